This design comes from an exercise in tuning for small area, a short achievable clock period and few clock cycles on the open sky130 flow, not from production work.
Where RTL was checked, it was by simulation tests only, not by an equivalence proof against the original.
Order is by start time. A run may have started before the one above it ended, and the first run may already hold edits.
The series may have gaps, and a smaller design here may also do less where the tests do not look.
Function not checked in runs 5 and 6: the RTL went through the layout flow alone.
No activity file was given, so power comes from the tool's default toggle rates.

[flow/design.v]
module frame_rx (
    input  wire        clk,
    input  wire        rst,
    input  wire        cmd_valid,
    output wire        cmd_ready,
    input  wire [15:0] cmd_word,
    input  wire [7:0]  rx_avail,
    input  wire        rx_err,
    input  wire        rx_valid,
    input  wire [7:0]  rx_data,
    output wire        rx_ready,
    output reg         rsp_valid,
    output reg  [1:0]  rsp_status,
    output reg  [31:0] rsp_data,
    output reg         ev_valid,
    output reg         ev_hdr,
    output reg  [7:0]  ev_port,
    output reg  [7:0]  ev_data
);
    localparam [7:0] HM0 = 8'hA5, HM1 = 8'h5A;
    localparam [7:0] TM0 = 8'hC3, TM1 = 8'h3C;
    localparam [15:0] CRC_MAGIC = 16'hDBFA;    
    localparam [1:0] ST_OK = 2'd0, ST_IO_ERROR = 2'd1, ST_ILLEGAL = 2'd2;
    localparam [1:0] R_SYNC = 2'd0, R_HDR = 2'd1, R_BODY = 2'd2;
    function [15:0] crc_byte(input [15:0] c, input [7:0] d);
        integer k;
        reg [15:0] x;
        begin
            x = c ^ {8'h00, d};
            for (k = 0; k < 8; k = k + 1)
                x = x[0] ? ((x >> 1) ^ 16'hA001) : (x >> 1);
            crc_byte = x;
        end
    endfunction
    reg        busy;           
    reg        rd_act;         
    reg [6:0]  rd_left;
    reg [6:0]  free_r;         
    reg        rx_vq;
    reg [7:0]  rx_q;
    reg [7:0]  mem [0:63];
    reg [6:0]  wr;             
    reg [6:0]  cur;            
    reg [6:0]  head;           
    reg [1:0]  rs;
    reg        hold, hold_a5;  
    reg [2:0]  pos;            
    reg        sz_bad;
    reg [5:0]  h_size;
    reg [7:0]  h_port;
    reg [15:0] h_crc;
    reg [15:0] crc;
    reg [5:0]  rem;            
    reg        t0_ok, crc_ok;
    reg        tr_a5;          
    reg        m_found;        
    reg [6:0]  m_pos;
    reg        port_ok;
    reg        q_valid;
    reg [5:0]  q_ptr, q_size;
    reg [7:0]  q_port;
    reg [5:0]  d_ptr, d_left;
    reg        i_msgs, i_crc, i_size, i_trl, i_norx;
    reg [6:0]  a_drop, a_bytes;
    reg [31:0] ctr_rcv_msgs, ctr_rcv_bytes, ctr_dropped, ctr_crc_err;
    reg [31:0] ctr_size_err, ctr_trailer_err, ctr_no_receiver;
    reg [255:0] port_reg;
    wire [7:0] arg = cmd_word[15:8];
    wire is_process  = (cmd_word == 16'h0001);
    wire is_register = (cmd_word[7:0] == 8'h02);
    wire is_read     = (cmd_word[7:0] == 8'h03) && (arg < 8'd7);
    wire is_clear    = (cmd_word == 16'h0004);
    wire [6:0] take  = ({1'b0, rx_avail} < {1'b0, free_r}) ? rx_avail[6:0] : free_r;
    assign cmd_ready = !busy;
    assign rx_ready  = rd_act;
    reg [31:0] ctr_sel;
    always @(*) begin
        case (arg[2:0])
            3'd0: ctr_sel = ctr_rcv_msgs;
            3'd1: ctr_sel = ctr_rcv_bytes;
            3'd2: ctr_sel = ctr_dropped;
            3'd3: ctr_sel = ctr_crc_err;
            3'd4: ctr_sel = ctr_size_err;
            3'd5: ctr_sel = ctr_trailer_err;
            default: ctr_sel = ctr_no_receiver;
        endcase
    end
    wire f_last   = (rs == R_BODY) && (rem == 6'd1);
    wire hdr_go   = q_valid && (d_left == 6'd0);
    wire stall    = f_last && q_valid && !hdr_go;
    wire       behind = (cur != wr);
    wire       c_rd   = behind && !stall;
    wire [5:0] raddr  = c_rd ? cur[5:0] : d_ptr;
    wire [7:0] rdata  = mem[raddr];
    wire [7:0] bin    = behind ? rdata : rx_q;
    wire       have   = behind | rx_vq;
    wire b_a5 = (bin == HM0);
    wire b_5a = (bin == HM1);
    wire b_c3 = (bin == TM0);
    wire b_3c = (bin == TM1);
    wire beat_go = (d_left != 6'd0) && !c_rd;
    wire hdr_end  = (rs == R_HDR) && (pos == 3'd5);
    wire step     = have && !stall;
    wire tr_ok    = t0_ok && b_3c;
    wire ok_frame = f_last && tr_ok && crc_ok;
    wire fail     = (hdr_end && sz_bad) || (f_last && !(tr_ok && crc_ok));
    wire pair_now = tr_a5 && b_5a;
    wire found    = m_found || pair_now;
    wire [6:0] k  = m_found ? m_pos : (cur - 7'd1);
    wire push     = step && ok_frame && port_ok;
    wire [15:0] crc_d   = crc_byte(crc, ((rs == R_HDR) && pos[2]) ? 8'h00 : bin);
    wire [15:0] crc_trl = crc_byte(crc_byte(crc, TM0), TM1);
    wire cur_done = !behind && (!rx_vq || (step && !push && !(fail && m_found)));
    wire q_next   = push || (q_valid && !hdr_go);
    wire d_zero   = beat_go ? (d_left == 6'd1) : hdr_go ? (q_size == 6'd0) : (d_left == 6'd0);
    wire fin      = busy && !rd_act && cur_done && !q_next && d_zero;
    always @(posedge clk) begin
        if (rx_vq)
            mem[wr[5:0]] <= rx_q;
    end
    always @(posedge clk) begin
        rx_q <= rx_data;
        port_ok <= port_reg[h_port];
    end
    always @(posedge clk) begin
        if (rst) begin
            busy <= 1'b0;
            free_r <= 7'd64;
            rd_act <= 1'b0;
            rd_left <= 7'd0;
            rx_vq <= 1'b0;
            wr <= 7'd0;
            cur <= 7'd0;
            head <= 7'd0;
            rs <= R_SYNC;
            hold <= 1'b0;
            q_valid <= 1'b0;
            d_left <= 6'd0;
            i_msgs <= 1'b0;
            i_crc <= 1'b0;
            i_size <= 1'b0;
            i_trl <= 1'b0;
            i_norx <= 1'b0;
            a_drop <= 7'd0;
            a_bytes <= 7'd0;
            ctr_rcv_msgs <= 32'd0;
            ctr_rcv_bytes <= 32'd0;
            ctr_dropped <= 32'd0;
            ctr_crc_err <= 32'd0;
            ctr_size_err <= 32'd0;
            ctr_trailer_err <= 32'd0;
            ctr_no_receiver <= 32'd0;
            port_reg <= 256'd0;
            rsp_valid <= 1'b0;
            rsp_status <= 2'd0;
            rsp_data <= 32'd0;
            ev_valid <= 1'b0;
            ev_hdr <= 1'b0;
            ev_port <= 8'd0;
            ev_data <= 8'd0;
        end else begin
            rsp_valid <= 1'b0;
            ev_valid <= 1'b0;
            ev_hdr <= 1'b0;
            free_r <= 7'd64 - (wr - head);
            i_msgs <= 1'b0;
            i_crc <= 1'b0;
            i_size <= 1'b0;
            i_trl <= 1'b0;
            i_norx <= 1'b0;
            a_drop <= 7'd0;
            a_bytes <= 7'd0;
            ctr_rcv_msgs <= ctr_rcv_msgs + {31'd0, i_msgs};
            ctr_rcv_bytes <= ctr_rcv_bytes + {25'd0, a_bytes};
            ctr_dropped <= ctr_dropped + {25'd0, a_drop};
            ctr_crc_err <= ctr_crc_err + {31'd0, i_crc};
            ctr_size_err <= ctr_size_err + {31'd0, i_size};
            ctr_trailer_err <= ctr_trailer_err + {31'd0, i_trl};
            ctr_no_receiver <= ctr_no_receiver + {31'd0, i_norx};
            if (!busy) begin
                if (cmd_valid) begin
                    rsp_data <= 32'd0;
                    rsp_status <= ST_OK;
                    if (is_process) begin
                        if (rx_err) begin
                            rsp_status <= ST_IO_ERROR;
                            rsp_valid <= 1'b1;
                        end else begin
                            busy <= 1'b1;
                            rd_left <= take;
                            rd_act <= (take != 7'd0);
                        end
                    end else if (is_register) begin
                        port_reg[arg] <= 1'b1;
                        rsp_valid <= 1'b1;
                    end else if (is_read) begin
                        rsp_data <= ctr_sel;
                        rsp_valid <= 1'b1;
                    end else if (is_clear) begin
                        ctr_rcv_msgs <= 32'd0;
                        ctr_rcv_bytes <= 32'd0;
                        ctr_dropped <= 32'd0;
                        ctr_crc_err <= 32'd0;
                        ctr_size_err <= 32'd0;
                        ctr_trailer_err <= 32'd0;
                        ctr_no_receiver <= 32'd0;
                        rsp_valid <= 1'b1;
                    end else begin
                        rsp_status <= ST_ILLEGAL;
                        rsp_valid <= 1'b1;
                    end
                end
            end else if (fin) begin
                busy <= 1'b0;
                rsp_valid <= 1'b1;
            end
            rx_vq <= rd_act && rx_valid;
            if (rd_act && rx_valid) begin
                rd_left <= rd_left - 7'd1;
                if (rd_left == 7'd1)
                    rd_act <= 1'b0;
            end
            if (rx_vq)
                wr <= wr + 7'd1;
            if (beat_go) begin
                ev_valid <= 1'b1;
                ev_data <= rdata;
                d_ptr <= d_ptr + 6'd1;
                d_left <= d_left - 6'd1;
            end else if (hdr_go) begin
                ev_valid <= 1'b1;
                ev_hdr <= 1'b1;
                ev_port <= q_port;
                ev_data <= {2'b00, q_size};
                d_ptr <= q_ptr;
                d_left <= q_size;
            end
            q_valid <= q_next;
            if (step) begin
                cur <= cur + 7'd1;
                if (rs == R_SYNC) begin
                    if (hold && hold_a5 && b_5a) begin
                        rs <= R_HDR;
                        hold <= 1'b0;
                        pos <= 3'd2;
                        crc <= CRC_MAGIC;
                        tr_a5 <= 1'b0;
                        m_found <= 1'b0;
                    end else begin
                        if (hold)
                            a_drop <= 7'd1;
                        hold <= 1'b1;
                        hold_a5 <= b_a5;
                        head <= cur;
                    end
                end else begin
                    pos <= pos + 3'd1;
                    crc <= crc_d;
                    tr_a5 <= b_a5;
                    if (!m_found && pair_now) begin
                        m_found <= 1'b1;
                        m_pos <= cur - 7'd1;
                    end
                    if (rs == R_HDR) begin
                        case (pos[1:0])
                            2'd2: begin
                                sz_bad <= (bin > 8'd56);
                                h_size <= bin[5:0];
                            end
                            2'd3: h_port <= bin;
                            2'd0: h_crc[7:0] <= bin;
                            default: h_crc[15:8] <= bin;
                        endcase
                        if (hdr_end && !sz_bad) begin
                            rs <= R_BODY;
                            rem <= h_size + 6'd2;
                        end
                    end else begin
                        rem <= rem - 6'd1;
                        if (rem == 6'd2) begin
                            t0_ok <= b_c3;
                            crc_ok <= (crc_trl == h_crc);
                        end
                    end
                    if (fail) begin
                        i_size <= hdr_end;
                        i_trl <= f_last && !tr_ok;
                        i_crc <= f_last && tr_ok;
                        if (found) begin
                            a_drop <= k - head + 7'd0;
                            head <= k;
                            cur <= k + 7'd2;
                            rs <= R_HDR;
                            pos <= 3'd2;
                            crc <= CRC_MAGIC;
                            tr_a5 <= 1'b0;
                            m_found <= 1'b0;
                        end else begin
                            a_drop <= cur - head;
                            head <= cur;
                            hold <= 1'b1;
                            hold_a5 <= b_a5;
                            rs <= R_SYNC;
                        end
                    end else if (ok_frame) begin
                        i_msgs <= 1'b1;
                        a_bytes <= {1'b0, h_size} + 7'd8;
                        i_norx <= !port_ok;
                        head <= cur + 7'd1;
                        rs <= R_SYNC;
                        hold <= 1'b0;
                    end
                    if (push) begin
                        q_ptr <= head[5:0] + 6'd6;
                        q_size <= h_size;
                        q_port <= h_port;
                    end
                end
            end
        end
    end
endmodule
[flow/run.sh]
#!/bin/bash
# synth_recipe.tcl (not shown) runs the flow's synth.tcl, then flattens the netlist and writes it again
# the make line also repeats each setting of config.mk as NAME=value (left out here)
make -C /OpenROAD-flow-scripts/flow DESIGN_CONFIG=/design/flow/config.mk WORK_HOME=/design/flow/orfs CLKGATE_MAP_FILE= SYNTH_SCRIPT=/design/flow/synth_recipe.tcl finish
[flow/config.mk]
export PLATFORM = sky130hd
export DESIGN_NAME = frame_rx
export DESIGN_NICKNAME = frame_rx
export VERILOG_FILES = /design/flow/design.v
export SDC_FILE = /design/flow/constraint.sdc
export NUM_CORES = 4
export LEC_CHECK = 0
export CAP_MARGIN = 20
export CORE_MARGIN = 2
export CORE_UTILIZATION = 40
export PLACE_DENSITY = 0.6
export SLEW_MARGIN = 20
[flow/constraint.sdc]
create_clock -name core_clock -period 10.0 [get_ports {clk}]
set_input_delay 2.0000 -clock core_clock [delete_from_list [all_inputs] [get_ports {clk}]]
set_output_delay 2.0000 -clock core_clock [all_outputs]
set_load 0.01 [all_outputs]
==> metrics.cfg, run 1 <==
[run_status]
status=finished clean

[die]
die_x_um=367
dieArea_um2=135000
initial_core_util_pct=40.2
io_pins=92
num_rows=133
core-area_um2=131000
die_y_um=367

[clock_network]
htreeDepth=4
postCtsHoldBufs=0
cts_made_buffers=132
cts_tree=built
ctsResizeCount=0
cts_root_buffer=clkbuf_16
clkTransAtPathRegs_ns=0.06
cts_sinks=1215
cts_buffer_depth=3
cts_setup_buffers=0
clk_latency_ns=0.77

[yosys]
yosysUniqueCellTypes=106
syn_nets=4874
ys_warn_count=1
syn_area_um2=52700
ys_seq_area_share_pct=57.7
synth-edff-count=606
synth_area_per_cell_um2=11.1
synth-main-ff-cell=dfxtp_1
netlist_instances=4759
ys_ff_latch=1215
async_flop_share_pct=0

[sta]
finalSetupTns_ns=0
timing.fmax_ghz=0.124
period_share_pct=80.8
slew_headroom_pct=24.8
setup_viol=0
finalCriticalPeriod_ns=8.08
slew_viol_final=0
final-hold-violation-count=0
hold_slack_ns=0.449
worstMarginPinSlew_ns=1.12
rsz0062_at_grt=false
finClkSkew_ns=0.0333

[pwr]
p_total_mw=14.5
leakagePower_nw=20.5
power.density_nw_per_um2=242
vdd_ir_drop_max_uv=284

[drt]
vias=37300
routed_via_density=5.61
drt-met1-wl_mm=65.6
drtAntennaViolNets=0
drt_iter0_markers=3760
wl_per_cell_um=22.0
wl_met3_mm=9.39
routed.top_layer=met4
met2_length_mm=66.8
first_pass_iters=7
drc=0
finalWirelength_mm=146

[cells_and_area]
insertedDiodeCount=0
fin_cells=6638
final_area_um2=59700
fin_nets=4897
largest_reg_flops=512
drive_gt1_share_pct=9.44
syn2layout_area_growth_pct=13.4

[critical_path]
path_class=reg -> reg
endpoint_kind=register
worstPathArrival_ns=8.72
crit_required_ns=10.64
crit_path_start=rem[1]$_DFFE_PP_
r2r-start=rem[1]$_DFFE_PP_
r2r_setup_slack_ns=1.92
critPathMaxFanout=26
worstSetupStartpointType=register

[grt]
grt_pass1_vias=35700
antenna_found_initial=0
grt_max_degree=207
gr-usage-all-layers_pct=21.3
grt_pass1_wl_mm=223
grt-ovfl-total=0

[place]
dpl-instance-area_um2=55300
io_buffers=91
place_hpwl_mm=95.9
dp.cells=6399
gp_congestion=0.875

[min_path]
worstHoldStart=rsp_data[15]$_SDFFE_PP0P_
min_path_type=reg -> reg

[flow_run]
cap_viol_max_count=0

## layout make-up
| type | count | area (um2) |
|---|---|---|
| inverters | 93 | 349 |
| well taps | 1755 | 2200 |
| repair buffers | 175 | 1560 |
| multi-input cells | 3165 | 20800 |
| clock inverters | 55 | 671 |
| clock buffers | 180 | 3690 |
| flip-flops and latches | 1215 | 30400 |
| fillers | 12200 | 71400 |
## cell families (layout without fill, tap and decap cells)
kind of cell	after synthesis	in the layout	synth area share, %
AOI/OAI and AO/OA	873	873	11.2
xor gates and xnor gates	322	322	5.43
adders and majority gates	78	78	1.91
buffers and inverters	379	503	3.11
DFF	1215	1215	57.7
muxes	218	218	6.23
and+or+nand+nor	1674	1674	14.5
## power breakdown
part           internal, mW  switching [mW]  leakage [nW]
sequential             5.34          0.0998          10.4
combinational          1.38            2.72          7.97
clock                  2.92            2.00          2.13
## synth_stat cells, types with 26 or more instances
| master | number | area share (%) |
|---|---|---|
| a211oi_1 | 126 | 1.8 |
| a21oi_1 | 357 | 3.4 |
| a221oi_1 | 26 | 0.43 |
| a222oi_1 | 30 | 0.57 |
| a31oi_1 | 27 | 0.32 |
| and3_1 | 187 | 2.2 |
| buf_2 | 48 | 0.46 |
| clkbuf_1 | 193 | 1.4 |
| dfxtp_1 | 609 | 23 |
| edfxtp_1 | 606 | 35 |
| ha_1 | 74 | 1.8 |
| inv_1 | 86 | 0.61 |
| mux2i_1 | 113 | 2.1 |
| mux4_2 | 85 | 3.6 |
| nand2_1 | 371 | 2.6 |
| nand3_1 | 162 | 1.5 |
| nand4_1 | 33 | 0.39 |
| nor2_1 | 718 | 5.1 |
| nor2b_1 | 26 | 0.31 |
| nor3_1 | 55 | 0.52 |
| o211ai_1 | 36 | 0.51 |
| o21ai_0 | 66 | 0.63 |
| xnor2_1 | 153 | 2.5 |
| xor2_1 | 166 | 2.8 |
## critical path, cell delays in order, from the launching register on
cell	delay, ns
edfxtp_1	0.42
inv_1	0.10
ha_1	0.19
nand2b_4	0.07
or4_1	0.79
o22ai_4	0.82
mux2i_4	0.83
buf_4	0.39
a211oi_1	0.07
o41ai_1	0.50
o2111ai_1	0.31
mux2_2	0.40
a41oi_2	0.40
nor3b_2	0.16
a31oi_2	0.66
mux2_2	0.43
ha_1	0.32
a21o_1	0.19
a21oi_1	0.22
o21bai_1	0.11
a21oi_1	0.20
xnor2_1	0.16
xnor2_1	0.15
nor2_1	0.05
## placed cells by master, fill, tap and decap left out, drive strengths merged, types with 26 or more instances in the layout
master	count
nor2	720
dfxtp	609
edfxtp	606
nand2	372
a21oi	358
and3	187
clkbuf	181
xor2	166
nand3	162
xnor2	154
a211oi	126
mux2i	115
inv	99
clkdlybuf4s50	89
mux4	85
buf	85
ha	74
o21ai	70
nor3	56
o211ai	36
clkinv	35
nand4	33
a222oi	30
a31oi	28
a221oi	26
nor2b	26
## stage by stage
stage               setup slack [ns]  util, %
floorplan                       3.88        -
global placement                1.73     42.2
detailed placement              2.03     42.2
CTS                             2.03     45.5
global route                    1.53     45.5
finish                          1.92     45.5
## worst paths after layout
path | to | cells past startpoint
setup reg to reg | a_drop[6]$_SDFF_PP0_ | 23
setup / recovery | a_drop[6]$_SDFF_PP0_ | 23
hold reg to reg | rsp_data[15]$_SDFFE_PP0P_ | 2
hold / removal | rsp_data[15]$_SDFFE_PP0P_ | 2
## per-layer routing
layer / vias to the layer above / global-route usage, %
met4: 0 / 6.65
met5: - / 0
li1: 17300 / -
met1: 18400 / 30.4
met3: 234 / 3.65
met2: 1267 / 33.1
Testbench counts, summed over its fixed seeds: cycles 46,953.
==> inputs of run 2 (changes only) <==
--- a/flow/design.v
+++ b/flow/design.v
@@ -36,12 +36,17 @@
     reg        rd_act;         
     reg [6:0]  rd_left;
     reg [6:0]  free_r;         
+    reg        reg_pend, clr_pend;
+    reg [7:0]  reg_arg;
     reg        rx_vq;
     reg [7:0]  rx_q;
     reg [7:0]  mem [0:63];
     reg [6:0]  wr;             
     reg [6:0]  cur;            
     reg [6:0]  head;           
+    reg        behind;         
+    reg        cb_ok;          
+    reg [7:0]  cb;
     reg [1:0]  rs;
     reg        hold, hold_a5;  
     reg [2:0]  pos;            
@@ -60,6 +65,7 @@
     reg [5:0]  q_ptr, q_size;
     reg [7:0]  q_port;
     reg [5:0]  d_ptr, d_left;
+    reg        d_busy;         
     reg        i_msgs, i_crc, i_size, i_trl, i_norx;
     reg [6:0]  a_drop, a_bytes;
     reg [31:0] ctr_rcv_msgs, ctr_rcv_bytes, ctr_dropped, ctr_crc_err;
@@ -85,21 +91,15 @@
             default: ctr_sel = ctr_no_receiver;
         endcase
     end
-    wire f_last   = (rs == R_BODY) && (rem == 6'd1);
-    wire hdr_go   = q_valid && (d_left == 6'd0);
-    wire stall    = f_last && q_valid && !hdr_go;
-    wire       behind = (cur != wr);
-    wire       c_rd   = behind && !stall;
-    wire [5:0] raddr  = c_rd ? cur[5:0] : d_ptr;
-    wire [7:0] rdata  = mem[raddr];
-    wire [7:0] bin    = behind ? rdata : rx_q;
-    wire       have   = behind | rx_vq;
+    wire [7:0] bin  = behind ? cb : rx_q;
+    wire       have = behind ? cb_ok : rx_vq;
     wire b_a5 = (bin == HM0);
     wire b_5a = (bin == HM1);
     wire b_c3 = (bin == TM0);
     wire b_3c = (bin == TM1);
-    wire beat_go = (d_left != 6'd0) && !c_rd;
+    wire f_last   = (rs == R_BODY) && (rem == 6'd1);
     wire hdr_end  = (rs == R_HDR) && (pos == 3'd5);
+    wire stall    = f_last && q_valid && d_busy;
     wire step     = have && !stall;
     wire tr_ok    = t0_ok && b_3c;
     wire ok_frame = f_last && tr_ok && crc_ok;
@@ -108,12 +108,22 @@
     wire found    = m_found || pair_now;
     wire [6:0] k  = m_found ? m_pos : (cur - 7'd1);
     wire push     = step && ok_frame && port_ok;
+    wire jump     = step && fail && m_found;      
+    wire disp_idle = !d_busy && !q_valid;
+    wire hdr_now  = push && disp_idle;            
+    wire hdr_go   = q_valid && !d_busy;           
     wire [15:0] crc_d   = crc_byte(crc, ((rs == R_HDR) && pos[2]) ? 8'h00 : bin);
     wire [15:0] crc_trl = crc_byte(crc_byte(crc, TM0), TM1);
-    wire cur_done = !behind && (!rx_vq || (step && !push && !(fail && m_found)));
-    wire q_next   = push || (q_valid && !hdr_go);
-    wire d_zero   = beat_go ? (d_left == 6'd1) : hdr_go ? (q_size == 6'd0) : (d_left == 6'd0);
-    wire fin      = busy && !rd_act && cur_done && !q_next && d_zero;
+    wire [6:0] c_next = cur + {6'd0, step};
+    wire [6:0] w_next = wr + {6'd0, rx_vq};
+    wire [5:0] raddr  = d_busy ? d_ptr : c_next[5:0];
+    wire [7:0] rdata  = mem[raddr];
+    wire behind_next  = jump || (c_next != w_next);
+    wire [5:0] dl_next = d_busy ? d_left - 6'd1 :
+                         hdr_go ? q_size :
+                         hdr_now ? h_size : 6'd0;
+    wire q_next   = (push && !disp_idle) || (q_valid && d_busy);
+    wire fin = busy && !rd_act && !behind_next && !q_next && (dl_next == 6'd0);
     always @(posedge clk) begin
         if (rx_vq)
             mem[wr[5:0]] <= rx_q;
@@ -121,6 +131,11 @@
     always @(posedge clk) begin
         rx_q <= rx_data;
         port_ok <= port_reg[h_port];
+        reg_arg <= arg;
+        if (c_next == wr)
+            cb <= rx_q;
+        else if (!d_busy)
+            cb <= rdata;
     end
     always @(posedge clk) begin
         if (rst) begin
@@ -128,14 +143,19 @@
             free_r <= 7'd64;
             rd_act <= 1'b0;
             rd_left <= 7'd0;
+            reg_pend <= 1'b0;
+            clr_pend <= 1'b0;
             rx_vq <= 1'b0;
             wr <= 7'd0;
             cur <= 7'd0;
             head <= 7'd0;
+            behind <= 1'b0;
+            cb_ok <= 1'b0;
             rs <= R_SYNC;
             hold <= 1'b0;
             q_valid <= 1'b0;
             d_left <= 6'd0;
+            d_busy <= 1'b0;
             i_msgs <= 1'b0;
             i_crc <= 1'b0;
             i_size <= 1'b0;
@@ -163,6 +183,8 @@
             ev_valid <= 1'b0;
             ev_hdr <= 1'b0;
             free_r <= 7'd64 - (wr - head);
+            reg_pend <= 1'b0;
+            clr_pend <= 1'b0;
             i_msgs <= 1'b0;
             i_crc <= 1'b0;
             i_size <= 1'b0;
@@ -170,13 +192,25 @@
             i_norx <= 1'b0;
             a_drop <= 7'd0;
             a_bytes <= 7'd0;
-            ctr_rcv_msgs <= ctr_rcv_msgs + {31'd0, i_msgs};
-            ctr_rcv_bytes <= ctr_rcv_bytes + {25'd0, a_bytes};
-            ctr_dropped <= ctr_dropped + {25'd0, a_drop};
-            ctr_crc_err <= ctr_crc_err + {31'd0, i_crc};
-            ctr_size_err <= ctr_size_err + {31'd0, i_size};
-            ctr_trailer_err <= ctr_trailer_err + {31'd0, i_trl};
-            ctr_no_receiver <= ctr_no_receiver + {31'd0, i_norx};
+            if (clr_pend) begin
+                ctr_rcv_msgs <= 32'd0;
+                ctr_rcv_bytes <= 32'd0;
+                ctr_dropped <= 32'd0;
+                ctr_crc_err <= 32'd0;
+                ctr_size_err <= 32'd0;
+                ctr_trailer_err <= 32'd0;
+                ctr_no_receiver <= 32'd0;
+            end else begin
+                ctr_rcv_msgs <= ctr_rcv_msgs + {31'd0, i_msgs};
+                ctr_rcv_bytes <= ctr_rcv_bytes + {25'd0, a_bytes};
+                ctr_dropped <= ctr_dropped + {25'd0, a_drop};
+                ctr_crc_err <= ctr_crc_err + {31'd0, i_crc};
+                ctr_size_err <= ctr_size_err + {31'd0, i_size};
+                ctr_trailer_err <= ctr_trailer_err + {31'd0, i_trl};
+                ctr_no_receiver <= ctr_no_receiver + {31'd0, i_norx};
+            end
+            if (reg_pend)
+                port_reg[reg_arg] <= 1'b1;
             if (!busy) begin
                 if (cmd_valid) begin
                     rsp_data <= 32'd0;
@@ -191,19 +225,13 @@
                             rd_act <= (take != 7'd0);
                         end
                     end else if (is_register) begin
-                        port_reg[arg] <= 1'b1;
+                        reg_pend <= 1'b1;
                         rsp_valid <= 1'b1;
                     end else if (is_read) begin
                         rsp_data <= ctr_sel;
                         rsp_valid <= 1'b1;
                     end else if (is_clear) begin
-                        ctr_rcv_msgs <= 32'd0;
-                        ctr_rcv_bytes <= 32'd0;
-                        ctr_dropped <= 32'd0;
-                        ctr_crc_err <= 32'd0;
-                        ctr_size_err <= 32'd0;
-                        ctr_trailer_err <= 32'd0;
-                        ctr_no_receiver <= 32'd0;
+                        clr_pend <= 1'b1;
                         rsp_valid <= 1'b1;
                     end else begin
                         rsp_status <= ST_ILLEGAL;
@@ -220,24 +248,36 @@
                 if (rd_left == 7'd1)
                     rd_act <= 1'b0;
             end
-            if (rx_vq)
-                wr <= wr + 7'd1;
-            if (beat_go) begin
+            wr <= w_next;
+            behind <= behind_next;
+            cb_ok <= behind_next && !jump && (!d_busy || (behind && cb_ok && !step));
+            d_left <= dl_next;
+            d_busy <= (dl_next != 6'd0);
+            q_valid <= q_next;
+            if (d_busy) begin
                 ev_valid <= 1'b1;
                 ev_data <= rdata;
                 d_ptr <= d_ptr + 6'd1;
-                d_left <= d_left - 6'd1;
             end else if (hdr_go) begin
                 ev_valid <= 1'b1;
                 ev_hdr <= 1'b1;
                 ev_port <= q_port;
                 ev_data <= {2'b00, q_size};
                 d_ptr <= q_ptr;
-                d_left <= q_size;
+            end else if (hdr_now) begin
+                ev_valid <= 1'b1;
+                ev_hdr <= 1'b1;
+                ev_port <= h_port;
+                ev_data <= {2'b00, h_size};
+                d_ptr <= head[5:0] + 6'd6;
             end
-            q_valid <= q_next;
+            if (push && !disp_idle) begin
+                q_ptr <= head[5:0] + 6'd6;
+                q_size <= h_size;
+                q_port <= h_port;
+            end
+            cur <= c_next;
             if (step) begin
-                cur <= cur + 7'd1;
                 if (rs == R_SYNC) begin
                     if (hold && hold_a5 && b_5a) begin
                         rs <= R_HDR;
@@ -287,7 +327,7 @@
                         i_trl <= f_last && !tr_ok;
                         i_crc <= f_last && tr_ok;
                         if (found) begin
-                            a_drop <= k - head + 7'd0;
+                            a_drop <= k - head;
                             head <= k;
                             cur <= k + 7'd2;
                             rs <= R_HDR;
@@ -310,11 +350,6 @@
                         rs <= R_SYNC;
                         hold <= 1'b0;
                     end
-                    if (push) begin
-                        q_ptr <= head[5:0] + 6'd6;
-                        q_size <= h_size;
-                        q_port <= h_port;
-                    end
                 end
             end
         end
--- a/flow/config.mk
+++ b/flow/config.mk
@@ -9,4 +9,5 @@
 export CORE_MARGIN = 2
 export CORE_UTILIZATION = 40
 export PLACE_DENSITY = 0.6
+export SETUP_SLACK_MARGIN = 5
 export SLEW_MARGIN = 20
==> run 2 against run 1 <==
  * Via count shrank 2.0%
  * Total power shrank 15%
  * Core utilization grew 0.22 points
  * Wire length shrank 2.4%
  * Sequential share of layout area shrank 0.11 points
  * Clock skew shrank 0.0034 ns
  * Hold slack gained 0.0010 ns
  * Combinational power shrank 59%
  * Worst setup slack gained 3.2 ns
==> metrics.cfg, run 2 <==
[run_status]
status=finished clean

[clock_network]
clkTransAtPathRegs_ns=0.06  ; about the same
cts_made_buffers=134  ; +1.5%
clk_latency_ns=0.78  ; about the same
cts_tree=built
postCtsHoldBufs=0  ; unchanged
cts_buffer_depth=3  ; unchanged
htreeDepth=4  ; unchanged
cts_root_buffer=clkbuf_16
cts_sinks=1236  ; +1.7%

[die]
die_x_um=369  ; +0.66%
dieArea_um2=136000  ; +1.3%
initial_core_util_pct=40.1  ; about the same
num_rows=134  ; +0.75%
die_y_um=369  ; +0.66%
io_pins=92  ; unchanged
core-area_um2=133000  ; +1.4%

[sta]
worstMarginPinSlew_ns=1.08  ; -0.0432 ns
final-hold-violation-count=0  ; unchanged
period_share_pct=48.5  ; -32 points
slew_headroom_pct=27.6  ; +2.8 points
hold_slack_ns=0.450  ; +0.00101 ns
rsz0062_at_grt=false
finalCriticalPeriod_ns=4.85  ; -3.22 ns
finClkSkew_ns=0.0299  ; -0.00340 ns
timing.fmax_ghz=0.206  ; +66%
slew_viol_final=0  ; unchanged
setup_viol=0  ; unchanged
finalSetupTns_ns=0  ; unchanged

[yosys]
synth_top_area_share_pct=34.5  ; about the same
netlist_instances=4596  ; -3.4%
synth-edff-count=614  ; +1.3%
syn_nets=4709  ; -3.4%
synth_area_leaders=edfxtp_1 (35%), dfxtp_1 (23%), mux4_2 (8.0%)
synth_area_per_cell_um2=11.6  ; +4.9%
ys_warn_count=1  ; unchanged
async_flop_share_pct=0  ; unchanged
ys_ff_latch=1236  ; +1.7%
yosys.area.top_type=edfxtp_1
synthTopCellsByCount=nor2_1 (739), dfxtp_1 (622), edfxtp_1 (614)
synth_most_common_cell=nor2_1
yosysUniqueCellTypes=88  ; -17%
ys_seq_area_share_pct=57.9  ; +0.17 points
syn_area_um2=53400  ; +1.3%
synth-main-ff-cell=dfxtp_1

[min_path]
worstHoldStart=rsp_data[5]$_SDFFE_PP0P_
min_path_type=reg -> reg

[critical_path]
crit_path_start=rem[2]$_DFFE_PP_
worstSetupStartpointType=register
cp_slowest_cell=mux4_2
worstPathArrival_ns=5.38  ; -3.34 ns
critPathMaxFanout=28  ; +7.7%
path_cells=nor4_2 -> and4b_2 -> nand3_1 -> nand2_1 -> inv_2 -> ha_1 -> mux2i_4 -> clkbuf_16 -> mux4_2 -> mux2i_1 -> a22oi_1 -> nand3_1 -> o21ai_0 -> mux2_2
cp_common_cell=nand3_1
crit_required_ns=10.53  ; -0.11 ns
path_class=reg -> reg
r2r-start=rem[2]$_DFFE_PP_
endpoint_kind=register
slowest_delay_ns=0.56  ; -0.27 ns

[grt]
grt_pass1_wl_mm=218  ; -2.0%
grt_pass1_vias=35400  ; -0.83%
gr-usage-all-layers_pct=20.8  ; -0.56 points
antenna_found_initial=3  ; +3
grt-ovfl-total=0  ; unchanged
grt_max_degree=111  ; -46%

[cells_and_area]
fillers=12100  ; -0.62%
multi_input_area_um2=21300  ; +2.0%
final_area_um2=60800  ; +1.9%
mostFrequentLayoutCells=nor2_1 (722), edfxtp_1 (614), dfxtp_1 (613)
largest_reg_flops=512  ; unchanged
fin_nets=4744  ; -3.1%
seq_area_um2=30900  ; +1.7%
syn2layout_area_growth_pct=13.9
drive_gt1_share_pct=11.7  ; +2.3 points
fin_cells=6504  ; -2.0%
final_common_cell=nor2_1

[drt]
drc=0  ; unchanged
vias=36500  ; -2.0%
first_pass_iters=5  ; -2
wl_per_cell_um=21.9  ; -0.34%
drtAntennaViolNets=0  ; unchanged
drt_iter0_markers=3450  ; -8.2%
routed_via_density=5.62  ; about the same
finalWirelength_mm=143  ; -2.4%

[place]
io_buffers=91  ; unchanged
dpl-instance-area_um2=56000  ; +1.2%
place_hpwl_mm=90.8  ; -5.2%
gp_congestion=0.825  ; -5.7%
dp.cells=6256  ; -2.2%

[pwr]
p_total_mw=12.3  ; -15%
leakagePower_nw=20.8  ; +1.6%
power.density_nw_per_um2=202  ; -17%
vdd_ir_drop_max_uv=154  ; -46%

[flow_run]
cap_viol_max_count=0  ; unchanged

run 2: changes by cell type after synthesis, moves of 29 or more:
| cell | before | now |
|---|---|---|
| o21ai_0 | 66 | 101 |
| a222oi_1 | 30 | 1 |
| and3_1 | 187 | 54 |
| or3_1 | 23 | 52 |
| xnor2_1 | 153 | 120 |
| a211oi_1 | 126 | 35 |
| o22ai_1 | 1 | 40 |
| mux4_2 | 85 | 190 |
| nand2_1 | 371 | 288 |
run 2: repair_timing:
action                     in CTS  in global routing
resized for setup               3                 10
setup endpoints to repair      13                 23
gates cloned                    3                  1
setup buffers                   0                  2
run 2: cell type report:
cell class | instances | area share (%)
Antenna cell | 1 | 0.00411
Clock buffer | 177 | 6.08
Clock inverter | 63 | 1.51
Inverter | 85 | 0.525
Multi-Input combinational cell | 3021 | 34.9
Sequential cell | 1236 | 50.8
Tap cell | 1768 | 3.64
Timing Repair Buffer | 153 | 2.49
run 2: per-layer routing:
layer | track usage [%] | wire, um | vias to the layer above
li1 | - | - | 16900
met1 | 29.2 | 64100 | 18100
met2 | 32.6 | 65600 | 1235
met3 | 3.71 | 9440 | 238
met4 | 6.27 | 3580 | 0
met5 | 0 | 0 | -
run 2: worst max-delay path: cells and delay by family (launching register included):
| kind | cells | cell delay (ns) |
|---|---|---|
| compound gates | 2 | 0.36 |
| fa+ha+maj | 1 | 0.42 |
| buf+inv | 2 | 0.48 |
| flops | 1 | 0.45 |
| mux | 4 | 1.54 |
| simple gates | 5 | 1.28 |
run 2: cells by family after synthesis:
kind of cell / share of synthesized area (%)
adders and majority gates: 1.86
buffers and inverters: 2.60
DFF: 57.9
AOI/OAI and AO/OA: 9.18
and+or+nand+nor: 12.8
xor gates and xnor gates: 5.02
muxes: 10.7
run 2: report_power, final:
group | switching [mW] | internal [mW] | total (mW)
Sequential | 0.0715 | 5.35 | 5.42
Combinational | 1.01 | 0.665 | 1.68
Clock | 2.10 | 3.09 | 5.19
Total | 3.19 | 9.10 | 12.3
run 2: worst paths after layout:
| kind | endpoint | slack (ns) | cells past startpoint |
|---|---|---|---|
| hold reg to reg | rsp_data[5]$_SDFFE_PP0P_ | 0.45 | 2 |
| setup / recovery | cb[5]$_DFFE_PP_ | 5.15 | 14 |
| hold / removal | rsp_data[5]$_SDFFE_PP0P_ | 0.45 | 2 |
| setup reg to reg | cb[5]$_DFFE_PP_ | 5.15 | 14 |
run 2: metrics by stage:
step | setup slack, ns | util [%]
floorplan | 5.85 | -
global placement | 4.77 | 42.1
detailed placement | 4.76 | 42.1
CTS | 5.00 | 45.7
global route | 4.98 | 45.7
finish | 5.15 | 45.7
Testbench counts for the RTL of run 2, summed over its fixed seeds: cycles 46,664.
==> inputs of run 3 (changes only) <==
==> flow/flow/run.sh (new file) <==
#!/bin/bash
set -euo pipefail
bash standard.sh SETUP_SLACK_MARGIN=7 finish > std_flow.log 2>&1
==> flow/standard.sh (new file) <==
#!/bin/bash
# synth_recipe.tcl (not shown) runs the flow's synth.tcl, then flattens the netlist and writes it again
# the make line also repeats each setting of config.mk as NAME=value (left out here)
make -C /OpenROAD-flow-scripts/flow DESIGN_CONFIG=/design/flow/config.mk WORK_HOME=/design/flow/orfs CLKGATE_MAP_FILE= SYNTH_SCRIPT=/design/flow/synth_recipe.tcl "${@:-finish}"
removed: flow/run.sh
==> run 3 against run 2 <==
  * Area after synthesis stayed put
  * Clock power decreased by 3%
  * Final area is 7.8% higher
  * Non-clock buffer count grew 210
  * Fmax up 24%
  * Wire length is 12% higher
  * Clock-buffer cell count increased by 4
  * Combinational power increased by 46%
  * Critical path type unchanged
  * Largest cell class unchanged
  * Largest power group unchanged
  * Highest routed layer is now met5
==> metrics.cfg, run 3 <==
[grt]
gr-usage-all-layers_pct=22.9  ; +2.2 points
grt_max_degree=110  ; -0.90%
grt_pass1_wl_mm=236  ; +8.1%
grt_pass1_vias=36900  ; +4.2%
grt-ovfl-total=0  ; unchanged
antenna_found_initial=12  ; +9

[yosys]
syn_nets=4709  ; unchanged
syn_area_um2=53400  ; unchanged
synth_area_per_cell_um2=11.6  ; unchanged
synthTopCellsByCount=nor2_1 (739), dfxtp_1 (622), edfxtp_1 (614)
async_flop_share_pct=0  ; unchanged
yosys.area.top_type=edfxtp_1
ys_ff_latch=1236  ; unchanged
ys_warn_count=1  ; unchanged
synth-main-ff-cell=dfxtp_1
synth_area_leaders=edfxtp_1 (35%), dfxtp_1 (23%), mux4_2 (8.0%)
netlist_instances=4596  ; unchanged
yosysUniqueCellTypes=88  ; unchanged
synth_most_common_cell=nor2_1
synth-edff-count=614  ; unchanged
synth_top_area_share_pct=34.5  ; unchanged
ys_seq_area_share_pct=57.9  ; unchanged

[drt]
drt_iter0_markers=3724  ; +7.9%
routed_via_density=5.71  ; +1.6%
drc=0  ; unchanged
drtAntennaViolNets=0  ; unchanged
wl_per_cell_um=23.8  ; +8.3%
finalWirelength_mm=160  ; +12%
first_pass_iters=5  ; unchanged
vias=38400  ; +5.2%

[cells_and_area]
syn2layout_area_growth_pct=22.8
drive_gt1_share_pct=22.4  ; +11 points
final_common_cell=nor2_1
fin_nets=4962  ; +4.6%
largest_reg_flops=512  ; unchanged
mostFrequentLayoutCells=nor2_1 (672), edfxtp_1 (614), dfxtp_1 (554)
fin_util_pct=49.3  ; +3.6 points
final_area_um2=65600  ; +7.8%

[critical_path]
r2r_setup_slack_ns=6.09  ; +0.95 ns
worstSetupStartpointType=register
crit_required_ns=10.53  ; about the same
endpoint_kind=register
worstPathArrival_ns=4.44  ; -0.94 ns
path_class=reg -> reg
critPathMaxFanout=8  ; -71%

[clock_network]
htreeDepth=4  ; unchanged
cts_tree=built
cts_buffer_depth=3  ; unchanged
postCtsHoldBufs=0  ; unchanged
clk_latency_ns=0.79  ; about the same
cts_root_buffer=clkbuf_16
clkTransAtPathRegs_ns=0.06  ; about the same
cts_sinks=1236  ; unchanged
cts_made_buffers=138  ; +3.0%

[sta]
setup_viol=0  ; unchanged
slew_viol_final=0  ; unchanged
finalCriticalPeriod_ns=3.91  ; -0.946 ns
timing.fmax_ghz=0.256  ; +24%
final-hold-violation-count=0  ; unchanged
slew_headroom_pct=15.9  ; -12 points
worstMarginPinSlew_ns=1.26  ; +0.177 ns
finalSetupTns_ns=0  ; unchanged
hold_slack_ns=0.463  ; +0.0125 ns
period_share_pct=39.1  ; -9.5 points
finClkSkew_ns=0.0389  ; +0.00905 ns
rsz0062_at_grt=true

[pwr]
leakagePower_nw=22.8  ; +9.7%
p_total_mw=12.9  ; +5.1%
vdd_ir_drop_max_uv=121  ; -21%
power.density_nw_per_um2=197  ; -2.6%

[die]
io_pins=92  ; unchanged
num_rows=134  ; unchanged
die_x_um=369  ; unchanged
die_y_um=369  ; unchanged
initial_core_util_pct=40.1  ; unchanged
dieArea_um2=136000  ; unchanged
core-area_um2=133000  ; unchanged

[place]
io_buffers=91  ; unchanged
place_hpwl_mm=95.8  ; +5.5%
dpl-instance-area_um2=56400  ; +0.73%
gp_congestion=0.839  ; +1.7%

[min_path]
min_path_type=reg -> reg

[run_status]
status=finished clean

[flow_run]
cap_viol_max_count=0  ; unchanged

run 3: changes by cell type in the layout (fill, tap and decap cells not counted), moves of 17 or more:
| cell | change |
|---|---|
| mux2i_1 | -23 |
| buf_4 | +100 |
| buf_12 | +38 |
| nand2_1 | -17 |
| dfxtp_4 | +30 |
| dfxtp_1 | -59 |
| nor2_2 | +31 |
| dfxtp_2 | +29 |
| buf_16 | +31 |
| nor2_1 | -50 |
| clkdlybuf4s50_1 | -70 |
| nor2_4 | +19 |
| buf_6 | +81 |
run 3: final timing paths:
path / start / depth (start not counted) / to
max: rem[4]$_DFFE_PP_ / 16 / cb[6]$_DFFE_PP_
max reg2reg: rem[4]$_DFFE_PP_ / 16 / cb[6]$_DFFE_PP_
min reg2reg: port_reg[15]$_SDFFE_PP0P_ / 2 / port_reg[15]$_SDFFE_PP0P_
min: port_reg[15]$_SDFFE_PP0P_ / 2 / port_reg[15]$_SDFFE_PP0P_
run 3: area by class of cell:
class	count	area, um2
clock inverters	71	757
clock buffers	181	3760
well taps	1768	2210
inverters	85	334
multi-input cells	3025	22900
fillers	11600	67400
flip-flops and latches	1236	31000
repair buffers	363	4550
diodes	3	7.51
run 3: timing repair:
action                     CTS  global route
gates resized for setup    652           170
setup endpoints to repair  386           440
pin swaps                   79            93
cloned                      32             6
setup buffers              119            56
run 3: cells by family (layout without fill, tap and decap cells):
| group | after synthesis | count (layout) | synth area share, % |
|---|---|---|---|
| mux | 325 | 325 | 10.7 |
| flops | 1236 | 1236 | 57.9 |
| compound gates | 799 | 800 | 9.18 |
| fa+ha+maj | 77 | 77 | 1.86 |
| buf+inv | 339 | 700 | 2.60 |
| other cells | 0 | 3 | 0 |
| simple gates | 1522 | 1525 | 12.8 |
| xor+xnor | 298 | 298 | 5.02 |
run 3: routing by layer:
metal  global-route usage [%]  up-vias  part of all wire, %
met5                        0        -                0.041
met4                     6.55       10                  2.5
met3                     4.17      293                  7.8
met2                     36.9     1484                   47
met1                     31.6    19300                   42
li1                         -    17400                    -
run 3: critical path: stages (launching register included):
cell and delay, ns:
edfxtp_1 0.46, nor4_4 0.33, and4b_2 0.31, nand3_4 0.09, nand2_4 0.13, inv_8 0.04
ha_4 0.25, mux2i_4 0.22, buf_12 0.18, buf_16 0.16, buf_12 0.12, mux4_2 0.48
mux2i_1 0.24, a32o_1 0.28, a41oi_2 0.12, nand2_1 0.16, o22ai_2 0.07
run 3: stage by stage:
stage	std cells	setup slack, ns
floorplan	4596	6.20
global placement	6261	5.00
detailed placement	6261	4.88
CTS	6664	6.16
global route	6731	5.98
finish	6732	6.09
run 3: power by group:
group	switching, mW	total, mW	internal [mW]
combinational	1.29	2.45	1.16
sequential	0.0783	5.43	5.35
clock	2.14	5.03	2.89
total	3.51	12.9	9.40
==> inputs of run 4 (changes only) <==
==> flow/run.sh (new file) <==
#!/bin/bash
# synth_recipe.tcl (not shown) runs the flow's synth.tcl, then flattens the netlist and writes it again
# the make line also repeats each setting of config.mk as NAME=value (left out here)
make -C /OpenROAD-flow-scripts/flow DESIGN_CONFIG=/design/flow/config.mk WORK_HOME=/design/flow/orfs CLKGATE_MAP_FILE= SYNTH_SCRIPT=/design/flow/synth_recipe.tcl finish
--- a/flow/config.mk
+++ b/flow/config.mk
@@ -7,7 +7,8 @@
 export LEC_CHECK = 0
 export CAP_MARGIN = 20
 export CORE_MARGIN = 2
-export CORE_UTILIZATION = 40
-export PLACE_DENSITY = 0.6
+export CORE_UTILIZATION = 55
+export PLACE_DENSITY = 0.7
 export SETUP_SLACK_MARGIN = 5
 export SLEW_MARGIN = 20
+export TNS_END_PERCENT = 100
removed: flow/flow/run.sh
removed: flow/standard.sh
==> run 4 against run 3 <==
  * Via count fell by 3.9%
  * Combinational power fell by 31%
  * Sequential cell count did not move
  * Total power fell by 9.0%
  * Final cell count fell by 11%
  * Worst setup slack got worse by 0.86 ns
  * Critical path depth rose by 1
  * Wire length fell by 13%
  * Hold slack got worse by 0.012 ns
==> metrics.cfg, run 4 <==
[pwr]
power.density_nw_per_um2=197  ; about the same
p_total_mw=11.8  ; -9.0%
vdd_ir_drop_max_uv=181  ; +50%
p_seq_share_pct=46.0  ; +3.9 points
switching_share_pct=25.9  ; -1.3 points
power_frac_clock_pct=39.7  ; +0.7 points
internal-power_mw=8.71  ; -7.3%
leakagePower_nw=20.6  ; -9.9%
power_frac_comb_pct=14.4  ; -4.6 points
switching_power_mw=3.04  ; -13%

[place]
place_hpwl_mm=89.4  ; -6.6%
gp_congestion=0.871  ; +3.8%
io_buffers=91  ; unchanged

[grt]
grt_pass1_vias=34800  ; -5.6%
grt_max_degree=107  ; -2.7%
grt_pass1_wl_mm=211  ; -10%
antenna_found_initial=0  ; -12
gr-usage-all-layers_pct=27.6  ; +4.7 points
grt-ovfl-total=0  ; unchanged

[yosys]
syn_nets=4709  ; unchanged
syn_area_um2=53400  ; unchanged
synthTopCellsByCount=nor2_1 (739), dfxtp_1 (622), edfxtp_1 (614)
yosys.area.top_type=edfxtp_1
ys_ff_latch=1236  ; unchanged
synth_area_per_cell_um2=11.6  ; unchanged
netlist_instances=4596  ; unchanged
synth_most_common_cell=nor2_1
yosysUniqueCellTypes=88  ; unchanged
synth-edff-count=614  ; unchanged
async_flop_share_pct=0  ; unchanged
synth-main-ff-cell=dfxtp_1
synth_area_leaders=edfxtp_1 (35%), dfxtp_1 (23%), mux4_2 (8.0%)
synth_top_area_share_pct=34.5  ; unchanged
ys_seq_area_share_pct=57.9  ; unchanged
ys_warn_count=1  ; unchanged

[cells_and_area]
final_common_cell=nor2_1
fin_util_pct=61.9  ; +13 points
fin_nets=4734  ; -4.6%
drive_gt1_share_pct=11.5  ; -11 points
mostFrequentLayoutCells=nor2_1 (726), edfxtp_1 (614), dfxtp_1 (613)
largest_reg_flops=512  ; unchanged
syn2layout_area_growth_pct=11.8
insertedDiodeCount=0  ; -3

[critical_path]
worstSetupStartpointType=register
endpoint_kind=register
cp_top_family=simple AND/OR/NAND/NOR gates
crit_required_ns=10.56  ; +0.03 ns
path_class=reg -> reg
path_cells=nor4_1 -> and4b_1 -> nand3_1 -> nand2_1 -> inv_2 -> ha_1 -> ha_1 -> mux2i_4 -> buf_12 -> buf_6 -> mux4_2 -> mux2i_1 -> mux2i_1 -> nand2_1 -> o2111ai_1 -> nand2_1 -> a211oi_1
r2r-start=rem[2]$_DFFE_PP_
crit_path_start=rem[2]$_DFFE_PP_
cp_common_cell=nand2_1
slowest_delay_ns=0.45  ; -0.03 ns
worstPathArrival_ns=5.32  ; +0.88 ns
cp.depth=17  ; +1
cp_slowest_cell=edfxtp_1
path_buf_inv=3  ; -1
reg2reg_depth=17  ; +1
critPathMaxFanout=37  ; +29

[die]
die_x_um=316  ; -15%
core-area_um2=96400  ; -27%
die_y_um=316  ; -15%
io_pins=92  ; unchanged
num_rows=114  ; -15%
initial_core_util_pct=55.4  ; +15 points
dieArea_um2=99500  ; -27%

[min_path]
min_path_cells=2  ; unchanged
min_path_type=reg -> reg
worstHoldStart=rsp_data[10]$_SDFFE_PP0P_

[sta]
finalSetupTns_ns=0  ; unchanged
worstMarginPinSlew_ns=1.19  ; -0.0696 ns
timing.fmax_ghz=0.210  ; -18%
slew_headroom_pct=20.6  ; +4.7 points
setup_viol=0  ; unchanged
rsz0062_at_grt=true
finClkSkew_ns=0.0276  ; -0.0113 ns
period_share_pct=47.6  ; +8.6 points
finalCriticalPeriod_ns=4.76  ; +0.855 ns
slew_viol_final=0  ; unchanged
final-hold-violation-count=0  ; unchanged

[drt]
first_pass_iters=6  ; +1
finalWirelength_mm=140  ; -13%
routed_via_density=6.15  ; +7.8%
drt_iter0_markers=4400  ; +18%
drtAntennaViolNets=0  ; unchanged
wl_per_cell_um=23.3  ; -1.9%
vias=36900  ; -3.9%
drc=0  ; unchanged

[clock_network]
clk_latency_ns=0.72  ; -0.07 ns
cts_tree=built
cts_buffer_depth=3  ; unchanged
clkTransAtPathRegs_ns=0.06  ; about the same
cts_root_buffer=clkbuf_16
htreeDepth=3  ; -1
cts_made_buffers=119  ; -14%
cts_sinks=1236  ; unchanged

[run_status]
status=finished clean

[flow_run]
cap_viol_max_count=0  ; unchanged

run 4: worst min-delay path: stages, from the launching register on:
cell	delay, ns
dfxtp_1	0.30
nand2_1	0.05
a21oi_1	0.05
run 4: power groups by stage:
stage / Combinational, mW / Sequential [mW] / Clock [mW]
2_1_floorplan: 1.07 / 5.50 / 0
3_3_place_gp: 1.55 / 5.51 / 0
3_5_place_dp: 1.56 / 5.51 / 0
4_1_cts: 1.62 / 5.40 / 4.71
5_1_grt: 1.77 / 5.40 / 4.92
6_report: 1.69 / 5.40 / 4.66
run 4: kinds of logic after synthesis:
logic type                 count (synthesis)  synth area share, %
AOI/OAI and AO/OA                        799                 9.18
xor gates and xnor gates                 298                 5.02
adders and majority gates                 77                 1.86
buffers and inverters                    339                 2.60
DFF                                     1236                 57.9
muxes                                    325                 10.7
and+or+nand+nor                         1522                 12.8
run 4: metrics by stage:
stage | instances | instance area [um2] | hold slack, ns | setup WS, ns
global placement | 5765 | 55400 | 0.439 | 4.89
CTS | 5991 | 59500 | 0.451 | 5.02
global route | 5999 | 59700 | 0.476 | 4.96
floorplan | 4596 | 53400 | 0.400 | 5.85
finish | 5999 | 59700 | 0.451 | 5.24
detailed placement | 5766 | 55400 | 0.445 | 4.84
run 4: area by class of cell:
cell class	instances	area [um2]
fill	7507	36800
clock inverter	73	802
sequential	1236	30900
timing repair buffer	158	1520
inverter	85	319
multi-input combinational	3021	21300
clock buffer	150	3260
tap	1276	1600
run 4: path summary, 6_finish.rpt:
kind,to,slack (ns)
hold / removal,rsp_data[10]$_SDFFE_PP0P_,0.45
setup / recovery,ev_data[0]$_SDFFE_PP0N_,5.24
setup reg to reg,ev_data[0]$_SDFFE_PP0N_,5.24
hold reg to reg,rsp_data[10]$_SDFFE_PP0P_,0.45
run 4: layer usage:
layer | GRT usage [%] | up-vias | wire, um
met4 | 10.4 | 0 | 5580
met3 | 4.47 | 324 | 10800
met5 | 0 | - | 0
li1 | - | 16900 | -
met1 | 38.0 | 18100 | 57300
met2 | 44.4 | 1587 | 66200
run 4: what timing repair did:
action                     in CTS  in global routing
cloned                          2                  4
setup endpoints to repair       8                 15
hold buffers                    0                  0
gates resized for setup         2                 13
setup buffers                   0                  4
==> inputs of run 5 (changes only) <==
--- a/flow/design.v
+++ b/flow/design.v
@@ -35,9 +35,9 @@
     reg        busy;           
     reg        rd_act;         
     reg [6:0]  rd_left;
-    reg [6:0]  free_r;         
-    reg        reg_pend, clr_pend;
+    reg        clr_pend, reg_pend;
     reg [7:0]  reg_arg;
+    reg [6:0]  free_r;         
     reg        rx_vq;
     reg [7:0]  rx_q;
     reg [7:0]  mem [0:63];
@@ -56,6 +56,8 @@
     reg [15:0] h_crc;
     reg [15:0] crc;
     reg [5:0]  rem;            
+    reg        h5;             
+    reg        t0_r, last_r;   
     reg        t0_ok, crc_ok;
     reg        tr_a5;          
     reg        m_found;        
@@ -67,7 +69,7 @@
     reg [5:0]  d_ptr, d_left;
     reg        d_busy;         
     reg        i_msgs, i_crc, i_size, i_trl, i_norx;
-    reg [6:0]  a_drop, a_bytes;
+    reg [6:0]  a_drop;
     reg [31:0] ctr_rcv_msgs, ctr_rcv_bytes, ctr_dropped, ctr_crc_err;
     reg [31:0] ctr_size_err, ctr_trailer_err, ctr_no_receiver;
     reg [255:0] port_reg;
@@ -97,8 +99,8 @@
     wire b_5a = (bin == HM1);
     wire b_c3 = (bin == TM0);
     wire b_3c = (bin == TM1);
-    wire f_last   = (rs == R_BODY) && (rem == 6'd1);
-    wire hdr_end  = (rs == R_HDR) && (pos == 3'd5);
+    wire f_last   = last_r;
+    wire hdr_end  = h5;
     wire stall    = f_last && q_valid && d_busy;
     wire step     = have && !stall;
     wire tr_ok    = t0_ok && b_3c;
@@ -116,7 +118,8 @@
     wire [15:0] crc_trl = crc_byte(crc_byte(crc, TM0), TM1);
     wire [6:0] c_next = cur + {6'd0, step};
     wire [6:0] w_next = wr + {6'd0, rx_vq};
-    wire [5:0] raddr  = d_busy ? d_ptr : c_next[5:0];
+    wire [6:0] c_ra   = cur + {6'd0, behind && cb_ok};
+    wire [5:0] raddr  = d_busy ? d_ptr : c_ra[5:0];
     wire [7:0] rdata  = mem[raddr];
     wire behind_next  = jump || (c_next != w_next);
     wire [5:0] dl_next = d_busy ? d_left - 6'd1 :
@@ -132,10 +135,12 @@
         rx_q <= rx_data;
         port_ok <= port_reg[h_port];
         reg_arg <= arg;
-        if (c_next == wr)
-            cb <= rx_q;
-        else if (!d_busy)
-            cb <= rdata;
+        if (!(behind && cb_ok && !step)) begin
+            if (c_ra == wr)
+                cb <= rx_q;
+            else
+                cb <= rdata;
+        end
     end
     always @(posedge clk) begin
         if (rst) begin
@@ -143,8 +148,8 @@
             free_r <= 7'd64;
             rd_act <= 1'b0;
             rd_left <= 7'd0;
-            reg_pend <= 1'b0;
             clr_pend <= 1'b0;
+            reg_pend <= 1'b0;
             rx_vq <= 1'b0;
             wr <= 7'd0;
             cur <= 7'd0;
@@ -153,6 +158,9 @@
             cb_ok <= 1'b0;
             rs <= R_SYNC;
             hold <= 1'b0;
+            h5 <= 1'b0;
+            t0_r <= 1'b0;
+            last_r <= 1'b0;
             q_valid <= 1'b0;
             d_left <= 6'd0;
             d_busy <= 1'b0;
@@ -162,7 +170,6 @@
             i_trl <= 1'b0;
             i_norx <= 1'b0;
             a_drop <= 7'd0;
-            a_bytes <= 7'd0;
             ctr_rcv_msgs <= 32'd0;
             ctr_rcv_bytes <= 32'd0;
             ctr_dropped <= 32'd0;
@@ -182,16 +189,17 @@
             rsp_valid <= 1'b0;
             ev_valid <= 1'b0;
             ev_hdr <= 1'b0;
-            free_r <= 7'd64 - (wr - head);
-            reg_pend <= 1'b0;
             clr_pend <= 1'b0;
+            reg_pend <= 1'b0;
+            free_r <= 7'd64 - (wr - head);
+            if (reg_pend)
+                port_reg[reg_arg] <= 1'b1;
             i_msgs <= 1'b0;
             i_crc <= 1'b0;
             i_size <= 1'b0;
             i_trl <= 1'b0;
             i_norx <= 1'b0;
             a_drop <= 7'd0;
-            a_bytes <= 7'd0;
             if (clr_pend) begin
                 ctr_rcv_msgs <= 32'd0;
                 ctr_rcv_bytes <= 32'd0;
@@ -202,15 +210,13 @@
                 ctr_no_receiver <= 32'd0;
             end else begin
                 ctr_rcv_msgs <= ctr_rcv_msgs + {31'd0, i_msgs};
-                ctr_rcv_bytes <= ctr_rcv_bytes + {25'd0, a_bytes};
+                ctr_rcv_bytes <= ctr_rcv_bytes + (i_msgs ? {26'd0, h_size} + 32'd8 : 32'd0);
                 ctr_dropped <= ctr_dropped + {25'd0, a_drop};
                 ctr_crc_err <= ctr_crc_err + {31'd0, i_crc};
                 ctr_size_err <= ctr_size_err + {31'd0, i_size};
                 ctr_trailer_err <= ctr_trailer_err + {31'd0, i_trl};
                 ctr_no_receiver <= ctr_no_receiver + {31'd0, i_norx};
             end
-            if (reg_pend)
-                port_reg[reg_arg] <= 1'b1;
             if (!busy) begin
                 if (cmd_valid) begin
                     rsp_data <= 32'd0;
@@ -250,7 +256,7 @@
             end
             wr <= w_next;
             behind <= behind_next;
-            cb_ok <= behind_next && !jump && (!d_busy || (behind && cb_ok && !step));
+            cb_ok <= behind_next && !jump && (behind && cb_ok && !step || !d_busy);
             d_left <= dl_next;
             d_busy <= (dl_next != 6'd0);
             q_valid <= q_next;
@@ -295,6 +301,7 @@
                     end
                 end else begin
                     pos <= pos + 3'd1;
+                    h5 <= (rs == R_HDR) && (pos == 3'd4);
                     crc <= crc_d;
                     tr_a5 <= b_a5;
                     if (!m_found && pair_now) begin
@@ -314,14 +321,22 @@
                         if (hdr_end && !sz_bad) begin
                             rs <= R_BODY;
                             rem <= h_size + 6'd2;
+                            t0_r <= (h_size == 6'd0);
                         end
                     end else begin
                         rem <= rem - 6'd1;
-                        if (rem == 6'd2) begin
+                        t0_r <= (rem == 6'd3);
+                        last_r <= (rem == 6'd2);
+                        if (t0_r) begin
                             t0_ok <= b_c3;
                             crc_ok <= (crc_trl == h_crc);
                         end
                     end
+                    if (fail || ok_frame) begin
+                        h5 <= 1'b0;
+                        t0_r <= 1'b0;
+                        last_r <= 1'b0;
+                    end
                     if (fail) begin
                         i_size <= hdr_end;
                         i_trl <= f_last && !tr_ok;
@@ -344,7 +359,6 @@
                         end
                     end else if (ok_frame) begin
                         i_msgs <= 1'b1;
-                        a_bytes <= {1'b0, h_size} + 7'd8;
                         i_norx <= !port_ok;
                         head <= cur + 7'd1;
                         rs <= R_SYNC;
==> flow/flow/run.sh (new file) <==
#!/bin/bash
set -euo pipefail
bash standard.sh SETUP_SLACK_MARGIN=6.7 finish > std_flow.log 2>&1
==> flow/standard.sh (new file) <==
#!/bin/bash
# synth_recipe.tcl (not shown) runs the flow's synth.tcl, then flattens the netlist and writes it again
# the make line also repeats each setting of config.mk as NAME=value (left out here)
make -C /OpenROAD-flow-scripts/flow DESIGN_CONFIG=/design/flow/config.mk WORK_HOME=/design/flow/orfs CLKGATE_MAP_FILE= SYNTH_SCRIPT=/design/flow/synth_recipe.tcl "${@:-finish}"
--- a/flow/config.mk
+++ b/flow/config.mk
@@ -8,6 +8,8 @@
 export CAP_MARGIN = 20
 export CORE_MARGIN = 2
 export CORE_UTILIZATION = 55
+export CTS_CLUSTER_DIAMETER = 150
+export CTS_CLUSTER_SIZE = 30
 export PLACE_DENSITY = 0.7
 export SETUP_SLACK_MARGIN = 5
 export SLEW_MARGIN = 20
removed: flow/run.sh
==> run 5 against run 4 <==
  * Clock skew rose by 0.011 ns
  * Via count rose by 3.2%
  * Combinational power fell by 32%
  * Clock-buffer cell count fell by 77
  * Worst setup slack improved by 1.4 ns
  * Non-clock buffer count rose by 87
  * Register-to-register slack improved by 1.4 ns
  * Clock power fell by 47%
  * Critical endpoint is now a_drop[6]$_SDFF_PP0_
  * Die area rose by 1.1%
  * Total power fell by 23%
  * Wire length rose by 5.9%
  * Sequential cell count fell by 4
  * Still clean on timing, DRC and antenna
==> metrics.cfg, run 5 <==
[run_status]
status=finished clean

[yosys]
syn_area_um2=54000  ; +1.1%
synth_most_common_cell=nor2_1
synth-edff-count=614  ; unchanged
ys_seq_area_share_pct=57.1  ; -0.80 points
synth_top_area_share_pct=34.2  ; -0.39 points
netlist_instances=4722  ; +2.7%
syn_nets=4837  ; +2.7%
ys_warn_count=1  ; unchanged
synth_area_leaders=edfxtp_1 (34%), dfxtp_1 (23%), mux4_2 (7.5%)
synth_area_per_cell_um2=11.4  ; -1.6%
yosys.area.top_type=edfxtp_1
yosysUniqueCellTypes=73  ; -17%
async_flop_share_pct=0  ; unchanged
ys_ff_latch=1232  ; -0.32%
synthTopCellsByCount=nor2_1 (672), dfxtp_1 (618), edfxtp_1 (614)
synth-main-ff-cell=dfxtp_1

[die]
core-area_um2=97000  ; +0.59%
num_rows=114  ; unchanged
initial_core_util_pct=55.7  ; +0.30 points
io_pins=92  ; unchanged
die_x_um=317  ; +0.56%
dieArea_um2=101000  ; +1.1%
die_y_um=317  ; +0.56%

[grt]
gr-usage-all-layers_pct=28.7  ; +1.1 points
met2_usage_pct=45.6  ; +1.2 points
antenna_found_initial=2  ; +2
grt_use_met1_pct=41.0  ; +2.9 points
grt_max_degree=107  ; unchanged
grt_pass1_wl_mm=221  ; +4.3%
use_met3_pct=4.44  ; -0.032 points
grt-ovfl-total=0  ; unchanged
grt_pass1_vias=35600  ; +2.2%
top_usage_layer=met2

[cells_and_area]
final_common_cell=nor2_1
syn2layout_area_growth_pct=10.5
fin_nets=4851  ; +2.5%
fillers=7652  ; +1.9%
drive_gt1_share_pct=14.8  ; +3.3 points
seq_area_um2=31000  ; +0.18%
largest_reg_flops=512  ; unchanged
insertedDiodeCount=0  ; unchanged
mostFrequentLayoutCells=nor2_1 (661), edfxtp_1 (614), dfxtp_1 (551)
final_area_um2=59700  ; about the same
fin_util_pct=61.5  ; -0.37 points
fin_cells=6040  ; +0.68%
multi_input_area_um2=22600  ; +6.2%

[clock_network]
cts_made_buffers=47  ; -61%
cts_sinks=1232  ; -0.32%
cts_tree=built
clkTransAtPathRegs_ns=0.12  ; +0.06 ns
htreeDepth=2  ; -1
postCtsHoldBufs=0  ; unchanged
clk_latency_ns=0.71  ; about the same
cts_root_buffer=clkbuf_16
cts_buffer_depth=3  ; unchanged

[sta]
timing.fmax_ghz=0.301  ; +43%
finalCriticalPeriod_ns=3.33  ; -1.43 ns
setup_ws_ns=6.67  ; +1.43 ns
slew_viol_final=0  ; unchanged
period_share_pct=33.3  ; -14 points
final-hold-violation-count=0  ; unchanged
slew_headroom_pct=23.9  ; +3.3 points
setup_viol=0  ; unchanged
hold_slack_ns=0.454  ; +0.00292 ns
worstMarginPinSlew_ns=1.14  ; -0.0453 ns
finClkSkew_ns=0.0383  ; +0.0107 ns
finalSetupTns_ns=0  ; unchanged
rsz0062_at_grt=true

[critical_path]
worstPathArrival_ns=3.89  ; -1.43 ns
r2r_setup_slack_ns=6.67  ; +1.43 ns
worstSetupStartpointType=register
crit_required_ns=10.57  ; about the same
path_class=reg -> reg
critPathMaxFanout=9  ; -76%
endpoint_kind=register

[flow_run]
cap_viol_max_count=0  ; unchanged

[min_path]
min_path_type=reg -> reg

[place]
dp.cells=5849  ; +1.4%
io_buffers=91  ; unchanged
place_hpwl_mm=89.6  ; +0.16%
gp_congestion=0.898  ; +3.1%
dpl-instance-area_um2=56000  ; +1.1%
place_ws_ns=4.86  ; +0.0216 ns

[pwr]
p_total_mw=8.99  ; -23%
vdd_ir_drop_max_uv=191  ; +5.2%
leakagePower_nw=20.7  ; +0.57%
power.density_nw_per_um2=151  ; -23%

[drt]
first_pass_iters=7  ; +1
drc=0  ; unchanged
drtAntennaViolNets=0  ; unchanged
drt_iter0_markers=4056  ; -7.8%
routed_via_density=6.31  ; +2.5%
vias=38100  ; +3.2%
wl_per_cell_um=24.5  ; +5.2%
finalWirelength_mm=148  ; +5.9%

## run 5: area by class of cell
type,count,share of cell area [%]
tap,1276,2.68
sequential,1232,51.9
timing repair buffer,245,4.67
clock inverter,4,0.147
timing repair inverter,2,0.0252
clock buffer,73,2.17
multi-input combinational,3119,37.8
inverter,89,0.585
## run 5: what timing repair did
item / in CTS / in global routing
cloned: 22 / 7
setup buffers: 53 / 31
pin swaps: 25 / 59
setup endpoints to repair: 608 / 320
resized for setup: 407 / 114
hold endpoints to repair: 0 / 0
## run 5: worst paths after layout
kind	startpoint	end	depth (start not counted)
setup / recovery	behind$_SDFF_PP0_	a_drop[6]$_SDFF_PP0_	17
hold / removal	port_ok$_DFF_P_	i_norx$_SDFF_PP0_	1
setup reg to reg	behind$_SDFF_PP0_	a_drop[6]$_SDFF_PP0_	17
hold reg to reg	port_ok$_DFF_P_	i_norx$_SDFF_PP0_	1
## run 5: kinds of logic after synthesis
family                     Yosys count  synth area share, %
adders and majority gates           78                 1.86
xor gates and xnor gates           269                 4.42
and+or+nand+nor                   1476                 12.6
buffers and inverters              378                 2.76
AOI/OAI and AO/OA                  899                 9.79
muxes                              390                 11.5
DFF                               1232                 57.1
## run 5: where the power goes
part / switching, mW / internal, mW / total [mW]
clock: 1.56 / 0.924 / 2.48
combinational: 0.688 / 0.466 / 1.15
sequential: 0.0452 / 5.31 / 5.36
total: 2.29 / 6.70 / 8.99
## run 5: critical path: stages, from the launching register on
cell and delay (ns):
dfxtp_4 0.38, buf_4 0.17, nand3b_1 0.21, o2bb2a_2 0.36, nand3_4 0.11, xnor2_2 0.15
nor2_1 0.07, a21oi_2 0.17, ha_2 0.21, inv_2 0.05, fa_2 0.39, a21o_1 0.20
a21oi_2 0.15, o21bai_1 0.08, a21oi_1 0.15, xnor2_1 0.15, xnor2_1 0.16, nor2_1 0.05
## run 5: per-layer routing
layer  vias up  share of wire, %
met1     18800                41
met5         -                 0
met2      1769                47
met4         0               3.2
met3       261               9.0
li1      17300                 -
==> inputs of run 6 (changes only) <==
--- a/flow/design.v
+++ b/flow/design.v
@@ -32,6 +32,30 @@
             crc_byte = x;
         end
     endfunction
+    function [31:0] inc32(input [31:0] c, input ci);
+        integer g, b;
+        reg cy, run;
+        begin
+            run = ci;
+            for (g = 0; g < 4; g = g + 1) begin
+                cy = run;
+                for (b = 0; b < 8; b = b + 1) begin
+                    inc32[8*g+b] = c[8*g+b] ^ cy;
+                    cy = c[8*g+b] & cy;
+                end
+                run = run & (&c[8*g +: 8]);
+            end
+        end
+    endfunction
+    function [31:0] add7(input [31:0] c, input [6:0] a);
+        reg [7:0] lo;
+        reg [31:0] up;
+        begin
+            lo = {1'b0, c[6:0]} + {1'b0, a};
+            up = inc32({7'd0, c[31:7]}, lo[7]);
+            add7 = {up[24:0], lo[6:0]};
+        end
+    endfunction
     reg        busy;           
     reg        rd_act;         
     reg [6:0]  rd_left;
@@ -68,6 +92,7 @@
     reg [7:0]  q_port;
     reg [5:0]  d_ptr, d_left;
     reg        d_busy;         
+    reg        pre_hdr;        
     reg        i_msgs, i_crc, i_size, i_trl, i_norx;
     reg [6:0]  a_drop;
     reg [31:0] ctr_rcv_msgs, ctr_rcv_bytes, ctr_dropped, ctr_crc_err;
@@ -81,16 +106,24 @@
     wire [6:0] take  = ({1'b0, rx_avail} < {1'b0, free_r}) ? rx_avail[6:0] : free_r;
     assign cmd_ready = !busy;
     assign rx_ready  = rd_act;
+    wire [31:0] n_msgs  = clr_pend ? 32'd0 : inc32(ctr_rcv_msgs, i_msgs);
+    wire [31:0] n_bytes = clr_pend ? 32'd0 :
+                          add7(ctr_rcv_bytes, i_msgs ? {1'b0, h_size} + 7'd8 : 7'd0);
+    wire [31:0] n_drop  = clr_pend ? 32'd0 : add7(ctr_dropped, a_drop);
+    wire [31:0] n_crc   = clr_pend ? 32'd0 : inc32(ctr_crc_err, i_crc);
+    wire [31:0] n_size  = clr_pend ? 32'd0 : inc32(ctr_size_err, i_size);
+    wire [31:0] n_trl   = clr_pend ? 32'd0 : inc32(ctr_trailer_err, i_trl);
+    wire [31:0] n_norx  = clr_pend ? 32'd0 : inc32(ctr_no_receiver, i_norx);
     reg [31:0] ctr_sel;
     always @(*) begin
         case (arg[2:0])
-            3'd0: ctr_sel = ctr_rcv_msgs;
-            3'd1: ctr_sel = ctr_rcv_bytes;
-            3'd2: ctr_sel = ctr_dropped;
-            3'd3: ctr_sel = ctr_crc_err;
-            3'd4: ctr_sel = ctr_size_err;
-            3'd5: ctr_sel = ctr_trailer_err;
-            default: ctr_sel = ctr_no_receiver;
+            3'd0: ctr_sel = n_msgs;
+            3'd1: ctr_sel = n_bytes;
+            3'd2: ctr_sel = n_drop;
+            3'd3: ctr_sel = n_crc;
+            3'd4: ctr_sel = n_size;
+            3'd5: ctr_sel = n_trl;
+            default: ctr_sel = n_norx;
         endcase
     end
     wire [7:0] bin  = behind ? cb : rx_q;
@@ -109,13 +142,17 @@
     wire pair_now = tr_a5 && b_5a;
     wire found    = m_found || pair_now;
     wire [6:0] k  = m_found ? m_pos : (cur - 7'd1);
-    wire push     = step && ok_frame && port_ok;
+    wire push     = step && ok_frame && port_ok && !pre_hdr;
     wire jump     = step && fail && m_found;      
     wire disp_idle = !d_busy && !q_valid;
     wire hdr_now  = push && disp_idle;            
     wire hdr_go   = q_valid && !d_busy;           
     wire [15:0] crc_d   = crc_byte(crc, ((rs == R_HDR) && pos[2]) ? 8'h00 : bin);
     wire [15:0] crc_trl = crc_byte(crc_byte(crc, TM0), TM1);
+    wire [6:0] head_n = !step ? head :
+                        (rs == R_SYNC) ? ((hold && hold_a5 && b_5a) ? head : cur) :
+                        fail ? (found ? k : cur) :
+                        ok_frame ? cur + 7'd1 : head;
     wire [6:0] c_next = cur + {6'd0, step};
     wire [6:0] w_next = wr + {6'd0, rx_vq};
     wire [6:0] c_ra   = cur + {6'd0, behind && cb_ok};
@@ -126,6 +163,15 @@
                          hdr_go ? q_size :
                          hdr_now ? h_size : 6'd0;
     wire q_next   = (push && !disp_idle) || (q_valid && d_busy);
+    wire pre_ok    = !behind && rx_vq && !stall && t0_r && b_c3 &&
+                     (crc_trl == h_crc) && port_ok && disp_idle;
+    wire early_hdr = pre_ok && rd_act && rx_valid && (rx_data == TM1);
+    wire calm_next = rx_vq ? (!stall && ((rs == R_SYNC) || (rs == R_HDR && !pos[2]) ||
+                                         (rs == R_BODY && !t0_r && !last_r)))
+                           : ((rs == R_SYNC) || (rs == R_HDR && !h5) ||
+                              (rs == R_BODY && !last_r));
+    wire early_fin = busy && rd_act && rx_valid && (rd_left == 7'd1) && !behind &&
+                     calm_next && !q_next && (dl_next == 6'd0);
     wire fin = busy && !rd_act && !behind_next && !q_next && (dl_next == 6'd0);
     always @(posedge clk) begin
         if (rx_vq)
@@ -164,6 +210,7 @@
             q_valid <= 1'b0;
             d_left <= 6'd0;
             d_busy <= 1'b0;
+            pre_hdr <= 1'b0;
             i_msgs <= 1'b0;
             i_crc <= 1'b0;
             i_size <= 1'b0;
@@ -191,7 +238,7 @@
             ev_hdr <= 1'b0;
             clr_pend <= 1'b0;
             reg_pend <= 1'b0;
-            free_r <= 7'd64 - (wr - head);
+            free_r <= 7'd64 - (w_next - head_n);
             if (reg_pend)
                 port_reg[reg_arg] <= 1'b1;
             i_msgs <= 1'b0;
@@ -200,23 +247,13 @@
             i_trl <= 1'b0;
             i_norx <= 1'b0;
             a_drop <= 7'd0;
-            if (clr_pend) begin
-                ctr_rcv_msgs <= 32'd0;
-                ctr_rcv_bytes <= 32'd0;
-                ctr_dropped <= 32'd0;
-                ctr_crc_err <= 32'd0;
-                ctr_size_err <= 32'd0;
-                ctr_trailer_err <= 32'd0;
-                ctr_no_receiver <= 32'd0;
-            end else begin
-                ctr_rcv_msgs <= ctr_rcv_msgs + {31'd0, i_msgs};
-                ctr_rcv_bytes <= ctr_rcv_bytes + (i_msgs ? {26'd0, h_size} + 32'd8 : 32'd0);
-                ctr_dropped <= ctr_dropped + {25'd0, a_drop};
-                ctr_crc_err <= ctr_crc_err + {31'd0, i_crc};
-                ctr_size_err <= ctr_size_err + {31'd0, i_size};
-                ctr_trailer_err <= ctr_trailer_err + {31'd0, i_trl};
-                ctr_no_receiver <= ctr_no_receiver + {31'd0, i_norx};
-            end
+            ctr_rcv_msgs <= n_msgs;
+            ctr_rcv_bytes <= n_bytes;
+            ctr_dropped <= n_drop;
+            ctr_crc_err <= n_crc;
+            ctr_size_err <= n_size;
+            ctr_trailer_err <= n_trl;
+            ctr_no_receiver <= n_norx;
             if (!busy) begin
                 if (cmd_valid) begin
                     rsp_data <= 32'd0;
@@ -244,7 +281,7 @@
                         rsp_valid <= 1'b1;
                     end
                 end
-            end else if (fin) begin
+            end else if (fin || early_fin) begin
                 busy <= 1'b0;
                 rsp_valid <= 1'b1;
             end
@@ -260,6 +297,7 @@
             d_left <= dl_next;
             d_busy <= (dl_next != 6'd0);
             q_valid <= q_next;
+            pre_hdr <= early_hdr;
             if (d_busy) begin
                 ev_valid <= 1'b1;
                 ev_data <= rdata;
@@ -270,19 +308,24 @@
                 ev_port <= q_port;
                 ev_data <= {2'b00, q_size};
                 d_ptr <= q_ptr;
-            end else if (hdr_now) begin
+            end else if (hdr_now || early_hdr) begin
                 ev_valid <= 1'b1;
                 ev_hdr <= 1'b1;
                 ev_port <= h_port;
                 ev_data <= {2'b00, h_size};
                 d_ptr <= head[5:0] + 6'd6;
             end
+            if (early_hdr) begin
+                d_left <= h_size;
+                d_busy <= (h_size != 6'd0);
+            end
             if (push && !disp_idle) begin
                 q_ptr <= head[5:0] + 6'd6;
                 q_size <= h_size;
                 q_port <= h_port;
             end
             cur <= c_next;
+            head <= head_n;
             if (step) begin
                 if (rs == R_SYNC) begin
                     if (hold && hold_a5 && b_5a) begin
@@ -297,7 +340,6 @@
                             a_drop <= 7'd1;
                         hold <= 1'b1;
                         hold_a5 <= b_a5;
-                        head <= cur;
                     end
                 end else begin
                     pos <= pos + 3'd1;
@@ -343,7 +385,6 @@
                         i_crc <= f_last && tr_ok;
                         if (found) begin
                             a_drop <= k - head;
-                            head <= k;
                             cur <= k + 7'd2;
                             rs <= R_HDR;
                             pos <= 3'd2;
@@ -352,7 +393,6 @@
                             m_found <= 1'b0;
                         end else begin
                             a_drop <= cur - head;
-                            head <= cur;
                             hold <= 1'b1;
                             hold_a5 <= b_a5;
                             rs <= R_SYNC;
@@ -360,7 +400,6 @@
                     end else if (ok_frame) begin
                         i_msgs <= 1'b1;
                         i_norx <= !port_ok;
-                        head <= cur + 7'd1;
                         rs <= R_SYNC;
                         hold <= 1'b0;
                     end
--- a/flow/config.mk
+++ b/flow/config.mk
@@ -8,8 +8,8 @@
 export CAP_MARGIN = 20
 export CORE_MARGIN = 2
 export CORE_UTILIZATION = 55
-export CTS_CLUSTER_DIAMETER = 150
-export CTS_CLUSTER_SIZE = 30
+export CTS_CLUSTER_DIAMETER = 120
+export CTS_CLUSTER_SIZE = 24
 export PLACE_DENSITY = 0.7
 export SETUP_SLACK_MARGIN = 5
 export SLEW_MARGIN = 20
==> run 6 against run 5 <==
  * Clock-buffer cell count up 15
  * Clock skew down 0.0090 ns
  * Highest routed layer is now met5
  * Total power up 2.0%
  * Via count down 2.0%
  * Fmax down 19%
==> metrics.cfg, run 6 <==
[clock_network]
clk_latency_ns=0.72  ; about the same
cts_sinks=1233  ; +0.081%
cts_root_buffer=clkbuf_16
clkTransAtPathRegs_ns=0.11  ; about the same
cts_made_buffers=57  ; +21%
cts_tree=built
cts_buffer_depth=3  ; unchanged
htreeDepth=2  ; unchanged

[drt]
drt_iter0_markers=4314  ; +6.4%
vias=37400  ; -2.0%
finalWirelength_mm=153  ; +3.0%
drc=0  ; unchanged
first_pass_iters=6  ; -1
wl_per_cell_um=25.8  ; +5.0%
routed_via_density=6.30  ; about the same
drtAntennaViolNets=0  ; unchanged

[sta]
setup_ws_ns=5.91  ; -0.763 ns
finalSetupTns_ns=0  ; unchanged
slew_headroom_pct=21.5  ; -2.4 points
period_share_pct=40.9  ; +7.6 points
final-hold-violation-count=0  ; unchanged
timing.fmax_ghz=0.244  ; -19%
setup_viol=0  ; unchanged
hold_slack_ns=0.455  ; +0.00130 ns
slew_viol_final=0  ; unchanged
rsz0062_at_grt=true
worstMarginPinSlew_ns=1.17  ; +0.0317 ns
finClkSkew_ns=0.0293  ; -0.00899 ns
finalCriticalPeriod_ns=4.09  ; +0.763 ns

[cells_and_area]
mostFrequentLayoutCells=edfxtp_1 (614), nor2_1 (561), dfxtp_1 (544)
fin_nets=4903  ; +1.1%
largest_reg_flops=512  ; unchanged
fin_cells=5925  ; -1.9%
final_common_cell=edfxtp_1
drive_gt1_share_pct=22.9  ; +8.1 points
syn2layout_area_growth_pct=15.3

[critical_path]
cp_slowest_cell=edfxtp_1
path_cells=and2_4 -> ha_4 -> a21o_1 -> a21oi_2 -> o21bai_1 -> a2111o_1 -> and2_4 -> nand2_4 -> nor2_2 -> ha_2 -> ha_4 -> ha_4 -> ha_4 -> ha_4 -> ha_4 -> ha_4 -> a31oi_4 -> o211ai_1 -> o211ai_1 -> a21oi_1
worstPathArrival_ns=4.73  ; +0.84 ns
endpoint_kind=register
worstSetupStartpointType=register
cp_top_family=compound AO/OA/AOI/OAI gates
cp_common_cell=ha_4
path_class=reg -> reg
crit_required_ns=10.64  ; +0.07 ns
path_buf_inv=0  ; -2
critPathMaxFanout=2  ; -7
slowest_delay_ns=0.49  ; +0.10 ns

[place]
place_hpwl_mm=93.5  ; +4.4%
dp.cells=5658  ; -3.3%
gp_congestion=0.930  ; +3.5%
io_buffers=91  ; unchanged
place_ws_ns=4.99  ; +0.134 ns

[yosys]
yosysUniqueCellTypes=87  ; +19%
synth_most_common_cell=dfxtp_1
synth_top_area_share_pct=34.2  ; about the same
ys_seq_area_share_pct=57.1  ; +0.060 points
async_flop_share_pct=0  ; unchanged
synthTopCellsByCount=dfxtp_1 (619), edfxtp_1 (614), nor2_1 (594)
synth_area_per_cell_um2=12.0  ; +4.8%
yosys.area.top_type=edfxtp_1
synth-edff-count=614  ; unchanged
syn_nets=4790  ; -0.97%
ys_warn_count=1  ; unchanged
syn_area_um2=54000  ; about the same
ys_ff_latch=1233  ; +0.081%
netlist_instances=4503  ; -4.6%
synth-main-ff-cell=dfxtp_1
synth_area_leaders=edfxtp_1 (34%), dfxtp_1 (23%), mux4_2 (8.1%)

[die]
io_pins=92  ; unchanged
dieArea_um2=101000  ; about the same
num_rows=114  ; unchanged
die_y_um=317  ; about the same
die_x_um=317  ; about the same
core-area_um2=97000  ; unchanged
initial_core_util_pct=55.6  ; about the same

[grt]
grt_max_degree=95  ; -11%
antenna_found_initial=2  ; unchanged
grt_pass1_wl_mm=221  ; +0.28%
grt_pass1_vias=35500  ; -0.32%
grt-ovfl-total=0  ; unchanged
gr-usage-all-layers_pct=29.2  ; +0.50 points

[pwr]
vdd_ir_drop_max_uv=182  ; -4.8%
p_total_mw=9.17  ; +2.0%
leakagePower_nw=22.5  ; +8.7%
power.density_nw_per_um2=147  ; -2.2%

[run_status]
status=finished clean

[flow_run]
cap_viol_max_count=0  ; unchanged

[min_path]
min_path_type=reg -> reg

run 6: worst register-to-register path, cell delays in order (launching register included):
cell and delay [ns]:
edfxtp_1 0.49, and2_4 0.21, ha_4 0.21, a21o_1 0.16
a21oi_2 0.15, o21bai_1 0.12, a2111o_1 0.41, and2_4 0.19
nand2_4 0.07, nor2_2 0.04, ha_2 0.18, ha_4 0.16
ha_4 0.16, ha_4 0.16, ha_4 0.16, ha_4 0.16
ha_4 0.28, a31oi_4 0.08, o211ai_1 0.29, o211ai_1 0.18
a21oi_1 0.16
run 6: through the flow:
step / util, % / instance area, um2
final: 64.1 / 62200
after global routing: 64.1 / 62200
after CTS: 62.2 / 60400
after detailed placement: 58.3 / 56600
after global placement: 58.2 / 56500
after floorplan: - / 54700
run 6: area by class of cell:
type	instances	area, um2
flip-flops and latches	1233	31000
well taps	1276	1600
clock buffers	88	1590
inverters	82	337
repair inverters	1	5.00
fillers	7273	34800
multi-input cells	2922	24400
repair buffers	319	3280
clock inverters	3	31.3
diodes	1	2.50
run 6: layer usage:
metal | vias to the layer above | share of wire, % | track usage, %
li1 | 16700 | - | -
met4 | 4 | 4.9 | 12.2
met1 | 18600 | 40 | 40.0
met2 | 1753 | 47 | 47.0
met3 | 365 | 8.3 | 4.25
met5 | - | 0.020 | 0
run 6: kinds of logic after synthesis:
family,count (synthesis),share of synthesized area [%]
AOI/OAI and AO/OA,774,8.75
DFF,1233,57.1
and+or+nand+nor,1415,12.5
adders and majority gates,252,5.89
buffers and inverters,353,2.59
muxes,305,10.2
xor gates and xnor gates,171,2.91
run 6: path summary, 6_finish.rpt:
path | startpoint | endpoint | slack (ns) | depth (start not counted)
max | h_size[1]$_DFFE_PP_ | rsp_data[29]$_SDFFE_PP0P_ | 5.91 | 20
min | rsp_data[13]$_SDFFE_PP0P_ | rsp_data[13]$_SDFFE_PP0P_ | 0.46 | 2
max reg2reg | h_size[1]$_DFFE_PP_ | rsp_data[29]$_SDFFE_PP0P_ | 5.91 | 20
min reg2reg | rsp_data[13]$_SDFFE_PP0P_ | rsp_data[13]$_SDFFE_PP0P_ | 0.46 | 2
run 6: power breakdown:
part / leakage, nW / total (mW) / switching [mW] / internal (mW)
logic: 11.1 / 1.13 / 0.676 / 0.454
clock network: 0.777 / 2.69 / 1.59 / 1.10
registers: 10.6 / 5.35 / 0.0430 / 5.31
total: 22.5 / 9.17 / 2.31 / 6.86
run 6: what timing repair did:
| item | 4_1_cts | 5_1_grt |
|---|---|---|
| cloned | 12 | 14 |
| setup buffers | 99 | 49 |
| hold buffers | 0 | 0 |
| gates resized for setup | 567 | 274 |
| pin swaps | 117 | 130 |
| setup endpoints to repair | 391 | 155 |
==> inputs of run 7 (changes only) <==
--- a/flow/design.v
+++ b/flow/design.v
@@ -73,7 +73,7 @@
     reg [7:0]  cb;
     reg [1:0]  rs;
     reg        hold, hold_a5;  
-    reg [2:0]  pos;            
+    reg [5:0]  off;            
     reg        sz_bad;
     reg [5:0]  h_size;
     reg [7:0]  h_port;
@@ -86,6 +86,7 @@
     reg        tr_a5;          
     reg        m_found;        
     reg [6:0]  m_pos;
+    reg [5:0]  m_off;          
     reg        port_ok;
     reg        q_valid;
     reg [5:0]  q_ptr, q_size;
@@ -94,7 +95,7 @@
     reg        d_busy;         
     reg        pre_hdr;        
     reg        i_msgs, i_crc, i_size, i_trl, i_norx;
-    reg [6:0]  a_drop;
+    reg [6:0]  a_drop, a_bytes;
     reg [31:0] ctr_rcv_msgs, ctr_rcv_bytes, ctr_dropped, ctr_crc_err;
     reg [31:0] ctr_size_err, ctr_trailer_err, ctr_no_receiver;
     reg [255:0] port_reg;
@@ -107,23 +108,23 @@
     assign cmd_ready = !busy;
     assign rx_ready  = rd_act;
     wire [31:0] n_msgs  = clr_pend ? 32'd0 : inc32(ctr_rcv_msgs, i_msgs);
-    wire [31:0] n_bytes = clr_pend ? 32'd0 :
-                          add7(ctr_rcv_bytes, i_msgs ? {1'b0, h_size} + 7'd8 : 7'd0);
+    wire [31:0] n_bytes = clr_pend ? 32'd0 : add7(ctr_rcv_bytes, a_bytes);
     wire [31:0] n_drop  = clr_pend ? 32'd0 : add7(ctr_dropped, a_drop);
     wire [31:0] n_crc   = clr_pend ? 32'd0 : inc32(ctr_crc_err, i_crc);
     wire [31:0] n_size  = clr_pend ? 32'd0 : inc32(ctr_size_err, i_size);
     wire [31:0] n_trl   = clr_pend ? 32'd0 : inc32(ctr_trailer_err, i_trl);
     wire [31:0] n_norx  = clr_pend ? 32'd0 : inc32(ctr_no_receiver, i_norx);
+    wire [31:0] rd_drop = inc32(ctr_dropped, a_drop[0]);
     reg [31:0] ctr_sel;
     always @(*) begin
         case (arg[2:0])
-            3'd0: ctr_sel = n_msgs;
-            3'd1: ctr_sel = n_bytes;
-            3'd2: ctr_sel = n_drop;
-            3'd3: ctr_sel = n_crc;
-            3'd4: ctr_sel = n_size;
-            3'd5: ctr_sel = n_trl;
-            default: ctr_sel = n_norx;
+            3'd0: ctr_sel = ctr_rcv_msgs;
+            3'd1: ctr_sel = ctr_rcv_bytes;
+            3'd2: ctr_sel = rd_drop;
+            3'd3: ctr_sel = ctr_crc_err;
+            3'd4: ctr_sel = ctr_size_err;
+            3'd5: ctr_sel = ctr_trailer_err;
+            default: ctr_sel = ctr_no_receiver;
         endcase
     end
     wire [7:0] bin  = behind ? cb : rx_q;
@@ -147,7 +148,7 @@
     wire disp_idle = !d_busy && !q_valid;
     wire hdr_now  = push && disp_idle;            
     wire hdr_go   = q_valid && !d_busy;           
-    wire [15:0] crc_d   = crc_byte(crc, ((rs == R_HDR) && pos[2]) ? 8'h00 : bin);
+    wire [15:0] crc_d   = crc_byte(crc, ((rs == R_HDR) && off[2]) ? 8'h00 : bin);
     wire [15:0] crc_trl = crc_byte(crc_byte(crc, TM0), TM1);
     wire [6:0] head_n = !step ? head :
                         (rs == R_SYNC) ? ((hold && hold_a5 && b_5a) ? head : cur) :
@@ -166,7 +167,7 @@
     wire pre_ok    = !behind && rx_vq && !stall && t0_r && b_c3 &&
                      (crc_trl == h_crc) && port_ok && disp_idle;
     wire early_hdr = pre_ok && rd_act && rx_valid && (rx_data == TM1);
-    wire calm_next = rx_vq ? (!stall && ((rs == R_SYNC) || (rs == R_HDR && !pos[2]) ||
+    wire calm_next = rx_vq ? (!stall && ((rs == R_SYNC) || (rs == R_HDR && !off[2]) ||
                                          (rs == R_BODY && !t0_r && !last_r)))
                            : ((rs == R_SYNC) || (rs == R_HDR && !h5) ||
                               (rs == R_BODY && !last_r));
@@ -217,6 +218,7 @@
             i_trl <= 1'b0;
             i_norx <= 1'b0;
             a_drop <= 7'd0;
+            a_bytes <= 7'd0;
             ctr_rcv_msgs <= 32'd0;
             ctr_rcv_bytes <= 32'd0;
             ctr_dropped <= 32'd0;
@@ -238,7 +240,8 @@
             ev_hdr <= 1'b0;
             clr_pend <= 1'b0;
             reg_pend <= 1'b0;
-            free_r <= 7'd64 - (w_next - head_n);
+            free_r <= 7'd64 - (w_next - ((step && rs == R_SYNC && !(hold && hold_a5 && b_5a)) ?
+                                         cur : head));
             if (reg_pend)
                 port_reg[reg_arg] <= 1'b1;
             i_msgs <= 1'b0;
@@ -247,6 +250,7 @@
             i_trl <= 1'b0;
             i_norx <= 1'b0;
             a_drop <= 7'd0;
+            a_bytes <= 7'd0;
             ctr_rcv_msgs <= n_msgs;
             ctr_rcv_bytes <= n_bytes;
             ctr_dropped <= n_drop;
@@ -331,7 +335,7 @@
                     if (hold && hold_a5 && b_5a) begin
                         rs <= R_HDR;
                         hold <= 1'b0;
-                        pos <= 3'd2;
+                        off <= 6'd2;
                         crc <= CRC_MAGIC;
                         tr_a5 <= 1'b0;
                         m_found <= 1'b0;
@@ -342,16 +346,17 @@
                         hold_a5 <= b_a5;
                     end
                 end else begin
-                    pos <= pos + 3'd1;
-                    h5 <= (rs == R_HDR) && (pos == 3'd4);
+                    off <= off + 6'd1;
+                    h5 <= (rs == R_HDR) && (off == 6'd4);
                     crc <= crc_d;
                     tr_a5 <= b_a5;
                     if (!m_found && pair_now) begin
                         m_found <= 1'b1;
                         m_pos <= cur - 7'd1;
+                        m_off <= off - 6'd1;
                     end
                     if (rs == R_HDR) begin
-                        case (pos[1:0])
+                        case (off[1:0])
                             2'd2: begin
                                 sz_bad <= (bin > 8'd56);
                                 h_size <= bin[5:0];
@@ -384,21 +389,22 @@
                         i_trl <= f_last && !tr_ok;
                         i_crc <= f_last && tr_ok;
                         if (found) begin
-                            a_drop <= k - head;
+                            a_drop <= {1'b0, m_found ? m_off : off - 6'd1};
                             cur <= k + 7'd2;
                             rs <= R_HDR;
-                            pos <= 3'd2;
+                            off <= 6'd2;
                             crc <= CRC_MAGIC;
                             tr_a5 <= 1'b0;
                             m_found <= 1'b0;
                         end else begin
-                            a_drop <= cur - head;
+                            a_drop <= {1'b0, off};
                             hold <= 1'b1;
                             hold_a5 <= b_a5;
                             rs <= R_SYNC;
                         end
                     end else if (ok_frame) begin
                         i_msgs <= 1'b1;
+                        a_bytes <= {1'b0, h_size} + 7'd8;
                         i_norx <= !port_ok;
                         rs <= R_SYNC;
                         hold <= 1'b0;
--- a/flow/config.mk
+++ b/flow/config.mk
@@ -8,8 +8,6 @@
 export CAP_MARGIN = 20
 export CORE_MARGIN = 2
 export CORE_UTILIZATION = 55
-export CTS_CLUSTER_DIAMETER = 120
-export CTS_CLUSTER_SIZE = 24
 export PLACE_DENSITY = 0.7
 export SETUP_SLACK_MARGIN = 5
 export SLEW_MARGIN = 20
==> run 7 against run 6 <==
  * Sequential cell count grew 15
  * Still clean on timing, DRC and antenna
  * First-iteration DRC count decreased by 13%
  * Sequential share of layout area shrank 0.90 points
  * Area after synthesis grew 0.61%
==> metrics.cfg, run 7 <==
[run_status]
status=finished clean

[critical_path]
slowest_delay_ns=0.46  ; -0.03 ns
cp_top_family=simple AND/OR/NAND/NOR gates
crit_required_ns=10.61  ; -0.03 ns
path_buf_inv=1  ; +1
worstSetupStartpointType=register
r2r-start=cb[1]$_DFFE_PN_
worstPathArrival_ns=4.22  ; -0.51 ns
path_cells=and3b_1 -> o211ai_1 -> nor3_4 -> and3_4 -> nand2b_4 -> nor2_4 -> buf_6 -> mux2_4 -> ha_4 -> ha_4 -> a21o_1 -> a21o_1 -> a21oi_2 -> xnor2_1 -> xnor2_1 -> nand2_1
critPathMaxFanout=8  ; +6
path_class=reg -> reg
crit_path_start=cb[1]$_DFFE_PN_
cp_slowest_cell=edfxtp_1
endpoint_kind=register

[clock_network]
htreeDepth=4  ; +2
cts_sinks=1248  ; +1.2%
cts_buffer_depth=3  ; unchanged
cts_made_buffers=132  ; +130%
clk_latency_ns=0.77  ; +0.05 ns
cts_tree=built
cts_root_buffer=clkbuf_16
clkTransAtPathRegs_ns=0.06  ; -0.05 ns

[sta]
period_share_pct=36.0  ; -4.9 points
finalSetupTns_ns=0  ; unchanged
rsz0062_at_grt=true
finalCriticalPeriod_ns=3.60  ; -0.489 ns
timing.fmax_ghz=0.278  ; +14%
finClkSkew_ns=0.0320  ; +0.00269 ns
worstMarginPinSlew_ns=1.06  ; -0.108 ns
slew_headroom_pct=28.8  ; +7.3 points
slew_viol_final=0  ; unchanged
final-hold-violation-count=0  ; unchanged
setup_viol=0  ; unchanged

[cells_and_area]
fin_cells=5996  ; +1.2%
fin_nets=4912  ; +0.18%
final_area_um2=64100  ; +3.0%
mostFrequentLayoutCells=edfxtp_1 (623), nor2_1 (562), dfxtp_1 (562)
drive_gt1_share_pct=20.7  ; -2.2 points
syn2layout_area_growth_pct=18.0
largest_reg_flops=512  ; unchanged
fin_util_pct=65.3  ; +1.2 points
final_common_cell=edfxtp_1
insertedDiodeCount=0  ; -1

[pwr]
p_total_mw=11.5  ; +25%
leakagePower_nw=24.1  ; +7.1%
vdd_ir_drop_max_uv=147  ; -19%
power.density_nw_per_um2=179  ; +21%

[yosys]
synth_area_leaders=edfxtp_1 (34%), dfxtp_1 (23%), mux4_2 (7.9%)
synth_most_common_cell=dfxtp_1
ys_warn_count=1  ; unchanged
synth-main-ff-cell=dfxtp_1
yosys.area.top_type=edfxtp_1
synth_top_area_share_pct=34.5  ; +0.29 points
syn_nets=4747  ; -0.90%
synthTopCellsByCount=dfxtp_1 (625), edfxtp_1 (623), nor2_1 (584)
ys_seq_area_share_pct=57.5  ; +0.37 points
async_flop_share_pct=0  ; unchanged
netlist_instances=4441  ; -1.4%
ys_ff_latch=1248  ; +1.2%
synth_area_per_cell_um2=12.2  ; +2.0%
synth-edff-count=623  ; +1.5%
syn_area_um2=54300  ; +0.61%
yosysUniqueCellTypes=95  ; +9.2%

[place]
io_buffers=91  ; unchanged
gp_congestion=0.909  ; -2.2%
dpl-instance-area_um2=56500  ; -0.18%
place_hpwl_mm=89.0  ; -4.8%
dp.cells=5616  ; -0.74%

[grt]
grt_pass1_wl_mm=226  ; +2.1%
grt_pass1_vias=36200  ; +2.0%
grt-ovfl-total=0  ; unchanged
grt_max_degree=202  ; +110%
antenna_found_initial=1  ; -1
gr-usage-all-layers_pct=29.3  ; +0.11 points

[drt]
vias=37200  ; -0.29%
drtAntennaViolNets=0  ; unchanged
first_pass_iters=8  ; +2
routed_via_density=6.21  ; -1.5%
drc=0  ; unchanged
drt_iter0_markers=3773  ; -13%
finalWirelength_mm=152  ; -0.44%
wl_per_cell_um=25.3  ; -1.6%

[die]
die_x_um=318  ; +0.30%
core-area_um2=98100  ; +1.2%
die_y_um=318  ; +0.30%
dieArea_um2=101000  ; +0.60%
num_rows=115  ; +0.88%
io_pins=92  ; unchanged
initial_core_util_pct=55.3  ; -0.31 points

[min_path]
min_path_type=reg -> reg
worstHoldStart=head[6]$_SDFFE_PP0P_

[flow_run]
cap_viol_max_count=0  ; unchanged

-- run 7: cell types whose count changed in the layout (fill, tap and decap cells not counted), sizes merged, moves of 12 or more --
cell | previous run | this run
a211oi | 48 | 23
bufinv | 0 | 14
mux2i | 65 | 135
ha | 246 | 266
o22ai | 32 | 49
nor2 | 598 | 586
clkbuf | 111 | 183
mux2 | 48 | 28
and2 | 233 | 205
clkdlybuf4s15 | 15 | 3
a21oi | 396 | 346
buf | 265 | 242
nor3 | 61 | 78
clkinv | 3 | 39
-- run 7: cell type report --
class,instances,area [um2]
Clock inverter,62,741
Sequential cell,1248,31400
Inverter,67,264
Multi-Input combinational cell,2877,23200
Timing Repair inverter,2,12.5
Tap cell,1287,1610
Fill cell,7148,34100
Timing Repair Buffer,278,3220
Clock buffer,175,3680
-- run 7: worst reg2reg max path, cell delays in order (launching register included) --
cell and delay (ns):
edfxtp_1 0.46, and3b_1 0.22, o211ai_1 0.31, nor3_4 0.06, and3_4 0.19, nand2b_4 0.15
nor2_4 0.27, buf_6 0.15, mux2_4 0.30, ha_4 0.27, ha_4 0.20, a21o_1 0.20
a21o_1 0.17, a21oi_2 0.13, xnor2_1 0.14, xnor2_1 0.13, nand2_1 0.10
-- run 7: cells by family after synthesis --
group           share of synthesized area, %
xor+xnor                                2.95
flops                                   57.5
compound gates                          7.95
mux                                     11.0
buf+inv                                 2.41
simple gates                            11.9
fa+ha+maj                               6.26
-- run 7: where the power goes --
part	switching, mW	leakage, nW	total, mW	internal (mW)
logic	0.625	11.2	1.04	0.412
registers	0.0290	10.7	5.40	5.38
clock network	2.06	2.17	5.02	2.96
total	2.71	24.1	11.5	8.75
-- run 7: timing repair --
action	in CTS	in global routing
setup buffers	81	36
hold buffers	0	0
endpoints found under the setup margin	347	300
gates cloned	18	7
resized for setup	496	162
pin swaps	50	62
-- run 7: per-stage QoR --
stage	setup slack [ns]	hold slack, ns
2_1_floorplan	6.15	0.406
3_3_place_gp	4.87	0.439
3_5_place_dp	4.85	0.443
4_1_cts	6.38	0.451
5_1_grt	6.21	0.481
6_report	6.40	0.455
-- run 7: worst paths after layout --
| path | to | slack, ns | cells past startpoint |
|---|---|---|---|
| setup / recovery | free_r[6]$_SDFF_PP1_ | 6.40 | 16 |
| hold / removal | head[6]$_SDFFE_PP0P_ | 0.45 | 2 |
| setup reg to reg | free_r[6]$_SDFF_PP1_ | 6.40 | 16 |
| hold reg to reg | head[6]$_SDFFE_PP0P_ | 0.45 | 2 |
-- run 7: metal layers --
metal  share of wire, %  global-route usage, %  up-vias
met5             0.0086                      0        -
met4                4.8                   13.0        2
met3                8.8                   5.55      385
met2                 47                   47.4     1865
met1                 39                   38.7    18400
li1                   -                      -    16600
Testbench counts for the RTL of run 7, summed over its fixed seeds: cycles 46,051.
==> inputs of run 8 (changes only) <==
--- a/flow/design.v
+++ b/flow/design.v
@@ -57,6 +57,7 @@
         end
     endfunction
     reg        busy;           
+    reg        cmd_rdy;        
     reg        rd_act;         
     reg [6:0]  rd_left;
     reg        clr_pend, reg_pend;
@@ -105,7 +106,7 @@
     wire is_read     = (cmd_word[7:0] == 8'h03) && (arg < 8'd7);
     wire is_clear    = (cmd_word == 16'h0004);
     wire [6:0] take  = ({1'b0, rx_avail} < {1'b0, free_r}) ? rx_avail[6:0] : free_r;
-    assign cmd_ready = !busy;
+    assign cmd_ready = cmd_rdy;
     assign rx_ready  = rd_act;
     wire [31:0] n_msgs  = clr_pend ? 32'd0 : inc32(ctr_rcv_msgs, i_msgs);
     wire [31:0] n_bytes = clr_pend ? 32'd0 : add7(ctr_rcv_bytes, a_bytes);
@@ -192,6 +193,7 @@
     always @(posedge clk) begin
         if (rst) begin
             busy <= 1'b0;
+            cmd_rdy <= 1'b1;
             free_r <= 7'd64;
             rd_act <= 1'b0;
             rd_left <= 7'd0;
@@ -240,8 +242,8 @@
             ev_hdr <= 1'b0;
             clr_pend <= 1'b0;
             reg_pend <= 1'b0;
-            free_r <= 7'd64 - (w_next - ((step && rs == R_SYNC && !(hold && hold_a5 && b_5a)) ?
-                                         cur : head));
+            free_r <= (step && rs == R_SYNC && !(hold && hold_a5 && b_5a)) ?
+                      7'd64 - (w_next - cur) : 7'd64 - (w_next - head);
             if (reg_pend)
                 port_reg[reg_arg] <= 1'b1;
             i_msgs <= 1'b0;
@@ -268,6 +270,7 @@
                             rsp_valid <= 1'b1;
                         end else begin
                             busy <= 1'b1;
+                            cmd_rdy <= 1'b0;
                             rd_left <= take;
                             rd_act <= (take != 7'd0);
                         end
@@ -287,6 +290,7 @@
                 end
             end else if (fin || early_fin) begin
                 busy <= 1'b0;
+                cmd_rdy <= 1'b1;
                 rsp_valid <= 1'b1;
             end
             rx_vq <= rd_act && rx_valid;
--- a/flow/config.mk
+++ b/flow/config.mk
@@ -8,6 +8,8 @@
 export CAP_MARGIN = 20
 export CORE_MARGIN = 2
 export CORE_UTILIZATION = 55
+export CTS_CLUSTER_DIAMETER = 120
+export CTS_CLUSTER_SIZE = 24
 export PLACE_DENSITY = 0.7
 export SETUP_SLACK_MARGIN = 5
 export SLEW_MARGIN = 20
==> run 8 against run 7 <==
  * Still clean on timing, DRC and antenna
  * Hold slack lost 0.0080 ns
  * Total power shrank 20%
  * Critical path depth shrank 3
  * Sequential power is essentially flat
  * Die area grew 0.55%
  * Global-route usage shrank 1.8 points
  * Final area shrank 3.6%
  * Fmax grew 5.8%
  * Critical path type unchanged
==> metrics.cfg, run 8 <==
[run_status]
status=finished clean

[drt]
drtAntennaViolNets=0  ; unchanged
wl_per_cell_um=25.2  ; -0.75%
drt_iter0_markers=4248  ; +13%
routed_via_density=6.30  ; +1.4%
finalWirelength_mm=147  ; -3.6%
vias=36700  ; -1.5%
first_pass_iters=6  ; -2
drc=0  ; unchanged

[die]
dieArea_um2=102000  ; +0.55%
die_x_um=319  ; +0.28%
die_y_um=319  ; +0.28%
initial_core_util_pct=55.5  ; +0.15 points
io_pins=92  ; unchanged
core-area_um2=98400  ; +0.29%
num_rows=115  ; unchanged

[clock_network]
cts_made_buffers=58  ; -56%
cts_tree=built
clkTransAtPathRegs_ns=0.10  ; +0.04 ns
clk_latency_ns=0.72  ; -0.05 ns
postCtsHoldBufs=0  ; unchanged
cts_buffer_depth=3  ; unchanged
cts_sinks=1249  ; +0.080%
htreeDepth=2  ; -2
cts_root_buffer=clkbuf_16

[sta]
final-hold-violation-count=0  ; unchanged
hold_slack_ns=0.446  ; -0.00802 ns
finalSetupTns_ns=0  ; unchanged
slew_viol_final=0  ; unchanged
finClkSkew_ns=0.0312  ; -0.000837 ns
worstMarginPinSlew_ns=1.14  ; +0.0730 ns
slew_headroom_pct=24.0  ; -4.8 points
finalCriticalPeriod_ns=3.40  ; -0.199 ns
timing.fmax_ghz=0.294  ; +5.8%
rsz0062_at_grt=true
period_share_pct=34.0  ; -2.0 points
setup_viol=0  ; unchanged

[yosys]
synth_area_per_cell_um2=12.3  ; +0.90%
synth_most_common_cell=dfxtp_1
syn_nets=4744  ; -0.063%
netlist_instances=4426  ; -0.34%
synth_top_area_share_pct=34.3  ; -0.19 points
yosysUniqueCellTypes=83  ; -13%
ys_seq_area_share_pct=57.2  ; -0.28 points
yosys.area.top_type=edfxtp_1
ys_ff_latch=1249  ; +0.080%
synth_area_leaders=edfxtp_1 (34%), dfxtp_1 (23%), mux4_2 (8.1%)
syn_area_um2=54600  ; +0.56%
async_flop_share_pct=0  ; unchanged
synthTopCellsByCount=dfxtp_1 (626), edfxtp_1 (623), nor2_1 (570)
ys_warn_count=1  ; unchanged
synth-edff-count=623  ; unchanged
synth-main-ff-cell=dfxtp_1

[place]
io_buffers=91  ; unchanged
dp.cells=5596  ; -0.36%
place_hpwl_mm=88.5  ; -0.64%
gp_congestion=0.880  ; -3.1%

[critical_path]
critPathMaxFanout=7  ; -1
crit_required_ns=10.48  ; -0.13 ns
worstPathArrival_ns=3.88  ; -0.34 ns
endpoint_kind=register
worstSetupStartpointType=register
path_class=reg -> reg

[pwr]
power.density_nw_per_um2=149  ; -17%
vdd_ir_drop_max_uv=144  ; -2.1%
leakagePower_nw=22.7  ; -5.5%
power_frac_clock_pct=29.7  ; -14 points
switching_power_mw=2.28  ; -16%
p_seq_share_pct=58.7  ; +12 points
power_frac_comb_pct=11.6  ; +2.6 points
switching_share_pct=24.8  ; +1.2 points
p_total_mw=9.21  ; -20%
internal-power_mw=6.92  ; -21%

[cells_and_area]
fin_cells=5825  ; -2.9%
syn2layout_area_growth_pct=13.2
fin_util_pct=62.8  ; -2.5 points
largest_reg_flops=512  ; unchanged
drive_gt1_share_pct=19.9  ; -0.76 points
fin_nets=4822  ; -1.8%
mostFrequentLayoutCells=edfxtp_1 (623), dfxtp_1 (544), nor2_1 (541)
final_common_cell=edfxtp_1

[flow_run]
cap_viol_max_count=0  ; unchanged

[grt]
antenna_found_initial=3  ; +2
grt_pass1_wl_mm=215  ; -4.7%
grt_max_degree=125  ; -38%
grt-ovfl-total=0  ; unchanged
grt_pass1_vias=34700  ; -4.1%
gr-usage-all-layers_pct=27.6  ; -1.8 points

[min_path]
min_path_type=reg -> reg

==> run 8: cell types whose count changed in the layout (fill, tap and decap cells not counted), moves of 22 or more <==
cell / previous run / this run
dfxtp_2: 40 / 62
nand3_1: 77 / 48
a21oi_1: 337 / 384
clkinv_2: 23 / 0
clkbuf_16: 142 / 67
a22oi_1: 13 / 41
nand2_1: 219 / 141
==> run 8: power groups by stage <==
stage               Combinational (mW)  Sequential [mW]  Clock [mW]
floorplan                        0.519             5.53           0
global placement                 0.774             5.53           0
detailed placement               0.779             5.53           0
CTS                              0.949             5.40        2.77
global route                      1.10             5.40        2.93
finish                            1.07             5.40        2.74
==> run 8: cell families (layout without fill, tap and decap cells) <==
family                   after synthesis  count (layout)  synth area share [%]
AND/OR/NAND/NOR                     1263            1266                  11.1
AO/OA/AOI/OAI                        732             733                  8.08
other                                  0               1                     0
adder cells (fa/ha/maj)              282             282                  6.51
flip-flops                          1249            1249                  57.2
XOR/XNOR                             184             184                  3.03
buffers and inverters                328             435                  2.38
multiplexers                         388             388                  11.7
==> run 8: cell type report <==
class                           count  area, um2
Timing Repair Buffer              276       3060
Inverter                           66        262
Fill cell                        7475      36600
Sequential cell                  1249      31400
Tap cell                         1287       1610
Clock inverter                      3       62.6
Multi-Input combinational cell   2853      23800
Clock buffer                       90       1590
Antenna cell                        1       2.50
==> run 8: critical path: stages, from the launching register on <==
cell     delay [ns]
dfxtp_4        0.36
and2_4         0.14
ha_4           0.22
nor2b_4        0.13
a21oi_4        0.13
buf_12         0.16
buf_12         0.16
buf_16         0.18
mux4_2         0.54
mux2i_2        0.27
mux2i_1        0.21
mux2i_1        0.18
mux2i_1        0.16
mux2_2         0.31
==> run 8: per-stage QoR <==
| step | setup WS, ns | cell area [um2] |
|---|---|---|
| after floorplan | 6.15 | 54900 |
| after global placement | 5.11 | 56700 |
| after detailed placement | 5.08 | 56700 |
| after CTS | 6.60 | 60100 |
| after global routing | 6.54 | 61800 |
| final | 6.60 | 61800 |
==> run 8: final timing paths <==
path	endpoint	slack [ns]	cells past startpoint	start
max	cb[6]$_DFFE_PN_	6.60	13	behind$_SDFF_PP0_
min	q_ptr[0]$_DFFE_PP_	0.45	0	head[0]$_SDFFE_PP0P_
max reg2reg	cb[6]$_DFFE_PN_	6.60	13	behind$_SDFF_PP0_
min reg2reg	q_ptr[0]$_DFFE_PP_	0.45	0	head[0]$_SDFFE_PP0P_
==> run 8: metal layers <==
| metal | up-vias | global-route usage (%) | routed length (um) |
|---|---|---|---|
| met5 | - | 0 | 12 |
| met4 | 2 | 7.46 | 4260 |
| met3 | 268 | 4.45 | 13600 |
| met2 | 1757 | 42.6 | 66500 |
| met1 | 18300 | 40.6 | 62200 |
| li1 | 16400 | - | - |
==> run 8: timing repair <==
item,in CTS,in global routing
gates resized for setup,509,216
endpoints found under the setup margin,384,355
setup buffers,57,47
pin swaps,59,70
hold endpoints to repair,0,0
gates cloned,20,11
Testbench counts for the RTL of run 8, summed over its fixed seeds: cycles 46,051.
==> inputs of run 9 (changes only) <==
--- a/flow/design.v
+++ b/flow/design.v
@@ -57,7 +57,6 @@
         end
     endfunction
     reg        busy;           
-    reg        cmd_rdy;        
     reg        rd_act;         
     reg [6:0]  rd_left;
     reg        clr_pend, reg_pend;
@@ -74,7 +73,7 @@
     reg [7:0]  cb;
     reg [1:0]  rs;
     reg        hold, hold_a5;  
-    reg [5:0]  off;            
+    reg [2:0]  pos;            
     reg        sz_bad;
     reg [5:0]  h_size;
     reg [7:0]  h_port;
@@ -87,16 +86,14 @@
     reg        tr_a5;          
     reg        m_found;        
     reg [6:0]  m_pos;
-    reg [5:0]  m_off;          
     reg        port_ok;
     reg        q_valid;
     reg [5:0]  q_ptr, q_size;
     reg [7:0]  q_port;
     reg [5:0]  d_ptr, d_left;
     reg        d_busy;         
-    reg        pre_hdr;        
     reg        i_msgs, i_crc, i_size, i_trl, i_norx;
-    reg [6:0]  a_drop, a_bytes;
+    reg [6:0]  a_drop;
     reg [31:0] ctr_rcv_msgs, ctr_rcv_bytes, ctr_dropped, ctr_crc_err;
     reg [31:0] ctr_size_err, ctr_trailer_err, ctr_no_receiver;
     reg [255:0] port_reg;
@@ -106,22 +103,14 @@
     wire is_read     = (cmd_word[7:0] == 8'h03) && (arg < 8'd7);
     wire is_clear    = (cmd_word == 16'h0004);
     wire [6:0] take  = ({1'b0, rx_avail} < {1'b0, free_r}) ? rx_avail[6:0] : free_r;
-    assign cmd_ready = cmd_rdy;
+    assign cmd_ready = !busy;
     assign rx_ready  = rd_act;
-    wire [31:0] n_msgs  = clr_pend ? 32'd0 : inc32(ctr_rcv_msgs, i_msgs);
-    wire [31:0] n_bytes = clr_pend ? 32'd0 : add7(ctr_rcv_bytes, a_bytes);
-    wire [31:0] n_drop  = clr_pend ? 32'd0 : add7(ctr_dropped, a_drop);
-    wire [31:0] n_crc   = clr_pend ? 32'd0 : inc32(ctr_crc_err, i_crc);
-    wire [31:0] n_size  = clr_pend ? 32'd0 : inc32(ctr_size_err, i_size);
-    wire [31:0] n_trl   = clr_pend ? 32'd0 : inc32(ctr_trailer_err, i_trl);
-    wire [31:0] n_norx  = clr_pend ? 32'd0 : inc32(ctr_no_receiver, i_norx);
-    wire [31:0] rd_drop = inc32(ctr_dropped, a_drop[0]);
     reg [31:0] ctr_sel;
     always @(*) begin
         case (arg[2:0])
             3'd0: ctr_sel = ctr_rcv_msgs;
             3'd1: ctr_sel = ctr_rcv_bytes;
-            3'd2: ctr_sel = rd_drop;
+            3'd2: ctr_sel = ctr_dropped;
             3'd3: ctr_sel = ctr_crc_err;
             3'd4: ctr_sel = ctr_size_err;
             3'd5: ctr_sel = ctr_trailer_err;
@@ -144,17 +133,13 @@
     wire pair_now = tr_a5 && b_5a;
     wire found    = m_found || pair_now;
     wire [6:0] k  = m_found ? m_pos : (cur - 7'd1);
-    wire push     = step && ok_frame && port_ok && !pre_hdr;
+    wire push     = step && ok_frame && port_ok;
     wire jump     = step && fail && m_found;      
     wire disp_idle = !d_busy && !q_valid;
     wire hdr_now  = push && disp_idle;            
     wire hdr_go   = q_valid && !d_busy;           
-    wire [15:0] crc_d   = crc_byte(crc, ((rs == R_HDR) && off[2]) ? 8'h00 : bin);
+    wire [15:0] crc_d   = crc_byte(crc, ((rs == R_HDR) && pos[2]) ? 8'h00 : bin);
     wire [15:0] crc_trl = crc_byte(crc_byte(crc, TM0), TM1);
-    wire [6:0] head_n = !step ? head :
-                        (rs == R_SYNC) ? ((hold && hold_a5 && b_5a) ? head : cur) :
-                        fail ? (found ? k : cur) :
-                        ok_frame ? cur + 7'd1 : head;
     wire [6:0] c_next = cur + {6'd0, step};
     wire [6:0] w_next = wr + {6'd0, rx_vq};
     wire [6:0] c_ra   = cur + {6'd0, behind && cb_ok};
@@ -165,15 +150,6 @@
                          hdr_go ? q_size :
                          hdr_now ? h_size : 6'd0;
     wire q_next   = (push && !disp_idle) || (q_valid && d_busy);
-    wire pre_ok    = !behind && rx_vq && !stall && t0_r && b_c3 &&
-                     (crc_trl == h_crc) && port_ok && disp_idle;
-    wire early_hdr = pre_ok && rd_act && rx_valid && (rx_data == TM1);
-    wire calm_next = rx_vq ? (!stall && ((rs == R_SYNC) || (rs == R_HDR && !off[2]) ||
-                                         (rs == R_BODY && !t0_r && !last_r)))
-                           : ((rs == R_SYNC) || (rs == R_HDR && !h5) ||
-                              (rs == R_BODY && !last_r));
-    wire early_fin = busy && rd_act && rx_valid && (rd_left == 7'd1) && !behind &&
-                     calm_next && !q_next && (dl_next == 6'd0);
     wire fin = busy && !rd_act && !behind_next && !q_next && (dl_next == 6'd0);
     always @(posedge clk) begin
         if (rx_vq)
@@ -193,7 +169,6 @@
     always @(posedge clk) begin
         if (rst) begin
             busy <= 1'b0;
-            cmd_rdy <= 1'b1;
             free_r <= 7'd64;
             rd_act <= 1'b0;
             rd_left <= 7'd0;
@@ -213,14 +188,12 @@
             q_valid <= 1'b0;
             d_left <= 6'd0;
             d_busy <= 1'b0;
-            pre_hdr <= 1'b0;
             i_msgs <= 1'b0;
             i_crc <= 1'b0;
             i_size <= 1'b0;
             i_trl <= 1'b0;
             i_norx <= 1'b0;
             a_drop <= 7'd0;
-            a_bytes <= 7'd0;
             ctr_rcv_msgs <= 32'd0;
             ctr_rcv_bytes <= 32'd0;
             ctr_dropped <= 32'd0;
@@ -242,8 +215,7 @@
             ev_hdr <= 1'b0;
             clr_pend <= 1'b0;
             reg_pend <= 1'b0;
-            free_r <= (step && rs == R_SYNC && !(hold && hold_a5 && b_5a)) ?
-                      7'd64 - (w_next - cur) : 7'd64 - (w_next - head);
+            free_r <= 7'd64 - (wr - head);
             if (reg_pend)
                 port_reg[reg_arg] <= 1'b1;
             i_msgs <= 1'b0;
@@ -252,14 +224,23 @@
             i_trl <= 1'b0;
             i_norx <= 1'b0;
             a_drop <= 7'd0;
-            a_bytes <= 7'd0;
-            ctr_rcv_msgs <= n_msgs;
-            ctr_rcv_bytes <= n_bytes;
-            ctr_dropped <= n_drop;
-            ctr_crc_err <= n_crc;
-            ctr_size_err <= n_size;
-            ctr_trailer_err <= n_trl;
-            ctr_no_receiver <= n_norx;
+            if (clr_pend) begin
+                ctr_rcv_msgs <= 32'd0;
+                ctr_rcv_bytes <= 32'd0;
+                ctr_dropped <= 32'd0;
+                ctr_crc_err <= 32'd0;
+                ctr_size_err <= 32'd0;
+                ctr_trailer_err <= 32'd0;
+                ctr_no_receiver <= 32'd0;
+            end else begin
+                ctr_rcv_msgs <= inc32(ctr_rcv_msgs, i_msgs);
+                ctr_rcv_bytes <= add7(ctr_rcv_bytes, i_msgs ? {1'b0, h_size} + 7'd8 : 7'd0);
+                ctr_dropped <= add7(ctr_dropped, a_drop);
+                ctr_crc_err <= inc32(ctr_crc_err, i_crc);
+                ctr_size_err <= inc32(ctr_size_err, i_size);
+                ctr_trailer_err <= inc32(ctr_trailer_err, i_trl);
+                ctr_no_receiver <= inc32(ctr_no_receiver, i_norx);
+            end
             if (!busy) begin
                 if (cmd_valid) begin
                     rsp_data <= 32'd0;
@@ -270,7 +251,6 @@
                             rsp_valid <= 1'b1;
                         end else begin
                             busy <= 1'b1;
-                            cmd_rdy <= 1'b0;
                             rd_left <= take;
                             rd_act <= (take != 7'd0);
                         end
@@ -288,9 +268,8 @@
                         rsp_valid <= 1'b1;
                     end
                 end
-            end else if (fin || early_fin) begin
+            end else if (fin) begin
                 busy <= 1'b0;
-                cmd_rdy <= 1'b1;
                 rsp_valid <= 1'b1;
             end
             rx_vq <= rd_act && rx_valid;
@@ -305,7 +284,6 @@
             d_left <= dl_next;
             d_busy <= (dl_next != 6'd0);
             q_valid <= q_next;
-            pre_hdr <= early_hdr;
             if (d_busy) begin
                 ev_valid <= 1'b1;
                 ev_data <= rdata;
@@ -316,30 +294,25 @@
                 ev_port <= q_port;
                 ev_data <= {2'b00, q_size};
                 d_ptr <= q_ptr;
-            end else if (hdr_now || early_hdr) begin
+            end else if (hdr_now) begin
                 ev_valid <= 1'b1;
                 ev_hdr <= 1'b1;
                 ev_port <= h_port;
                 ev_data <= {2'b00, h_size};
                 d_ptr <= head[5:0] + 6'd6;
             end
-            if (early_hdr) begin
-                d_left <= h_size;
-                d_busy <= (h_size != 6'd0);
-            end
             if (push && !disp_idle) begin
                 q_ptr <= head[5:0] + 6'd6;
                 q_size <= h_size;
                 q_port <= h_port;
             end
             cur <= c_next;
-            head <= head_n;
             if (step) begin
                 if (rs == R_SYNC) begin
                     if (hold && hold_a5 && b_5a) begin
                         rs <= R_HDR;
                         hold <= 1'b0;
-                        off <= 6'd2;
+                        pos <= 3'd2;
                         crc <= CRC_MAGIC;
                         tr_a5 <= 1'b0;
                         m_found <= 1'b0;
@@ -348,19 +321,19 @@
                             a_drop <= 7'd1;
                         hold <= 1'b1;
                         hold_a5 <= b_a5;
+                        head <= cur;
                     end
                 end else begin
-                    off <= off + 6'd1;
-                    h5 <= (rs == R_HDR) && (off == 6'd4);
+                    pos <= pos + 3'd1;
+                    h5 <= (rs == R_HDR) && (pos == 3'd4);
                     crc <= crc_d;
                     tr_a5 <= b_a5;
                     if (!m_found && pair_now) begin
                         m_found <= 1'b1;
                         m_pos <= cur - 7'd1;
-                        m_off <= off - 6'd1;
                     end
                     if (rs == R_HDR) begin
-                        case (off[1:0])
+                        case (pos[1:0])
                             2'd2: begin
                                 sz_bad <= (bin > 8'd56);
                                 h_size <= bin[5:0];
@@ -393,23 +366,25 @@
                         i_trl <= f_last && !tr_ok;
                         i_crc <= f_last && tr_ok;
                         if (found) begin
-                            a_drop <= {1'b0, m_found ? m_off : off - 6'd1};
+                            a_drop <= k - head;
+                            head <= k;
                             cur <= k + 7'd2;
                             rs <= R_HDR;
-                            off <= 6'd2;
+                            pos <= 3'd2;
                             crc <= CRC_MAGIC;
                             tr_a5 <= 1'b0;
                             m_found <= 1'b0;
                         end else begin
-                            a_drop <= {1'b0, off};
+                            a_drop <= cur - head;
+                            head <= cur;
                             hold <= 1'b1;
                             hold_a5 <= b_a5;
                             rs <= R_SYNC;
                         end
                     end else if (ok_frame) begin
                         i_msgs <= 1'b1;
-                        a_bytes <= {1'b0, h_size} + 7'd8;
                         i_norx <= !port_ok;
+                        head <= cur + 7'd1;
                         rs <= R_SYNC;
                         hold <= 1'b0;
                     end
==> run 9 against run 8 <==
  * Sequential share of layout area up 0.91 points
  * Combinational power down 11%
  * Critical path depth up 5
  * Clock skew up 0.0092 ns
  * Total power down 2.8%
  * Hold slack better by 0.020 ns
  * Area after synthesis down 2.6%
==> metrics.cfg, run 9 <==
[die]
die_y_um=315  ; -1.3%
die_x_um=315  ; -1.3%
io_pins=92  ; unchanged
core-area_um2=96300  ; -2.2%
initial_core_util_pct=55.2  ; -0.25 points
num_rows=114  ; -0.87%
dieArea_um2=99200  ; -2.6%

[cells_and_area]
syn2layout_area_growth_pct=12.5
drive_gt1_share_pct=19.6  ; -0.32 points
fin_cells=5709  ; -2.0%
final_area_um2=59800  ; -3.2%
mostFrequentLayoutCells=edfxtp_1 (614), nor2_1 (556), dfxtp_1 (550)
final_common_cell=edfxtp_1
largest_reg_flops=512  ; unchanged
fin_nets=4689  ; -2.8%

[clock_network]
cts_made_buffers=57  ; -1.7%
clk_latency_ns=0.71  ; about the same
cts_sinks=1232  ; -1.4%
postCtsHoldBufs=0  ; unchanged
clkTransAtPathRegs_ns=0.10  ; about the same
cts_root_buffer=clkbuf_16
cts_buffer_depth=3  ; unchanged
htreeDepth=2  ; unchanged
cts_tree=built

[drt]
drt-met1-wl_mm=57.1  ; -8.2%
wl_per_cell_um=24.0  ; -4.5%
drt_iter0_markers=3509  ; -17%
wl_met3_mm=9.92  ; -27%
finalWirelength_mm=137  ; -6.4%
routed.top_layer=met4
drc=0  ; unchanged
routed_via_density=6.11  ; -3.0%
first_pass_iters=5  ; -1
met2_length_mm=65.3  ; -1.9%
drtAntennaViolNets=0  ; unchanged
vias=34900  ; -5.0%

[grt]
grt-ovfl-total=0  ; unchanged
grt_pass1_vias=33600  ; -3.3%
grt_max_degree=182  ; +46%
antenna_found_initial=0  ; -3
grt_pass1_wl_mm=206  ; -4.2%
gr-usage-all-layers_pct=27.2  ; -0.31 points

[pwr]
internal-power_mw=6.79  ; -2.0%
switching_share_pct=24.2  ; -0.65 points
power_frac_comb_pct=10.6  ; -1.0 points
switching_power_mw=2.16  ; -5.4%
power_frac_clock_pct=29.7  ; about the same
leakagePower_nw=21.7  ; -4.7%
vdd_ir_drop_max_uv=165  ; +14%
power.density_nw_per_um2=150  ; +0.40%
p_seq_share_pct=59.6  ; +0.9 points

[yosys]
syn_area_um2=53200  ; -2.6%
synth_area_leaders=edfxtp_1 (35%), dfxtp_1 (23%), mux4_2 (8.9%)
synth_area_per_cell_um2=12.3  ; -0.23%
yosys.area_share.adder_pct=5.96  ; -0.55 points
synthTopCellsByCount=dfxtp_1 (618), edfxtp_1 (614), nor2_1 (574)
synth_simple_gate_area_share_pct=11.4  ; +0.36 points
synth_xor_area_share_pct=2.79  ; -0.24 points
synth-main-ff-cell=dfxtp_1
yosys.area.top_type=edfxtp_1
synth_most_common_cell=dfxtp_1
synthMuxAreaShare_pct=11.2  ; -0.47 points
yosysUniqueCellTypes=81  ; -2.4%
synth-edff-count=614  ; -1.4%
synth_comb_area_leader=simple AND/OR/NAND/NOR gates
netlist_instances=4320  ; -2.4%
ys_warn_count=1  ; unchanged
ys_seq_area_share_pct=57.9  ; +0.73 points
ys_ff_latch=1232  ; -1.4%
async_flop_share_pct=0  ; unchanged
synth_compound_area_share_pct=8.03  ; -0.046 points
syn_nets=4607  ; -2.9%
synth_top_area_share_pct=34.7  ; +0.41 points

[critical_path]
reg2reg_depth=18  ; +5
r2r-start=h_size[1]$_DFFE_PP_
slowest_delay_ns=0.52  ; -0.02 ns
crit_path_start=h_size[1]$_DFFE_PP_
path_class=reg -> reg
cp_common_cell=ha_4
worstPathArrival_ns=3.96  ; +0.08 ns
crit_required_ns=10.56  ; +0.08 ns
path_cells=nand2_2 -> inv_2 -> ha_4 -> a21o_1 -> a21oi_2 -> o21bai_1 -> a21oi_2 -> o21ai_4 -> and3_4 -> ha_4 -> ha_4 -> ha_4 -> ha_4 -> ha_4 -> ha_4 -> ha_4 -> xnor2_2 -> nor2_1
endpoint_kind=register
worstReg2RegEnd=ctr_rcv_bytes[30]$_SDFF_PP0_
cp_slowest_cell=edfxtp_1
critPathMaxFanout=4  ; -3
r2r_setup_slack_ns=6.60  ; about the same
crit_path_end=ctr_rcv_bytes[30]$_SDFF_PP0_
worstSetupStartpointType=register

[place]
gp_congestion=0.868  ; -1.4%
place_ws_ns=4.31  ; -0.765 ns
dp.cells=5467  ; -2.3%
dpl-instance-area_um2=55100  ; -2.8%
io_buffers=91  ; unchanged
place_hpwl_mm=81.8  ; -7.6%

[sta]
setup_ws_ns=6.60  ; +0.00178 ns
slew_viol_final=0  ; unchanged
finClkSkew_ns=0.0404  ; +0.00923 ns
timing.fmax_ghz=0.294  ; about the same
finalCriticalPeriod_ns=3.40  ; -0.00178 ns
period_share_pct=34.0  ; about the same
finalSetupTns_ns=0  ; unchanged
hold_slack_ns=0.466  ; +0.0198 ns
setup_viol=0  ; unchanged
rsz0062_at_grt=true
worstMarginPinSlew_ns=1.14  ; +0.00148 ns
final-hold-violation-count=0  ; unchanged
slew_headroom_pct=24.1  ; +0.057 points

[run_status]
status=finished clean

[flow_run]
cap_viol_max_count=0  ; unchanged

[min_path]
min_path_type=reg -> reg

[run 9: cell count changes in the layout (fill, tap and decap cells not counted), sizes merged, moves of 18 or more]
cell	previous run	this run
nand2	149	206
o221ai	37	9
or3	22	4
ha	277	246
mux2i	151	80
a311oi	3	26
a22oi	44	26
[run 9: critical path: cells and delay by family, from the launching register on]
family | cells | cell delay, ns
flip-flops | 1 | 0.52
AND/OR/NAND/NOR | 3 | 0.40
adder cells (fa/ha/maj) | 8 | 1.31
XOR/XNOR | 1 | 0.12
buffers and inverters | 1 | 0.06
AO/OA/AOI/OAI | 5 | 0.84
[run 9: area by class of cell]
cell class                      count  area [um2]
Inverter                           65         259
Clock buffer                       87        1560
Antenna cell                        1        2.50
Timing Repair Buffer              285        2980
Clock inverter                      2        32.5
Fill cell                        7351       36500
Tap cell                         1276        1600
Sequential cell                  1232       30900
Multi-Input combinational cell   2761       22400
[run 9: per-stage QoR]
stage / util [%] / total power [mW]
global placement: 57.3 / 6.17
CTS: 61.1 / 8.93
floorplan: - / 5.92
detailed placement: 57.3 / 6.18
global route: 62.1 / 9.19
finish: 62.1 / 8.95
[run 9: routing by layer]
layer,track usage [%],vias to the layer above
met3,3.35,238
met1,38.0,17300
met5,0,-
met4,9.79,0
met2,44.2,1447
li1,-,15900
[run 9: kinds of logic after synthesis]
logic type                 count (synthesis)
muxes                                    331
adders and majority gates                251
DFF                                     1232
buffers and inverters                    333
and+or+nand+nor                         1293
xor gates and xnor gates                 168
AOI/OAI and AO/OA                        712
[run 9: power groups by stage]
stage | clock, mW | sequential [mW] | combinational [mW]
6_report | 2.66 | 5.33 | 0.953
3_3_place_gp | 0 | 5.46 | 0.718
3_5_place_dp | 0 | 5.46 | 0.721
2_1_floorplan | 0 | 5.45 | 0.474
4_1_cts | 2.70 | 5.33 | 0.898
5_1_grt | 2.86 | 5.34 | 0.997
[run 9: repair_timing]
action / in CTS / in global routing
gates cloned: 20 / 4
setup buffers: 92 / 35
endpoints found under the setup margin: 363 / 115
gates resized for setup: 481 / 143
pin swaps: 52 / 58
[run 9: worst min-delay path by stage]
stage                                       endpoint  cells past startpoint                        from  slack [ns]
after CTS                  rsp_data[11]$_SDFFE_PP0P_                      2   rsp_data[11]$_SDFFE_PP0P_        0.47
after floorplan                    i_norx$_SDFF_PP0_                      1             port_ok$_DFF_P_        0.41
after global routing      port_reg[126]$_SDFFE_PP0P_                      2  port_reg[126]$_SDFFE_PP0P_        0.49
after global placement    port_reg[194]$_SDFFE_PP0P_                      2  port_reg[194]$_SDFFE_PP0P_        0.44
after detailed placement   port_reg[33]$_SDFFE_PP0P_                      2   port_reg[33]$_SDFFE_PP0P_        0.45
final                      rsp_data[17]$_SDFFE_PP0P_                      2   rsp_data[17]$_SDFFE_PP0P_        0.47
Testbench counts for the RTL of run 9, summed over its fixed seeds: cycles 46,664.
==> inputs of run 10 (changes only) <==
--- a/flow/design.v
+++ b/flow/design.v
@@ -37,13 +37,13 @@
         reg cy, run;
         begin
             run = ci;
-            for (g = 0; g < 4; g = g + 1) begin
+            for (g = 0; g < 8; g = g + 1) begin
                 cy = run;
-                for (b = 0; b < 8; b = b + 1) begin
-                    inc32[8*g+b] = c[8*g+b] ^ cy;
-                    cy = c[8*g+b] & cy;
+                for (b = 0; b < 4; b = b + 1) begin
+                    inc32[4*g+b] = c[4*g+b] ^ cy;
+                    cy = c[4*g+b] & cy;
                 end
-                run = run & (&c[8*g +: 8]);
+                run = run & (&c[4*g +: 4]);
             end
         end
     endfunction
@@ -57,6 +57,7 @@
         end
     endfunction
     reg        busy;           
+    reg        cmd_rdy;        
     reg        rd_act;         
     reg [6:0]  rd_left;
     reg        clr_pend, reg_pend;
@@ -71,9 +72,10 @@
     reg        behind;         
     reg        cb_ok;          
     reg [7:0]  cb;
+    reg [6:0]  ra_c;           
     reg [1:0]  rs;
     reg        hold, hold_a5;  
-    reg [2:0]  pos;            
+    reg [5:0]  off;            
     reg        sz_bad;
     reg [5:0]  h_size;
     reg [7:0]  h_port;
@@ -86,14 +88,16 @@
     reg        tr_a5;          
     reg        m_found;        
     reg [6:0]  m_pos;
+    reg [5:0]  m_off;          
     reg        port_ok;
     reg        q_valid;
     reg [5:0]  q_ptr, q_size;
     reg [7:0]  q_port;
     reg [5:0]  d_ptr, d_left;
     reg        d_busy;         
+    reg        pre_hdr;        
     reg        i_msgs, i_crc, i_size, i_trl, i_norx;
-    reg [6:0]  a_drop;
+    reg [6:0]  a_drop, a_bytes;
     reg [31:0] ctr_rcv_msgs, ctr_rcv_bytes, ctr_dropped, ctr_crc_err;
     reg [31:0] ctr_size_err, ctr_trailer_err, ctr_no_receiver;
     reg [255:0] port_reg;
@@ -103,14 +107,22 @@
     wire is_read     = (cmd_word[7:0] == 8'h03) && (arg < 8'd7);
     wire is_clear    = (cmd_word == 16'h0004);
     wire [6:0] take  = ({1'b0, rx_avail} < {1'b0, free_r}) ? rx_avail[6:0] : free_r;
-    assign cmd_ready = !busy;
+    assign cmd_ready = cmd_rdy;
     assign rx_ready  = rd_act;
+    wire [31:0] n_msgs  = clr_pend ? 32'd0 : inc32(ctr_rcv_msgs, i_msgs);
+    wire [31:0] n_bytes = clr_pend ? 32'd0 : add7(ctr_rcv_bytes, a_bytes);
+    wire [31:0] n_drop  = clr_pend ? 32'd0 : add7(ctr_dropped, a_drop);
+    wire [31:0] n_crc   = clr_pend ? 32'd0 : inc32(ctr_crc_err, i_crc);
+    wire [31:0] n_size  = clr_pend ? 32'd0 : inc32(ctr_size_err, i_size);
+    wire [31:0] n_trl   = clr_pend ? 32'd0 : inc32(ctr_trailer_err, i_trl);
+    wire [31:0] n_norx  = clr_pend ? 32'd0 : inc32(ctr_no_receiver, i_norx);
+    wire [31:0] rd_drop = inc32(ctr_dropped, a_drop[0]);
     reg [31:0] ctr_sel;
     always @(*) begin
         case (arg[2:0])
             3'd0: ctr_sel = ctr_rcv_msgs;
             3'd1: ctr_sel = ctr_rcv_bytes;
-            3'd2: ctr_sel = ctr_dropped;
+            3'd2: ctr_sel = rd_drop;
             3'd3: ctr_sel = ctr_crc_err;
             3'd4: ctr_sel = ctr_size_err;
             3'd5: ctr_sel = ctr_trailer_err;
@@ -133,23 +145,37 @@
     wire pair_now = tr_a5 && b_5a;
     wire found    = m_found || pair_now;
     wire [6:0] k  = m_found ? m_pos : (cur - 7'd1);
-    wire push     = step && ok_frame && port_ok;
+    wire push     = step && ok_frame && port_ok && !pre_hdr;
     wire jump     = step && fail && m_found;      
     wire disp_idle = !d_busy && !q_valid;
     wire hdr_now  = push && disp_idle;            
     wire hdr_go   = q_valid && !d_busy;           
-    wire [15:0] crc_d   = crc_byte(crc, ((rs == R_HDR) && pos[2]) ? 8'h00 : bin);
+    wire [15:0] crc_d   = crc_byte(crc, ((rs == R_HDR) && off[2]) ? 8'h00 : bin);
     wire [15:0] crc_trl = crc_byte(crc_byte(crc, TM0), TM1);
+    wire [6:0] head_n = !step ? head :
+                        (rs == R_SYNC) ? ((hold && hold_a5 && b_5a) ? head : cur) :
+                        fail ? (found ? k : cur) :
+                        ok_frame ? cur + 7'd1 : head;
     wire [6:0] c_next = cur + {6'd0, step};
     wire [6:0] w_next = wr + {6'd0, rx_vq};
-    wire [6:0] c_ra   = cur + {6'd0, behind && cb_ok};
-    wire [5:0] raddr  = d_busy ? d_ptr : c_ra[5:0];
+    wire [5:0] raddr  = d_busy ? d_ptr : ra_c[5:0];
     wire [7:0] rdata  = mem[raddr];
     wire behind_next  = jump || (c_next != w_next);
+    wire cb_ok_next   = behind_next && !jump && (behind && cb_ok && !step || !d_busy);
+    wire [6:0] cur_n  = (step && fail && found) ? k + 7'd2 : c_next;
     wire [5:0] dl_next = d_busy ? d_left - 6'd1 :
                          hdr_go ? q_size :
                          hdr_now ? h_size : 6'd0;
     wire q_next   = (push && !disp_idle) || (q_valid && d_busy);
+    wire pre_ok    = !behind && rx_vq && !stall && t0_r && b_c3 &&
+                     (crc_trl == h_crc) && port_ok && disp_idle;
+    wire early_hdr = pre_ok && rd_act && rx_valid && (rx_data == TM1);
+    wire calm_next = rx_vq ? (!stall && ((rs == R_SYNC) || (rs == R_HDR && !off[2]) ||
+                                         (rs == R_BODY && !t0_r && !last_r)))
+                           : ((rs == R_SYNC) || (rs == R_HDR && !h5) ||
+                              (rs == R_BODY && !last_r));
+    wire early_fin = busy && rd_act && rx_valid && (rd_left == 7'd1) && !behind &&
+                     calm_next && !q_next && (dl_next == 6'd0);
     wire fin = busy && !rd_act && !behind_next && !q_next && (dl_next == 6'd0);
     always @(posedge clk) begin
         if (rx_vq)
@@ -160,7 +186,7 @@
         port_ok <= port_reg[h_port];
         reg_arg <= arg;
         if (!(behind && cb_ok && !step)) begin
-            if (c_ra == wr)
+            if (ra_c == wr)
                 cb <= rx_q;
             else
                 cb <= rdata;
@@ -169,6 +195,7 @@
     always @(posedge clk) begin
         if (rst) begin
             busy <= 1'b0;
+            cmd_rdy <= 1'b1;
             free_r <= 7'd64;
             rd_act <= 1'b0;
             rd_left <= 7'd0;
@@ -180,6 +207,7 @@
             head <= 7'd0;
             behind <= 1'b0;
             cb_ok <= 1'b0;
+            ra_c <= 7'd0;
             rs <= R_SYNC;
             hold <= 1'b0;
             h5 <= 1'b0;
@@ -188,12 +216,14 @@
             q_valid <= 1'b0;
             d_left <= 6'd0;
             d_busy <= 1'b0;
+            pre_hdr <= 1'b0;
             i_msgs <= 1'b0;
             i_crc <= 1'b0;
             i_size <= 1'b0;
             i_trl <= 1'b0;
             i_norx <= 1'b0;
             a_drop <= 7'd0;
+            a_bytes <= 7'd0;
             ctr_rcv_msgs <= 32'd0;
             ctr_rcv_bytes <= 32'd0;
             ctr_dropped <= 32'd0;
@@ -215,7 +245,8 @@
             ev_hdr <= 1'b0;
             clr_pend <= 1'b0;
             reg_pend <= 1'b0;
-            free_r <= 7'd64 - (wr - head);
+            free_r <= (step && rs == R_SYNC && !(hold && hold_a5 && b_5a)) ?
+                      7'd64 - (w_next - cur) : 7'd64 - (w_next - head);
             if (reg_pend)
                 port_reg[reg_arg] <= 1'b1;
             i_msgs <= 1'b0;
@@ -224,23 +255,14 @@
             i_trl <= 1'b0;
             i_norx <= 1'b0;
             a_drop <= 7'd0;
-            if (clr_pend) begin
-                ctr_rcv_msgs <= 32'd0;
-                ctr_rcv_bytes <= 32'd0;
-                ctr_dropped <= 32'd0;
-                ctr_crc_err <= 32'd0;
-                ctr_size_err <= 32'd0;
-                ctr_trailer_err <= 32'd0;
-                ctr_no_receiver <= 32'd0;
-            end else begin
-                ctr_rcv_msgs <= inc32(ctr_rcv_msgs, i_msgs);
-                ctr_rcv_bytes <= add7(ctr_rcv_bytes, i_msgs ? {1'b0, h_size} + 7'd8 : 7'd0);
-                ctr_dropped <= add7(ctr_dropped, a_drop);
-                ctr_crc_err <= inc32(ctr_crc_err, i_crc);
-                ctr_size_err <= inc32(ctr_size_err, i_size);
-                ctr_trailer_err <= inc32(ctr_trailer_err, i_trl);
-                ctr_no_receiver <= inc32(ctr_no_receiver, i_norx);
-            end
+            a_bytes <= 7'd0;
+            ctr_rcv_msgs <= n_msgs;
+            ctr_rcv_bytes <= n_bytes;
+            ctr_dropped <= n_drop;
+            ctr_crc_err <= n_crc;
+            ctr_size_err <= n_size;
+            ctr_trailer_err <= n_trl;
+            ctr_no_receiver <= n_norx;
             if (!busy) begin
                 if (cmd_valid) begin
                     rsp_data <= 32'd0;
@@ -251,6 +273,7 @@
                             rsp_valid <= 1'b1;
                         end else begin
                             busy <= 1'b1;
+                            cmd_rdy <= 1'b0;
                             rd_left <= take;
                             rd_act <= (take != 7'd0);
                         end
@@ -268,8 +291,9 @@
                         rsp_valid <= 1'b1;
                     end
                 end
-            end else if (fin) begin
+            end else if (fin || early_fin) begin
                 busy <= 1'b0;
+                cmd_rdy <= 1'b1;
                 rsp_valid <= 1'b1;
             end
             rx_vq <= rd_act && rx_valid;
@@ -280,10 +304,12 @@
             end
             wr <= w_next;
             behind <= behind_next;
-            cb_ok <= behind_next && !jump && (behind && cb_ok && !step || !d_busy);
+            cb_ok <= cb_ok_next;
+            ra_c <= cur_n + {6'd0, behind_next && cb_ok_next};
             d_left <= dl_next;
             d_busy <= (dl_next != 6'd0);
             q_valid <= q_next;
+            pre_hdr <= early_hdr;
             if (d_busy) begin
                 ev_valid <= 1'b1;
                 ev_data <= rdata;
@@ -294,25 +320,30 @@
                 ev_port <= q_port;
                 ev_data <= {2'b00, q_size};
                 d_ptr <= q_ptr;
-            end else if (hdr_now) begin
+            end else if (hdr_now || early_hdr) begin
                 ev_valid <= 1'b1;
                 ev_hdr <= 1'b1;
                 ev_port <= h_port;
                 ev_data <= {2'b00, h_size};
                 d_ptr <= head[5:0] + 6'd6;
             end
+            if (early_hdr) begin
+                d_left <= h_size;
+                d_busy <= (h_size != 6'd0);
+            end
             if (push && !disp_idle) begin
                 q_ptr <= head[5:0] + 6'd6;
                 q_size <= h_size;
                 q_port <= h_port;
             end
             cur <= c_next;
+            head <= head_n;
             if (step) begin
                 if (rs == R_SYNC) begin
                     if (hold && hold_a5 && b_5a) begin
                         rs <= R_HDR;
                         hold <= 1'b0;
-                        pos <= 3'd2;
+                        off <= 6'd2;
                         crc <= CRC_MAGIC;
                         tr_a5 <= 1'b0;
                         m_found <= 1'b0;
@@ -321,19 +352,19 @@
                             a_drop <= 7'd1;
                         hold <= 1'b1;
                         hold_a5 <= b_a5;
-                        head <= cur;
                     end
                 end else begin
-                    pos <= pos + 3'd1;
-                    h5 <= (rs == R_HDR) && (pos == 3'd4);
+                    off <= off + 6'd1;
+                    h5 <= (rs == R_HDR) && (off == 6'd4);
                     crc <= crc_d;
                     tr_a5 <= b_a5;
                     if (!m_found && pair_now) begin
                         m_found <= 1'b1;
                         m_pos <= cur - 7'd1;
+                        m_off <= off - 6'd1;
                     end
                     if (rs == R_HDR) begin
-                        case (pos[1:0])
+                        case (off[1:0])
                             2'd2: begin
                                 sz_bad <= (bin > 8'd56);
                                 h_size <= bin[5:0];
@@ -366,25 +397,23 @@
                         i_trl <= f_last && !tr_ok;
                         i_crc <= f_last && tr_ok;
                         if (found) begin
-                            a_drop <= k - head;
-                            head <= k;
+                            a_drop <= {1'b0, m_found ? m_off : off - 6'd1};
                             cur <= k + 7'd2;
                             rs <= R_HDR;
-                            pos <= 3'd2;
+                            off <= 6'd2;
                             crc <= CRC_MAGIC;
                             tr_a5 <= 1'b0;
                             m_found <= 1'b0;
                         end else begin
-                            a_drop <= cur - head;
-                            head <= cur;
+                            a_drop <= {1'b0, off};
                             hold <= 1'b1;
                             hold_a5 <= b_a5;
                             rs <= R_SYNC;
                         end
                     end else if (ok_frame) begin
                         i_msgs <= 1'b1;
+                        a_bytes <= {1'b0, h_size} + 7'd8;
                         i_norx <= !port_ok;
-                        head <= cur + 7'd1;
                         rs <= R_SYNC;
                         hold <= 1'b0;
                     end
==> run 10 against run 9 <==
  * Final cell count rose by 5.7%
  * Clock-buffer cell count rose by 2
  * Area after synthesis rose by 4.2%
  * Die area rose by 4.2%
  * Sequential share of layout area rose by 0.12 points
  * Critical path type is now in -> reg
  * Highest routed layer is now met5
==> metrics.cfg, run 10 <==
[grt]
grt-ovfl-total=0  ; unchanged
met2_usage_pct=43.8  ; -0.42 points
top_usage_layer=met2
grt_pass1_wl_mm=215  ; +4.2%
gr-usage-all-layers_pct=27.1  ; -0.15 points
use_met3_pct=3.82  ; +0.47 points
grt_max_degree=213  ; +17%
antenna_found_initial=1  ; +1
grt_pass1_vias=35300  ; +5.2%
grt_use_met1_pct=37.6  ; -0.43 points

[min_path]
worstHoldStart=rsp_data[6]$_SDFFE_PP0P_
min_path_cells=2  ; unchanged
min_path_type=reg -> reg
hold_end=rsp_data[6]$_SDFFE_PP0P_

[die]
initial_core_util_pct=55.4  ; +0.19 points
die_y_um=321  ; +2.1%
core-area_um2=100000  ; +3.9%
num_rows=116  ; +1.8%
dieArea_um2=103000  ; +4.2%
die_x_um=321  ; +2.1%
io_pins=92  ; unchanged

[yosys]
yosys.area_share.adder_pct=5.72  ; -0.24 points
synth_compound_area_share_pct=8.62  ; +0.58 points
synth_area_leaders=edfxtp_1 (34%), dfxtp_1 (23%), mux4_2 (7.4%)
synth_comb_area_leader=simple AND/OR/NAND/NOR gates
synth_top_area_share_pct=33.8  ; -0.92 points
synth_simple_gate_area_share_pct=12.3  ; +0.93 points
netlist_instances=4684  ; +8.4%
synthMuxAreaShare_pct=10.6  ; -0.63 points
synth_xor_area_share_pct=3.38  ; +0.59 points
synthTopCellsByCount=dfxtp_1 (633), edfxtp_1 (623), nor2_1 (615)
yosys.area.top_type=edfxtp_1
synth-main-ff-cell=dfxtp_1
ys_warn_count=1  ; unchanged
synth-edff-count=623  ; +1.5%
ys_ff_latch=1256  ; +1.9%
yosysUniqueCellTypes=88  ; +8.6%
ys_seq_area_share_pct=56.6  ; -1.3 points
synth_area_per_cell_um2=11.8  ; -3.9%
async_flop_share_pct=0  ; unchanged
synth_most_common_cell=dfxtp_1
syn_area_um2=55400  ; +4.2%
syn_nets=4972  ; +7.9%

[cells_and_area]
largest_reg_flops=512  ; unchanged
fin_nets=4990  ; +6.4%
fin_cells=6032  ; +5.7%
final_common_cell=edfxtp_1
syn2layout_area_growth_pct=9.75
mostFrequentLayoutCells=edfxtp_1 (623), nor2_1 (601), dfxtp_1 (561)
final_area_um2=60800  ; +1.7%
drive_gt1_share_pct=14.7  ; -4.9 points

[critical_path]
critPathMaxFanout=5  ; +1
reg2reg_depth=20  ; +2
worstPathArrival_ns=4.03  ; +0.07 ns
path_class=in -> reg
endpoint_kind=register
r2r-start=d_busy$_SDFF_PP0_
r2r_setup_slack_ns=6.57  ; -0.03 ns
worstReg2RegEnd=ra_c[6]$_SDFF_PP0_
worstSetupStartpointType=input port
crit_required_ns=10.57  ; about the same

[sta]
setup_viol=0  ; unchanged
slew_headroom_pct=23.2  ; -0.82 points
finalCriticalPeriod_ns=3.47  ; +0.0655 ns
slew_viol_final=0  ; unchanged
worstMarginPinSlew_ns=1.15  ; +0.00805 ns
final-hold-violation-count=0  ; unchanged
finClkSkew_ns=0.0598  ; +0.0194 ns
rsz0062_at_grt=true
period_share_pct=34.7  ; +0.65 points
timing.fmax_ghz=0.288  ; -1.9%
finalSetupTns_ns=0  ; unchanged

[pwr]
power.density_nw_per_um2=145  ; -3.3%
leakagePower_nw=22.4  ; +3.2%
vdd_ir_drop_max_uv=163  ; -1.1%

[place]
io_buffers=91  ; unchanged
dpl-instance-area_um2=57600  ; +4.4%
place_hpwl_mm=91.4  ; +12%
gp_congestion=0.871  ; +0.29%
dp.cells=5848  ; +7.0%

[drt]
routed_via_density=6.20  ; +1.5%
drt_iter0_markers=3903  ; +11%
drtAntennaViolNets=0  ; unchanged
first_pass_iters=6  ; +1
finalWirelength_mm=145  ; +5.5%
wl_per_cell_um=24.0  ; -0.17%
drc=0  ; unchanged
vias=37400  ; +7.2%

[clock_network]
htreeDepth=2  ; unchanged
cts_made_buffers=58  ; +1.8%
clk_latency_ns=0.72  ; about the same
cts_tree=built
cts_root_buffer=clkbuf_16
cts_sinks=1256  ; +1.9%
cts_buffer_depth=3  ; unchanged
postCtsHoldBufs=0  ; unchanged
clkTransAtPathRegs_ns=0.09  ; about the same

[run_status]
status=finished clean

[flow_run]
cap_viol_max_count=0  ; unchanged

-- run 10: final cells by class --
type	count	area [um2]
Inverter	89	347
Multi-Input combinational cell	3065	23500
Clock buffer	89	1590
Clock inverter	2	25.0
Timing Repair Buffer	232	2210
Fill cell	7826	39200
Sequential cell	1256	31500
Antenna cell	1	2.50
Tap cell	1298	1620
-- run 10: worst max-delay path by stage --
stage / startpoint / endpoint / slack, ns
after floorplan: cmd_word[13] / rd_left[2]$_SDFFE_PP0P_ / 6.09
after global routing: rx_vq$_SDFF_PP0_ / ra_c[6]$_SDFF_PP0_ / 6.44
after CTS: behind$_SDFF_PP0_ / ra_c[6]$_SDFF_PP0_ / 6.52
final: cmd_word[15] / rd_left[2]$_SDFFE_PP0P_ / 6.53
after detailed placement: rx_valid / ev_port[1]$_SDFFE_PP0P_ / 5.07
after global placement: cmd_word[13] / rd_left[2]$_SDFFE_PP0P_ / 5.18
-- run 10: worst max-delay path: stages --
cell and delay (ns):
buf_6 0.09, or4_4 0.56, nor4b_4 0.30, nand3_4 0.24, or3_4 0.44, nand2_2 0.08
o21ai_1 0.08, a21oi_1 0.14, o22ai_1 0.09
-- run 10: what timing repair did --
action | CTS | global route
setup buffers | 54 | 24
resized for setup | 426 | 80
gates cloned | 8 | 6
setup endpoints to repair | 307 | 243
pin swaps | 33 | 24
-- run 10: cells by family (layout without fill, tap and decap cells) --
kind of cell,count (synthesis),after routing
buf+inv,370,412
fa+ha+maj,251,251
other cells,0,1
xor+xnor,207,207
mux,357,360
simple gates,1457,1459
compound gates,786,788
flops,1256,1256
-- run 10: where the power goes --
part / total (mW) / switching [mW] / internal, mW
Combinational: 0.671 / 0.423 / 0.247
Sequential: 5.43 / 0.0345 / 5.40
Clock: 2.70 / 1.60 / 1.10
-- run 10: per-layer routing --
layer,vias to the layer above,wire length [um]
met2,1544,67800
met1,18500,59900
met3,263,11700
met4,2,5370
met5,-,13
li1,17100,-
-- run 10: per-stage QoR --
stage	power [mW]	worst slack (ns)	util (%)	hold WS (ns)
floorplan	5.94	6.09	-	0.424
global placement	6.14	5.18	57.6	0.442
detailed placement	6.14	5.07	57.6	0.449
CTS	8.82	6.52	60.3	0.459
global route	9.06	6.44	60.8	0.465
finish	8.80	6.53	60.8	0.455
Testbench counts for the RTL of run 10, summed over its fixed seeds: cycles 46,051.
==> inputs of run 11 (changes only) <==
--- a/flow/design.v
+++ b/flow/design.v
@@ -116,13 +116,12 @@
     wire [31:0] n_size  = clr_pend ? 32'd0 : inc32(ctr_size_err, i_size);
     wire [31:0] n_trl   = clr_pend ? 32'd0 : inc32(ctr_trailer_err, i_trl);
     wire [31:0] n_norx  = clr_pend ? 32'd0 : inc32(ctr_no_receiver, i_norx);
-    wire [31:0] rd_drop = inc32(ctr_dropped, a_drop[0]);
     reg [31:0] ctr_sel;
     always @(*) begin
         case (arg[2:0])
             3'd0: ctr_sel = ctr_rcv_msgs;
             3'd1: ctr_sel = ctr_rcv_bytes;
-            3'd2: ctr_sel = rd_drop;
+            3'd2: ctr_sel = ctr_dropped;
             3'd3: ctr_sel = ctr_crc_err;
             3'd4: ctr_sel = ctr_size_err;
             3'd5: ctr_sel = ctr_trailer_err;
@@ -170,9 +169,9 @@
     wire pre_ok    = !behind && rx_vq && !stall && t0_r && b_c3 &&
                      (crc_trl == h_crc) && port_ok && disp_idle;
     wire early_hdr = pre_ok && rd_act && rx_valid && (rx_data == TM1);
-    wire calm_next = rx_vq ? (!stall && ((rs == R_SYNC) || (rs == R_HDR && !off[2]) ||
+    wire calm_next = rx_vq ? (!stall && ((rs == R_HDR && !off[2]) ||
                                          (rs == R_BODY && !t0_r && !last_r)))
-                           : ((rs == R_SYNC) || (rs == R_HDR && !h5) ||
+                           : ((rs == R_SYNC && !hold) || (rs == R_HDR && !h5) ||
                               (rs == R_BODY && !last_r));
     wire early_fin = busy && rd_act && rx_valid && (rd_left == 7'd1) && !behind &&
                      calm_next && !q_next && (dl_next == 6'd0);
==> run 11 against run 10 <==
  * Clock skew up 0.0079 ns
  * Final area shrank 0.96%
  * Area after synthesis down 0.73%
  * Sequential cell count unchanged
  * Via count fell by 0.89%
  * Hold slack gained 0.016 ns
  * Critical path type unchanged
==> metrics.cfg, run 11 <==
[run_status]
status=finished clean

[clock_network]
htreeDepth=2  ; unchanged
clkTransAtPathRegs_ns=0.10  ; about the same
cts_sinks=1256  ; unchanged
cts_tree=built
cts_root_buffer=clkbuf_16
cts_buffer_depth=3  ; unchanged
cts_made_buffers=58  ; unchanged
clk_latency_ns=0.75  ; +0.03 ns

[drt]
wl_met3_mm=8.97  ; -23%
drc=0  ; unchanged
wl_per_cell_um=23.3  ; -3.0%
routed.top_layer=met4
met2_length_mm=66.9  ; -1.3%
first_pass_iters=6  ; unchanged
vias=37100  ; -0.89%
finalWirelength_mm=141  ; -2.7%
routed_via_density=6.13  ; -1.2%
drt_iter0_markers=3937  ; +0.87%
drt-met1-wl_mm=60.1  ; +0.43%
drtAntennaViolNets=0  ; unchanged

[yosys]
syn_area_um2=55000  ; -0.73%
synth-main-ff-cell=dfxtp_1
syn_nets=4990  ; +0.36%
synth_most_common_cell=dfxtp_1
netlist_instances=4725  ; +0.88%
ys_seq_area_share_pct=57.0  ; +0.41 points
synth_top_area_share_pct=34.0  ; +0.25 points
synth_area_per_cell_um2=11.6  ; -1.6%
ys_warn_count=1  ; unchanged
yosys.area.top_type=edfxtp_1
synth-edff-count=623  ; unchanged
synthTopCellsByCount=dfxtp_1 (633), edfxtp_1 (623), nor2_1 (622)
synth_area_leaders=edfxtp_1 (34%), dfxtp_1 (23%), mux4_2 (7.2%)
ys_ff_latch=1256  ; unchanged
async_flop_share_pct=0  ; unchanged
yosysUniqueCellTypes=87  ; -1.1%

[cells_and_area]
drive_gt1_share_pct=13.8  ; -0.90 points
insertedDiodeCount=0  ; -1
final_area_um2=60200  ; -0.96%
fin_nets=4982  ; -0.16%
final_common_cell=edfxtp_1
mostFrequentLayoutCells=edfxtp_1 (623), nor2_1 (604), dfxtp_1 (576)
fillers=7917  ; +1.2%
largest_reg_flops=512  ; unchanged
multi_input_area_um2=22900  ; -2.7%
seq_area_um2=31500  ; -0.12%
syn2layout_area_growth_pct=9.50

[sta]
finalCriticalPeriod_ns=3.60  ; +0.132 ns
slew_viol_final=0  ; unchanged
finClkSkew_ns=0.0678  ; +0.00794 ns
timing.fmax_ghz=0.278  ; -3.7%
setup_ws_ns=6.40  ; -0.132 ns
setup_viol=0  ; unchanged
final-hold-violation-count=0  ; unchanged
worstMarginPinSlew_ns=1.20  ; +0.0501 ns
rsz0062_at_grt=true
hold_slack_ns=0.470  ; +0.0156 ns
slew_headroom_pct=20.2  ; -3.1 points
finalSetupTns_ns=0  ; unchanged
period_share_pct=36.0  ; +1.3 points

[pwr]
vdd_ir_drop_max_uv=181  ; +11%
p_total_mw=9.07  ; +3.1%
leakagePower_nw=22.2  ; -0.70%
power.density_nw_per_um2=151  ; +4.1%

[critical_path]
critPathMaxFanout=7  ; +2
path_class=in -> reg
reg2reg_depth=10  ; -50%
endpoint_kind=register
worstSetupStartpointType=input port
worstPathArrival_ns=4.18  ; +0.15 ns
crit_required_ns=10.59  ; +0.02 ns

[die]
initial_core_util_pct=55.3  ; -0.16 points
die_x_um=320  ; -0.36%
die_y_um=320  ; -0.36%
dieArea_um2=103000  ; -0.72%
io_pins=92  ; unchanged
core-area_um2=99600  ; -0.44%
num_rows=116  ; unchanged

[grt]
grt_pass1_wl_mm=212  ; -1.4%
antenna_found_initial=2  ; +1
grt_pass1_vias=35400  ; +0.36%
gr-usage-all-layers_pct=26.7  ; -0.38 points
grt_max_degree=179  ; -16%
grt-ovfl-total=0  ; unchanged

[min_path]
min_path_type=reg -> reg
min_path_cells=2  ; unchanged

[place]
place_hpwl_mm=90.9  ; -0.59%
io_buffers=91  ; unchanged
dpl-instance-area_um2=57100  ; -0.86%
place_ws_ns=4.78  ; -0.283 ns
gp_congestion=0.887  ; +1.8%

[flow_run]
cap_viol_max_count=0  ; unchanged

[run 11: changes by cell type in the layout (fill, tap and decap cells not counted), sizes merged, moves of 9 or more]
cell	change
a22oi	-27
nor3	-13
nand3	+29
clkdlybuf4s15	-9
a211oi	+17
nor2b	+12
ha	-23
nand2	+81
nor4	-10
a221oi	+9
[run 11: per-layer routing]
layer	vias to the layer above	GRT usage [%]
li1	17000	-
met1	18500	37.9
met2	1380	43.7
met3	241	2.57
met4	0	8.44
met5	-	0
[run 11: final cells by class]
cell class,instances,area share [%]
Inverter,92,0.592
Clock buffer,90,2.61
Timing Repair inverter,1,0.00831
Tap cell,1298,2.70
Clock inverter,5,0.189
Timing Repair Buffer,226,3.68
Sequential cell,1256,52.3
Multi-Input combinational cell,3082,38.0
[run 11: timing repair]
action | 4_1_cts | 5_1_grt
pin swaps | 25 | 17
gates resized for setup | 451 | 65
gates cloned | 8 | 6
hold buffers | 0 | 0
endpoints found under the hold margin | 0 | 0
setup endpoints to repair | 451 | 311
setup buffers | 34 | 32
[run 11: per-stage QoR]
step	utilization, %	instances
final	60.5	6050
after global routing	60.5	6050
after CTS	59.8	6012
after detailed placement	57.3	5875
after global placement	57.3	5875
after floorplan	-	4725
[run 11: worst max-delay path: stages]
cell and delay (ns):
buf_6 0.09, or4_4 0.62, nor4b_4 0.30, nand3_2 0.19, or3_4 0.46, nor2_4 0.21, a21oi_2 0.06, a22oi_1 0.15
o22ai_1 0.09
[run 11: logic make-up (layout without fill, tap and decap cells)]
family	after synthesis	after routing	share of synthesized area, %
AND/OR/NAND/NOR	1567	1567	13.2
flip-flops	1256	1256	57.0
AO/OA/AOI/OAI	745	745	8.15
buffers and inverters	389	414	2.78
multiplexers	338	340	10.2
adder cells (fa/ha/maj)	229	229	5.26
XOR/XNOR	201	201	3.33
[run 11: worst paths after layout]
path	from	endpoint	slack (ns)
max	cmd_word[15]	rd_left[2]$_SDFFE_PP0P_	6.40
min	port_reg[200]$_SDFFE_PP0P_	port_reg[200]$_SDFFE_PP0P_	0.47
min reg2reg	port_reg[200]$_SDFFE_PP0P_	port_reg[200]$_SDFFE_PP0P_	0.47
max reg2reg	d_busy$_SDFF_PP0_	cb[2]$_DFFE_PN_	6.66
[run 11: power breakdown]
part           switching [mW]  internal [mW]
clock network            1.62           1.10
registers              0.0319           5.40
logic                   0.559          0.354
total                    2.21           6.86
Testbench counts for the RTL of run 11, summed over its fixed seeds: cycles 46,077.
==> inputs of run 12 (changes only) <==
--- a/flow/design.v
+++ b/flow/design.v
@@ -57,7 +57,6 @@
         end
     endfunction
     reg        busy;           
-    reg        cmd_rdy;        
     reg        rd_act;         
     reg [6:0]  rd_left;
     reg        clr_pend, reg_pend;
@@ -75,7 +74,7 @@
     reg [6:0]  ra_c;           
     reg [1:0]  rs;
     reg        hold, hold_a5;  
-    reg [5:0]  off;            
+    reg [2:0]  pos;            
     reg        sz_bad;
     reg [5:0]  h_size;
     reg [7:0]  h_port;
@@ -88,14 +87,12 @@
     reg        tr_a5;          
     reg        m_found;        
     reg [6:0]  m_pos;
-    reg [5:0]  m_off;          
     reg        port_ok;
     reg        q_valid;
     reg [5:0]  q_ptr, q_size;
     reg [7:0]  q_port;
     reg [5:0]  d_ptr, d_left;
     reg        d_busy;         
-    reg        pre_hdr;        
     reg        i_msgs, i_crc, i_size, i_trl, i_norx;
     reg [6:0]  a_drop, a_bytes;
     reg [31:0] ctr_rcv_msgs, ctr_rcv_bytes, ctr_dropped, ctr_crc_err;
@@ -107,15 +104,8 @@
     wire is_read     = (cmd_word[7:0] == 8'h03) && (arg < 8'd7);
     wire is_clear    = (cmd_word == 16'h0004);
     wire [6:0] take  = ({1'b0, rx_avail} < {1'b0, free_r}) ? rx_avail[6:0] : free_r;
-    assign cmd_ready = cmd_rdy;
+    assign cmd_ready = !busy;
     assign rx_ready  = rd_act;
-    wire [31:0] n_msgs  = clr_pend ? 32'd0 : inc32(ctr_rcv_msgs, i_msgs);
-    wire [31:0] n_bytes = clr_pend ? 32'd0 : add7(ctr_rcv_bytes, a_bytes);
-    wire [31:0] n_drop  = clr_pend ? 32'd0 : add7(ctr_dropped, a_drop);
-    wire [31:0] n_crc   = clr_pend ? 32'd0 : inc32(ctr_crc_err, i_crc);
-    wire [31:0] n_size  = clr_pend ? 32'd0 : inc32(ctr_size_err, i_size);
-    wire [31:0] n_trl   = clr_pend ? 32'd0 : inc32(ctr_trailer_err, i_trl);
-    wire [31:0] n_norx  = clr_pend ? 32'd0 : inc32(ctr_no_receiver, i_norx);
     reg [31:0] ctr_sel;
     always @(*) begin
         case (arg[2:0])
@@ -144,17 +134,13 @@
     wire pair_now = tr_a5 && b_5a;
     wire found    = m_found || pair_now;
     wire [6:0] k  = m_found ? m_pos : (cur - 7'd1);
-    wire push     = step && ok_frame && port_ok && !pre_hdr;
+    wire push     = step && ok_frame && port_ok;
     wire jump     = step && fail && m_found;      
     wire disp_idle = !d_busy && !q_valid;
     wire hdr_now  = push && disp_idle;            
     wire hdr_go   = q_valid && !d_busy;           
-    wire [15:0] crc_d   = crc_byte(crc, ((rs == R_HDR) && off[2]) ? 8'h00 : bin);
+    wire [15:0] crc_d   = crc_byte(crc, ((rs == R_HDR) && pos[2]) ? 8'h00 : bin);
     wire [15:0] crc_trl = crc_byte(crc_byte(crc, TM0), TM1);
-    wire [6:0] head_n = !step ? head :
-                        (rs == R_SYNC) ? ((hold && hold_a5 && b_5a) ? head : cur) :
-                        fail ? (found ? k : cur) :
-                        ok_frame ? cur + 7'd1 : head;
     wire [6:0] c_next = cur + {6'd0, step};
     wire [6:0] w_next = wr + {6'd0, rx_vq};
     wire [5:0] raddr  = d_busy ? d_ptr : ra_c[5:0];
@@ -166,15 +152,6 @@
                          hdr_go ? q_size :
                          hdr_now ? h_size : 6'd0;
     wire q_next   = (push && !disp_idle) || (q_valid && d_busy);
-    wire pre_ok    = !behind && rx_vq && !stall && t0_r && b_c3 &&
-                     (crc_trl == h_crc) && port_ok && disp_idle;
-    wire early_hdr = pre_ok && rd_act && rx_valid && (rx_data == TM1);
-    wire calm_next = rx_vq ? (!stall && ((rs == R_HDR && !off[2]) ||
-                                         (rs == R_BODY && !t0_r && !last_r)))
-                           : ((rs == R_SYNC && !hold) || (rs == R_HDR && !h5) ||
-                              (rs == R_BODY && !last_r));
-    wire early_fin = busy && rd_act && rx_valid && (rd_left == 7'd1) && !behind &&
-                     calm_next && !q_next && (dl_next == 6'd0);
     wire fin = busy && !rd_act && !behind_next && !q_next && (dl_next == 6'd0);
     always @(posedge clk) begin
         if (rx_vq)
@@ -194,7 +171,6 @@
     always @(posedge clk) begin
         if (rst) begin
             busy <= 1'b0;
-            cmd_rdy <= 1'b1;
             free_r <= 7'd64;
             rd_act <= 1'b0;
             rd_left <= 7'd0;
@@ -215,7 +191,6 @@
             q_valid <= 1'b0;
             d_left <= 6'd0;
             d_busy <= 1'b0;
-            pre_hdr <= 1'b0;
             i_msgs <= 1'b0;
             i_crc <= 1'b0;
             i_size <= 1'b0;
@@ -244,8 +219,7 @@
             ev_hdr <= 1'b0;
             clr_pend <= 1'b0;
             reg_pend <= 1'b0;
-            free_r <= (step && rs == R_SYNC && !(hold && hold_a5 && b_5a)) ?
-                      7'd64 - (w_next - cur) : 7'd64 - (w_next - head);
+            free_r <= 7'd64 - (wr - head);
             if (reg_pend)
                 port_reg[reg_arg] <= 1'b1;
             i_msgs <= 1'b0;
@@ -255,13 +229,23 @@
             i_norx <= 1'b0;
             a_drop <= 7'd0;
             a_bytes <= 7'd0;
-            ctr_rcv_msgs <= n_msgs;
-            ctr_rcv_bytes <= n_bytes;
-            ctr_dropped <= n_drop;
-            ctr_crc_err <= n_crc;
-            ctr_size_err <= n_size;
-            ctr_trailer_err <= n_trl;
-            ctr_no_receiver <= n_norx;
+            if (clr_pend) begin
+                ctr_rcv_msgs <= 32'd0;
+                ctr_rcv_bytes <= 32'd0;
+                ctr_dropped <= 32'd0;
+                ctr_crc_err <= 32'd0;
+                ctr_size_err <= 32'd0;
+                ctr_trailer_err <= 32'd0;
+                ctr_no_receiver <= 32'd0;
+            end else begin
+                ctr_rcv_msgs <= inc32(ctr_rcv_msgs, i_msgs);
+                ctr_rcv_bytes <= add7(ctr_rcv_bytes, a_bytes);
+                ctr_dropped <= add7(ctr_dropped, a_drop);
+                ctr_crc_err <= inc32(ctr_crc_err, i_crc);
+                ctr_size_err <= inc32(ctr_size_err, i_size);
+                ctr_trailer_err <= inc32(ctr_trailer_err, i_trl);
+                ctr_no_receiver <= inc32(ctr_no_receiver, i_norx);
+            end
             if (!busy) begin
                 if (cmd_valid) begin
                     rsp_data <= 32'd0;
@@ -272,7 +256,6 @@
                             rsp_valid <= 1'b1;
                         end else begin
                             busy <= 1'b1;
-                            cmd_rdy <= 1'b0;
                             rd_left <= take;
                             rd_act <= (take != 7'd0);
                         end
@@ -290,9 +273,8 @@
                         rsp_valid <= 1'b1;
                     end
                 end
-            end else if (fin || early_fin) begin
+            end else if (fin) begin
                 busy <= 1'b0;
-                cmd_rdy <= 1'b1;
                 rsp_valid <= 1'b1;
             end
             rx_vq <= rd_act && rx_valid;
@@ -308,7 +290,6 @@
             d_left <= dl_next;
             d_busy <= (dl_next != 6'd0);
             q_valid <= q_next;
-            pre_hdr <= early_hdr;
             if (d_busy) begin
                 ev_valid <= 1'b1;
                 ev_data <= rdata;
@@ -319,30 +300,25 @@
                 ev_port <= q_port;
                 ev_data <= {2'b00, q_size};
                 d_ptr <= q_ptr;
-            end else if (hdr_now || early_hdr) begin
+            end else if (hdr_now) begin
                 ev_valid <= 1'b1;
                 ev_hdr <= 1'b1;
                 ev_port <= h_port;
                 ev_data <= {2'b00, h_size};
                 d_ptr <= head[5:0] + 6'd6;
             end
-            if (early_hdr) begin
-                d_left <= h_size;
-                d_busy <= (h_size != 6'd0);
-            end
             if (push && !disp_idle) begin
                 q_ptr <= head[5:0] + 6'd6;
                 q_size <= h_size;
                 q_port <= h_port;
             end
             cur <= c_next;
-            head <= head_n;
             if (step) begin
                 if (rs == R_SYNC) begin
                     if (hold && hold_a5 && b_5a) begin
                         rs <= R_HDR;
                         hold <= 1'b0;
-                        off <= 6'd2;
+                        pos <= 3'd2;
                         crc <= CRC_MAGIC;
                         tr_a5 <= 1'b0;
                         m_found <= 1'b0;
@@ -351,19 +327,19 @@
                             a_drop <= 7'd1;
                         hold <= 1'b1;
                         hold_a5 <= b_a5;
+                        head <= cur;
                     end
                 end else begin
-                    off <= off + 6'd1;
-                    h5 <= (rs == R_HDR) && (off == 6'd4);
+                    pos <= pos + 3'd1;
+                    h5 <= (rs == R_HDR) && (pos == 3'd4);
                     crc <= crc_d;
                     tr_a5 <= b_a5;
                     if (!m_found && pair_now) begin
                         m_found <= 1'b1;
                         m_pos <= cur - 7'd1;
-                        m_off <= off - 6'd1;
                     end
                     if (rs == R_HDR) begin
-                        case (off[1:0])
+                        case (pos[1:0])
                             2'd2: begin
                                 sz_bad <= (bin > 8'd56);
                                 h_size <= bin[5:0];
@@ -396,15 +372,17 @@
                         i_trl <= f_last && !tr_ok;
                         i_crc <= f_last && tr_ok;
                         if (found) begin
-                            a_drop <= {1'b0, m_found ? m_off : off - 6'd1};
+                            a_drop <= k - head;
+                            head <= k;
                             cur <= k + 7'd2;
                             rs <= R_HDR;
-                            off <= 6'd2;
+                            pos <= 3'd2;
                             crc <= CRC_MAGIC;
                             tr_a5 <= 1'b0;
                             m_found <= 1'b0;
                         end else begin
-                            a_drop <= {1'b0, off};
+                            a_drop <= cur - head;
+                            head <= cur;
                             hold <= 1'b1;
                             hold_a5 <= b_a5;
                             rs <= R_SYNC;
@@ -413,6 +391,7 @@
                         i_msgs <= 1'b1;
                         a_bytes <= {1'b0, h_size} + 7'd8;
                         i_norx <= !port_ok;
+                        head <= cur + 7'd1;
                         rs <= R_SYNC;
                         hold <= 1'b0;
                     end
==> run 12 against run 11 <==
  * Register-to-register slack improved by 0.09 ns
  * Non-clock buffer count rose by 20
  * Global-route usage rose by 1.2 points
  * Via count fell by 0.42%
  * Largest cell class unchanged
  * Sequential power fell by 0.7%
==> metrics.cfg, run 12 <==
[critical_path]
crit_path_end=rd_left[3]$_SDFFE_PP0P_
r2r_setup_slack_ns=6.75  ; +0.09 ns
crit_required_ns=10.63  ; +0.04 ns
worstSetupStartpointType=input port
r2r-start=d_busy$_SDFF_PP0_
endpoint_kind=register
worstPathArrival_ns=3.95  ; -0.23 ns
critPathMaxFanout=4  ; -3
path_class=in -> reg
crit_path_start=cmd_word[8]
reg2reg_depth=8  ; -2
worstReg2RegEnd=cb[2]$_DFFE_PN_

[sta]
finalCriticalPeriod_ns=3.31  ; -0.284 ns
slew_viol_final=0  ; unchanged
final-hold-violation-count=0  ; unchanged
timing.fmax_ghz=0.302  ; +8.6%
setup_viol=0  ; unchanged
worstMarginPinSlew_ns=1.10  ; -0.0934 ns
slew_headroom_pct=26.4  ; +6.2 points
hold_slack_ns=0.471  ; +0.000769 ns
finalSetupTns_ns=0  ; unchanged
finClkSkew_ns=0.0282  ; -0.0396 ns
rsz0062_at_grt=true
period_share_pct=33.1  ; -2.8 points

[drt]
vias=36900  ; -0.42%
first_pass_iters=6  ; unchanged
finalWirelength_mm=142  ; +0.77%
routed_via_density=6.19  ; +1.0%
drc=0  ; unchanged
wl_per_cell_um=23.8  ; +2.2%
drt_iter0_markers=4047  ; +2.8%
drtAntennaViolNets=0  ; unchanged

[die]
core-area_um2=97000  ; -2.6%
die_y_um=317  ; -0.98%
dieArea_um2=101000  ; -1.9%
initial_core_util_pct=55.6  ; +0.35 points
die_x_um=317  ; -0.98%
io_pins=92  ; unchanged
num_rows=114  ; -1.7%

[flow_run]
cap_viol_max_count=0  ; unchanged

[yosys]
yosysUniqueCellTypes=84  ; -3.4%
ys_seq_area_share_pct=57.7  ; +0.61 points
ys_warn_count=1  ; unchanged
netlist_instances=4636  ; -1.9%
synth_area_leaders=edfxtp_1 (34%), dfxtp_1 (23%), mux4_2 (5.4%)
syn_area_um2=53900  ; -2.0%
synth-main-ff-cell=dfxtp_1
syn_nets=4897  ; -1.9%
synth_area_per_cell_um2=11.6  ; about the same
synth_top_area_share_pct=34.2  ; +0.18 points
synthTopCellsByCount=dfxtp_1 (632), edfxtp_1 (614), nor2_1 (573)
yosys.area.top_type=edfxtp_1
synth-edff-count=614  ; -1.4%
async_flop_share_pct=0  ; unchanged
ys_ff_latch=1246  ; -0.80%
synth_most_common_cell=dfxtp_1

[cells_and_area]
drive_gt1_share_pct=14.0  ; +0.10 points
largest_reg_flops=512  ; unchanged
insertedDiodeCount=0  ; unchanged
final_common_cell=edfxtp_1
fin_nets=4918  ; -1.3%
mostFrequentLayoutCells=edfxtp_1 (614), dfxtp_1 (564), nor2_1 (557)
syn2layout_area_growth_pct=9.65

[clock_network]
clkTransAtPathRegs_ns=0.10  ; about the same
cts_sinks=1246  ; -0.80%
clk_latency_ns=0.71  ; -0.04 ns
cts_buffer_depth=3  ; unchanged
cts_root_buffer=clkbuf_16
htreeDepth=2  ; unchanged
postCtsHoldBufs=0  ; unchanged
cts_tree=built
cts_made_buffers=57  ; -1.7%

[place]
io_buffers=91  ; unchanged
place_hpwl_mm=90.0  ; -1.0%
gp_congestion=0.888  ; about the same

[grt]
grt-ovfl-total=0  ; unchanged
antenna_found_initial=3  ; +1
gr-usage-all-layers_pct=27.9  ; +1.2 points
grt_max_degree=128  ; -28%
grt_pass1_vias=35600  ; +0.47%
grt_pass1_wl_mm=215  ; +1.6%

[min_path]
min_path_type=reg -> reg

[run_status]
status=finished clean

[pwr]
leakagePower_nw=21.4  ; -3.6%
p_total_mw=9.00  ; -0.75%
power.density_nw_per_um2=152  ; +1.1%
vdd_ir_drop_max_uv=178  ; -1.8%

## run 12: how the worst min path moves through the flow
stage                          startpoint                    endpoint  cells past startpoint
2_1_floorplan             port_ok$_DFF_P_           i_norx$_SDFF_PP0_                      1
3_3_place_gp   port_reg[126]$_SDFFE_PP0P_  port_reg[126]$_SDFFE_PP0P_                      2
3_5_place_dp   port_reg[130]$_SDFFE_PP0P_  port_reg[130]$_SDFFE_PP0P_                      2
4_1_cts        rsp_status[0]$_SDFFE_PP0P_  rsp_status[0]$_SDFFE_PP0P_                      2
5_1_grt         port_reg[98]$_SDFFE_PP0P_   port_reg[98]$_SDFFE_PP0P_                      2
6_report       port_reg[130]$_SDFFE_PP0P_  port_reg[130]$_SDFFE_PP0P_                      2
## run 12: area by class of cell
type | instances | area, um2
fillers | 7710 | 37900
flip-flops and latches | 1246 | 31300
multi-input cells | 3027 | 22000
repair buffers | 246 | 2320
well taps | 1276 | 1600
clock buffers | 87 | 1550
inverters | 79 | 314
clock inverters | 3 | 41.3
## run 12: critical path, cell delays in order
cell,delay [ns]
buf_2,0.16
buf_12,0.14
nor2_2,0.13
nand2_2,0.09
or4_4,0.54
or3_4,0.38
or3_4,0.38
o22ai_2,0.12
## run 12: cells by family after synthesis
logic type               after synthesis  synth area share, %
AO/OA/AOI/OAI                        824                 9.79
XOR/XNOR                             190                 3.16
adder cells (fa/ha/maj)              225                 5.27
buffers and inverters                364                 2.84
flip-flops                          1246                 57.7
multiplexers                         255                 7.94
AND/OR/NAND/NOR                     1532                 13.4
## run 12: layer usage
layer	track usage, %	vias up	part of all wire, %
li1	-	17000	-
met1	36.9	18200	41
met2	47.4	1454	49
met3	3.75	269	7.0
met4	9.75	2	3.6
met5	0	-	0.0056
## run 12: metrics by stage
step / utilization (%) / cells / area (um2) / worst slack, ns
after CTS: 60.4 / 5937 / 58600 / 6.61
after floorplan: - / 4636 / 54200 / 6.18
after global routing: 61.0 / 5964 / 59100 / 6.63
after global placement: 57.6 / 5775 / 55900 / 4.40
final: 61.0 / 5964 / 59100 / 6.69
after detailed placement: 57.6 / 5776 / 55900 / 4.30
## run 12: what timing repair did
| action | CTS | global route |
|---|---|---|
| setup endpoints to repair | 508 | 426 |
| pin swaps | 31 | 32 |
| setup buffers | 62 | 25 |
| gates resized for setup | 416 | 65 |
| gates cloned | 9 | 1 |
## run 12: report_power, final
part | internal [mW] | switching [mW]
registers | 5.36 | 0.0426
clock network | 1.08 | 1.58
logic | 0.359 | 0.582
Testbench counts for the RTL of run 12, summed over its fixed seeds: cycles 46,664.
==> inputs of run 13 (changes only) <==
--- a/flow/design.v
+++ b/flow/design.v
@@ -57,10 +57,11 @@
         end
     endfunction
     reg        busy;           
+    reg        cmd_rdy;        
     reg        rd_act;         
     reg [6:0]  rd_left;
-    reg        clr_pend, reg_pend;
-    reg [7:0]  reg_arg;
+    reg        clr_pend;
+    reg [15:0] reg_hi, reg_lo;  
     reg [6:0]  free_r;         
     reg        rx_vq;
     reg [7:0]  rx_q;
@@ -74,7 +75,7 @@
     reg [6:0]  ra_c;           
     reg [1:0]  rs;
     reg        hold, hold_a5;  
-    reg [2:0]  pos;            
+    reg [5:0]  off;            
     reg        sz_bad;
     reg [5:0]  h_size;
     reg [7:0]  h_port;
@@ -87,12 +88,14 @@
     reg        tr_a5;          
     reg        m_found;        
     reg [6:0]  m_pos;
+    reg [5:0]  m_off;          
     reg        port_ok;
     reg        q_valid;
     reg [5:0]  q_ptr, q_size;
     reg [7:0]  q_port;
     reg [5:0]  d_ptr, d_left;
     reg        d_busy;         
+    reg        pre_hdr;        
     reg        i_msgs, i_crc, i_size, i_trl, i_norx;
     reg [6:0]  a_drop, a_bytes;
     reg [31:0] ctr_rcv_msgs, ctr_rcv_bytes, ctr_dropped, ctr_crc_err;
@@ -104,8 +107,16 @@
     wire is_read     = (cmd_word[7:0] == 8'h03) && (arg < 8'd7);
     wire is_clear    = (cmd_word == 16'h0004);
     wire [6:0] take  = ({1'b0, rx_avail} < {1'b0, free_r}) ? rx_avail[6:0] : free_r;
-    assign cmd_ready = !busy;
+    assign cmd_ready = cmd_rdy;
     assign rx_ready  = rd_act;
+    integer pi;
+    wire [31:0] n_msgs  = clr_pend ? 32'd0 : inc32(ctr_rcv_msgs, i_msgs);
+    wire [31:0] n_bytes = clr_pend ? 32'd0 : add7(ctr_rcv_bytes, a_bytes);
+    wire [31:0] n_drop  = clr_pend ? 32'd0 : add7(ctr_dropped, a_drop);
+    wire [31:0] n_crc   = clr_pend ? 32'd0 : inc32(ctr_crc_err, i_crc);
+    wire [31:0] n_size  = clr_pend ? 32'd0 : inc32(ctr_size_err, i_size);
+    wire [31:0] n_trl   = clr_pend ? 32'd0 : inc32(ctr_trailer_err, i_trl);
+    wire [31:0] n_norx  = clr_pend ? 32'd0 : inc32(ctr_no_receiver, i_norx);
     reg [31:0] ctr_sel;
     always @(*) begin
         case (arg[2:0])
@@ -134,13 +145,17 @@
     wire pair_now = tr_a5 && b_5a;
     wire found    = m_found || pair_now;
     wire [6:0] k  = m_found ? m_pos : (cur - 7'd1);
-    wire push     = step && ok_frame && port_ok;
+    wire push     = step && ok_frame && port_ok && !pre_hdr;
     wire jump     = step && fail && m_found;      
     wire disp_idle = !d_busy && !q_valid;
     wire hdr_now  = push && disp_idle;            
     wire hdr_go   = q_valid && !d_busy;           
-    wire [15:0] crc_d   = crc_byte(crc, ((rs == R_HDR) && pos[2]) ? 8'h00 : bin);
+    wire [15:0] crc_d   = crc_byte(crc, ((rs == R_HDR) && off[2]) ? 8'h00 : bin);
     wire [15:0] crc_trl = crc_byte(crc_byte(crc, TM0), TM1);
+    wire [6:0] head_n = !step ? head :
+                        (rs == R_SYNC) ? ((hold && hold_a5 && b_5a) ? head : cur) :
+                        fail ? (found ? k : cur) :
+                        ok_frame ? cur + 7'd1 : head;
     wire [6:0] c_next = cur + {6'd0, step};
     wire [6:0] w_next = wr + {6'd0, rx_vq};
     wire [5:0] raddr  = d_busy ? d_ptr : ra_c[5:0];
@@ -152,6 +167,15 @@
                          hdr_go ? q_size :
                          hdr_now ? h_size : 6'd0;
     wire q_next   = (push && !disp_idle) || (q_valid && d_busy);
+    wire pre_ok    = !behind && rx_vq && !stall && t0_r && b_c3 &&
+                     (crc_trl == h_crc) && port_ok && disp_idle;
+    wire early_hdr = pre_ok && rd_act && rx_valid && (rx_data == TM1);
+    wire calm_next = rx_vq ? (!stall && ((rs == R_HDR && !off[2]) ||
+                                         (rs == R_BODY && !t0_r && !last_r)))
+                           : ((rs == R_SYNC && !hold) || (rs == R_HDR && !h5) ||
+                              (rs == R_BODY && !last_r));
+    wire early_fin = busy && rd_act && rx_valid && (rd_left == 7'd1) && !behind &&
+                     calm_next && !q_next && (dl_next == 6'd0);
     wire fin = busy && !rd_act && !behind_next && !q_next && (dl_next == 6'd0);
     always @(posedge clk) begin
         if (rx_vq)
@@ -160,7 +184,7 @@
     always @(posedge clk) begin
         rx_q <= rx_data;
         port_ok <= port_reg[h_port];
-        reg_arg <= arg;
+        reg_lo <= 16'd1 << arg[3:0];
         if (!(behind && cb_ok && !step)) begin
             if (ra_c == wr)
                 cb <= rx_q;
@@ -171,11 +195,12 @@
     always @(posedge clk) begin
         if (rst) begin
             busy <= 1'b0;
+            cmd_rdy <= 1'b1;
             free_r <= 7'd64;
             rd_act <= 1'b0;
             rd_left <= 7'd0;
             clr_pend <= 1'b0;
-            reg_pend <= 1'b0;
+            reg_hi <= 16'd0;
             rx_vq <= 1'b0;
             wr <= 7'd0;
             cur <= 7'd0;
@@ -191,6 +216,7 @@
             q_valid <= 1'b0;
             d_left <= 6'd0;
             d_busy <= 1'b0;
+            pre_hdr <= 1'b0;
             i_msgs <= 1'b0;
             i_crc <= 1'b0;
             i_size <= 1'b0;
@@ -218,10 +244,12 @@
             ev_valid <= 1'b0;
             ev_hdr <= 1'b0;
             clr_pend <= 1'b0;
-            reg_pend <= 1'b0;
-            free_r <= 7'd64 - (wr - head);
-            if (reg_pend)
-                port_reg[reg_arg] <= 1'b1;
+            reg_hi <= 16'd0;
+            free_r <= (step && rs == R_SYNC && !(hold && hold_a5 && b_5a)) ?
+                      7'd64 - (w_next - cur) : 7'd64 - (w_next - head);
+            for (pi = 0; pi < 256; pi = pi + 1)
+                if (reg_hi[pi / 16] && reg_lo[pi % 16])
+                    port_reg[pi] <= 1'b1;
             i_msgs <= 1'b0;
             i_crc <= 1'b0;
             i_size <= 1'b0;
@@ -229,24 +257,15 @@
             i_norx <= 1'b0;
             a_drop <= 7'd0;
             a_bytes <= 7'd0;
-            if (clr_pend) begin
-                ctr_rcv_msgs <= 32'd0;
-                ctr_rcv_bytes <= 32'd0;
-                ctr_dropped <= 32'd0;
-                ctr_crc_err <= 32'd0;
-                ctr_size_err <= 32'd0;
-                ctr_trailer_err <= 32'd0;
-                ctr_no_receiver <= 32'd0;
-            end else begin
-                ctr_rcv_msgs <= inc32(ctr_rcv_msgs, i_msgs);
-                ctr_rcv_bytes <= add7(ctr_rcv_bytes, a_bytes);
-                ctr_dropped <= add7(ctr_dropped, a_drop);
-                ctr_crc_err <= inc32(ctr_crc_err, i_crc);
-                ctr_size_err <= inc32(ctr_size_err, i_size);
-                ctr_trailer_err <= inc32(ctr_trailer_err, i_trl);
-                ctr_no_receiver <= inc32(ctr_no_receiver, i_norx);
-            end
+            ctr_rcv_msgs <= n_msgs;
+            ctr_rcv_bytes <= n_bytes;
+            ctr_dropped <= n_drop;
+            ctr_crc_err <= n_crc;
+            ctr_size_err <= n_size;
+            ctr_trailer_err <= n_trl;
+            ctr_no_receiver <= n_norx;
             if (!busy) begin
+                rd_left <= take;       
                 if (cmd_valid) begin
                     rsp_data <= 32'd0;
                     rsp_status <= ST_OK;
@@ -256,11 +275,11 @@
                             rsp_valid <= 1'b1;
                         end else begin
                             busy <= 1'b1;
-                            rd_left <= take;
+                            cmd_rdy <= 1'b0;
                             rd_act <= (take != 7'd0);
                         end
                     end else if (is_register) begin
-                        reg_pend <= 1'b1;
+                        reg_hi <= 16'd1 << arg[7:4];
                         rsp_valid <= 1'b1;
                     end else if (is_read) begin
                         rsp_data <= ctr_sel;
@@ -273,8 +292,9 @@
                         rsp_valid <= 1'b1;
                     end
                 end
-            end else if (fin) begin
+            end else if (fin || early_fin) begin
                 busy <= 1'b0;
+                cmd_rdy <= 1'b1;
                 rsp_valid <= 1'b1;
             end
             rx_vq <= rd_act && rx_valid;
@@ -290,6 +310,7 @@
             d_left <= dl_next;
             d_busy <= (dl_next != 6'd0);
             q_valid <= q_next;
+            pre_hdr <= early_hdr;
             if (d_busy) begin
                 ev_valid <= 1'b1;
                 ev_data <= rdata;
@@ -300,25 +321,30 @@
                 ev_port <= q_port;
                 ev_data <= {2'b00, q_size};
                 d_ptr <= q_ptr;
-            end else if (hdr_now) begin
+            end else if (hdr_now || early_hdr) begin
                 ev_valid <= 1'b1;
                 ev_hdr <= 1'b1;
                 ev_port <= h_port;
                 ev_data <= {2'b00, h_size};
                 d_ptr <= head[5:0] + 6'd6;
             end
+            if (early_hdr) begin
+                d_left <= h_size;
+                d_busy <= (h_size != 6'd0);
+            end
             if (push && !disp_idle) begin
                 q_ptr <= head[5:0] + 6'd6;
                 q_size <= h_size;
                 q_port <= h_port;
             end
             cur <= c_next;
+            head <= head_n;
             if (step) begin
                 if (rs == R_SYNC) begin
                     if (hold && hold_a5 && b_5a) begin
                         rs <= R_HDR;
                         hold <= 1'b0;
-                        pos <= 3'd2;
+                        off <= 6'd2;
                         crc <= CRC_MAGIC;
                         tr_a5 <= 1'b0;
                         m_found <= 1'b0;
@@ -327,19 +353,19 @@
                             a_drop <= 7'd1;
                         hold <= 1'b1;
                         hold_a5 <= b_a5;
-                        head <= cur;
                     end
                 end else begin
-                    pos <= pos + 3'd1;
-                    h5 <= (rs == R_HDR) && (pos == 3'd4);
+                    off <= off + 6'd1;
+                    h5 <= (rs == R_HDR) && (off == 6'd4);
                     crc <= crc_d;
                     tr_a5 <= b_a5;
                     if (!m_found && pair_now) begin
                         m_found <= 1'b1;
                         m_pos <= cur - 7'd1;
+                        m_off <= off - 6'd1;
                     end
                     if (rs == R_HDR) begin
-                        case (pos[1:0])
+                        case (off[1:0])
                             2'd2: begin
                                 sz_bad <= (bin > 8'd56);
                                 h_size <= bin[5:0];
@@ -372,17 +398,15 @@
                         i_trl <= f_last && !tr_ok;
                         i_crc <= f_last && tr_ok;
                         if (found) begin
-                            a_drop <= k - head;
-                            head <= k;
+                            a_drop <= {1'b0, m_found ? m_off : off - 6'd1};
                             cur <= k + 7'd2;
                             rs <= R_HDR;
-                            pos <= 3'd2;
+                            off <= 6'd2;
                             crc <= CRC_MAGIC;
                             tr_a5 <= 1'b0;
                             m_found <= 1'b0;
                         end else begin
-                            a_drop <= cur - head;
-                            head <= cur;
+                            a_drop <= {1'b0, off};
                             hold <= 1'b1;
                             hold_a5 <= b_a5;
                             rs <= R_SYNC;
@@ -391,7 +415,6 @@
                         i_msgs <= 1'b1;
                         a_bytes <= {1'b0, h_size} + 7'd8;
                         i_norx <= !port_ok;
-                        head <= cur + 7'd1;
                         rs <= R_SYNC;
                         hold <= 1'b0;
                     end
==> run 13 against run 12 <==
  * Area after synthesis up 4.7%
  * Sequential cell count grew 33
  * Die area up 4.7%
  * Wire length up 11%
  * Sequential power rose by 3%
  * Synthesized cell count is 9.6% higher
  * Final cell count rose by 8.5%
  * Hold slack got worse by 0.0087 ns
  * Combinational power rose by 12%
  * Total power up 4.1%
  * Clock power up 5%
  * Fmax down 3.6%
==> metrics.cfg, run 13 <==
[run_status]
status=finished clean

[grt]
grt_pass1_wl_mm=234  ; +8.5%
antenna_found_initial=2  ; -1
grt_pass1_vias=38200  ; +7.3%
gr-usage-all-layers_pct=28.7  ; +0.77 points
grt-ovfl-total=0  ; unchanged
grt_max_degree=118  ; -7.8%

[yosys]
async_flop_share_pct=0  ; unchanged
yosys.area_share.adder_pct=5.03  ; -0.24 points
synth-main-ff-cell=dfxtp_1
netlist_instances=5079  ; +9.6%
synth-edff-count=623  ; +1.5%
synth_comb_area_leader=simple AND/OR/NAND/NOR gates
synthMuxAreaShare_pct=7.44  ; -0.50 points
synthTopCellsByCount=nor2_1 (821), dfxtp_1 (656), edfxtp_1 (623)
ys_seq_area_share_pct=56.4  ; -1.3 points
synth_compound_area_share_pct=11.5  ; +1.7 points
syn_nets=5340  ; +9.0%
synth_most_common_cell=nor2_1
yosysUniqueCellTypes=88  ; +4.8%
synth_simple_gate_area_share_pct=13.4  ; +0.055 points
ys_ff_latch=1279  ; +2.6%
synth_area_per_cell_um2=11.1  ; -4.4%
yosys.area.top_type=edfxtp_1
syn_area_um2=56500  ; +4.7%
synth_top_area_share_pct=33.1  ; -1.1 points
ys_warn_count=1  ; unchanged
synth_area_leaders=edfxtp_1 (33%), dfxtp_1 (23%), nor2_1 (5.5%)
synth_xor_area_share_pct=3.16  ; -0.0038 points

[pwr]
switching_share_pct=25.4  ; +0.82 points
p_seq_share_pct=59.1  ; -0.9 points
power_frac_clock_pct=29.7  ; about the same
internal-power_mw=7.00  ; +2.9%
switching_power_mw=2.38  ; +7.6%
leakagePower_nw=22.8  ; +6.5%
power_frac_comb_pct=11.2  ; +0.7 points
vdd_ir_drop_max_uv=137  ; -23%
power.density_nw_per_um2=150  ; -1.7%

[sta]
finalCriticalPeriod_ns=3.44  ; +0.125 ns
timing.fmax_ghz=0.291  ; -3.6%
period_share_pct=34.4  ; +1.2 points
finalSetupTns_ns=0  ; unchanged
finClkSkew_ns=0.0201  ; -0.00806 ns
slew_viol_final=0  ; unchanged
final-hold-violation-count=0  ; unchanged
setup_viol=0  ; unchanged
slew_headroom_pct=23.3  ; -3.1 points
rsz0062_at_grt=true
worstMarginPinSlew_ns=1.15  ; +0.0423 ns

[critical_path]
cp_slowest_cell=o32ai_1
r2r-start=d_busy$_SDFF_PP0_
crit_path_start=d_busy$_SDFF_PP0_
path_class=reg -> reg
worstPathArrival_ns=4.08  ; +0.13 ns
slowest_delay_ns=0.49  ; -0.05 ns
cp_common_cell=buf_4
endpoint_kind=register
crit_required_ns=10.65  ; +0.02 ns
path_cells=buf_4 -> buf_12 -> buf_4 -> mux2i_4 -> buf_16 -> nor2_1 -> o21ba_2 -> o32ai_1 -> o211ai_1 -> nor4_4 -> a41oi_1 -> o2bb2ai_1
critPathMaxFanout=57  ; +53
reg2reg_depth=12  ; +4
worstSetupStartpointType=register

[die]
num_rows=117  ; +2.6%
initial_core_util_pct=55.4  ; -0.16 points
die_y_um=324  ; +2.3%
io_pins=92  ; unchanged
dieArea_um2=105000  ; +4.7%
die_x_um=324  ; +2.3%
core-area_um2=102000  ; +5.0%

[cells_and_area]
final_common_cell=nor2_1
drive_gt1_share_pct=14.1  ; +0.16 points
fin_nets=5330  ; +8.4%
largest_reg_flops=512  ; unchanged
final_area_um2=62600  ; +5.9%
mostFrequentLayoutCells=nor2_1 (805), edfxtp_1 (623), dfxtp_1 (587)
syn2layout_area_growth_pct=10.8
fin_cells=6473  ; +8.5%

[clock_network]
cts_tree=built
cts_sinks=1279  ; +2.6%
htreeDepth=2  ; unchanged
cts_root_buffer=clkbuf_16
clk_latency_ns=0.73  ; +0.02 ns
postCtsHoldBufs=0  ; unchanged
clkTransAtPathRegs_ns=0.10  ; about the same
cts_buffer_depth=3  ; unchanged
cts_made_buffers=59  ; +3.5%

[min_path]
min_path_cells=2  ; unchanged
min_path_type=reg -> reg
worstHoldStart=rsp_status[0]$_SDFFE_PP0P_

[drt]
drc=0  ; unchanged
first_pass_iters=6  ; unchanged
drtAntennaViolNets=0  ; unchanged
wl_per_cell_um=24.3  ; +2.2%
drt_iter0_markers=5138  ; +27%
finalWirelength_mm=157  ; +11%
vias=40500  ; +9.8%
routed_via_density=6.26  ; +1.2%

[place]
dpl-instance-area_um2=58600  ; +4.7%
gp_congestion=0.916  ; +3.2%
io_buffers=91  ; unchanged
dp.cells=6251  ; +8.2%
place_hpwl_mm=97.9  ; +8.9%

[flow_run]
cap_viol_max_count=0  ; unchanged

==> run 13: changes by cell type after synthesis, sizes merged, moves of 27 or more <==
cell and delta:
nor2 +242, nand2 -93, nand3 -74, o21ai +66, clkbuf +64, a21oi +63
inv +37, o21bai +35, mux2i +33, a22o -32, a211oi +29, o221ai +27
==> run 13: stage by stage <==
stage | setup slack [ns] | utilization, % | total power [mW] | hold slack (ns)
final | 6.56 | 61.5 | 9.37 | 0.462
after global routing | 6.43 | 61.5 | 9.63 | 0.484
after CTS | 6.59 | 60.6 | 9.32 | 0.461
after detailed placement | 4.68 | 57.5 | 6.50 | 0.449
after global placement | 4.71 | 57.5 | 6.49 | 0.441
after floorplan | 6.28 | - | 6.18 | 0.408
==> run 13: final timing paths <==
path                                      to  slack [ns]
hold reg to reg   rsp_status[0]$_SDFFE_PP0P_        0.46
hold / removal    rsp_status[0]$_SDFFE_PP0P_        0.46
setup reg to reg     ev_data[4]$_SDFFE_PP0P_        6.56
setup / recovery     ev_data[4]$_SDFFE_PP0P_        6.56
==> run 13: what timing repair did <==
action | 4_1_cts | 5_1_grt
setup buffers | 74 | 31
setup endpoints to repair | 635 | 297
pin swaps | 35 | 29
resized for setup | 489 | 108
gates cloned | 12 | 8
==> run 13: power by group through the flow <==
| stage | Sequential (mW) | Clock, mW | Combinational [mW] |
|---|---|---|---|
| detailed placement | 5.67 | 0 | 0.826 |
| CTS | 5.54 | 2.82 | 0.968 |
| finish | 5.54 | 2.78 | 1.05 |
| global route | 5.54 | 2.99 | 1.10 |
| floorplan | 5.64 | 0 | 0.535 |
| global placement | 5.67 | 0 | 0.817 |
==> run 13: per-layer routing <==
metal	up-vias	global-route usage [%]	routed length, um
met5	-	0.181	12
met4	2	8.32	4750
met3	299	5.83	16400
met2	2004	43.2	69400
met1	19900	42.0	66700
li1	18300	-	-
==> run 13: cell families after synthesis <==
group	after synthesis
simple gates	1639
flops	1279
compound gates	1026
buf+inv	451
mux	260
fa+ha+maj	225
xor+xnor	199
==> run 13: critical path: cells and delay by family (launching register included) <==
kind,cells,cell delay (ns)
DFF,1,0.39
buffers and inverters,4,0.81
muxes,1,0.34
AOI/OAI and AO/OA,5,1.33
and+or+nand+nor,2,0.40
==> run 13: area by class of cell <==
class / count / area [um2]
inverters: 115 / 453
well taps: 1368 / 1710
repair buffers: 257 / 2650
fillers: 8184 / 39300
clock buffers: 91 / 1620
multi-input cells: 3357 / 24100
diodes: 1 / 2.50
flip-flops and latches: 1279 / 32000
clock inverters: 5 / 68.8
Testbench counts for the RTL of run 13, summed over its fixed seeds: cycles 46,077.
==> inputs of run 14 (changes only) <==
--- a/flow/design.v
+++ b/flow/design.v
@@ -56,8 +56,8 @@
             add7 = {up[24:0], lo[6:0]};
         end
     endfunction
+    integer pi;
     reg        busy;           
-    reg        cmd_rdy;        
     reg        rd_act;         
     reg [6:0]  rd_left;
     reg        clr_pend;
@@ -75,7 +75,7 @@
     reg [6:0]  ra_c;           
     reg [1:0]  rs;
     reg        hold, hold_a5;  
-    reg [5:0]  off;            
+    reg [2:0]  pos;            
     reg        sz_bad;
     reg [5:0]  h_size;
     reg [7:0]  h_port;
@@ -88,14 +88,12 @@
     reg        tr_a5;          
     reg        m_found;        
     reg [6:0]  m_pos;
-    reg [5:0]  m_off;          
     reg        port_ok;
     reg        q_valid;
     reg [5:0]  q_ptr, q_size;
     reg [7:0]  q_port;
     reg [5:0]  d_ptr, d_left;
     reg        d_busy;         
-    reg        pre_hdr;        
     reg        i_msgs, i_crc, i_size, i_trl, i_norx;
     reg [6:0]  a_drop, a_bytes;
     reg [31:0] ctr_rcv_msgs, ctr_rcv_bytes, ctr_dropped, ctr_crc_err;
@@ -107,16 +105,8 @@
     wire is_read     = (cmd_word[7:0] == 8'h03) && (arg < 8'd7);
     wire is_clear    = (cmd_word == 16'h0004);
     wire [6:0] take  = ({1'b0, rx_avail} < {1'b0, free_r}) ? rx_avail[6:0] : free_r;
-    assign cmd_ready = cmd_rdy;
+    assign cmd_ready = !busy;
     assign rx_ready  = rd_act;
-    integer pi;
-    wire [31:0] n_msgs  = clr_pend ? 32'd0 : inc32(ctr_rcv_msgs, i_msgs);
-    wire [31:0] n_bytes = clr_pend ? 32'd0 : add7(ctr_rcv_bytes, a_bytes);
-    wire [31:0] n_drop  = clr_pend ? 32'd0 : add7(ctr_dropped, a_drop);
-    wire [31:0] n_crc   = clr_pend ? 32'd0 : inc32(ctr_crc_err, i_crc);
-    wire [31:0] n_size  = clr_pend ? 32'd0 : inc32(ctr_size_err, i_size);
-    wire [31:0] n_trl   = clr_pend ? 32'd0 : inc32(ctr_trailer_err, i_trl);
-    wire [31:0] n_norx  = clr_pend ? 32'd0 : inc32(ctr_no_receiver, i_norx);
     reg [31:0] ctr_sel;
     always @(*) begin
         case (arg[2:0])
@@ -145,17 +135,13 @@
     wire pair_now = tr_a5 && b_5a;
     wire found    = m_found || pair_now;
     wire [6:0] k  = m_found ? m_pos : (cur - 7'd1);
-    wire push     = step && ok_frame && port_ok && !pre_hdr;
+    wire push     = step && ok_frame && port_ok;
     wire jump     = step && fail && m_found;      
     wire disp_idle = !d_busy && !q_valid;
     wire hdr_now  = push && disp_idle;            
     wire hdr_go   = q_valid && !d_busy;           
-    wire [15:0] crc_d   = crc_byte(crc, ((rs == R_HDR) && off[2]) ? 8'h00 : bin);
+    wire [15:0] crc_d   = crc_byte(crc, ((rs == R_HDR) && pos[2]) ? 8'h00 : bin);
     wire [15:0] crc_trl = crc_byte(crc_byte(crc, TM0), TM1);
-    wire [6:0] head_n = !step ? head :
-                        (rs == R_SYNC) ? ((hold && hold_a5 && b_5a) ? head : cur) :
-                        fail ? (found ? k : cur) :
-                        ok_frame ? cur + 7'd1 : head;
     wire [6:0] c_next = cur + {6'd0, step};
     wire [6:0] w_next = wr + {6'd0, rx_vq};
     wire [5:0] raddr  = d_busy ? d_ptr : ra_c[5:0];
@@ -167,15 +153,6 @@
                          hdr_go ? q_size :
                          hdr_now ? h_size : 6'd0;
     wire q_next   = (push && !disp_idle) || (q_valid && d_busy);
-    wire pre_ok    = !behind && rx_vq && !stall && t0_r && b_c3 &&
-                     (crc_trl == h_crc) && port_ok && disp_idle;
-    wire early_hdr = pre_ok && rd_act && rx_valid && (rx_data == TM1);
-    wire calm_next = rx_vq ? (!stall && ((rs == R_HDR && !off[2]) ||
-                                         (rs == R_BODY && !t0_r && !last_r)))
-                           : ((rs == R_SYNC && !hold) || (rs == R_HDR && !h5) ||
-                              (rs == R_BODY && !last_r));
-    wire early_fin = busy && rd_act && rx_valid && (rd_left == 7'd1) && !behind &&
-                     calm_next && !q_next && (dl_next == 6'd0);
     wire fin = busy && !rd_act && !behind_next && !q_next && (dl_next == 6'd0);
     always @(posedge clk) begin
         if (rx_vq)
@@ -195,7 +172,6 @@
     always @(posedge clk) begin
         if (rst) begin
             busy <= 1'b0;
-            cmd_rdy <= 1'b1;
             free_r <= 7'd64;
             rd_act <= 1'b0;
             rd_left <= 7'd0;
@@ -216,7 +192,6 @@
             q_valid <= 1'b0;
             d_left <= 6'd0;
             d_busy <= 1'b0;
-            pre_hdr <= 1'b0;
             i_msgs <= 1'b0;
             i_crc <= 1'b0;
             i_size <= 1'b0;
@@ -245,8 +220,7 @@
             ev_hdr <= 1'b0;
             clr_pend <= 1'b0;
             reg_hi <= 16'd0;
-            free_r <= (step && rs == R_SYNC && !(hold && hold_a5 && b_5a)) ?
-                      7'd64 - (w_next - cur) : 7'd64 - (w_next - head);
+            free_r <= 7'd64 - (wr - head);
             for (pi = 0; pi < 256; pi = pi + 1)
                 if (reg_hi[pi / 16] && reg_lo[pi % 16])
                     port_reg[pi] <= 1'b1;
@@ -257,13 +231,23 @@
             i_norx <= 1'b0;
             a_drop <= 7'd0;
             a_bytes <= 7'd0;
-            ctr_rcv_msgs <= n_msgs;
-            ctr_rcv_bytes <= n_bytes;
-            ctr_dropped <= n_drop;
-            ctr_crc_err <= n_crc;
-            ctr_size_err <= n_size;
-            ctr_trailer_err <= n_trl;
-            ctr_no_receiver <= n_norx;
+            if (clr_pend) begin
+                ctr_rcv_msgs <= 32'd0;
+                ctr_rcv_bytes <= 32'd0;
+                ctr_dropped <= 32'd0;
+                ctr_crc_err <= 32'd0;
+                ctr_size_err <= 32'd0;
+                ctr_trailer_err <= 32'd0;
+                ctr_no_receiver <= 32'd0;
+            end else begin
+                ctr_rcv_msgs <= inc32(ctr_rcv_msgs, i_msgs);
+                ctr_rcv_bytes <= add7(ctr_rcv_bytes, a_bytes);
+                ctr_dropped <= add7(ctr_dropped, a_drop);
+                ctr_crc_err <= inc32(ctr_crc_err, i_crc);
+                ctr_size_err <= inc32(ctr_size_err, i_size);
+                ctr_trailer_err <= inc32(ctr_trailer_err, i_trl);
+                ctr_no_receiver <= inc32(ctr_no_receiver, i_norx);
+            end
             if (!busy) begin
                 rd_left <= take;       
                 if (cmd_valid) begin
@@ -275,7 +259,6 @@
                             rsp_valid <= 1'b1;
                         end else begin
                             busy <= 1'b1;
-                            cmd_rdy <= 1'b0;
                             rd_act <= (take != 7'd0);
                         end
                     end else if (is_register) begin
@@ -292,9 +275,8 @@
                         rsp_valid <= 1'b1;
                     end
                 end
-            end else if (fin || early_fin) begin
+            end else if (fin) begin
                 busy <= 1'b0;
-                cmd_rdy <= 1'b1;
                 rsp_valid <= 1'b1;
             end
             rx_vq <= rd_act && rx_valid;
@@ -310,7 +292,6 @@
             d_left <= dl_next;
             d_busy <= (dl_next != 6'd0);
             q_valid <= q_next;
-            pre_hdr <= early_hdr;
             if (d_busy) begin
                 ev_valid <= 1'b1;
                 ev_data <= rdata;
@@ -321,30 +302,25 @@
                 ev_port <= q_port;
                 ev_data <= {2'b00, q_size};
                 d_ptr <= q_ptr;
-            end else if (hdr_now || early_hdr) begin
+            end else if (hdr_now) begin
                 ev_valid <= 1'b1;
                 ev_hdr <= 1'b1;
                 ev_port <= h_port;
                 ev_data <= {2'b00, h_size};
                 d_ptr <= head[5:0] + 6'd6;
             end
-            if (early_hdr) begin
-                d_left <= h_size;
-                d_busy <= (h_size != 6'd0);
-            end
             if (push && !disp_idle) begin
                 q_ptr <= head[5:0] + 6'd6;
                 q_size <= h_size;
                 q_port <= h_port;
             end
             cur <= c_next;
-            head <= head_n;
             if (step) begin
                 if (rs == R_SYNC) begin
                     if (hold && hold_a5 && b_5a) begin
                         rs <= R_HDR;
                         hold <= 1'b0;
-                        off <= 6'd2;
+                        pos <= 3'd2;
                         crc <= CRC_MAGIC;
                         tr_a5 <= 1'b0;
                         m_found <= 1'b0;
@@ -353,19 +329,19 @@
                             a_drop <= 7'd1;
                         hold <= 1'b1;
                         hold_a5 <= b_a5;
+                        head <= cur;
                     end
                 end else begin
-                    off <= off + 6'd1;
-                    h5 <= (rs == R_HDR) && (off == 6'd4);
+                    pos <= pos + 3'd1;
+                    h5 <= (rs == R_HDR) && (pos == 3'd4);
                     crc <= crc_d;
                     tr_a5 <= b_a5;
                     if (!m_found && pair_now) begin
                         m_found <= 1'b1;
                         m_pos <= cur - 7'd1;
-                        m_off <= off - 6'd1;
                     end
                     if (rs == R_HDR) begin
-                        case (off[1:0])
+                        case (pos[1:0])
                             2'd2: begin
                                 sz_bad <= (bin > 8'd56);
                                 h_size <= bin[5:0];
@@ -398,15 +374,17 @@
                         i_trl <= f_last && !tr_ok;
                         i_crc <= f_last && tr_ok;
                         if (found) begin
-                            a_drop <= {1'b0, m_found ? m_off : off - 6'd1};
+                            a_drop <= k - head;
+                            head <= k;
                             cur <= k + 7'd2;
                             rs <= R_HDR;
-                            off <= 6'd2;
+                            pos <= 3'd2;
                             crc <= CRC_MAGIC;
                             tr_a5 <= 1'b0;
                             m_found <= 1'b0;
                         end else begin
-                            a_drop <= {1'b0, off};
+                            a_drop <= cur - head;
+                            head <= cur;
                             hold <= 1'b1;
                             hold_a5 <= b_a5;
                             rs <= R_SYNC;
@@ -415,6 +393,7 @@
                         i_msgs <= 1'b1;
                         a_bytes <= {1'b0, h_size} + 7'd8;
                         i_norx <= !port_ok;
+                        head <= cur + 7'd1;
                         rs <= R_SYNC;
                         hold <= 1'b0;
                     end
==> run 14 against run 13 <==
  * Highest routed layer unchanged
  * Sequential power barely moved
  * Largest cell class unchanged
  * Die area fell by 5.1%
  * Final area fell by 5.8%
  * Hold slack got worse by 0.0027 ns
  * Largest power group unchanged
  * Total power rose by 3.7%
  * Via count fell by 16%
  * Critical path depth rose by 5
==> metrics.cfg, run 14 <==
[run_status]
status=finished clean

[yosys]
synthMuxAreaShare_pct=11.9  ; +4.5 points
synth_compound_area_share_pct=7.73  ; -3.8 points
synth-edff-count=614  ; -1.4%
ys_seq_area_share_pct=58.9  ; +2.5 points
synth-main-ff-cell=dfxtp_1
synth_area_leaders=edfxtp_1 (34%), dfxtp_1 (24%), mux4_2 (8.8%)
async_flop_share_pct=0  ; unchanged
synth_area_per_cell_um2=12.4  ; +12%
synth_most_common_cell=dfxtp_1
syn_nets=4562  ; -15%
yosys.area_share.adder_pct=5.19  ; +0.16 points
yosysUniqueCellTypes=77  ; -13%
synth_top_area_share_pct=34.4  ; +1.3 points
synth_xor_area_share_pct=3.12  ; -0.044 points
synth_simple_gate_area_share_pct=10.6  ; -2.9 points
yosys.area.top_type=edfxtp_1
ys_warn_count=1  ; unchanged
synth_comb_area_leader=multiplexers
syn_area_um2=53600  ; -5.1%
ys_ff_latch=1269  ; -0.78%
synthTopCellsByCount=dfxtp_1 (655), edfxtp_1 (614), nor2_1 (587)
netlist_instances=4305  ; -15%

[cells_and_area]
final_area_um2=59000  ; -5.8%
final_common_cell=edfxtp_1
fin_nets=4569  ; -14%
syn2layout_area_growth_pct=10.0
fin_cells=5620  ; -13%
fillers=7516  ; -8.2%
mostFrequentLayoutCells=edfxtp_1 (614), dfxtp_1 (593), nor2_1 (577)
insertedDiodeCount=0  ; -1
largest_reg_flops=512  ; unchanged
drive_gt1_share_pct=16.0  ; +1.8 points
fin_util_pct=61.0  ; -0.40 points

[pwr]
p_total_mw=9.72  ; +3.7%
leakagePower_nw=21.5  ; -5.5%
power.density_nw_per_um2=165  ; +10%
vdd_ir_drop_max_uv=176  ; +29%

[sta]
finClkSkew_ns=0.0536  ; +0.0334 ns
finalSetupTns_ns=0  ; unchanged
worstMarginPinSlew_ns=1.08  ; -0.0672 ns
setup_viol=0  ; unchanged
rsz0062_at_grt=true
final-hold-violation-count=0  ; unchanged
slew_headroom_pct=28.0  ; +4.7 points
period_share_pct=35.0  ; +0.58 points
slew_viol_final=0  ; unchanged
finalCriticalPeriod_ns=3.50  ; +0.0577 ns
timing.fmax_ghz=0.286  ; -1.6%

[place]
io_buffers=91  ; unchanged
dp.cells=5448  ; -13%
place_hpwl_mm=83.4  ; -15%
gp_congestion=0.879  ; -4.1%
dpl-instance-area_um2=55800  ; -4.7%

[critical_path]
worstPathArrival_ns=4.06  ; -0.02 ns
path_class=reg -> reg
crit_required_ns=10.57  ; -0.08 ns
worstSetupStartpointType=register
r2r_setup_slack_ns=6.50  ; -0.06 ns
endpoint_kind=register
critPathMaxFanout=3  ; -95%

[grt]
antenna_found_initial=6  ; +4
grt_pass1_wl_mm=200  ; -14%
grt_max_degree=173  ; +47%
grt_pass1_vias=33000  ; -14%
use_met3_pct=3.03  ; -2.8 points
gr-usage-all-layers_pct=26.2  ; -2.5 points
grt_use_met1_pct=34.8  ; -7.2 points
met2_usage_pct=44.7  ; +1.5 points
grt-ovfl-total=0  ; unchanged
top_usage_layer=met2

[drt]
vias=34000  ; -16%
drc=0  ; unchanged
drtAntennaViolNets=0  ; unchanged
first_pass_iters=6  ; unchanged
routed_via_density=6.05  ; -3.4%
finalWirelength_mm=133  ; -15%
drt_iter0_markers=3307  ; -36%
wl_per_cell_um=23.7  ; -2.3%

[clock_network]
htreeDepth=2  ; unchanged
cts_made_buffers=58  ; -1.7%
cts_buffer_depth=3  ; unchanged
clkTransAtPathRegs_ns=0.10  ; about the same
cts_tree=built
cts_sinks=1269  ; -0.78%
cts_root_buffer=clkbuf_16
clk_latency_ns=0.70  ; -0.03 ns

[die]
dieArea_um2=99900  ; -5.1%
io_pins=92  ; unchanged
initial_core_util_pct=55.5  ; about the same
die_y_um=316  ; -2.6%
die_x_um=316  ; -2.6%
core-area_um2=96600  ; -5.2%
num_rows=114  ; -2.6%

[flow_run]
cap_viol_max_count=0  ; unchanged

[min_path]
min_path_type=reg -> reg

[run 14: cell count changes in the layout (fill, tap and decap cells not counted), sizes merged, moves of 24 or more]
cell    previous run  this run
o21bai            40         5
nand2            235       141
mux4             125       210
a22oi             74        29
inv              114        85
nand4             76        51
nor2             822       588
o221ai            42        13
buf              215       150
a21oi            442       390
o21ai            136        67
o22ai             29        53
[run 14: cells by family after synthesis]
kind of cell,Yosys count
mux,370
compound gates,695
buf+inv,356
xor+xnor,189
simple gates,1206
flops,1269
fa+ha+maj,220
[run 14: per-layer routing]
layer / share of wire, % / vias up
met5: 0.028 / -
met4: 3.9 / 8
met3: 6.4 / 266
met2: 49 / 1151
met1: 41 / 16900
li1: - / 15700
[run 14: worst paths after layout]
kind                             startpoint                         to  cells after the start
setup reg to reg          d_busy$_SDFF_PP0_            busy$_SDFF_PP0_                     17
hold reg to reg   rsp_data[18]$_SDFFE_PP0P_  rsp_data[18]$_SDFFE_PP0P_                      2
setup / recovery          d_busy$_SDFF_PP0_            busy$_SDFF_PP0_                     17
hold / removal    rsp_data[18]$_SDFFE_PP0P_  rsp_data[18]$_SDFFE_PP0P_                      2
[run 14: worst max-delay path: stages, from the launching register on]
cell,delay (ns)
dfxtp_4,0.36
buf_12,0.12
and3_4,0.16
or2_4,0.26
clkinv_4,0.06
ha_4,0.15
ha_4,0.18
nand3_4,0.12
xor2_4,0.22
xor2_2,0.16
nor4_2,0.21
nand4_1,0.20
buf_4,0.19
buf_4,0.12
buf_4,0.13
a21oi_2,0.17
nand2_2,0.16
o41a_1,0.39
[run 14: through the flow]
step	hold WS [ns]	worst slack, ns
floorplan	0.406	6.25
global placement	0.442	5.13
detailed placement	0.448	5.03
CTS	0.461	6.52
global route	0.483	6.34
finish	0.460	6.50
[run 14: layout make-up]
| cell class | instances | area (um2) | area share [%] |
|---|---|---|---|
| sequential | 1269 | 31700 | 53.8 |
| clock buffer | 89 | 1570 | 2.67 |
| timing repair inverter | 1 | 7.51 | 0.0127 |
| clock inverter | 3 | 40.0 | 0.0679 |
| multi-input combinational | 2682 | 21400 | 36.3 |
| timing repair buffer | 211 | 2230 | 3.79 |
| inverter | 89 | 377 | 0.639 |
| tap | 1276 | 1600 | 2.71 |
[run 14: power breakdown]
group | total, mW | switching, mW | internal [mW] | leakage, nW
clock network | 2.69 | 1.60 | 1.09 | 0.776
registers | 5.54 | 0.0680 | 5.48 | 10.8
logic | 1.48 | 0.801 | 0.680 | 9.93
total | 9.72 | 2.47 | 7.25 | 21.5
[run 14: repair_timing]
item	CTS	global route
cloned	13	5
setup buffers	47	15
hold buffers	0	0
endpoints found under the setup margin	475	305
gates resized for setup	388	66
endpoints found under the hold margin	0	0
pin swaps	29	32
Testbench counts for the RTL of run 14, summed over its fixed seeds: cycles 46,664.
==> inputs of run 15 (changes only) <==
--- a/flow/design.v
+++ b/flow/design.v
@@ -75,7 +75,7 @@
     reg [6:0]  ra_c;           
     reg [1:0]  rs;
     reg        hold, hold_a5;  
-    reg [2:0]  pos;            
+    reg [5:0]  off;            
     reg        sz_bad;
     reg [5:0]  h_size;
     reg [7:0]  h_port;
@@ -88,6 +88,7 @@
     reg        tr_a5;          
     reg        m_found;        
     reg [6:0]  m_pos;
+    reg [5:0]  m_off;          
     reg        port_ok;
     reg        q_valid;
     reg [5:0]  q_ptr, q_size;
@@ -140,7 +141,7 @@
     wire disp_idle = !d_busy && !q_valid;
     wire hdr_now  = push && disp_idle;            
     wire hdr_go   = q_valid && !d_busy;           
-    wire [15:0] crc_d   = crc_byte(crc, ((rs == R_HDR) && pos[2]) ? 8'h00 : bin);
+    wire [15:0] crc_d   = crc_byte(crc, ((rs == R_HDR) && off[2]) ? 8'h00 : bin);
     wire [15:0] crc_trl = crc_byte(crc_byte(crc, TM0), TM1);
     wire [6:0] c_next = cur + {6'd0, step};
     wire [6:0] w_next = wr + {6'd0, rx_vq};
@@ -320,7 +321,7 @@
                     if (hold && hold_a5 && b_5a) begin
                         rs <= R_HDR;
                         hold <= 1'b0;
-                        pos <= 3'd2;
+                        off <= 6'd2;
                         crc <= CRC_MAGIC;
                         tr_a5 <= 1'b0;
                         m_found <= 1'b0;
@@ -332,16 +333,17 @@
                         head <= cur;
                     end
                 end else begin
-                    pos <= pos + 3'd1;
-                    h5 <= (rs == R_HDR) && (pos == 3'd4);
+                    off <= off + 6'd1;
+                    h5 <= (rs == R_HDR) && (off == 6'd4);
                     crc <= crc_d;
                     tr_a5 <= b_a5;
                     if (!m_found && pair_now) begin
                         m_found <= 1'b1;
                         m_pos <= cur - 7'd1;
+                        m_off <= off - 6'd1;
                     end
                     if (rs == R_HDR) begin
-                        case (pos[1:0])
+                        case (off[1:0])
                             2'd2: begin
                                 sz_bad <= (bin > 8'd56);
                                 h_size <= bin[5:0];
@@ -374,16 +376,16 @@
                         i_trl <= f_last && !tr_ok;
                         i_crc <= f_last && tr_ok;
                         if (found) begin
-                            a_drop <= k - head;
+                            a_drop <= {1'b0, m_found ? m_off : off - 6'd1};
                             head <= k;
                             cur <= k + 7'd2;
                             rs <= R_HDR;
-                            pos <= 3'd2;
+                            off <= 6'd2;
                             crc <= CRC_MAGIC;
                             tr_a5 <= 1'b0;
                             m_found <= 1'b0;
                         end else begin
-                            a_drop <= cur - head;
+                            a_drop <= {1'b0, off};
                             head <= cur;
                             hold <= 1'b1;
                             hold_a5 <= b_a5;
==> run 15 against run 14 <==
  * Worst setup slack got worse by 0.013 ns
  * Combinational power decreased by 39%
  * Total power decreased by 5.4%
  * Critical path depth increased by 2
  * Final cell count increased by 0.73%
  * First-iteration DRC count increased by 21%
  * Clock-buffer cell count unchanged
  * Hold slack improved by 0.0055 ns
  * Fmax decreased by 0.38%
  * Critical endpoint is now ra_c[6]$_SDFF_PP0_
  * Largest power group unchanged
==> metrics.cfg, run 15 <==
[yosys]
synth-main-ff-cell=dfxtp_1
synth_top_area_share_pct=34.8  ; +0.38 points
netlist_instances=4355  ; +1.2%
ys_warn_count=1  ; unchanged
yosys.area.top_type=edfxtp_1
synthTopCellsByCount=dfxtp_1 (654), nor2_1 (639), edfxtp_1 (623)
ys_seq_area_share_pct=59.1  ; +0.26 points
yosysUniqueCellTypes=80  ; +3.9%
async_flop_share_pct=0  ; unchanged
synth-edff-count=623  ; +1.5%
synth_area_leaders=edfxtp_1 (35%), dfxtp_1 (24%), mux4_2 (8.8%)
syn_area_um2=53800  ; +0.35%
ys_ff_latch=1277  ; +0.63%
synth_area_per_cell_um2=12.3  ; -0.80%
synth_most_common_cell=dfxtp_1
syn_nets=4604  ; +0.92%

[drt]
drc=0  ; unchanged
routed_via_density=6.14  ; +1.5%
first_pass_iters=6  ; unchanged
vias=34800  ; +2.3%
wl_per_cell_um=24.4  ; +2.9%
drtAntennaViolNets=0  ; unchanged
finalWirelength_mm=138  ; +3.6%
drt_iter0_markers=3999  ; +21%

[sta]
slew_viol_final=0  ; unchanged
finalSetupTns_ns=0  ; unchanged
rsz0062_at_grt=true
finClkSkew_ns=0.0307  ; -0.0229 ns
setup_viol=0  ; unchanged
slew_headroom_pct=21.4  ; -6.5 points
worstMarginPinSlew_ns=1.18  ; +0.0994 ns
timing.fmax_ghz=0.285  ; -0.38%
finalCriticalPeriod_ns=3.51  ; +0.0133 ns
hold_slack_ns=0.465  ; +0.00552 ns
final-hold-violation-count=0  ; unchanged
period_share_pct=35.1  ; +0.13 points

[clock_network]
cts_made_buffers=59  ; +1.7%
cts_root_buffer=clkbuf_16
postCtsHoldBufs=0  ; unchanged
cts_buffer_depth=3  ; unchanged
htreeDepth=2  ; unchanged
cts_sinks=1277  ; +0.63%
clk_latency_ns=0.71  ; about the same
clkTransAtPathRegs_ns=0.10  ; about the same
cts_tree=built

[critical_path]
endpoint_kind=register
path_class=reg -> reg
reg2reg_depth=19  ; +2
crit_required_ns=10.55  ; -0.02 ns
worstPathArrival_ns=4.06  ; about the same
worstSetupStartpointType=register
critPathMaxFanout=4  ; +1

[min_path]
min_path_type=reg -> reg
min_path_cells=2  ; unchanged

[cells_and_area]
final_common_cell=nor2_1
multi_input_area_um2=21300  ; -0.36%
largest_reg_flops=512  ; unchanged
syn2layout_area_growth_pct=9.38
drive_gt1_share_pct=15.1  ; -0.89 points
mostFrequentLayoutCells=nor2_1 (628), edfxtp_1 (623), dfxtp_1 (596)
fillers=7545  ; +0.39%
fin_nets=4600  ; +0.68%
seq_area_um2=31900  ; +0.67%

[grt]
grt_max_degree=130  ; -25%
gr-usage-all-layers_pct=27.0  ; +0.80 points
antenna_found_initial=1  ; -5
grt_pass1_vias=33000  ; -0.11%
grt_pass1_wl_mm=206  ; +2.8%
grt-ovfl-total=0  ; unchanged

[flow_run]
cap_viol_max_count=0  ; unchanged

[die]
num_rows=114  ; unchanged
core-area_um2=96900  ; +0.30%
dieArea_um2=100000  ; +0.35%
io_pins=92  ; unchanged
initial_core_util_pct=55.5  ; about the same
die_y_um=317  ; +0.17%
die_x_um=317  ; +0.17%

[pwr]
power.density_nw_per_um2=156  ; -5.2%
vdd_ir_drop_max_uv=190  ; +7.6%
leakagePower_nw=21.0  ; -2.5%

[place]
place_hpwl_mm=87.6  ; +5.1%
io_buffers=91  ; unchanged
gp_congestion=0.888  ; +1.0%

[run_status]
status=finished clean

run 15: final cells by class:
| type | instances | area share (%) |
|---|---|---|
| Antenna cell | 2 | 0.00851 |
| Clock inverter | 4 | 0.123 |
| Clock buffer | 89 | 2.70 |
| Inverter | 85 | 0.587 |
| Tap cell | 1276 | 2.71 |
| Multi-Input combinational cell | 2732 | 36.3 |
| Timing Repair Buffer | 196 | 3.30 |
| Sequential cell | 1277 | 54.3 |
run 15: worst paths after layout:
path	end	slack, ns	start
worst max-delay path	ra_c[6]$_SDFF_PP0_	6.49	d_busy$_SDFF_PP0_
worst min-delay path	rsp_data[20]$_SDFFE_PP0P_	0.47	rsp_data[20]$_SDFFE_PP0P_
worst max register to register	ra_c[6]$_SDFF_PP0_	6.49	d_busy$_SDFF_PP0_
worst min register to register	rsp_data[20]$_SDFFE_PP0P_	0.47	rsp_data[20]$_SDFFE_PP0P_
run 15: stage by stage:
stage | setup slack, ns | util, % | area, um2 | total power [mW] | std cells
floorplan | 6.47 | - | 54100 | 6.20 | 4355
global placement | 4.94 | 57.6 | 55800 | 6.45 | 5491
detailed placement | 4.85 | 57.6 | 55800 | 6.46 | 5492
CTS | 6.55 | 60.1 | 58200 | 9.18 | 5632
global route | 6.30 | 60.7 | 58800 | 9.46 | 5660
finish | 6.49 | 60.7 | 58800 | 9.19 | 5661
run 15: power by group:
part,internal [mW],switching (mW)
clock,1.11,1.63
combinational,0.382,0.519
sequential,5.49,0.0463
run 15: cell families (layout without fill, tap and decap cells):
| logic type | count (synthesis) | after routing | share of synthesized area (%) |
|---|---|---|---|
| compound gates | 740 | 741 | 8.43 |
| simple gates | 1282 | 1283 | 11.1 |
| fa+ha+maj | 212 | 212 | 4.98 |
| buf+inv | 352 | 374 | 2.60 |
| xor+xnor | 190 | 190 | 3.12 |
| other cells | 0 | 2 | 0 |
| mux | 302 | 306 | 10.6 |
| flops | 1277 | 1277 | 59.1 |
run 15: routing by layer:
| metal | vias up | wire (um) | GRT usage, % | share of wire (%) |
|---|---|---|---|---|
| met5 | - | 0 | 0 | 0 |
| met4 | 0 | 4930 | 8.66 | 3.6 |
| met3 | 247 | 9250 | 2.75 | 6.7 |
| met2 | 1384 | 66200 | 44.2 | 48 |
| met1 | 17300 | 57900 | 38.0 | 42 |
| li1 | 15900 | - | - | - |
run 15: worst max-delay path, cell delays in order, from the launching register on:
cell      delay (ns)
dfxtp_4         0.37
buf_12          0.12
and3_4          0.16
or2_4           0.26
clkinv_4        0.06
ha_4            0.14
ha_4            0.19
nand3_4         0.10
xor2_4          0.20
xnor2_2         0.16
nand4_1         0.14
nor4_4          0.06
a221oi_2        0.22
ha_2            0.26
ha_4            0.15
and3_4          0.19
nand3_4         0.09
a221oi_4        0.30
xnor2_1         0.14
nor2_1          0.05
run 15: timing repair:
action	CTS	global route
setup endpoints to repair	409	206
pin swaps	29	30
hold endpoints to repair	0	0
resized for setup	384	79
setup buffers	40	17
cloned	7	10
Testbench counts for the RTL of run 15, summed over its fixed seeds: cycles 46,664.
==> inputs of run 16 (changes only) <==
==> flow/flow/run.sh (replaced) <==
#!/bin/bash
set -euo pipefail
bash standard.sh SETUP_SLACK_MARGIN=6.85 finish > std_flow.log 2>&1
==> run 16 against run 15 <==
  * Core utilization grew 1.1 points
  * Largest power group unchanged
  * Clock-buffer cell count increased by 1
  * Still clean on timing, DRC and antenna
  * Clock skew grew 0.016 ns
  * Critical endpoint is now cmd_ready
  * Fmax grew 1.2%
==> metrics.cfg, run 16 <==
[cells_and_area]
fin_cells=5682  ; +0.37%
multi_input_area_um2=21600  ; +1.4%
syn2layout_area_growth_pct=11.4
seq_area_um2=32000  ; +0.12%
largest_reg_flops=512  ; unchanged
fin_nets=4622  ; +0.48%
mostFrequentLayoutCells=edfxtp_1 (623), nor2_1 (620), dfxtp_1 (584)
fillers=7413  ; -1.7%
insertedDiodeCount=0  ; -2
final_common_cell=edfxtp_1
drive_gt1_share_pct=16.8  ; +1.8 points
final_area_um2=59900  ; +1.9%

[drt]
finalWirelength_mm=144  ; +4.0%
drc=0  ; unchanged
drtAntennaViolNets=0  ; unchanged
first_pass_iters=6  ; unchanged
wl_per_cell_um=25.3  ; +3.6%
drt_iter0_markers=4461  ; +12%
routed_via_density=6.26  ; +1.9%
vias=35600  ; +2.3%

[place]
dp.cells=5489  ; -0.055%
dpl-instance-area_um2=55900  ; about the same
place_hpwl_mm=86.8  ; -0.94%
io_buffers=91  ; unchanged
gp_congestion=0.856  ; -3.5%
place_ws_ns=5.33  ; +0.477 ns

[grt]
gr-usage-all-layers_pct=28.1  ; +1.1 points
grt_pass1_vias=33500  ; +1.6%
grt_max_degree=137  ; +5.4%
grt_pass1_wl_mm=212  ; +3.0%
grt-ovfl-total=0  ; unchanged
antenna_found_initial=2  ; +1

[die]
die_x_um=317  ; unchanged
num_rows=114  ; unchanged
io_pins=92  ; unchanged
core-area_um2=96900  ; unchanged
die_y_um=317  ; unchanged
initial_core_util_pct=55.5  ; unchanged
dieArea_um2=100000  ; unchanged

[yosys]
yosysUniqueCellTypes=80  ; unchanged
ys_ff_latch=1277  ; unchanged
syn_area_um2=53800  ; unchanged
synth_simple_gate_area_share_pct=11.1  ; unchanged
synth_top_area_share_pct=34.8  ; unchanged
synth_xor_area_share_pct=3.12  ; unchanged
synth_compound_area_share_pct=8.43  ; unchanged
ys_seq_area_share_pct=59.1  ; unchanged
netlist_instances=4355  ; unchanged
ys_warn_count=1  ; unchanged
synth_most_common_cell=dfxtp_1
synth_comb_area_leader=simple AND/OR/NAND/NOR gates
synth_area_per_cell_um2=12.3  ; unchanged
syn_nets=4604  ; unchanged
async_flop_share_pct=0  ; unchanged
synth-edff-count=623  ; unchanged
yosys.area.top_type=edfxtp_1
synth-main-ff-cell=dfxtp_1
synth_area_leaders=edfxtp_1 (35%), dfxtp_1 (24%), mux4_2 (8.8%)
synthMuxAreaShare_pct=10.6  ; unchanged
synthTopCellsByCount=dfxtp_1 (654), nor2_1 (639), edfxtp_1 (623)
yosys.area_share.adder_pct=4.98  ; unchanged

[clock_network]
cts_tree=built
cts_buffer_depth=3  ; unchanged
cts_made_buffers=59  ; unchanged
postCtsHoldBufs=0  ; unchanged
clk_latency_ns=0.74  ; +0.03 ns
cts_sinks=1277  ; unchanged
cts_root_buffer=clkbuf_16
htreeDepth=2  ; unchanged
clkTransAtPathRegs_ns=0.10  ; about the same

[critical_path]
cp_top_family=flip-flops
path_class=reg -> out
reg2reg_depth=18  ; -1
cp_slowest_cell=dfxtp_4
endpoint_kind=output port
worstReg2RegEnd=ra_c[6]$_SDFF_PP0_
slowest_delay_ns=0.42  ; +0.05 ns
path_cells=clkinv_4 -> buf_12 -> buf_6
r2r_setup_slack_ns=6.57  ; +0.08 ns
worstPathArrival_ns=1.47  ; -2.59 ns
crit_path_start=busy$_SDFF_PP0_
critPathMaxFanout=2  ; -2
path_buf_inv=3  ; +1
cp.depth=3  ; -16
r2r-start=rx_vq$_SDFF_PP0_
worstSetupStartpointType=register
crit_required_ns=8.00  ; -2.55 ns

[pwr]
vdd_ir_drop_max_uv=235  ; +24%
power_frac_comb_pct=11.0  ; +1.2 points
switching_power_mw=2.31  ; +4.9%
power.density_nw_per_um2=156  ; about the same
p_seq_share_pct=59.2  ; -1.1 points
switching_share_pct=24.6  ; +0.70 points
leakagePower_nw=21.3  ; +1.5%
internal-power_mw=7.06  ; +0.98%
power_frac_clock_pct=29.8  ; about the same

[sta]
final-hold-violation-count=0  ; unchanged
setup_ws_ns=6.53  ; +0.0410 ns
finalSetupTns_ns=0  ; unchanged
setup_viol=0  ; unchanged
finClkSkew_ns=0.0464  ; +0.0158 ns
period_share_pct=34.7  ; -0.41 points
worstMarginPinSlew_ns=1.22  ; +0.0378 ns
slew_headroom_pct=18.8  ; -2.6 points
rsz0062_at_grt=true
slew_viol_final=0  ; unchanged
finalCriticalPeriod_ns=3.47  ; -0.0410 ns
timing.fmax_ghz=0.288  ; +1.2%

[min_path]
hold_end=port_reg[162]$_SDFFE_PP0P_
min_path_cells=2  ; unchanged
min_path_type=reg -> reg
worstHoldStart=port_reg[162]$_SDFFE_PP0P_

[run_status]
status=finished clean

[flow_run]
cap_viol_max_count=0  ; unchanged

==> run 16: logic make-up after synthesis <==
logic type / Yosys count
buffers and inverters: 352
muxes: 302
adders and majority gates: 212
AOI/OAI and AO/OA: 740
DFF: 1277
and+or+nand+nor: 1282
xor gates and xnor gates: 190
==> run 16: how the worst max path moves through the flow <==
stage | slack, ns | endpoint
6_report | 6.53 | cmd_ready
5_1_grt | 6.39 | ra_c[6]$_SDFF_PP0_
4_1_cts | 6.50 | cmd_ready
3_3_place_gp | 5.39 | ctr_trailer_err[18]$_SDFF_PP0_
2_1_floorplan | 6.47 | rsp_data[26]$_SDFFE_PP0P_
3_5_place_dp | 5.33 | rsp_data[27]$_SDFFE_PP0P_
==> run 16: power groups by stage <==
stage                     Clock (mW)  Combinational, mW  Sequential [mW]
after floorplan                    0              0.557             5.65
after global placement             0              0.801             5.67
after detailed placement           0              0.807             5.67
after CTS                       2.82              0.979             5.55
after global routing            3.00               1.07             5.55
final                           2.79               1.03             5.55
==> run 16: cell type report <==
type	count	share of cell area, %
sequential	1277	53.3
multi-input combinational	2733	36.1
timing repair buffer	216	4.47
tap	1276	2.67
clock buffer	90	2.66
inverter	85	0.564
clock inverter	4	0.161
timing repair inverter	1	0.00836
==> run 16: timing repair <==
action | 4_1_cts | 5_1_grt
setup buffers | 48 | 29
gates resized for setup | 552 | 75
pin swaps | 47 | 29
cloned | 17 | 5
endpoints found under the setup margin | 507 | 372
==> run 16: metrics by stage <==
| step | power, mW | hold WS [ns] | utilization [%] |
|---|---|---|---|
| floorplan | 6.20 | 0.424 | - |
| global route | 9.62 | 0.490 | 61.8 |
| detailed placement | 6.48 | 0.448 | 57.7 |
| global placement | 6.47 | 0.442 | 57.7 |
| finish | 9.36 | 0.467 | 61.8 |
| CTS | 9.35 | 0.472 | 61.2 |
==> run 16: worst reg2reg max path, cell delays in order (launching register included) <==
cell	delay, ns
dfxtp_2	0.50
mux2i_1	0.11
or2_4	0.28
clkinv_4	0.06
ha_4	0.16
ha_4	0.17
nand3_4	0.09
xor2_4	0.19
xnor2_2	0.15
nand4_1	0.13
nor4_2	0.07
a221oi_2	0.25
ha_2	0.27
ha_4	0.15
and3_4	0.19
nand3_4	0.06
a221oi_2	0.28
xnor2_1	0.16
nor2_1	0.05
==> run 16: layer usage <==
layer | GRT usage, % | routed length [um] | vias to the layer above | part of all wire [%]
met3 | 3.84 | 11200 | 248 | 7.8
met4 | 8.62 | 4610 | 0 | 3.2
met2 | 45.6 | 68500 | 1633 | 48
met1 | 39.6 | 59400 | 17800 | 41
li1 | - | - | 15900 | -
met5 | 0 | 0 | - | 0
==> inputs of run 17 (changes only) <==
==> flow/design.v: back to that of run 12 <==
==> run 17 against run 16 <==
  * Non-clock buffer count up 45
  * Sequential cell count fell by 31
  * Clock skew down 0.011 ns
  * Sequential share of layout area shrank 1.4 points
  * Synthesized cell count rose by 6.5%
  * Area after synthesis rose by 0.29%
  * Critical endpoint is now rd_left[3]$_SDFFE_PP0P_
  * Largest cell class unchanged
==> metrics.cfg, run 17 <==
[run_status]
status=finished clean

[drt]
routed.top_layer=met5
wl_met3_mm=10.3  ; -8.3%
drt-met1-wl_mm=58.5  ; -1.5%
vias=37200  ; +4.7%
drt_iter0_markers=4153  ; -6.9%
drc=0  ; unchanged
routed_via_density=6.22  ; -0.60%
met2_length_mm=68.5  ; about the same
wl_per_cell_um=24.0  ; -5.1%
first_pass_iters=6  ; unchanged
finalWirelength_mm=144  ; about the same
drtAntennaViolNets=0  ; unchanged

[critical_path]
slowest_delay_ns=0.49  ; +0.07 ns
worstPathArrival_ns=3.83  ; +2.36 ns
cp_top_family=simple AND/OR/NAND/NOR gates
critPathMaxFanout=4  ; +2
cp_slowest_cell=or4_4
path_class=in -> reg
cp_common_cell=or3_4
endpoint_kind=register
path_cells=buf_6 -> buf_16 -> nor2_4 -> nand2_2 -> or4_4 -> or3_4 -> or3_4 -> o22ai_1
crit_required_ns=10.60  ; +2.60 ns
worstSetupStartpointType=input port
path_buf_inv=2  ; -1

[die]
dieArea_um2=101000  ; +0.29%
core-area_um2=97000  ; +0.15%
io_pins=92  ; unchanged
die_y_um=317  ; +0.14%
die_x_um=317  ; +0.14%
initial_core_util_pct=55.6  ; +0.081 points
num_rows=114  ; unchanged

[pwr]
vdd_ir_drop_max_uv=171  ; -27%
power_frac_comb_pct=11.0  ; about the same
switching_share_pct=24.6  ; -0.063 points
power_frac_clock_pct=29.6  ; -0.2 points
leakagePower_nw=21.8  ; +2.2%
p_seq_share_pct=59.4  ; +0.2 points
switching_power_mw=2.23  ; -3.1%
p_total_mw=9.10  ; -2.9%
internal-power_mw=6.86  ; -2.8%
power.density_nw_per_um2=151  ; -3.4%

[flow_run]
cap_viol_max_count=0  ; unchanged

[yosys]
yosysUniqueCellTypes=84  ; +5.0%
yosys.area.top_type=edfxtp_1
ys_ff_latch=1246  ; -2.4%
synth_area_per_cell_um2=11.6  ; -5.8%
syn_nets=4897  ; +6.4%
synthTopCellsByCount=dfxtp_1 (632), edfxtp_1 (614), nor2_1 (573)
synth_most_common_cell=dfxtp_1
synth-edff-count=614  ; -1.4%
async_flop_share_pct=0  ; unchanged
syn_area_um2=53900  ; +0.29%
synth_top_area_share_pct=34.2  ; -0.60 points
ys_seq_area_share_pct=57.7  ; -1.5 points
netlist_instances=4636  ; +6.5%
synth_area_leaders=edfxtp_1 (34%), dfxtp_1 (23%), mux4_2 (5.4%)
synth-main-ff-cell=dfxtp_1
ys_warn_count=1  ; unchanged

[sta]
final-hold-violation-count=0  ; unchanged
period_share_pct=32.2  ; -2.5 points
timing.fmax_ghz=0.310  ; +7.6%
finClkSkew_ns=0.0355  ; -0.0110 ns
finalCriticalPeriod_ns=3.22  ; -0.246 ns
slew_viol_final=0  ; unchanged
hold_slack_ns=0.467  ; +0.000124 ns
finalSetupTns_ns=0  ; unchanged
worstMarginPinSlew_ns=1.24  ; +0.0206 ns
slew_headroom_pct=17.5  ; -1.3 points
setup_viol=0  ; unchanged
rsz0062_at_grt=true

[cells_and_area]
final_common_cell=edfxtp_1
largest_reg_flops=512  ; unchanged
multi_input_area_um2=22400  ; +3.5%
mostFrequentLayoutCells=edfxtp_1 (614), dfxtp_1 (561), nor2_1 (556)
fin_util_pct=62.1  ; +0.27 points
seq_area_um2=31300  ; -2.1%
drive_gt1_share_pct=15.4  ; -1.4 points
fin_nets=4937  ; +6.8%
fillers=7625  ; +2.9%
syn2layout_area_growth_pct=11.7

[grt]
antenna_found_initial=2  ; unchanged
grt_pass1_vias=35300  ; +5.3%
grt_max_degree=146  ; +6.6%
gr-usage-all-layers_pct=27.8  ; -0.28 points
grt-ovfl-total=0  ; unchanged
grt_pass1_wl_mm=215  ; +1.5%

[place]
gp_congestion=0.884  ; +3.2%
io_buffers=91  ; unchanged
place_hpwl_mm=87.9  ; +1.3%

[clock_network]
postCtsHoldBufs=0  ; unchanged
clk_latency_ns=0.69  ; -0.05 ns
cts_made_buffers=58  ; -1.7%
htreeDepth=2  ; unchanged
clkTransAtPathRegs_ns=0.10  ; about the same
cts_buffer_depth=3  ; unchanged
cts_sinks=1246  ; -2.4%
cts_tree=built
cts_root_buffer=clkbuf_16

[min_path]
min_path_type=reg -> reg

[run 17: metal layers]
layer  vias to the layer above  GRT usage (%)
met1                     18400           37.3
met2                      1504           46.3
li1                      17000              -
met4                         2           11.0
met3                       295           3.47
met5                         -              0
[run 17: final timing paths]
check	to	depth (start not counted)	slack, ns	startpoint
worst max-delay path	rd_left[3]$_SDFFE_PP0P_	8	6.78	cmd_word[9]
worst min-delay path	port_reg[246]$_SDFFE_PP0P_	2	0.47	port_reg[246]$_SDFFE_PP0P_
worst max register to register	a_drop[6]$_SDFF_PP0_	14	6.81	rx_q[3]$_DFF_P_
worst min register to register	port_reg[246]$_SDFFE_PP0P_	2	0.47	port_reg[246]$_SDFFE_PP0P_
[run 17: kinds of logic after synthesis]
| logic type | Yosys count | synth area share [%] |
|---|---|---|
| DFF | 1246 | 57.7 |
| AOI/OAI and AO/OA | 824 | 9.79 |
| adders and majority gates | 225 | 5.27 |
| buffers and inverters | 364 | 2.84 |
| xor gates and xnor gates | 190 | 3.16 |
| muxes | 255 | 7.94 |
| and+or+nand+nor | 1532 | 13.4 |
[run 17: layout make-up]
type,instances,area share (%)
multi-input combinational,3029,37.2
clock inverter,4,0.0685
timing repair buffer,261,4.96
inverter,79,0.559
sequential,1246,51.9
tap,1276,2.65
antenna,2,0.00831
clock buffer,88,2.63
timing repair inverter,1,0.0145
[run 17: power by group through the flow]
stage	registers, mW	logic, mW	clock network [mW]
detailed placement	5.54	0.808	0
CTS	5.41	0.940	2.72
finish	5.41	1.00	2.69
global placement	5.54	0.800	0
global route	5.41	1.06	2.89
floorplan	5.51	0.567	0
[run 17: repair_timing]
item,CTS,global route
setup endpoints to repair,682,558
setup buffers,64,35
pin swaps,30,46
gates resized for setup,550,108
cloned,15,5
[run 17: per-stage QoR]
stage	setup slack (ns)	std cells	cell area [um2]
floorplan	6.18	4636	54300
global placement	4.45	5772	55900
detailed placement	4.39	5773	55900
CTS	6.72	5944	59400
global route	6.55	5985	60200
finish	6.78	5986	60300
[run 17: tightest hold or removal path, delay by kind of cell, from the launching register on]
kind             cells  cell delay [ns]
flip-flops           1             0.33
AND/OR/NAND/NOR      1             0.07
AO/OA/AOI/OAI        1             0.04
Testbench counts for the RTL of run 17, summed over its fixed seeds: cycles 46,664.
==> inputs of run 18 (changes only) <==
==> flow/design.v: back to that of run 15 <==
==> flow/flow/run.sh (replaced) <==
#!/bin/bash
set -euo pipefail
bash standard.sh SETUP_SLACK_MARGIN=7.0 finish > std_flow.log 2>&1
==> run 18 against run 17 <==
  * Still clean
  * Critical path type is now reg -> reg
  * Worst setup slack worse by 0.26 ns
  * Wire length rose by 1.5%
  * Highest routed layer unchanged
  * Clock-buffer cell count grew 4
==> metrics.cfg, run 18 <==
[run_status]
status=finished clean

[critical_path]
slowest_delay_ns=0.36  ; -0.13 ns
path_class=reg -> reg
critPathMaxFanout=4  ; unchanged
worstSetupStartpointType=register
path_cells=buf_12 -> and3_4 -> or2_4 -> clkinv_4 -> ha_4 -> ha_4 -> nand3_4 -> xor2_4 -> xnor2_2 -> nand4_1 -> nor4_4 -> a221oi_2 -> ha_2 -> ha_4 -> and3_4 -> nand3_4 -> a221oi_2 -> xnor2_1 -> nor2_1
crit_path_start=d_busy$_SDFF_PP0_
crit_required_ns=10.59  ; about the same
cp_common_cell=ha_4
endpoint_kind=register
cp_slowest_cell=dfxtp_4
crit_path_end=ra_c[6]$_SDFF_PP0_
reg2reg_depth=19  ; +5
cp_top_family=simple AND/OR/NAND/NOR gates
worstPathArrival_ns=4.08  ; +0.25 ns
r2r-start=d_busy$_SDFF_PP0_
r2r_setup_slack_ns=6.51  ; -0.30 ns
worstReg2RegEnd=ra_c[6]$_SDFF_PP0_
path_buf_inv=2  ; unchanged
cp.depth=19  ; +11

[grt]
gr-usage-all-layers_pct=28.4  ; +0.53 points
grt_pass1_vias=33700  ; -4.5%
antenna_found_initial=5  ; +3
grt-ovfl-total=0  ; unchanged
grt_max_degree=112  ; -23%
grt_pass1_wl_mm=213  ; -0.82%

[die]
core-area_um2=96900  ; -0.15%
dieArea_um2=100000  ; -0.29%
initial_core_util_pct=55.5  ; -0.081 points
die_y_um=317  ; -0.14%
io_pins=92  ; unchanged
num_rows=114  ; unchanged
die_x_um=317  ; -0.14%

[place]
io_buffers=91  ; unchanged
place_hpwl_mm=89.4  ; +1.7%
dpl-instance-area_um2=55900  ; about the same
place_ws_ns=5.42  ; +1.03 ns
gp_congestion=0.907  ; +2.7%

[min_path]
min_path_type=reg -> reg
worstHoldStart=port_reg[70]$_SDFFE_PP0P_

[clock_network]
cts_buffer_depth=3  ; unchanged
clk_latency_ns=0.72  ; +0.03 ns
cts_sinks=1277  ; +2.5%
cts_made_buffers=59  ; +1.7%
cts_tree=built
clkTransAtPathRegs_ns=0.10  ; about the same
htreeDepth=2  ; unchanged
cts_root_buffer=clkbuf_16
postCtsHoldBufs=0  ; unchanged

[cells_and_area]
final_area_um2=61100  ; +1.4%
syn2layout_area_growth_pct=13.6
final_common_cell=edfxtp_1
insertedDiodeCount=0  ; -2
mostFrequentLayoutCells=edfxtp_1 (623), nor2_1 (616), dfxtp_1 (583)
largest_reg_flops=512  ; unchanged
fin_nets=4693  ; -4.9%
drive_gt1_share_pct=19.8  ; +4.4 points

[yosys]
synth_simple_gate_area_share_pct=11.1  ; -2.2 points
synth-main-ff-cell=dfxtp_1
syn_nets=4604  ; -6.0%
synth_compound_area_share_pct=8.43  ; -1.4 points
synth_comb_area_leader=simple AND/OR/NAND/NOR gates
synth_xor_area_share_pct=3.12  ; -0.040 points
synthTopCellsByCount=dfxtp_1 (654), nor2_1 (639), edfxtp_1 (623)
yosys.area.top_type=edfxtp_1
syn_area_um2=53800  ; -0.29%
yosys.area_share.adder_pct=4.98  ; -0.30 points
synth_area_per_cell_um2=12.3  ; +6.1%
ys_warn_count=1  ; unchanged
async_flop_share_pct=0  ; unchanged
synth_area_leaders=edfxtp_1 (35%), dfxtp_1 (24%), mux4_2 (8.8%)
ys_seq_area_share_pct=59.1  ; +1.5 points
synth_most_common_cell=dfxtp_1
synth-edff-count=623  ; +1.5%
ys_ff_latch=1277  ; +2.5%
synth_top_area_share_pct=34.8  ; +0.60 points
synthMuxAreaShare_pct=10.6  ; +2.7 points
netlist_instances=4355  ; -6.1%
yosysUniqueCellTypes=80  ; -4.8%

[sta]
worstMarginPinSlew_ns=1.14  ; -0.0946 ns
setup_ws_ns=6.51  ; -0.262 ns
timing.fmax_ghz=0.287  ; -7.5%
slew_headroom_pct=23.7  ; +6.2 points
setup_viol=0  ; unchanged
slew_viol_final=0  ; unchanged
finalCriticalPeriod_ns=3.49  ; +0.262 ns
finClkSkew_ns=0.0398  ; +0.00427 ns
period_share_pct=34.9  ; +2.6 points
finalSetupTns_ns=0  ; unchanged
final-hold-violation-count=0  ; unchanged
rsz0062_at_grt=true

[drt]
vias=35900  ; -3.7%
finalWirelength_mm=146  ; +1.5%
drc=0  ; unchanged
drtAntennaViolNets=0  ; unchanged
routed_via_density=6.23  ; +0.16%
wl_per_cell_um=25.3  ; +5.5%
first_pass_iters=6  ; unchanged
drt_iter0_markers=4212  ; +1.4%

[pwr]
power.density_nw_per_um2=154  ; +2.1%
leakagePower_nw=21.8  ; +0.14%
vdd_ir_drop_max_uv=158  ; -7.7%

[flow_run]
cap_viol_max_count=0  ; unchanged

[run 18: cell types whose count changed after synthesis, sizes merged, moves of 22 or more]
cell    previous run  this run
a32oi             30         4
a22o              35         5
a221oi            53        28
nand2            328       154
dfxtp            632       654
mux4             129       210
nor2             579       639
buf               89        59
a22oi             71       110
nand3            125        54
[run 18: how the worst min path moves through the flow]
stage | cells past startpoint | to
after detailed placement | 2 | rsp_data[22]$_SDFFE_PP0P_
after floorplan | 0 | q_port[2]$_DFFE_PP_
final | 2 | port_reg[70]$_SDFFE_PP0P_
after global placement | 2 | port_reg[51]$_SDFFE_PP0P_
after CTS | 2 | rsp_data[22]$_SDFFE_PP0P_
after global routing | 2 | rsp_data[30]$_SDFFE_PP0P_
[run 18: layout make-up]
type | count | area, um2
well taps | 1276 | 1600
multi-input cells | 2733 | 21900
clock buffers | 92 | 1600
repair buffers | 287 | 3540
flip-flops and latches | 1277 | 32000
inverters | 85 | 344
repair inverters | 1 | 5.00
clock inverters | 4 | 68.8
fillers | 7282 | 35800
[run 18: metal layers]
metal / vias up / GRT usage, % / share of wire (%)
li1: 16100 / - / -
met1: 17700 / 39.7 / 40
met2: 1681 / 46.1 / 47
met3: 338 / 3.98 / 8.5
met4: 6 / 9.26 / 4.1
met5: - / 0 / 0.025
[run 18: where the power goes]
group / total [mW] / internal, mW / switching (mW)
Sequential: 5.54 / 5.49 / 0.0537
Clock: 2.77 / 1.12 / 1.65
Combinational: 1.11 / 0.518 / 0.589
Total: 9.42 / 7.13 / 2.29
[run 18: kinds of logic after synthesis]
| kind of cell | Yosys count |
|---|---|
| mux | 302 |
| flops | 1277 |
| compound gates | 740 |
| simple gates | 1282 |
| xor+xnor | 190 |
| fa+ha+maj | 212 |
| buf+inv | 352 |
[run 18: metrics by stage]
step	total power, mW	hold slack [ns]	utilization, %	std cells
3_5_place_dp	6.47	0.448	57.7	5496
2_1_floorplan	6.21	0.424	-	4355
3_3_place_gp	6.46	0.441	57.7	5495
6_report	9.42	0.469	63.1	5755
4_1_cts	9.31	0.471	61.8	5686
5_1_grt	9.67	0.485	63.1	5755
[run 18: repair_timing]
item | in CTS | in global routing
endpoints found under the hold margin | 0 | 0
setup endpoints to repair | 535 | 292
pin swaps | 65 | 83
setup buffers | 76 | 56
cloned | 18 | 13
resized for setup | 624 | 128
[run 18: worst min-delay path: stages (launching register included)]
cell,delay [ns]
dfxtp_1,0.33
a21oi_1,0.04
nor2_1,0.07
Testbench counts for the RTL of run 18, summed over its fixed seeds: cycles 46,664.

-- static timing again, ports no longer ideal --
How much do the figures lean on ideal ports? The routed layouts below were timed once more, with nothing changed but the port constraints.
Step 1: set_driving_cell puts a clkbuf_16 on clk and a buf_2 on each other input, an assumption about the parent block.
Step 2, shift: input delay + t, output delay - t, t = (earliest + latest rising clock arrival at the registers) / 2. This alone moves slack from input paths to output paths.
a / b / c = ideal ports / drivers / drivers and shift; a / b = the first two.
run | shift t [ns] | slack for setup (ns) | worst data-port slew with drivers (ns)
run 1 | 0.827 | 1.924 / 1.924 / 1.924 | 0.06
run 2 | 0.850 | 5.148 / 5.148 / 4.967 | 0.11
run 3 | 0.851 | 6.094 / 6.094 / 5.792 | 0.20
run 4 | 0.781 | 5.239 / 5.239 / 5.131 | 0.05
run 5 | 0.754 | 6.673 / 6.662 / 5.962 | 0.06
run 6 | 0.774 | 5.910 / 5.910 / 5.875 | 0.06
run 7 | 0.822 | 6.399 / 6.399 / 5.813 | 0.06
run 8 | 0.776 | 6.597 / 6.597 / 5.958 | 0.06
run 9 | 0.760 | 6.599 / 6.599 / 5.996 | 0.06
run 10 | 0.768 | 6.534 / 6.566 / 5.803 | 0.07
run 11 | 0.790 | 6.402 / 6.442 / 5.651 | 0.06
run 12 | 0.768 | 6.686 / 6.664 / 5.966 | 0.15
run 13 | 0.800 | 6.561 / 6.561 / 5.865 | 0.10
run 14 | 0.746 | 6.504 / 6.504 / 5.967 | 0.06
run 15 | 0.762 | 6.490 / 6.490 / 5.905 | 0.12
run 16 | 0.791 | 6.531 / 6.457 / 6.112 | 0.08
run 17 | 0.740 | 6.777 / 6.721 / 6.063 | 0.16
run 18 | 0.776 | 6.515 / 6.483 / 5.963 | 0.09
After both steps setup and hold are still met in every run listed. For run 11, which loses most, drivers alone change the setup slack by +0.040 ns; drivers and shift together by -0.751 ns.
